From an optimization exercise on the open Yosys and OpenROAD flow, aimed at small area, a short achievable clock period and few clock cycles; shortcuts taken in it are not production practice. Where RTL was checked, it was by simulation tests only, not by an equivalence proof against the original. The runs stand in the order in which they began. Some may have run side by side, so a run need not build on the results above it, and the first need not be the original design. Some runs may be left out. An edit can pass the tests and still lose a function that they never use. Function not checked in runs 3 to 7, 14, 21 and 22: the RTL went through the layout flow alone. Power is estimated from default activity; no workload was simulated.

**flow/design.v**
```verilog
module hspap (
    input  wire        clk,
    input  wire        rst,           
    input  wire [31:0] cfg_ps,        
    input  wire [31:0] cfg_ppc,       
    input  wire [31:0] cfg_win,       
    input  wire [31:0] cfg_wout,      
    input  wire [31:0] cfg_rate,      
    input  wire        cmd_valid,
    input  wire [31:0] cmd_code,      
    output wire [7:0]  status,
    output wire [12:0] loop_width,
    output wire        rm_we,
    output wire        rm_bank,       
    output wire [13:0] rm_addr,       
    output wire [31:0] rm_wdata
);
    localparam ST_IDLE  = 2'd0;
    localparam ST_BUSY  = 2'd1;
    localparam ST_DONE  = 2'd2;
    localparam ST_ERROR = 2'd3;
    localparam SQ_STEP  = 2'd0;
    localparam SQ_EMIT  = 2'd1;
    localparam SQ_FLUSH = 2'd2;
    wire ppc_ok  = (cfg_ppc == 32'd1) || (cfg_ppc == 32'd2) ||
                   (cfg_ppc == 32'd4) || (cfg_ppc == 32'd8);
    wire [31:0] wmax = (cfg_win > cfg_wout) ? cfg_win : cfg_wout;
    reg  [1:0]  ppc_log2;
    always @(*) begin
        case (cfg_ppc[3:0])
            4'd2:    ppc_log2 = 2'd1;
            4'd4:    ppc_log2 = 2'd2;
            4'd8:    ppc_log2 = 2'd3;
            default: ppc_log2 = 2'd0;
        endcase
    end
    wire [32:0] lw_full = ({1'b0, wmax} + {1'b0, cfg_ppc} - 33'd1) >> ppc_log2;
    reg  [34:0] nregs_full;
    always @(*) begin
        case (ppc_log2)
            2'd0:    nregs_full = ({2'b0, lw_full} + 35'd1) >> 1;
            2'd1:    nregs_full = {2'b0, lw_full};
            2'd2:    nregs_full = {1'b0, lw_full, 1'b0};
            default: nregs_full = {1'b0, lw_full, 1'b0} + {2'b0, lw_full};
        endcase
    end
    reg [3:0] chk_code;
    always @(*) begin
        if (cmd_code != 32'd1 && cmd_code != 32'd2)   chk_code = 4'd6;
        else if (!ppc_ok)                             chk_code = 4'd1;
        else if (cfg_ps < 32'd1 || cfg_ps > 32'd16)   chk_code = 4'd2;
        else if (cfg_win == 32'd0 || cfg_wout == 32'd0) chk_code = 4'd3;
        else if (cfg_rate == 32'd0)                   chk_code = 4'd4;
        else if (nregs_full > 35'd3840)               chk_code = 4'd5;
        else                                          chk_code = 4'd0;
    end
    reg [1:0]  state;
    reg [3:0]  errcode;
    reg [12:0] lw;
    reg        bank;
    reg [1:0]  seq;
    reg [4:0]  ps;
    reg [3:0]  ppc;
    reg [31:0] wout;
    reg [31:0] rate;
    reg [31:0] off;
    reg [3:0]  tap;
    reg [31:0] outc;
    reg [12:0] x;
    reg [2:0]  s;
    reg [1:0]  widx;        
    reg [63:0] lo;
    reg [63:0] hi;
    reg [15:0] last;
    reg [11:0] r;           
    wire [31:0] phase_mask = (32'd1 << ps) - 32'd1;
    wire [31:0] phase      = (off >> (5'd16 - ps)) & phase_mask;
    wire        do_tap     = (off[31:16] != 16'd0);
    wire        do_emit    = !do_tap && (outc < wout);
    wire [31:0] off_nxt  = do_tap ? (off - 32'h0001_0000) :
                           do_emit ? (off + rate) : off;
    wire [3:0]  tap_nxt  = do_tap ? (tap + 4'd1) : tap;
    wire [31:0] outc_nxt = do_emit ? (outc + 32'd1) : outc;
    reg  [3:0]  ent_w;      
    always @(*) begin
        case (ppc)
            4'd4:    ent_w = 4'd10;
            4'd8:    ent_w = 4'd11;
            default: ent_w = 4'd9;
        endcase
    end
    wire [3:0]  tapfield = tap_nxt & (ppc - 4'd1);
    wire [63:0] entry = {32'd0, phase}
                      | ({60'd0, tapfield} << 6)
                      | ({63'd0, do_emit} << (ent_w - 4'd1));
    wire        to_hi     = (ppc == 4'd8) && (s >= 3'd4);
    wire [6:0]  lo_shift  = s * ent_w;
    wire [6:0]  hi_shift  = s[1:0] * 4'd11;
    wire        last_sub  = ({1'b0, s} == ppc - 4'd1);
    wire        last_clk  = (x == lw - 13'd1);
    wire [95:0] g = {8'd0, hi[43:0], lo[43:0]};
    reg  [1:0]  nwords;
    reg  [31:0] emit_word;
    always @(*) begin
        case (ppc)
            4'd1: begin nwords = 2'd1; emit_word = {lo[15:0], last}; end
            4'd2: begin nwords = 2'd1; emit_word = lo[31:0]; end
            4'd4: begin
                nwords    = 2'd2;
                emit_word = widx[0] ? lo[63:32] : lo[31:0];
            end
            default: begin
                nwords = 2'd3;
                case (widx)
                    2'd0:    emit_word = g[31:0];
                    2'd1:    emit_word = g[63:32];
                    default: emit_word = g[95:64];
                endcase
            end
        endcase
    end
    wire emit_now  = (ppc != 4'd1) || x[0];
    wire last_word = (widx == nwords - 2'd1);
    wire flush_now = (ppc == 4'd1) && lw[0];
    assign rm_we    = (state == ST_BUSY) &&
                      (((seq == SQ_EMIT) && emit_now) || ((seq == SQ_FLUSH) && flush_now));
    assign rm_bank  = bank;
    assign rm_addr  = {r, 2'b00};
    assign rm_wdata = (seq == SQ_FLUSH) ? {16'd0, last} : emit_word;
    assign status     = {errcode, 2'b00, state};
    assign loop_width = lw;
    always @(posedge clk) begin
        if (rst) begin
            state   <= ST_IDLE;
            errcode <= 4'd0;
            lw      <= 13'd0;
            bank    <= 1'b0;
            seq     <= SQ_STEP;
        end else if (state != ST_BUSY) begin
            if (cmd_valid) begin
                if (chk_code != 4'd0) begin
                    state   <= ST_ERROR;
                    errcode <= chk_code;
                end else begin
                    state   <= ST_BUSY;
                    errcode <= 4'd0;
                    lw      <= lw_full[12:0];
                    bank    <= (cmd_code == 32'd2);
                    seq     <= SQ_STEP;
                    ps      <= cfg_ps[4:0];
                    ppc     <= cfg_ppc[3:0];
                    wout    <= cfg_wout;
                    rate    <= cfg_rate;
                    off     <= 32'd0;
                    tap     <= 4'd0;
                    outc    <= 32'd0;
                    x       <= 13'd0;
                    s       <= 3'd0;
                    widx    <= 2'd0;
                    lo      <= 64'd0;
                    hi      <= 64'd0;
                    last    <= 16'd0;
                    r       <= 12'd0;
                end
            end
        end else begin
            case (seq)
                SQ_STEP: begin
                    off  <= off_nxt;
                    outc <= outc_nxt;
                    if (to_hi) hi <= hi | (entry << hi_shift);
                    else       lo <= lo | (entry << lo_shift);
                    if (last_sub) begin
                        tap  <= tap_nxt & (ppc - 4'd1);
                        s    <= 3'd0;
                        widx <= 2'd0;
                        seq  <= SQ_EMIT;
                    end else begin
                        tap  <= tap_nxt;
                        s    <= s + 3'd1;
                    end
                end
                SQ_EMIT: begin
                    if (rm_we) r <= r + 12'd1;
                    if (ppc == 4'd1 || last_word) begin
                        if (ppc == 4'd1) last <= lo[15:0];
                        lo <= 64'd0;
                        hi <= 64'd0;
                        x  <= x + 13'd1;
                        seq <= last_clk ? SQ_FLUSH : SQ_STEP;
                    end else begin
                        widx <= widx + 2'd1;
                    end
                end
                default: begin   
                    state <= ST_DONE;
                    seq   <= SQ_STEP;
                end
            endcase
        end
    end
endmodule
```
**flow/run.sh**
```bash
#!/bin/bash
# synth_recipe.tcl (not shown) runs the flow's synth.tcl, then flattens the netlist and writes it again
# the make line also repeats each setting of config.mk as NAME=value (left out here)
make -C /OpenROAD-flow-scripts/flow DESIGN_CONFIG=/design/flow/config.mk WORK_HOME=/design/flow/orfs CLKGATE_MAP_FILE= SYNTH_SCRIPT=/design/flow/synth_recipe.tcl finish
```
**flow/config.mk**
```make
export PLATFORM = sky130hd
export DESIGN_NAME = hspap
export DESIGN_NICKNAME = hspap
export VERILOG_FILES = /design/flow/design.v
export SDC_FILE = /design/flow/constraint.sdc
export NUM_CORES = 4
export LEC_CHECK = 0
export CAP_MARGIN = 20
export CORE_MARGIN = 2
export CORE_UTILIZATION = 40
export PLACE_DENSITY = 0.6
export SLEW_MARGIN = 20
```
**flow/constraint.sdc**
```tcl
create_clock -name core_clock -period 13.0 [get_ports {clk}]
set_input_delay 2.6000 -clock core_clock [delete_from_list [all_inputs] [get_ports {clk}]]
set_output_delay 2.6000 -clock core_clock [all_outputs]
set_load 0.01 [all_outputs]
```
==> results of run 1 <==
[cells by family (layout without fill, tap and decap cells)]
family          Yosys count  in the layout  share of synthesized area
compound gates         1227           1227                      0.250
xor+xnor                172            172                     0.0454
fa+ha+maj               219            219                     0.0831
buf+inv                 508            703                     0.0601
flops                   316            316                      0.279
mux                     192            192                     0.0670
other cells               1              7                   0.000113
simple gates           1487           1487                      0.216
[metal layers]
layer,global-route usage,routed length [µm],up-vias
li1,-,-,15770
met1,0.384,53700,16051
met4,0.100,4620,0
met5,0,0,-
met3,0.0447,9700,253
met2,0.460,57000,1433
[critical path: cells and delay by family]
kind / cells / cell delay (ns)
and+or+nand+nor: 15 / 3.42
muxes: 1 / 0.13
AOI/OAI and AO/OA: 17 / 3.83
adders and majority gates: 4 / 1.32
buffers and inverters: 6 / 1.33
[layout by cell type (no fill, tap or decap), drive strengths merged, types with 49 or more instances in the layout]
cell type	instances
nor2	430
nand2	385
a21oi	340
edfxtp	295
clkdlybuf4s50	257
inv	255
o21ai	223
ha	214
mux2i	125
nor3	123
buf	118
nand3	115
a211oi	101
xnor2	96
xor2	76
nor4	74
and2	62
a31oi	58
nand4	52
a21o	52
a221oi	49
[power by group through the flow]
stage / clock network (mW) / logic (mW) / registers [mW]
after detailed placement: 0 / 2.22 / 1.18
after global placement: 0 / 2.22 / 1.18
after global routing: 1.26 / 2.53 / 1.16
after floorplan: 0 / 1.56 / 1.17
after CTS: 1.23 / 2.23 / 1.16
final: 1.21 / 2.32 / 1.16
[flip-flops by register name, summed over array words and instances (netlist names)]
| name | flops |
|---|---|
| lw | 13 |
| outc | 32 |
| state | 2 |
| ps | 5 |
| lo | 64 |
| tap | 4 |
| hi | 44 |
| wout | 32 |
| off | 32 |
| r | 12 |
| bank | 1 |
| last | 16 |
| s | 3 |
| rate | 32 |
| errcode | 3 |
| seq | 2 |
| ppc | 4 |
| widx | 2 |
| x | 13 |
[worst min path at each step]
stage,start,to,cells past startpoint
global placement,bank$_SDFFE_PP0P_,bank$_SDFFE_PP0P_,2
detailed placement,bank$_SDFFE_PP0P_,bank$_SDFFE_PP0P_,2
finish,bank$_SDFFE_PP0P_,bank$_SDFFE_PP0P_,2
CTS,bank$_SDFFE_PP0P_,bank$_SDFFE_PP0P_,2
global route,bank$_SDFFE_PP0P_,bank$_SDFFE_PP0P_,2
floorplan,bank$_SDFFE_PP0P_,bank$_SDFFE_PP0P_,2
[area by class of cell]
type	instances	area, µm²
Multi-Input combinational cell	3302	22400
Antenna cell	2	5.00
Fill cell	8109	43300
Timing Repair Buffer	375	3610
Sequential cell	316	9280
Clock inverter	28	388
Inverter	258	968
Tap cell	1070	1340
Clock buffer	42	987
[timing repair]
item                                    in CTS  in global routing
hold endpoints to repair                     0                  0
endpoints found under the setup margin       0                307
setup buffers                                0                  2
gates resized for setup                      0                 20
==> summary.md, run 1 <==
| Metric | Value |
|---|---|
| Status | timing/DRC/antenna clean |
| Min-delay worst type | reg -> reg |
| Core area | 0.0822 mm² |
| Crit path launch | cfg_wout[1] |
| Largest net degree at the start of global routing | 79 |
| Combinational Power Share | 0.494 |
| Post-DP Area | 0.0374 mm² |
| Htree depth | 2 |
| Worst hold slack | 0.456 ns |
| Hold Vio Cnt, Final | 0 |
| Sequential area share after synthesis | 0.279 |
| Worst slew pin tran | 1.13 ns |
| CP Class | in -> reg |
| # port buffers | 258 |
| DR pass1 iterations | 6 |
| Initial antenna violation count | 0 |
| Largest cells by area after synthesis | edfxtp_1 (27%), ha_1 (8.0%), a21oi_1 (5.0%) |
| Die height | 293 µm |
| Clock skew | 0.0452 ns |
| Internal | 2.79 mW |
| Wirelength per Cell | 23.2 µm |
| Sequential Power Share | 0.247 |
| Ys async rst share | 0 |
| CP endpoint | ppc[3]$_DFFE_PP_ |
| Period utilisation layout | 0.956 |
| Non-Filler Instances | 5393 |
| VDD IR max | 0.119 mV |
| Vias | 33.5k |
| Startpoint Class | input pin |
| Final worst slack | 0.566 ns |
| YS warnings | 1 |
| Final setup violation count | 0 |
| Tmin final | 12.43 ns |
| Clock Power Share | 0.259 |
| Crit-path slowest cell | a222oi_1 |
| Total power | 4.69 mW |
| Top-count cell post-synth | nor2_1 |
| Reg2reg end | lo[37]$_SDFFCE_PP0P_ |
| Commonest cells in the netlist | nor2_1 (427), nand2_1 (384), a21oi_1 (335) |
| Die area | 0.0856 mm² |
| Number of global-route vias before repair | 31.9k |
| Num Clock Sinks | 316 |
| Top cell by count, worst path | ha_1 |
| Fin util | 0.473 |
| Reg clk slew, reported paths | 0.06 ns |
| Routed vias/inst | 6.21 |
| Cell Rows | 105 |
| Worst rel slew slack | 0.239 |
| Synth Flop Type | edfxtp_1 |
| Post-synth EDFFs | 295 |
| Drt initial violations | 3568 |
| Hold_buf cts | 0 |
| GRT overflow | 0 |
| Remaining antenna violation count | 0 |
| CP endpoint kind | flip-flop |
| Yosys reg bits | 316 |
| Clock Tree Buf Depth | 3 |
| Die Span X | 293 µm |
| Pwr/cell area | 120 mW/mm² |
| First-pass GRT wire length | 192 mm |
| Number of library cell types mapped by synthesis | 115 |
| Crit-path max FO | 34 |
| Final WL | 125 mm |
| TNS Setup | 0 ns |
| Clk latency of the worst-skew pair | 0.58 ns |
| Gate Count Post-Synth | 4122 |
| Max Slew Vio Count | 0 |
| Share of layout cells above drive strength 1 | 0.0833 |
| I/O pin total | 264 |
| FF-to-FF setup slack | 6.06 ns |
| Net switching power | 1.90 mW |
| Post-route cell area | 0.0389 mm² |
| CTS Buf Count | 39 |
| CP required | 13.23 ns |
| Root Buffer | clkbuf_16 |
| Initial Util | 0.405 |
| Avg Inst Size Synth | 8.08 µm² |
| Synth-to-layout area growth | 16.9% |
| Final HPWL DP | 95.9 mm |
| Net Sw Frac | 0.406 |
| Post-synth top area share | 0.266 |
| WP data arrival | 12.67 ns |
| Reg2Reg Launch Point | ps[0]$_DFFE_PP_ |
| Synthesized area | 0.0333 mm² |
| Max Clk Rate | 80.4 MHz |
| GRT Overall Usage | 0.284 |
| CTS tree | built |
| Place WS | -0.103 ns |
| Worst R2R Path Depth | 19 |
| Post-placement cell count | 5319 |
| P_leak | 14.8 nW |
| # DRC | 0 |
| GP Congestion | 1.00 |
| NumNets Final | 4705 |
| Post-synth top area cell | edfxtp_1 |
| Worst stage delay on the critical path | 0.70 ns |
| Max cap viols | 0 |
Testbench counts, summed over its fixed seeds: cycles 53,193.
==> inputs of run 2 (changes only) <==
==> flow/design.v (replaced) <==
module hspap (
    input  wire        clk,
    input  wire        rst,           
    input  wire [31:0] cfg_ps,
    input  wire [31:0] cfg_ppc,
    input  wire [31:0] cfg_win,
    input  wire [31:0] cfg_wout,
    input  wire [31:0] cfg_rate,
    input  wire        cmd_valid,
    input  wire [31:0] cmd_code,
    output wire [7:0]  status,
    output wire [12:0] loop_width,
    output wire        rm_we,
    output wire        rm_bank,
    output wire [13:0] rm_addr,
    output wire [31:0] rm_wdata
);
    localparam ST_IDLE  = 2'd0;
    localparam ST_BUSY  = 2'd1;
    localparam ST_DONE  = 2'd2;
    localparam ST_ERROR = 2'd3;
    wire code_ok = (cmd_code[31:2] == 30'd0) && (cmd_code[1] ^ cmd_code[0]);
    wire ppc_hi0 = (cfg_ppc[31:4] == 28'd0);
    wire p1 = ppc_hi0 && (cfg_ppc[3:0] == 4'd1);
    wire p2 = ppc_hi0 && (cfg_ppc[3:0] == 4'd2);
    wire p4 = ppc_hi0 && (cfg_ppc[3:0] == 4'd4);
    wire p8 = ppc_hi0 && (cfg_ppc[3:0] == 4'd8);
    wire ppc_ok = p1 | p2 | p4 | p8;
    wire ps_ok = (cfg_ps[31:5] == 27'd0) && (cfg_ps[4:0] != 5'd0) &&
                 (!cfg_ps[4] || (cfg_ps[3:0] == 4'd0));
    wire w_ok = (cfg_win != 32'd0) && (cfg_wout != 32'd0);
    wire r_ok = (cfg_rate != 32'd0);
    wire [13:0] lim = p8 ? 14'd10240 : 14'd7680;
    wire big = (cfg_win[31:14] != 18'd0) || (cfg_wout[31:14] != 18'd0) ||
               (cfg_win[13:0] > lim) || (cfg_wout[13:0] > lim);
    reg [3:0] chk_code;
    always @(*) begin
        if (!code_ok)     chk_code = 4'd6;
        else if (!ppc_ok) chk_code = 4'd1;
        else if (!ps_ok)  chk_code = 4'd2;
        else if (!w_ok)   chk_code = 4'd3;
        else if (!r_ok)   chk_code = 4'd4;
        else if (big)     chk_code = 4'd5;
        else              chk_code = 4'd0;
    end
    wire [13:0] m14 = (cfg_win[13:0] > cfg_wout[13:0]) ? cfg_win[13:0] : cfg_wout[13:0];
    wire [2:0]  msk = p8 ? 3'd7 : p4 ? 3'd3 : 3'd1;
    wire [14:0] rup = ({1'b0, m14} + {12'd0, msk}) & ~{12'd0, msk};
    wire [12:0] nc_in = rup[13:1];
    wire [12:0] lw_in = p8 ? rup[15-1:3] : p4 ? rup[14:2] : p2 ? rup[13:1] : m14[12:0];
    wire [1:0]  pk_in = p8 ? 2'd3 : p4 ? 2'd2 : p2 ? 2'd1 : 2'd0;
    reg [1:0]  state;
    reg [3:0]  errcode;
    reg [12:0] lw;
    reg        bank;
    reg        we_r;       
    reg        sel_pa;     
    reg [12:0] dcnt;       
    reg [11:0] addr;
    reg [1:0]  pk;         
    reg [3:0]  sh;         
    reg [15:0] rl, rh;     
    reg [15:0] frac;       
    reg [15:0] intp;       
    reg [13:0] rem;        
    reg [2:0]  tap;
    reg [31:0] wr;
    reg [13:0] pa;
    wire busy = (state == ST_BUSY);
    wire        zA   = (intp == 16'd0);
    wire        emA  = zA && (rem != 14'd0);
    wire        tA   = !zA;
    wire [16:0] s1   = {1'b0, frac} + {1'b0, rl};
    wire [17:0] s2   = {2'b0, frac} + {1'b0, rl, 1'b0};
    wire        c1   = s1[16];
    wire        c2   = s2[17] | (s2[16] & ~c1);    
    wire [15:0] fA   = emA ? s1[15:0] : frac;
    wire        rh0  = (rh == 16'd0);
    wire        rhf  = (rh == 16'hffff);
    wire        zB   = tA ? (intp == 16'd1) : emA ? (c1 ? rhf : rh0) : 1'b1;
    wire        remA1 = emA ? (rem[13:1] != 13'd0) : (rem != 14'd0);
    wire        emB  = zB && remA1;
    wire        tB   = !zB;
    wire [15:0] fB   = !emB ? fA : emA ? s2[15:0] : s1[15:0];
    wire        cI   = emA ? c2 : c1;
    wire [15:0] rh_inc = rh + {15'd0, cI};
    wire [15:0] rh_dec = rh - 16'd1;
    reg  [15:0] iB;
    always @(*) begin
        if (tA && tB)       iB = {intp[15:1] - 15'd1, intp[0]};
        else if (emB)       iB = rh_inc;
        else if (emA && tB) iB = c1 ? rh : rh_dec;
        else                iB = 16'd0;
    end
    wire [13:0] remB = rem - {13'd0, emA} - {13'd0, emB};
    wire [2:0]  tapA = tap + {2'd0, tA};
    wire [2:0]  tapB = tapA + {2'd0, tB};
    wire [15:0] phA = frac >> sh;
    wire [15:0] phB = fA >> sh;
    reg [15:0] eA, eB;
    always @(*) begin
        case (pk)
            2'd0: begin
                eA = phA | {7'd0, emA, 8'd0};
                eB = phB | {7'd0, emB, 8'd0};
            end
            2'd1: begin
                eA = phA | {7'd0, emA, 1'b0, tapA[0], 6'd0};
                eB = phB | {7'd0, emB, 1'b0, tapB[0], 6'd0};
            end
            2'd2: begin
                eA = phA | {6'd0, emA, 1'b0, tapA[1:0], 6'd0};
                eB = phB | {6'd0, emB, 1'b0, tapB[1:0], 6'd0};
            end
            default: begin
                eA = phA | {5'd0, emA, 1'b0, tapA[2:0], 6'd0};
                eB = phB | {5'd0, emB, 1'b0, tapB[2:0], 6'd0};
            end
        endcase
    end
    wire        single = (pk == 2'd0) && (dcnt == 13'd1) && lw[0];
    wire [1:0]  j = (pk == 2'd2) ? {1'b0, dcnt[0]} : (2'd0 - dcnt[1:0]);
    wire [15:0] eBs = single ? 16'd0 : eB;
    reg [31:0] wr_n;
    reg [13:0] pa_n;
    reg        we_n, sel_n;
    always @(*) begin
        wr_n  = wr;
        pa_n  = pa;
        we_n  = 1'b1;
        sel_n = 1'b0;
        case (pk)
            2'd0: wr_n = {eBs, eA};
            2'd1: wr_n = {16'd0, eA} | {7'd0, eB, 9'd0};
            2'd2: begin
                if (j == 2'd0) begin
                    wr_n  = {16'd0, eA} | {6'd0, eB, 10'd0};
                    we_n  = we_r;
                    sel_n = 1'b1;
                end else begin
                    wr_n = wr | {eA[11:0], 20'd0} | {eB[1:0], 30'd0};
                    pa_n = {10'd0, eA[15:12]} | eB[15:2];
                end
            end
            default: begin
                case (j)
                    2'd0: begin
                        wr_n = {16'd0, eA} | {5'd0, eB, 11'd0};
                        we_n = 1'b0;
                    end
                    2'd1: begin
                        wr_n = wr | {eA[9:0], 22'd0};
                        pa_n = {2'd0, ({6'd0, eA[15:10]} | {eB[10:0], 1'b0})};
                    end
                    2'd2: begin
                        wr_n = {({4'd0, eA} | {eB[8:0], 11'd0}), pa[11:0]};
                        pa_n = {7'd0, eB[15:9]};
                    end
                    default: begin
                        wr_n = {8'd0, {17'd0, pa[6:0]} | {6'd0, eA, 2'd0} | {eB[10:0], 13'd0}};
                    end
                endcase
            end
        endcase
    end
    assign rm_we      = we_r;
    assign rm_bank    = bank;
    assign rm_addr    = {addr, 2'b00};
    assign rm_wdata   = sel_pa ? {18'd0, pa} : wr;
    assign status     = {errcode, 2'b00, state};
    assign loop_width = lw;
    always @(posedge clk) begin
        if (rst) begin
            state   <= ST_IDLE;
            errcode <= 4'd0;
            lw      <= 13'd0;
            we_r    <= 1'b0;
        end else if (!busy) begin
            if (cmd_valid) begin
                if (chk_code != 4'd0) begin
                    state   <= ST_ERROR;
                    errcode <= chk_code;
                end else begin
                    state   <= ST_BUSY;
                    errcode <= 4'd0;
                    lw      <= lw_in;
                end
            end
        end else if (dcnt != 13'd0) begin
            we_r   <= we_n;
        end else if (pk == 2'd2 && we_r && !sel_pa) begin
            we_r   <= 1'b1;      
        end else begin
            we_r   <= 1'b0;
            state  <= ST_DONE;
        end
    end
    always @(posedge clk) begin
        if (!busy) begin
            bank   <= (cmd_code[1:0] == 2'd2);
            pk     <= pk_in;
            sh     <= 4'd0 - cfg_ps[3:0];
            rl     <= cfg_rate[15:0];
            rh     <= cfg_rate[31:16];
            frac   <= 16'd0;
            intp   <= 16'd0;
            rem    <= cfg_wout[13:0];
            tap    <= 3'd0;
            dcnt   <= nc_in;
            addr   <= 12'd0;
            sel_pa <= 1'b0;
        end else begin
            addr <= addr + {11'd0, we_r};
            if (dcnt != 13'd0) begin
                dcnt   <= dcnt - 13'd1;
                frac   <= fB;
                intp   <= iB;
                rem    <= remB;
                tap    <= tapB;
                wr     <= wr_n;
                pa     <= pa_n;
                sel_pa <= sel_n;
            end else begin
                sel_pa <= 1'b1;
            end
        end
    end
endmodule
==> run 2 against run 1 <==
Effect of this change:
- sequential share of layout area is 0.72 points higher
- highest routed layer unchanged
- largest cell class unchanged
- clock-buffer cell count is 23 lower
- clock skew down 0.033 ns
- total power fell by 24%
- sequential power down 29%
- first-iteration DRC count shrank 50%
- synthesized cell count shrank 54%
- critical path type unchanged
- global-route usage up 0.25 points
- wire length is 52% lower
- combinational power down 3%
- sequential cell count fell by 137
==> summary.md, run 2 <==
| Metric | Value |
|---|---|
| Status | timing/DRC/antenna clean (unchanged) |
| Largest net degree at the start of global routing | 63 (was 79) |
| Drt initial violations | 1787 (was 3568) |
| Hold_buf cts | 0 (unchanged) |
| Core area | 0.0386 mm² (was 0.0822 mm²) |
| P_leak | 7.01 nW (was 14.8 nW) |
| First-pass GRT wire length | 91.1 mm (was 192 mm) |
| RSZ-0062 raised after global routing | no |
| Clk latency of the worst-skew pair | 0.46 ns (was 0.58 ns) |
| Commonest cells after routing, fill and taps aside | clkdlybuf4s50_1 (258), nand2_1 (193), nor2_1 (186) (was nor2_1 (423), nand2_1 (383), a21oi_1 (331)) |
| Number of global-route vias before repair | 15.6k (was 31.9k) |
| GRT overflow | 0 (unchanged) |
| Commonest cells in the netlist | nand2_1 (193), nor2_1 (188), a21oi_1 (146) (was nor2_1 (427), nand2_1 (384), a21oi_1 (335)) |
| YS warnings | 1 (unchanged) |
| Largest cells by area after synthesis | edfxtp_1 (22%), dfxtp_1 (8.6%), ha_1 (5.9%) (was edfxtp_1 (27%), ha_1 (8.0%), a21oi_1 (5.0%)) |
| Post-route cell area | 0.0192 mm² (was 0.0389 mm²) |
| Post-synth top area cell | edfxtp_1 (unchanged) |
| I/O pin total | 264 (unchanged) |
| Pwr/cell area | 187 mW/mm² (was 120 mW/mm²) |
| Synthesized area | 0.0156 mm² (was 0.0333 mm²) |
| Hold Vio Cnt, Final | 0 (unchanged) |
| CTS Buf Count | 17 (was 39) |
| Post-CTS Setup Repair Bufs | 0 (unchanged) |
| Routed vias/inst | 6.25 (was 6.21) |
| Worst slew pin tran | 1.21 ns (was 1.13 ns) |
| Worst rel slew slack | 0.187 (was 0.239) |
| # DRC | 0 (unchanged) |
| GRT Overall Usage | 0.287 (was 0.284) |
| CTS resizes | 0 (unchanged) |
| Initial antenna violation count | 1 (was 0) |
| Synth-to-layout area growth | 22.9% (was 16.9%) |
| Ys async rst share | 0 (unchanged) |
| Remaining antenna violation count | 0 (unchanged) |
| Total power | 3.58 mW (was 4.69 mW) |
| GP Congestion | 0.966 (was 1.00) |
| Max Slew Vio Count | 0 (unchanged) |
| Max cap viols | 0 (unchanged) |
| Number of library cell types mapped by synthesis | 104 (was 115) |
| WP data arrival | 8.29 ns (was 12.67 ns) |
| Initial Util | 0.404 (was 0.405) |
| Die area | 0.0406 mm² (was 0.0856 mm²) |
| Share of layout cells above drive strength 1 | 0.0694 (was 0.0833) |
| TNS Setup | 0 ns (unchanged) |
| Wirelength per Cell | 22.6 µm (was 23.2 µm) |
| Largest Register | wr (was lo) |
| Cell Rows | 72 (was 105) |
| Final WL | 59.7 mm (was 125 mm) |
| Sequential area share after synthesis | 0.302 (was 0.279) |
| Final HPWL DP | 45.3 mm (was 95.9 mm) |
| Htree depth | 4 (was 2) |
| FILL cells | 3836 (was 8109) |
| CP required | 13.40 ns (was 13.23 ns) |
| Die height | 201 µm (was 293 µm) |
| CP endpoint kind | flip-flop (unchanged) |
| Post-placement cell count | 2605 (was 5319) |
| CTS tree | built (unchanged) |
| Startpoint Class | input pin (unchanged) |
| CP Class | in -> reg (unchanged) |
| Top cell by count, worst path | a31o_2 (was ha_1) |
| Crit-path cells | clkdlybuf4s50_1 > nor4_1 > nand4_1 > nor2_1 > nand4b_1 > inv_1 > ha_1 > a31o_2 > a221oi_1 > o2111ai_1 > or2_2 > o21ai_0 > and3_1 > nand2_1 > a2111oi_0 > a31o_2 |
| Tmin final | 7.89 ns (was 12.43 ns) |
| Post-synth EDFFs | 112 (was 295) |
| Top-count cell post-synth | nand2_1 (was nor2_1) |
| VDD IR max | 0.142 mV (was 0.119 mV) |
| Worst R2R Path Depth | 22 (was 19) |
| Min-delay worst type | reg -> reg (unchanged) |
| Gate Count Post-Synth | 1904 (was 4122) |
| Synth Flop Type | edfxtp_1 (unchanged) |
| Post-synth top area share | 0.216 (was 0.266) |
| Reg clk slew, reported paths | 0.08 ns (was 0.06 ns) |
| Post-DP Area | 0.0186 mm² (was 0.0374 mm²) |
| # port buffers | 258 (unchanged) |
| Place WS | 4.76 ns (was -0.103 ns) |
| Period utilisation layout | 0.607 (was 0.956) |
| DR pass1 iterations | 5 (was 6) |
| Vias | 16.5k (was 33.5k) |
| Worst hold slack | 0.459 ns (was 0.456 ns) |
| Root Buffer | clkbuf_16 (unchanged) |
| Fin util | 0.497 (was 0.473) |
| Worst stage delay on the critical path | 0.82 ns (was 0.70 ns) |
| Commonest non-fill, non-tap cell in the layout | clkdlybuf4s50_1 (was nor2_1) |
| Non-Filler Instances | 2637 (was 5393) |
| Num Clock Sinks | 179 (was 316) |
| Crit-path slowest cell | inv_1 (was a222oi_1) |
| N_diodes | 0 (was 2) |
| Clock skew | 0.0123 ns (was 0.0452 ns) |
| Final setup violation count | 0 (unchanged) |
| Max FFs per register | 32 (was 64) |
| Yosys reg bits | 179 (was 316) |
| Die Span X | 201 µm (was 293 µm) |
| Final worst slack | 5.11 ns (was 0.566 ns) |
| Hold path cells | 2 (unchanged) |
| Max Clk Rate | 127 MHz (was 80.4 MHz) |
| Clock Tree Buf Depth | 2 (was 3) |
| NumNets Final | 2379 (was 4705) |
| Crit-path max FO | 20 (was 34) |
| Avg Inst Size Synth | 8.19 µm² (was 8.08 µm²) |
run 2: changes by cell type in the layout (fill, tap and decap cells not counted), sizes merged, moves of 61 or more:
cell,change
ha,-140
inv,-180
mux2i,-98
nor3,-61
edfxtp,-183
a211oi,-72
nor2,-241
a21oi,-193
o21ai,-102
nand3,-68
nand2,-192
buf,-90
run 2: cell families (layout without fill, tap and decap cells):
group,after synthesis,in the layout,synth area share
simple gates,732,732,0.233
xor+xnor,81,81,0.0460
buf+inv,179,390,0.0472
mux,60,60,0.0468
flops,179,179,0.302
fa+ha+maj,78,78,0.0645
other cells,1,5,0.000241
compound gates,594,594,0.261
run 2: final cells by class:
type / instances / area [µm²] / share of cell area
Clock buffer: 19 / 433 / 0.0226
Clock inverter: 13 / 125 / 0.00653
Inverter: 72 / 275 / 0.0144
Multi-Input combinational cell: 1550 / 10200 / 0.531
Sequential cell: 179 / 4700 / 0.246
Tap cell: 518 / 648 / 0.0338
Timing Repair Buffer: 286 / 2790 / 0.146
run 2: worst max-delay path: cells and delay by family:
kind,cells,cell delay [ns]
and+or+nand+nor,7,2.52
AOI/OAI and AO/OA,6,1.54
buffers and inverters,2,1.23
adders and majority gates,1,0.37
run 2: where the power goes:
part	total, mW	switching, mW	internal [mW]
Combinational	2.24	1.42	0.823
Clock	0.512	0.245	0.267
Sequential	0.828	0.112	0.716
run 2: layer usage:
| layer | share of wire | vias to the layer above | track usage | wire length, µm |
|---|---|---|---|---|
| met5 | 0 | - | 0 | 0 |
| met4 | 0.032 | 0 | 0.103 | 1930 |
| met1 | 0.41 | 7828 | 0.369 | 24500 |
| met3 | 0.078 | 128 | 0.0445 | 4680 |
| li1 | - | 7654 | - | - |
| met2 | 0.48 | 879 | 0.487 | 28600 |
run 2: final timing paths:
kind,end,slack [ns],from
hold / removal,tap[1]$_SDFFE_PN0N_,0.46,tap[1]$_SDFFE_PN0N_
setup / recovery,lw[12]$_SDFFE_PP0P_,5.11,cfg_ppc[10]
setup reg to reg,intp[15]$_SDFFE_PN0N_,7.07,frac[2]$_SDFFE_PN0N_
hold reg to reg,tap[1]$_SDFFE_PN0N_,0.46,tap[1]$_SDFFE_PN0N_
Testbench counts for the RTL of run 2, summed over its fixed seeds: cycles 16,847.
==> inputs of run 3 (changes only) <==
--- a/flow/design.v
+++ b/flow/design.v
@@ -60,7 +60,10 @@
     reg [1:0]  pk;         
     reg [3:0]  sh;         
-    reg [15:0] rl, rh;     
+    reg [15:0] rl;         
+    reg [13:0] rhc;        
+    reg        rhf;        
     reg [15:0] frac;       
-    reg [15:0] intp;       
+    reg [13:0] kc;
+    reg        es, ep;
     reg [13:0] rem;        
     reg [2:0]  tap;
@@ -68,5 +71,9 @@
     reg [13:0] pa;
     wire busy = (state == ST_BUSY);
-    wire        zA   = (intp == 16'd0);
+    wire        k0   = (kc == 14'd0);
+    wire        k1   = (kc == 14'd1);
+    wire        k2   = (kc == 14'd2);
+    wire        zA   = es ? k1 : (k0 && !ep);
+    wire        oneA = es ? k2 : ep ? k0 : k1;
     wire        emA  = zA && (rem != 14'd0);
     wire        tA   = !zA;
@@ -76,7 +83,6 @@
     wire        c2   = s2[17] | (s2[16] & ~c1);    
     wire [15:0] fA   = emA ? s1[15:0] : frac;
-    wire        rh0  = (rh == 16'd0);
-    wire        rhf  = (rh == 16'hffff);
-    wire        zB   = tA ? (intp == 16'd1) : emA ? (c1 ? rhf : rh0) : 1'b1;
+    wire        zE1  = c1 ? rhf : (rhc == 14'd0);   
+    wire        zB   = tA ? oneA : emA ? zE1 : 1'b1;
     wire        remA1 = emA ? (rem[13:1] != 13'd0) : (rem != 14'd0);
     wire        emB  = zB && remA1;
@@ -84,12 +90,24 @@
     wire [15:0] fB   = !emB ? fA : emA ? s2[15:0] : s1[15:0];
     wire        cI   = emA ? c2 : c1;
-    wire [15:0] rh_inc = rh + {15'd0, cI};
-    wire [15:0] rh_dec = rh - 16'd1;
-    reg  [15:0] iB;
-    always @(*) begin
-        if (tA && tB)       iB = {intp[15:1] - 15'd1, intp[0]};
-        else if (emB)       iB = rh_inc;
-        else if (emA && tB) iB = c1 ? rh : rh_dec;
-        else                iB = 16'd0;
+    reg  [13:0] kB;
+    reg         esB, epB;
+    always @(*) begin
+        if (tA && tB) begin
+            kB  = kc - (ep ? 14'd1 : 14'd2);
+            esB = es;
+            epB = 1'b0;
+        end else if (emB) begin
+            kB  = (cI & rhf) ? 14'd0 : rhc;
+            esB = 1'b0;
+            epB = cI & !rhf;
+        end else if (emA && tB) begin
+            kB  = rhc;
+            esB = !c1;
+            epB = 1'b0;
+        end else begin
+            kB  = 14'd0;
+            esB = 1'b0;
+            epB = 1'b0;
+        end
     end
     wire [13:0] remB = rem - {13'd0, emA} - {13'd0, emB};
@@ -202,7 +220,10 @@
             sh     <= 4'd0 - cfg_ps[3:0];
             rl     <= cfg_rate[15:0];
-            rh     <= cfg_rate[31:16];
+            rhc    <= (cfg_rate[31:30] != 2'd0) ? 14'h3fff : cfg_rate[29:16];
+            rhf    <= (cfg_rate[31:16] == 16'hffff);
             frac   <= 16'd0;
-            intp   <= 16'd0;
+            kc     <= 14'd0;
+            es     <= 1'b0;
+            ep     <= 1'b0;
             rem    <= cfg_wout[13:0];
             tap    <= 3'd0;
@@ -215,5 +236,7 @@
                 dcnt   <= dcnt - 13'd1;
                 frac   <= fB;
-                intp   <= iB;
+                kc     <= kB;
+                es     <= esB;
+                ep     <= epB;
                 rem    <= remB;
                 tap    <= tapB;
--- a/flow/config.mk
+++ b/flow/config.mk
@@ -10,3 +10,4 @@
 export CORE_UTILIZATION = 40
 export PLACE_DENSITY = 0.6
+export SETUP_SLACK_MARGIN = 5
 export SLEW_MARGIN = 20
==> run 3 against run 2 <==
Effect of this change:
- still clean
- non-clock buffer count did not move
- die area fell by 1.2%
- register-to-register slack improved by 0.22 ns
- clock-buffer cell count fell by 2
- clock power rose by 11%
- first-iteration DRC count fell by 19%
- worst setup slack improved by 0.38 ns
- combinational power barely moved
- sequential cell count fell by 1
- via count fell by 2.2%
- cell area fell by 0.64%
- hold slack improved by 0.0034 ns
- critical path type unchanged
- largest cell class unchanged
==> summary.md, run 3 <==
| Metric | Value |
|---|---|
| Remaining antenna violation count | 0 (unchanged) |
| CP required | 13.31 ns (was 13.40 ns) |
| Area of the multi-input gates | 0.0101 mm² (was 0.0102 mm²) |
| Synth-to-layout area growth | 23.6% (was 22.9%) |
| Max FFs per register | 32 (unchanged) |
| Die Span X | 200 µm (was 201 µm) |
| Non-Filler Instances | 2607 (was 2637) |
| Number of global-route vias before repair | 15.5k (was 15.6k) |
| Worst stage delay on the critical path | 0.53 ns (was 0.82 ns) |
| Place WS | 5.15 ns (was 4.76 ns) |
| CP endpoint kind | flip-flop (unchanged) |
| Clock Tree Buf Depth | 2 (unchanged) |
| Worst slew pin tran | 1.13 ns (was 1.21 ns) |
| Routed vias/inst | 6.18 (was 6.25) |
| VDD IR max | 0.119 mV (was 0.142 mV) |
| Avg Inst Size Synth | 8.16 µm² (was 8.19 µm²) |
| FF-to-FF setup slack | 7.29 ns (was 7.07 ns) |
| Initial Util | 0.408 (was 0.404) |
| CTS Buf Count | 17 (unchanged) |
| Commonest cells in the netlist | nor2_1 (178), nand2_1 (176), o21ai_0 (154) (was nand2_1 (193), nor2_1 (188), a21oi_1 (146)) |
| # DRC | 0 (unchanged) |
| Ys async rst share | 0 (unchanged) |
| Gate Count Post-Synth | 1886 (was 1904) |
| Final worst slack | 5.48 ns (was 5.11 ns) |
| CP Class | in -> reg (unchanged) |
| I/O pin total | 264 (unchanged) |
| Vias | 16.1k (was 16.5k) |
| Fin util | 0.504 (was 0.497) |
| Post-placement cell count | 2570 (was 2605) |
| CTS tree | built (unchanged) |
| Post-synth top area cell | edfxtp_1 (unchanged) |
| Tmin final | 7.52 ns (was 7.89 ns) |
| Die height | 200 µm (was 201 µm) |
| Synthesized area | 0.0154 mm² (was 0.0156 mm²) |
| Final HPWL DP | 44.7 mm (was 45.3 mm) |
| CTS resizes | 0 (unchanged) |
| Post-CTS Setup Repair Bufs | 0 (unchanged) |
| Largest cells by area after synthesis | edfxtp_1 (22%), dfxtp_1 (8.7%), ha_1 (5.8%) (was edfxtp_1 (22%), dfxtp_1 (8.6%), ha_1 (5.9%)) |
| Startpoint Class | input pin (unchanged) |
| P_leak | 6.96 nW (was 7.01 nW) |
| Root Buffer | clkbuf_16 (unchanged) |
| Reg clk slew, reported paths | 0.08 ns (about the same) |
| # port buffers | 258 (unchanged) |
| Min-delay worst type | reg -> reg (unchanged) |
| Status | timing/DRC/antenna clean (unchanged) |
| Worst rel slew slack | 0.242 (was 0.187) |
| Final setup violation count | 0 (unchanged) |
| TNS Setup | 0 ns (unchanged) |
| Largest Register | wr (unchanged) |
| Clock skew | 0.0211 ns (was 0.0123 ns) |
| Register area | 0.00467 mm² (was 0.00470 mm²) |
| Largest net degree at the start of global routing | 63 (unchanged) |
| Clk latency of the worst-skew pair | 0.46 ns (about the same) |
| Cell Rows | 71 (was 72) |
| Synth Flop Type | edfxtp_1 (unchanged) |
| Commonest non-fill, non-tap cell in the layout | clkdlybuf4s50_1 (unchanged) |
| Worst R2R Path Depth | 17 (was 22) |
| Number of library cell types mapped by synthesis | 100 (was 104) |
| Wirelength per Cell | 22.3 µm (was 22.6 µm) |
| GRT overflow | 0 (unchanged) |
| YS warnings | 1 (unchanged) |
| Initial antenna violation count | 5 (was 1) |
| Crit-path cells | clkdlybuf4s50_1 > nor4_1 > nand4_1 > nor2_1 > nand4b_1 > buf_4 > inv_1 > ha_1 > a31o_2 > a221oi_1 > o211ai_1 > a21oi_1 > o221ai_1 > nor4b_4 > buf_4 > nand2_1 > a2111oi_0 > nor3_1 (was clkdlybuf4s50_1 > nor4_1 > nand4_1 > nor2_1 > nand4b_1 > inv_1 > ha_1 > a31o_2 > a221oi_1 > o2111ai_1 > or2_2 > o21ai_0 > and3_1 > nand2_1 > a2111oi_0 > a31o_2) |
| GRT Overall Usage | 0.287 (about the same) |
| Commonest cells after routing, fill and taps aside | clkdlybuf4s50_1 (258), nor2_1 (177), nand2_1 (176) (was clkdlybuf4s50_1 (258), nand2_1 (193), nor2_1 (186)) |
| Period utilisation layout | 0.578 (was 0.607) |
| Top cell by count, worst path | buf_4 (was a31o_2) |
| Die area | 0.0401 mm² (was 0.0406 mm²) |
| Hold path cells | 2 (unchanged) |
| Top-count cell post-synth | nor2_1 (was nand2_1) |
| Max cap viols | 0 (unchanged) |
| Max Clk Rate | 133 MHz (was 127 MHz) |
| Htree depth | 4 (unchanged) |
| WP data arrival | 7.82 ns (was 8.29 ns) |
| Hold Startpoint | tap[0]$_SDFFE_PN0N_ (was tap[1]$_SDFFE_PN0N_) |
| Hold_buf cts | 0 (unchanged) |
| Regs by FF count | wr (32), frac (16), rl (16) |
| Reg2reg end | rem[7]$_DFFE_PP_ (was intp[15]$_SDFFE_PN0N_) |
| RSZ-0062 raised after global routing | no (unchanged) |
| Hold Crit Endpoint | tap[0]$_SDFFE_PN0N_ (was tap[1]$_SDFFE_PN0N_) |
| Crit-path max FO | 25 (was 20) |
| Sequential area share after synthesis | 0.304 (was 0.302) |
| Num Clock Sinks | 178 (was 179) |
| GP Congestion | 0.967 (was 0.966) |
| Post-synth EDFFs | 111 (was 112) |
| NumNets Final | 2350 (was 2379) |
| Total power | 3.61 mW (was 3.58 mW) |
| Max Slew Vio Count | 0 (unchanged) |
| Drt initial violations | 1447 (was 1787) |
| First-pass GRT wire length | 90.6 mm (was 91.1 mm) |
| Yosys reg bits | 178 (was 179) |
| FILL cells | 3655 (was 3836) |
| Final WL | 58.3 mm (was 59.7 mm) |
| Crit-path slowest cell | a2111oi_0 (was inv_1) |
| DR pass1 iterations | 6 (was 5) |
| Post-synth top area share | 0.217 (was 0.216) |
| Hold Vio Cnt, Final | 0 (unchanged) |
| Share of layout cells above drive strength 1 | 0.0655 (was 0.0694) |
| Reg2Reg Launch Point | frac[0]$_SDFFE_PN0P_ (was frac[2]$_SDFFE_PN0N_) |
| Core area | 0.0378 mm² (was 0.0386 mm²) |
| Pwr/cell area | 190 mW/mm² (was 187 mW/mm²) |
-- run 3: how the worst max path moves through the flow --
stage	start	endpoint	slack, ns	depth (start not counted)
6_report	cfg_ppc[13]	lw[11]$_SDFFE_PP0P_	5.48	18
3_5_place_dp	cfg_ppc[13]	lw[11]$_SDFFE_PP0P_	5.15	18
5_1_grt	cfg_ppc[13]	lw[11]$_SDFFE_PP0P_	5.21	18
3_3_place_gp	cfg_wout[3]	lw[7]$_SDFFE_PP0P_	5.25	18
2_1_floorplan	cfg_wout[3]	lw[7]$_SDFFE_PP0P_	6.09	18
4_1_cts	cfg_ppc[13]	lw[11]$_SDFFE_PP0P_	5.63	18
-- run 3: routing by layer --
metal / GRT usage / routed length [µm]
met3: 0.0597 / 4470
met5: 0 / 13
met2: 0.464 / 27100
met4: 0.125 / 2170
met1: 0.370 / 24600
-- run 3: metrics by stage --
stage / hold WS (ns) / area [µm²]
global route: 0.485 / 19000
floorplan: 0.436 / 15400
finish: 0.463 / 19000
CTS: 0.465 / 19000
detailed placement: 0.452 / 18400
global placement: 0.446 / 18400
-- run 3: report_power, final --
part / total (mW) / switching (mW) / internal, mW
Sequential: 0.815 / 0.107 / 0.708
Clock: 0.568 / 0.244 / 0.324
Combinational: 2.23 / 1.40 / 0.833
Total: 3.61 / 1.75 / 1.87
-- run 3: cells by family (layout without fill, tap and decap cells) --
| group | Yosys count | in the layout | share of synthesized area |
|---|---|---|---|
| AOI/OAI and AO/OA | 601 | 601 | 0.257 |
| adders and majority gates | 76 | 76 | 0.0642 |
| buffers and inverters | 171 | 373 | 0.0447 |
| DFF | 178 | 178 | 0.304 |
| and+or+nand+nor | 702 | 702 | 0.226 |
| other | 1 | 9 | 0.000244 |
| xor gates and xnor gates | 85 | 85 | 0.0484 |
| muxes | 72 | 72 | 0.0553 |
-- run 3: final cells by class --
class	instances	area share
Tap cell	511	0.0336
Antenna cell	4	0.000526
Clock inverter	15	0.0105
Timing Repair Buffer	286	0.147
Multi-Input combinational cell	1541	0.530
Inverter	55	0.0109
Clock buffer	17	0.0223
Sequential cell	178	0.246
-- run 3: worst max-delay path: cells and delay by family --
kind / cells / cell delay, ns
AO/OA/AOI/OAI: 6 / 1.77
AND/OR/NAND/NOR: 7 / 1.70
buffers and inverters: 4 / 1.40
adder cells (fa/ha/maj): 1 / 0.35
==> inputs of run 4 (changes only) <==
--- a/flow/config.mk
+++ b/flow/config.mk
@@ -6,4 +6,5 @@
 export NUM_CORES = 4
 export LEC_CHECK = 0
+export ABC_CLOCK_PERIOD_IN_PS = 3500
 export CAP_MARGIN = 20
 export CORE_MARGIN = 2
==> run 4 against run 3 <==
Effect of this change:
- hold slack is the same
- critical path depth is the same
- still clean
- maximum frequency is the same
- non-clock buffer count is the same
- clock power is essentially flat
- clock skew is the same
- cell count is the same
- sequential power is essentially flat
==> summary.md, run 4 <==
| Metric | Value |
|---|---|
| Largest net degree at the start of global routing | 63 (unchanged) |
| Clk latency of the worst-skew pair | 0.46 ns (about the same) |
| RSZ-0062 raised after global routing | no (unchanged) |
| Worst stage delay on the critical path | 0.53 ns (about the same) |
| # DRC | 0 (unchanged) |
| Die area | 0.0401 mm² (unchanged) |
| Vias | 16.1k (unchanged) |
| NumNets Final | 2350 (unchanged) |
| Core area | 0.0378 mm² (unchanged) |
| Post-synth top area share | 0.217 (unchanged) |
| Share of layout cells above drive strength 1 | 0.0655 (unchanged) |
| Mux contribution to synthesized area | 0.0553 (unchanged) |
| Simple-gate share of the synthesized area | 0.226 (unchanged) |
| CTS tree | built (unchanged) |
| Synthesized area | 0.0154 mm² (unchanged) |
| Worst slew pin tran | 1.13 ns (unchanged) |
| Post-synth EDFFs | 111 (unchanged) |
| Pwr/cell area | 190 mW/mm² (unchanged) |
| CP endpoint kind | flip-flop (unchanged) |
| Regs by FF count | wr (32), frac (16), rl (16) (unchanged) |
| VDD IR max | 0.119 mV (unchanged) |
| Routed vias/inst | 6.18 (unchanged) |
| Sequential area share after synthesis | 0.304 (unchanged) |
| Commonest cells after routing, fill and taps aside | clkdlybuf4s50_1 (258), nor2_1 (177), nand2_1 (176) (unchanged) |
| Hold Vio Cnt, Final | 0 (unchanged) |
| Post-synth top area cell | edfxtp_1 (unchanged) |
| Ys async rst share | 0 (unchanged) |
| I/O pin total | 264 (unchanged) |
| Period utilisation layout | 0.578 (unchanged) |
| Die height | 200 µm (unchanged) |
| Number of library cell types mapped by synthesis | 100 (unchanged) |
| Hold_buf cts | 0 (unchanged) |
| Num Clock Sinks | 178 (unchanged) |
| Worst rel slew slack | 0.242 (unchanged) |
| Min-delay worst type | reg -> reg (unchanged) |
| YS warnings | 1 (unchanged) |
| Post-DP Area | 0.0184 mm² (unchanged) |
| CTS resizes | 0 (unchanged) |
| Startpoint Class | input pin (unchanged) |
| Post-CTS Setup Repair Bufs | 0 (unchanged) |
| Drt initial violations | 1447 (unchanged) |
| Status | timing/DRC/antenna clean (unchanged) |
| Commonest cells in the netlist | nor2_1 (178), nand2_1 (176), o21ai_0 (154) (unchanged) |
| Crit path buf inv count | 4 (unchanged) |
| Crit-path slowest cell | a2111oi_0 (unchanged) |
| GRT Overall Usage | 0.287 (unchanged) |
| Tmin final | 7.52 ns (unchanged) |
| Final HPWL DP | 44.7 mm (unchanged) |
| Remaining antenna violation count | 0 (unchanged) |
| Xor/xnor share of the synthesized area | 0.0484 (unchanged) |
| Yosys reg bits | 178 (unchanged) |
| Gate Count Post-Synth | 1886 (unchanged) |
| WP data arrival | 7.82 ns (about the same) |
| Die Span X | 200 µm (unchanged) |
| Initial Util | 0.408 (unchanged) |
| Max FFs per register | 32 (unchanged) |
| Avg Inst Size Synth | 8.16 µm² (unchanged) |
| Largest cells by area after synthesis | edfxtp_1 (22%), dfxtp_1 (8.7%), ha_1 (5.8%) (unchanged) |
| Clock skew | 0.0211 ns (unchanged) |
| CP Class | in -> reg (unchanged) |
| GP Congestion | 0.967 (unchanged) |
| Adder-cell share of the synthesized area | 0.0642 (unchanged) |
| Number of global-route vias before repair | 15.5k (unchanged) |
| First-pass GRT wire length | 90.6 mm (unchanged) |
| Reg2reg end | rem[7]$_DFFE_PP_ (unchanged) |
| Area fraction in compound gates after synthesis | 0.257 (unchanged) |
| Top cell by count, worst path | buf_4 (unchanged) |
| Max cap viols | 0 (unchanged) |
| Reg clk slew, reported paths | 0.08 ns (about the same) |
| CP required | 13.31 ns (about the same) |
| Reg2Reg Launch Point | frac[0]$_SDFFE_PN0P_ (unchanged) |
| TNS Setup | 0 ns (unchanged) |
| Max Slew Vio Count | 0 (unchanged) |
| # port buffers | 258 (unchanged) |
| Post-route cell area | 0.0190 mm² (unchanged) |
| Cell Rows | 71 (unchanged) |
| Crit path launch | cfg_ppc[13] (unchanged) |
| Commonest non-fill, non-tap cell in the layout | clkdlybuf4s50_1 (unchanged) |
| Largest Register | wr (unchanged) |
| Root Buffer | clkbuf_16 (unchanged) |
| Wirelength per Cell | 22.3 µm (unchanged) |
| Htree depth | 4 (unchanged) |
| Final setup violation count | 0 (unchanged) |
| Synth Flop Type | edfxtp_1 (unchanged) |
| Top-count cell post-synth | nor2_1 (unchanged) |
| Worst R2R Path Depth | 17 (unchanged) |
| Initial antenna violation count | 5 (unchanged) |
| GRT overflow | 0 (unchanged) |
| Max Clk Rate | 133 MHz (unchanged) |
| Synth-to-layout area growth | 23.6% (unchanged) |
| Crit-path max FO | 25 (unchanged) |
| DR pass1 iterations | 6 (unchanged) |
| Crit. path cell count | 18 (unchanged) |
| Final WL | 58.3 mm (unchanged) |
| CTS Buf Count | 17 (unchanged) |
| P_leak | 6.96 nW (unchanged) |
| Clock Tree Buf Depth | 2 (unchanged) |
| CP top delay family | compound AO/OA/AOI/OAI gates (unchanged) |
| Combinational family with the most area after synthesis | compound AO/OA/AOI/OAI gates (unchanged) |
| Crit-path cells | clkdlybuf4s50_1 > nor4_1 > nand4_1 > nor2_1 > nand4b_1 > buf_4 > inv_1 > ha_1 > a31o_2 > a221oi_1 > o211ai_1 > a21oi_1 > o221ai_1 > nor4b_4 > buf_4 > nand2_1 > a2111oi_0 > nor3_1 (unchanged) |
| FF-to-FF setup slack | 7.29 ns (about the same) |
| CP endpoint | lw[11]$_SDFFE_PP0P_ (unchanged) |
==> run 4: cell counts after synthesis <==
Identical to the previous run, type by type.
==> run 4: how the worst min path moves through the flow <==
stage	from	end	slack (ns)	depth (start not counted)
after detailed placement	tap[0]$_SDFFE_PN0N_	tap[0]$_SDFFE_PN0N_	0.45	2
after global routing	tap[0]$_SDFFE_PN0N_	tap[0]$_SDFFE_PN0N_	0.49	2
after CTS	tap[0]$_SDFFE_PN0N_	tap[0]$_SDFFE_PN0N_	0.47	2
after floorplan	tap[0]$_SDFFE_PN0N_	tap[0]$_SDFFE_PN0N_	0.44	2
after global placement	tap[1]$_SDFFE_PN0N_	tap[1]$_SDFFE_PN0N_	0.45	2
final	tap[0]$_SDFFE_PN0N_	tap[0]$_SDFFE_PN0N_	0.46	2
==> run 4: cells by family (layout without fill, tap and decap cells) <==
logic type / after synthesis / count (layout)
compound gates: 601 / 601
xor+xnor: 85 / 85
fa+ha+maj: 76 / 76
buf+inv: 171 / 373
flops: 178 / 178
mux: 72 / 72
other cells: 1 / 9
simple gates: 702 / 702
==> run 4: per-stage QoR <==
stage          utilization  setup WS [ns]  std cells  power (mW)  hold WS (ns)
2_1_floorplan            -           6.09       1890        2.32         0.436
3_3_place_gp         0.487           5.25       2570        2.97         0.446
3_5_place_dp         0.487           5.15       2570        2.99         0.452
4_1_cts              0.504           5.63       2602        3.57         0.465
5_1_grt              0.504           5.21       2607        3.86         0.485
6_report             0.504           5.48       2607        3.61         0.463
==> run 4: worst reg2reg max path: stages (launching register included) <==
cell and delay [ns]:
dfxtp_1 0.47, ha_1 0.25, inv_1 0.07, fa_1 0.41
nor2b_1 0.20, o31ai_1 0.15, a21boi_0 0.65, o211ai_1 0.30
a21boi_0 0.53, or3_1 0.20, and2_1 0.17, fa_1 0.46
ha_1 0.21, nor4b_1 0.69, nand2_1 0.19, nor3_1 0.22
xnor2_1 0.16, o21ai_0 0.09
==> run 4: layout make-up <==
cell class	count	area [µm²]
multi-input combinational	1541	10100
antenna	4	10.0
fill	3655	18700
clock buffer	17	425
clock inverter	15	200
inverter	55	208
timing repair buffer	286	2790
tap	511	639
sequential	178	4670
==> run 4: power by group <==
part / internal [mW] / leakage (nW) / switching [mW] / total, mW
Combinational: 0.833 / 5.02 / 1.40 / 2.23
Sequential: 0.708 / 1.64 / 0.107 / 0.815
Clock: 0.324 / 0.306 / 0.244 / 0.568
==> run 4: metal layers <==
| layer | up-vias | part of all wire | GRT usage |
|---|---|---|---|
| li1 | 7541 | - | - |
| met1 | 7724 | 0.42 | 0.370 |
| met2 | 751 | 0.46 | 0.464 |
| met3 | 103 | 0.077 | 0.0597 |
| met4 | 2 | 0.037 | 0.125 |
| met5 | - | 0.00022 | 0 |
==> inputs of run 5 (changes only) <==
--- a/flow/design.v
+++ b/flow/design.v
@@ -31,5 +31,6 @@
     wire w_ok = (cfg_win != 32'd0) && (cfg_wout != 32'd0);
     wire r_ok = (cfg_rate != 32'd0);
-    wire [13:0] lim = p8 ? 14'd10240 : 14'd7680;
+    wire q8 = cfg_ppc[3], q4 = cfg_ppc[2], q2 = cfg_ppc[1];
+    wire [13:0] lim = q8 ? 14'd10240 : 14'd7680;
     wire big = (cfg_win[31:14] != 18'd0) || (cfg_wout[31:14] != 18'd0) ||
                (cfg_win[13:0] > lim) || (cfg_wout[13:0] > lim);
@@ -45,9 +46,9 @@
     end
     wire [13:0] m14 = (cfg_win[13:0] > cfg_wout[13:0]) ? cfg_win[13:0] : cfg_wout[13:0];
-    wire [2:0]  msk = p8 ? 3'd7 : p4 ? 3'd3 : 3'd1;
+    wire [2:0]  msk = {q8, q8 | q4, 1'b1};
     wire [14:0] rup = ({1'b0, m14} + {12'd0, msk}) & ~{12'd0, msk};
     wire [12:0] nc_in = rup[13:1];
-    wire [12:0] lw_in = p8 ? rup[15-1:3] : p4 ? rup[14:2] : p2 ? rup[13:1] : m14[12:0];
-    wire [1:0]  pk_in = p8 ? 2'd3 : p4 ? 2'd2 : p2 ? 2'd1 : 2'd0;
+    wire [12:0] lw_in = q8 ? {1'b0, rup[14:3]} : q4 ? rup[14:2] : q2 ? rup[13:1] : m14[12:0];
+    wire [1:0]  pk_in = {q8 | q4, q8 | q2};
     reg [1:0]  state;
     reg [3:0]  errcode;
==> flow/flow/run.sh (new file) <==
#!/bin/bash
# Standard ORFS layout, with timing repair aimed below the clock period so
# that the achieved period (clock period less setup slack) is short, and
# small port buffers.
set -euo pipefail
export SETUP_SLACK_MARGIN=8.5
export BUFFER_PORTS_ARGS="-buffer_cell sky130_fd_sc_hd__buf_1"
bash standard.sh > standard_flow.log 2>&1
==> flow/standard.sh (new file) <==
#!/bin/bash
# synth_recipe.tcl (not shown) runs the flow's synth.tcl, then flattens the netlist and writes it again
# the make line also repeats each setting of config.mk as NAME=value (left out here)
make -C /OpenROAD-flow-scripts/flow DESIGN_CONFIG=/design/flow/config.mk WORK_HOME=/design/flow/orfs CLKGATE_MAP_FILE= SYNTH_SCRIPT=/design/flow/synth_recipe.tcl "${@:-finish}"
--- a/flow/config.mk
+++ b/flow/config.mk
@@ -6,9 +6,7 @@
 export NUM_CORES = 4
 export LEC_CHECK = 0
-export ABC_CLOCK_PERIOD_IN_PS = 3500
 export CAP_MARGIN = 20
 export CORE_MARGIN = 2
 export CORE_UTILIZATION = 40
 export PLACE_DENSITY = 0.6
-export SETUP_SLACK_MARGIN = 5
 export SLEW_MARGIN = 20
removed: flow/run.sh
==> run 5 against run 4 <==
Effect of this change:
- global-route usage rose by 1.6 points
- first-iteration DRC count up 27%
- sequential share of layout area decreased by 0.80 points
- combinational power fell by 16%
- sequential power down 3.9%
- still clean on timing, DRC and antenna
- clock-buffer cell count increased by 3
- cell area rose by 3.6%
- critical path type unchanged
- clock power fell by 5.5%
- cell count rose by 2.3%
- critical endpoint is now lw[7]$_SDFFE_PP0P_
- highest routed layer is now met4
==> summary.md, run 5 <==
| Metric | Value |
|---|---|
| Status | timing/DRC/antenna clean (unchanged) |
| Tmin final | 5.62 ns (was 7.52 ns) |
| Max cap viols | 0 (unchanged) |
| DR pass1 iterations | 6 (unchanged) |
| Clk latency of the worst-skew pair | 0.46 ns (about the same) |
| Yosys reg bits | 178 (unchanged) |
| Number of library cell types mapped by synthesis | 95 (was 100) |
| Clock Power Share | 0.168 (was 0.157) |
| GP Congestion | 1.01 (was 0.967) |
| # port buffers | 258 (unchanged) |
| First-pass GRT wire length | 95.1 mm (was 90.6 mm) |
| Top-count cell post-synth | nand2_1 (was nor2_1) |
| Share of layout cells above drive strength 1 | 0.195 (was 0.0655) |
| Root Buffer | clkbuf_16 (unchanged) |
| Largest cells by area after synthesis | edfxtp_1 (22%), dfxtp_1 (8.7%), ha_1 (5.8%) (unchanged) |
| Final setup violation count | 0 (unchanged) |
| GRT overflow | 0 (unchanged) |
| Final WL | 62.9 mm (was 58.3 mm) |
| Crit path launch | cfg_win[11] (was cfg_ppc[13]) |
| Vias | 16.8k (was 16.1k) |
| Ys async rst share | 0 (unchanged) |
| Pwr/cell area | 162 mW/mm² (was 190 mW/mm²) |
| Synth-to-layout area growth | 27.8% (was 23.6%) |
| Core area | 0.0378 mm² (about the same) |
| Largest Register | wr (unchanged) |
| Initial Util | 0.408 (about the same) |
| Sequential area share after synthesis | 0.303 (was 0.304) |
| Hold_buf cts | 0 (unchanged) |
| Clock Tree Buf Depth | 2 (unchanged) |
| Cell Rows | 71 (unchanged) |
| GRT Overall Usage | 0.303 (was 0.287) |
| Synth Flop Type | edfxtp_1 (unchanged) |
| Num Clock Sinks | 178 (unchanged) |
| RSZ-0062 raised after global routing | yes (was no) |
| P_leak | 7.16 nW (was 6.96 nW) |
| Commonest non-fill, non-tap cell in the layout | buf_1 (was clkdlybuf4s50_1) |
| VDD IR max | 0.137 mV (was 0.119 mV) |
| Post-synth top area cell | edfxtp_1 (unchanged) |
| Post-synth EDFFs | 111 (unchanged) |
| Avg Inst Size Synth | 8.27 µm² (was 8.16 µm²) |
| CTS Buf Count | 17 (unchanged) |
| Crit-path max FO | 5 (was 25) |
| Gate Count Post-Synth | 1866 (was 1886) |
| CP required | 13.31 ns (about the same) |
| Internal | 1.69 mW (was 1.87 mW) |
| Worst rel slew slack | 0.270 (was 0.242) |
| Wirelength per Cell | 23.6 µm (was 22.3 µm) |
| Reg2Reg Launch Point | rl[0]$_DFFE_PN_ (was frac[0]$_SDFFE_PN0P_) |
| Routed vias/inst | 6.31 (was 6.18) |
| Reg clk slew, reported paths | 0.08 ns (about the same) |
| Commonest cells after routing, fill and taps aside | buf_1 (229), nand2_1 (164), nor2_1 (141) (was clkdlybuf4s50_1 (258), nor2_1 (177), nand2_1 (176)) |
| Final HPWL DP | 46.0 mm (was 44.7 mm) |
| CP endpoint kind | flip-flop (unchanged) |
| Min-delay worst type | reg -> reg (unchanged) |
| CTS tree | built (unchanged) |
| Hold path cells | 2 (unchanged) |
| TNS Setup | 0 ns (unchanged) |
| Die area | 0.0402 mm² (was 0.0401 mm²) |
| Die Span X | 200 µm (about the same) |
| Hold Vio Cnt, Final | 0 (unchanged) |
| I/O pin total | 264 (unchanged) |
| Regs by FF count | wr (32), frac (16), rl (16) (unchanged) |
| YS warnings | 1 (unchanged) |
| Drt initial violations | 1831 (was 1447) |
| Combinational Power Share | 0.588 (was 0.617) |
| Htree depth | 4 (unchanged) |
| Die height | 200 µm (about the same) |
| Commonest cells in the netlist | nand2_1 (172), nor2_1 (150), o21ai_0 (129) (was nor2_1 (178), nand2_1 (176), o21ai_0 (154)) |
| Hold Startpoint | tap[0]$_SDFFE_PN0N_ (unchanged) |
| Remaining antenna violation count | 0 (unchanged) |
| Max Clk Rate | 178 MHz (was 133 MHz) |
| Initial antenna violation count | 2 (was 5) |
| Worst R2R Path Depth | 19 (was 17) |
| WP data arrival | 5.94 ns (was 7.82 ns) |
| Net Sw Frac | 0.471 (was 0.484) |
| Worst slew pin tran | 1.08 ns (was 1.13 ns) |
| Number of global-route vias before repair | 16.0k (was 15.5k) |
| Post-synth top area share | 0.216 (was 0.217) |
| Max Slew Vio Count | 0 (unchanged) |
| Startpoint Class | input pin (unchanged) |
| Largest net degree at the start of global routing | 72 (was 63) |
| FILL cells | 3602 (was 3655) |
| NumNets Final | 2412 (was 2350) |
| Max FFs per register | 32 (unchanged) |
| Clock skew | 0.0193 ns (was 0.0211 ns) |
| Sequential Power Share | 0.244 (was 0.226) |
| # DRC | 0 (unchanged) |
| CP Class | in -> reg (unchanged) |
| Period utilisation layout | 0.433 (was 0.578) |
| Net switching power | 1.51 mW (was 1.75 mW) |
| Total power | 3.20 mW (was 3.61 mW) |
| Synthesized area | 0.0154 mm² (about the same) |
run 5: area by class of cell:
cell class | instances | area [µm²] | share of cell area
Clock inverter | 12 | 101 | 0.00514
Clock buffer | 20 | 489 | 0.0248
Timing Repair Buffer | 362 | 2170 | 0.110
Inverter | 75 | 379 | 0.0192
Antenna cell | 2 | 5.00 | 0.000254
Sequential cell | 178 | 4680 | 0.238
Multi-Input combinational cell | 1507 | 11300 | 0.571
Tap cell | 511 | 639 | 0.0324
run 5: kinds of logic after synthesis:
group,count (synthesis),share of synthesized area
buf+inv,187,0.0481
other cells,1,0.000243
simple gates,707,0.231
compound gates,565,0.243
mux,76,0.0675
fa+ha+maj,76,0.0640
flops,178,0.303
xor+xnor,76,0.0431
run 5: worst max-delay path: stages:
cell      delay, ns
buf_12         0.11
ha_4           0.26
nand4_1        0.16
buf_4          0.19
nor4_4         0.28
buf_4          0.19
or3_4          0.12
o311a_4        0.19
nand3_4        0.09
inv_2          0.09
fa_2           0.21
inv_2          0.05
a21oi_4        0.26
nor2b_4        0.09
and3_4         0.19
xnor2_2        0.17
nor2_2         0.07
or2_4          0.26
a221oi_2       0.25
a31oi_1        0.11
run 5: path summary, 6_finish.rpt:
kind	to	slack, ns
max reg2reg	rem[11]$_DFFE_PP_	8.45
max	lw[7]$_SDFFE_PP0P_	7.38
min	tap[0]$_SDFFE_PN0N_	0.47
min reg2reg	tap[0]$_SDFFE_PN0N_	0.47
run 5: what timing repair did:
| item | 4_1_cts | 5_1_grt |
|---|---|---|
| gates cloned | 4 | 0 |
| pin swaps | 59 | 57 |
| resized for setup | 236 | 103 |
| setup buffers | 60 | 22 |
| hold endpoints to repair | 0 | 0 |
| endpoints found under the setup margin | 88 | 68 |
run 5: metal layers:
metal,global-route usage,part of all wire,wire (µm)
met3,0.0557,0.080,5070
met1,0.390,0.41,25900
met5,0,0,0
met4,0.131,0.043,2700
met2,0.500,0.47,29300
run 5: stage by stage:
step | util | instances | hold WS, ns | setup WS [ns] | instance area, µm²
2_1_floorplan | - | 1870 | 0.436 | 7.15 | 15900
3_3_place_gp | 0.451 | 2547 | 0.446 | 6.29 | 17000
3_5_place_dp | 0.451 | 2547 | 0.458 | 6.19 | 17100
4_1_cts | 0.504 | 2643 | 0.468 | 7.49 | 19100
5_1_grt | 0.521 | 2666 | 0.493 | 7.24 | 19700
6_report | 0.521 | 2667 | 0.467 | 7.38 | 19700
run 5: power by group through the flow:
| stage | Sequential, mW | Clock (mW) | Combinational (mW) |
|---|---|---|---|
| after floorplan | 0.758 | 0 | 1.14 |
| after global placement | 0.786 | 0 | 1.56 |
| after detailed placement | 0.789 | 0 | 1.57 |
| after CTS | 0.778 | 0.541 | 1.74 |
| after global routing | 0.792 | 0.563 | 2.02 |
| final | 0.783 | 0.537 | 1.88 |
==> inputs of run 6 (changes only) <==
==> flow/flow/run.sh (replaced) <==
#!/bin/bash
# Standard ORFS layout, with timing repair aimed below the clock period so
# that the achieved period (clock period less setup slack) is short.
set -euo pipefail
export SETUP_SLACK_MARGIN=8.5
bash standard.sh > standard_flow.log 2>&1
==> run 6 against run 5 <==
Effect of this change:
- combinational power up 6%
- clock-buffer cell count down 2
- critical path depth up 2
- cell area up 9.1%
- highest routed layer unchanged
==> summary.md, run 6 <==
| Metric | Value |
|---|---|
| Pwr/cell area | 154 mW/mm² (was 162 mW/mm²) |
| Post-placement cell count | 2554 (was 2547) |
| Vias | 16.9k (was 16.8k) |
| Synthesized area | 0.0154 mm² (unchanged) |
| Yosys reg bits | 178 (unchanged) |
| Status | timing/DRC/antenna clean (unchanged) |
| Synth Flop Type | edfxtp_1 (unchanged) |
| Clk latency of the worst-skew pair | 0.45 ns (was 0.46 ns) |
| Combinational family with the most area after synthesis | compound AO/OA/AOI/OAI gates (unchanged) |
| Max cap viols | 0 (unchanged) |
| CTS tree | built (unchanged) |
| Htree depth | 4 (unchanged) |
| Number of global-route vias before repair | 16.6k (was 16.0k) |
| NumNets Final | 2428 (was 2412) |
| Drt initial violations | 1817 (was 1831) |
| Synth-to-layout area growth | 39.4% (was 27.8%) |
| FF-to-FF setup slack | 8.52 ns (was 8.45 ns) |
| Initial antenna violation count | 1 (was 2) |
| GRT overflow | 0 (unchanged) |
| CP required | 13.29 ns (was 13.31 ns) |
| Sequential area share after synthesis | 0.303 (unchanged) |
| VDD IR max | 0.148 mV (was 0.137 mV) |
| Die height | 200 µm (unchanged) |
| Largest net degree at the start of global routing | 65 (was 72) |
| # DRC | 0 (unchanged) |
| Non-Filler Instances | 2682 (was 2667) |
| Hold Vio Cnt, Final | 0 (unchanged) |
| Worst rel slew slack | 0.262 (was 0.270) |
| Commonest cells in the netlist | nand2_1 (172), nor2_1 (150), o21ai_0 (129) (unchanged) |
| Worst hold slack | 0.468 ns (was 0.467 ns) |
| WP data arrival | 5.97 ns (was 5.94 ns) |
| TNS Setup | 0 ns (unchanged) |
| Cell Rows | 71 (unchanged) |
| Final setup violation count | 0 (unchanged) |
| Max Slew Vio Count | 0 (unchanged) |
| Wirelength per Cell | 24.6 µm (was 23.6 µm) |
| CP Class | in -> reg (unchanged) |
| Num Clock Sinks | 178 (unchanged) |
| Gate Count Post-Synth | 1866 (unchanged) |
| DR pass1 iterations | 7 (was 6) |
| Top-count cell post-synth | nand2_1 (unchanged) |
| Number of library cell types mapped by synthesis | 95 (unchanged) |
| Min-delay worst type | reg -> reg (unchanged) |
| Die area | 0.0402 mm² (unchanged) |
| Tmin final | 5.68 ns (was 5.62 ns) |
| Clock skew | 0.0143 ns (was 0.0193 ns) |
| Post-synth top area cell | edfxtp_1 (unchanged) |
| Worst slew pin tran | 1.10 ns (was 1.08 ns) |
| Ys async rst share | 0 (unchanged) |
| Remaining antenna violation count | 0 (unchanged) |
| Post-synth EDFFs | 111 (unchanged) |
| GP Congestion | 0.978 (was 1.01) |
| First-pass GRT wire length | 99.7 mm (was 95.1 mm) |
| RSZ-0062 raised after global routing | yes (unchanged) |
| Hold_buf cts | 0 (unchanged) |
| Period utilisation layout | 0.437 (was 0.433) |
| Max FFs per register | 32 (unchanged) |
| Post-DP Area | 0.0187 mm² (was 0.0171 mm²) |
| Mux contribution to synthesized area | 0.0675 (unchanged) |
| Max Clk Rate | 176 MHz (was 178 MHz) |
| # port buffers | 258 (unchanged) |
| Regs by FF count | wr (32), frac (16), rl (16) (unchanged) |
| Crit-path slowest cell | or4_4 (was nor4_4) |
| CP endpoint kind | flip-flop (unchanged) |
| Avg Inst Size Synth | 8.27 µm² (unchanged) |
| Fin util | 0.569 (was 0.521) |
| Root Buffer | clkbuf_16 (unchanged) |
| CTS Buf Count | 17 (unchanged) |
| P_leak | 7.98 nW (was 7.16 nW) |
| Crit-path max FO | 4 (was 5) |
| Die Span X | 200 µm (unchanged) |
| Final WL | 66.0 mm (was 62.9 mm) |
| Reg clk slew, reported paths | 0.08 ns (about the same) |
| Adder-cell share of the synthesized area | 0.0640 (unchanged) |
| Crit-path cells | buf_12 > clkinv_8 > ha_4 > nand4_1 > buf_4 > nor4_4 > buf_4 > buf_6 > or4_4 > nand3_4 > inv_2 > fa_2 > inv_2 > a21oi_4 > nor2b_4 > buf_6 > nand3_4 > mux2i_4 > xnor2_2 > a221o_1 > a31oi_1 > a211oi_1 (was buf_12 > ha_4 > nand4_1 > buf_4 > nor4_4 > buf_4 > or3_4 > o311a_4 > nand3_4 > inv_2 > fa_2 > inv_2 > a21oi_4 > nor2b_4 > and3_4 > xnor2_2 > nor2_2 > or2_4 > a221oi_2 > a31oi_1) |
| Startpoint Class | input pin (unchanged) |
| Largest Register | wr (unchanged) |
| Post-synth top area share | 0.216 (unchanged) |
| Area fraction in compound gates after synthesis | 0.243 (unchanged) |
| Simple-gate share of the synthesized area | 0.231 (unchanged) |
| Clock Tree Buf Depth | 2 (unchanged) |
| YS warnings | 1 (unchanged) |
| GRT Overall Usage | 0.318 (was 0.303) |
| Routed vias/inst | 6.29 (was 6.31) |
| Post-route cell area | 0.0215 mm² (was 0.0197 mm²) |
| Final HPWL DP | 48.5 mm (was 46.0 mm) |
| Share of layout cells above drive strength 1 | 0.222 (was 0.195) |
| Worst stage delay on the critical path | 0.52 ns (was 0.28 ns) |
| Commonest non-fill, non-tap cell in the layout | clkdlybuf4s50_1 (was buf_1) |
| Core area | 0.0378 mm² (unchanged) |
| Largest cells by area after synthesis | edfxtp_1 (22%), dfxtp_1 (8.7%), ha_1 (5.8%) (unchanged) |
| Xor/xnor share of the synthesized area | 0.0431 (unchanged) |
| I/O pin total | 264 (unchanged) |
| Commonest cells after routing, fill and taps aside | clkdlybuf4s50_1 (172), nand2_1 (165), nor2_1 (139) (was buf_1 (229), nand2_1 (164), nor2_1 (141)) |
| Initial Util | 0.408 (unchanged) |
[run 6: path summary, 6_finish.rpt]
| check | start | to | depth (start not counted) |
|---|---|---|---|
| worst max-delay path | cfg_wout[8] | lw[5]$_SDFFE_PP0P_ | 22 |
| worst min-delay path | tap[0]$_SDFFE_PN0N_ | tap[0]$_SDFFE_PN0N_ | 2 |
| worst max register to register | rl[0]$_DFFE_PN_ | wr[19]$_DFFE_PP_ | 12 |
| worst min register to register | tap[0]$_SDFFE_PN0N_ | tap[0]$_SDFFE_PN0N_ | 2 |
[run 6: cell families after synthesis]
| family | after synthesis |
|---|---|
| XOR/XNOR | 76 |
| AND/OR/NAND/NOR | 707 |
| flip-flops | 178 |
| buffers and inverters | 187 |
| AO/OA/AOI/OAI | 565 |
| multiplexers | 76 |
| other | 1 |
| adder cells (fa/ha/maj) | 76 |
[run 6: stage by stage]
| stage | power [mW] | worst slack (ns) |
|---|---|---|
| 2_1_floorplan | 1.90 | 7.15 |
| 3_3_place_gp | 2.45 | 5.89 |
| 3_5_place_dp | 2.46 | 5.84 |
| 4_1_cts | 3.18 | 7.45 |
| 5_1_grt | 3.49 | 7.24 |
| 6_report | 3.33 | 7.32 |
[run 6: final cells by class]
type                            instances  area, µm²
Fill cell                            3481      16300
Clock buffer                           18        450
Clock inverter                         14        155
Timing Repair Buffer                  380       3780
Sequential cell                       178       4690
Multi-Input combinational cell       1505      11400
Tap cell                              511        639
Antenna cell                            1       2.50
Inverter                               75        382
[run 6: power by group]
group          switching [mW]  internal, mW
combinational            1.19         0.803
sequential             0.0865         0.697
clock                   0.261         0.286
total                    1.54          1.79
[run 6: critical path, delay by kind of cell]
kind	cells	cell delay, ns
AND/OR/NAND/NOR	6	1.05
adder cells (fa/ha/maj)	2	0.60
multiplexers	1	0.18
XOR/XNOR	1	0.12
buffers and inverters	8	0.77
AO/OA/AOI/OAI	4	0.64
[run 6: routing by layer]
layer  up-vias  routed length [µm]  GRT usage
met4         0                2550      0.127
met3       157                4780     0.0479
met5         -                   0          0
li1       7715                   -          -
met2       896               32100      0.549
met1      8103               26500      0.399
[run 6: timing repair]
action	in CTS	in global routing
setup buffers	59	31
resized for setup	440	122
setup endpoints to repair	96	56
cloned	4	0
pin swaps	97	62
==> inputs of run 7 (changes only) <==
--- a/flow/design.v
+++ b/flow/design.v
@@ -45,9 +45,15 @@
         else              chk_code = 4'd0;
     end
-    wire [13:0] m14 = (cfg_win[13:0] > cfg_wout[13:0]) ? cfg_win[13:0] : cfg_wout[13:0];
-    wire [2:0]  msk = {q8, q8 | q4, 1'b1};
-    wire [14:0] rup = ({1'b0, m14} + {12'd0, msk}) & ~{12'd0, msk};
-    wire [12:0] nc_in = rup[13:1];
-    wire [12:0] lw_in = q8 ? {1'b0, rup[14:3]} : q4 ? rup[14:2] : q2 ? rup[13:1] : m14[12:0];
+    wire        wgt  = (cfg_win[13:0] > cfg_wout[13:0]);
+    wire [13:0] m14  = wgt ? cfg_win[13:0] : cfg_wout[13:0];
+    wire [12:0] sw   = q8 ? {3'd0, cfg_win[13:3]} : q4 ? {2'd0, cfg_win[13:2]} : cfg_win[13:1];
+    wire        rw   = q8 ? (cfg_win[2:0] != 3'd0) : q4 ? (cfg_win[1:0] != 2'd0) : cfg_win[0];
+    wire [12:0] so   = q8 ? {3'd0, cfg_wout[13:3]} : q4 ? {2'd0, cfg_wout[13:2]} : cfg_wout[13:1];
+    wire        ro   = q8 ? (cfg_wout[2:0] != 3'd0) : q4 ? (cfg_wout[1:0] != 2'd0) : cfg_wout[0];
+    wire [12:0] cw   = sw + {12'd0, rw};
+    wire [12:0] co   = so + {12'd0, ro};
+    wire [12:0] cm   = wgt ? cw : co;
+    wire [12:0] nc_in = q8 ? {cm[10:0], 2'd0} : q4 ? {cm[11:0], 1'b0} : cm;
+    wire [12:0] lw_in = (q8 | q4 | q2) ? cm : m14[12:0];
     wire [1:0]  pk_in = {q8 | q4, q8 | q2};
     reg [1:0]  state;
@@ -56,5 +62,4 @@
     reg        bank;
     reg        we_r;       
-    reg        sel_pa;     
     reg [12:0] dcnt;       
     reg [11:0] addr;
@@ -70,5 +75,6 @@
     reg [2:0]  tap;
     reg [31:0] wr;
-    reg [13:0] pa;
+    reg [25:0] pa;
+    reg        d2;         
     wire busy = (state == ST_BUSY);
     wire        k0   = (kc == 14'd0);
@@ -112,5 +118,7 @@
         end
     end
-    wire [13:0] remB = rem - {13'd0, emA} - {13'd0, emB};
+    wire [13:0] rem1 = rem - 14'd1;
+    wire [13:0] rem2 = rem - 14'd2;
+    wire [13:0] remB = (emA && emB) ? rem2 : (emA || emB) ? rem1 : rem;
     wire [2:0]  tapA = tap + {2'd0, tA};
     wire [2:0]  tapB = tapA + {2'd0, tB};
@@ -142,11 +150,10 @@
     wire [15:0] eBs = single ? 16'd0 : eB;
     reg [31:0] wr_n;
-    reg [13:0] pa_n;
-    reg        we_n, sel_n;
+    reg [25:0] pa_n;
+    reg        we_n;
     always @(*) begin
         wr_n  = wr;
         pa_n  = pa;
         we_n  = 1'b1;
-        sel_n = 1'b0;
         case (pk)
             2'd0: wr_n = {eBs, eA};
@@ -154,10 +161,10 @@
             2'd2: begin
                 if (j == 2'd0) begin
-                    wr_n  = {16'd0, eA} | {6'd0, eB, 10'd0};
-                    we_n  = we_r;
-                    sel_n = 1'b1;
+                    wr_n = {18'd0, pa[13:0]};
+                    we_n = we_r;
+                    pa_n = {10'd0, eA} | {eB, 10'd0};
                 end else begin
-                    wr_n = wr | {eA[11:0], 20'd0} | {eB[1:0], 30'd0};
-                    pa_n = {10'd0, eA[15:12]} | eB[15:2];
+                    wr_n = {6'd0, pa} | {eA[11:0], 20'd0} | {eB[1:0], 30'd0};
+                    pa_n = {12'd0, ({10'd0, eA[15:12]} | eB[15:2])};
                 end
             end
@@ -170,9 +177,9 @@
                     2'd1: begin
                         wr_n = wr | {eA[9:0], 22'd0};
-                        pa_n = {2'd0, ({6'd0, eA[15:10]} | {eB[10:0], 1'b0})};
+                        pa_n = {14'd0, ({6'd0, eA[15:10]} | {eB[10:0], 1'b0})};
                     end
                     2'd2: begin
                         wr_n = {({4'd0, eA} | {eB[8:0], 11'd0}), pa[11:0]};
-                        pa_n = {7'd0, eB[15:9]};
+                        pa_n = {19'd0, eB[15:9]};
                     end
                     default: begin
@@ -186,5 +193,5 @@
     assign rm_bank    = bank;
     assign rm_addr    = {addr, 2'b00};
-    assign rm_wdata   = sel_pa ? {18'd0, pa} : wr;
+    assign rm_wdata   = wr;
     assign status     = {errcode, 2'b00, state};
     assign loop_width = lw;
@@ -208,5 +215,5 @@
         end else if (dcnt != 13'd0) begin
             we_r   <= we_n;
-        end else if (pk == 2'd2 && we_r && !sel_pa) begin
+        end else if (pk == 2'd2 && !d2) begin
             we_r   <= 1'b1;      
         end else begin
@@ -214,4 +221,12 @@
             state  <= ST_DONE;
         end
+    end
+    always @(posedge clk) begin
+        frac <= busy ? fB : 16'd0;
+        kc   <= busy ? kB : 14'd0;
+        es   <= busy && esB;
+        ep   <= busy && epB;
+        rem  <= busy ? remB : cfg_wout[13:0];
+        tap  <= busy ? tapB : 3'd0;
     end
     always @(posedge clk) begin
@@ -223,28 +238,16 @@
             rhc    <= (cfg_rate[31:30] != 2'd0) ? 14'h3fff : cfg_rate[29:16];
             rhf    <= (cfg_rate[31:16] == 16'hffff);
-            frac   <= 16'd0;
-            kc     <= 14'd0;
-            es     <= 1'b0;
-            ep     <= 1'b0;
-            rem    <= cfg_wout[13:0];
-            tap    <= 3'd0;
             dcnt   <= nc_in;
             addr   <= 12'd0;
-            sel_pa <= 1'b0;
+            d2     <= 1'b0;
         end else begin
             addr <= addr + {11'd0, we_r};
             if (dcnt != 13'd0) begin
                 dcnt   <= dcnt - 13'd1;
-                frac   <= fB;
-                kc     <= kB;
-                es     <= esB;
-                ep     <= epB;
-                rem    <= remB;
-                tap    <= tapB;
                 wr     <= wr_n;
                 pa     <= pa_n;
-                sel_pa <= sel_n;
             end else begin
-                sel_pa <= 1'b1;
+                wr     <= {18'd0, pa[13:0]};
+                d2     <= 1'b1;
             end
         end
==> flow/flow/run.sh (replaced) <==
#!/bin/bash
# Standard ORFS layout, with timing repair aimed below the clock period so
# that the achieved period (clock period less setup slack) is short, and
# small port buffers.
set -euo pipefail
export SETUP_SLACK_MARGIN=9
export BUFFER_PORTS_ARGS="-buffer_cell sky130_fd_sc_hd__buf_1"
bash standard.sh > standard_flow.log 2>&1
==> run 7 against run 6 <==
Effect of this change:
- clock power is 6.0% lower
- total power is 34% higher
- first-iteration DRC count is 1.8% lower
- synthesized area is 3.8% higher
- hold slack better by 0.017 ns
- cell count is 4.5% higher
- highest routed layer unchanged
- largest cell class unchanged
- critical endpoint is now dcnt[9]$_DFFE_PP_
==> summary.md, run 7 <==
| Metric | Value |
|---|---|
| Status | timing/DRC/antenna clean (unchanged) |
| Wirelength per Cell | 23.3 µm (was 24.6 µm) |
| Final worst slack | 8.24 ns (was 7.32 ns) |
| Post-synth top area cell | edfxtp_1 (unchanged) |
| FILL cells | 3516 (was 3481) |
| First-pass GRT wire length | 96.4 mm (was 99.7 mm) |
| Final setup violation count | 0 (unchanged) |
| Pwr/cell area | 205 mW/mm² (was 154 mW/mm²) |
| Min-delay worst type | reg -> reg (unchanged) |
| Reg clk slew, reported paths | 0.08 ns (about the same) |
| Commonest cells in the netlist | nand2_1 (190), nor2_1 (185), edfxtp_1 (123) (was nand2_1 (172), nor2_1 (150), o21ai_0 (129)) |
| Post-synth EDFFs | 123 (was 111) |
| Synth Flop Type | edfxtp_1 (unchanged) |
| Root Buffer | clkbuf_16 (unchanged) |
| Hold Startpoint | rhc[4]$_SDFFCE_PP1N_ (was tap[0]$_SDFFE_PN0N_) |
| Die area | 0.0417 mm² (was 0.0402 mm²) |
| Remaining antenna violation count | 0 (unchanged) |
| Commonest cells after routing, fill and taps aside | buf_1 (222), nand2_1 (184), nor2_1 (174) (was clkdlybuf4s50_1 (172), nand2_1 (165), nor2_1 (139)) |
| Total power | 4.47 mW (was 3.33 mW) |
| I/O pin total | 264 (unchanged) |
| Commonest non-fill, non-tap cell in the layout | buf_1 (was clkdlybuf4s50_1) |
| NumNets Final | 2535 (was 2428) |
| Area fraction in compound gates after synthesis | 0.232 (was 0.243) |
| Die Span X | 204 µm (was 200 µm) |
| # DRC | 0 (unchanged) |
| Htree depth | 4 (unchanged) |
| CP Class | in -> reg (unchanged) |
| Number of library cell types mapped by synthesis | 96 (was 95) |
| Die height | 204 µm (was 200 µm) |
| Gate Count Post-Synth | 1917 (was 1866) |
| CTS tree | built (unchanged) |
| Combinational family with the most area after synthesis | compound AO/OA/AOI/OAI gates (unchanged) |
| Routed vias/inst | 6.35 (was 6.29) |
| Clk latency of the worst-skew pair | 0.48 ns (was 0.45 ns) |
| Number of global-route vias before repair | 17.0k (was 16.6k) |
| Vias | 17.8k (was 16.9k) |
| GRT overflow | 0 (unchanged) |
| Crit path launch | cfg_ppc[2] (was cfg_wout[8]) |
| CP required | 13.20 ns (was 13.29 ns) |
| Max Clk Rate | 210 MHz (was 176 MHz) |
| Xor/xnor share of the synthesized area | 0.0459 (was 0.0431) |
| WP data arrival | 4.96 ns (was 5.97 ns) |
| RSZ-0062 raised after global routing | yes (unchanged) |
| Reg2reg end | pa[3]$_DFFE_PP_ (was wr[19]$_DFFE_PP_) |
| Share of layout cells above drive strength 1 | 0.237 (was 0.222) |
| Largest cells by area after synthesis | edfxtp_1 (23%), dfxtp_1 (8.4%), mux2i_1 (6.2%) (was edfxtp_1 (22%), dfxtp_1 (8.7%), ha_1 (5.8%)) |
| Worst rel slew slack | 0.191 (was 0.262) |
| Max Slew Vio Count | 0 (unchanged) |
| Regs by FF count | wr (32), pa (26) (was wr (32), frac (16), rl (16)) |
| Place WS | 6.81 ns (was 5.84 ns) |
| Final HPWL DP | 43.6 mm (was 48.5 mm) |
| DR pass1 iterations | 6 (was 7) |
| Tmin final | 4.76 ns (was 5.68 ns) |
| Simple-gate share of the synthesized area | 0.223 (was 0.231) |
| Avg Inst Size Synth | 8.36 µm² (was 8.27 µm²) |
| Max FFs per register | 32 (unchanged) |
| GRT Overall Usage | 0.299 (was 0.318) |
| # port buffers | 258 (unchanged) |
| Clock skew | 0.0163 ns (was 0.0143 ns) |
| Max cap viols | 0 (unchanged) |
| Sequential area share after synthesis | 0.314 (was 0.303) |
| Drt initial violations | 1785 (was 1817) |
| Top-count cell post-synth | nand2_1 (unchanged) |
| Startpoint Class | input pin (unchanged) |
| Largest Register | wr (unchanged) |
| Cell Rows | 73 (was 71) |
| Period utilisation layout | 0.366 (was 0.437) |
| Initial Util | 0.404 (was 0.408) |
| Largest net degree at the start of global routing | 86 (was 65) |
| Synth-to-layout area growth | 36.0% (was 39.4%) |
| Post-synth top area share | 0.231 (was 0.216) |
| Mux contribution to synthesized area | 0.0808 (was 0.0675) |
| Adder-cell share of the synthesized area | 0.0592 (was 0.0640) |
| Worst slew pin tran | 1.21 ns (was 1.10 ns) |
| Yosys reg bits | 190 (was 178) |
| Reg2Reg Launch Point | rl[0]$_DFFE_PN_ (unchanged) |
| P_leak | 7.79 nW (was 7.98 nW) |
| Worst R2R Path Depth | 18 (was 12) |
| Hold_buf cts | 0 (unchanged) |
| Core area | 0.0396 mm² (was 0.0378 mm²) |
| Hold Vio Cnt, Final | 0 (unchanged) |
| Hold Crit Endpoint | kc[4]$_SDFF_PN0_ (was tap[0]$_SDFFE_PN0N_) |
| FF-to-FF setup slack | 8.62 ns (was 8.52 ns) |
| CP endpoint kind | flip-flop (unchanged) |
| Hold path cells | 1 (was 2) |
| Synthesized area | 0.0160 mm² (was 0.0154 mm²) |
| GP Congestion | 0.959 (was 0.978) |
| Final WL | 65.3 mm (was 66.0 mm) |
| Initial antenna violation count | 1 (unchanged) |
| Clock Tree Buf Depth | 2 (unchanged) |
| TNS Setup | 0 ns (unchanged) |
| Ys async rst share | 0 (unchanged) |
| YS warnings | 1 (unchanged) |
| Num Clock Sinks | 190 (was 178) |
| VDD IR max | 0.163 mV (was 0.148 mV) |
| CTS Buf Count | 17 (unchanged) |
| Crit-path max FO | 6 (was 4) |
| N_diodes | 0 (was 1) |
## run 7: cell types whose count changed after synthesis, sizes merged, moves of 15 or more
cell     delta
buf        +15
nor2       +35
nand3      -23
o2bb2ai    +15
mux2i      +68
nand2      +18
o21ai      -18
## run 7: cell type report
cell class / count / area (µm²) / area share
inverter: 61 / 270 / 0.0124
sequential: 190 / 5040 / 0.231
tap: 525 / 657 / 0.0302
multi-input combinational: 1551 / 12100 / 0.556
clock inverter: 11 / 93.8 / 0.00431
clock buffer: 21 / 450 / 0.0207
timing repair buffer: 445 / 3170 / 0.145
## run 7: worst max path at each step
stage          slack [ns]  cells after the start                  to
2_1_floorplan        7.43                     19   dcnt[9]$_DFFE_PP_
5_1_grt              8.17                     11   dcnt[9]$_DFFE_PP_
4_1_cts              8.26                     15   dcnt[9]$_DFFE_PP_
3_5_place_dp         6.81                     13  lw[9]$_SDFFE_PP0P_
6_report             8.24                     11   dcnt[9]$_DFFE_PP_
3_3_place_gp         6.92                     13  lw[9]$_SDFFE_PP0P_
## run 7: logic make-up after synthesis
kind of cell               after synthesis
buffers and inverters                  180
DFF                                    190
AOI/OAI and AO/OA                      545
xor gates and xnor gates                84
adders and majority gates               74
other                                    1
muxes                                  118
and+or+nand+nor                        725
## run 7: repair_timing
action                     CTS  global route
setup buffers               75            68
pin swaps                   95           103
gates cloned                 8             3
resized for setup          329           186
setup endpoints to repair  138           111
## run 7: per-layer routing
layer	part of all wire	global-route usage	vias up
li1	-	-	8006
met1	0.38	0.369	8471
met2	0.48	0.501	1090
met3	0.085	0.0507	236
met4	0.053	0.158	0
met5	0	0	-
## run 7: worst max-delay path, stage by stage
cell	delay [ns]
buf_12	0.11
bufbuf_16	0.27
mux2i_1	0.13
o21ai_0	0.43
nand4b_1	0.29
nor3_2	0.33
xnor2_1	0.15
mux2_4	0.31
a21oi_1	0.15
a22o_1	0.14
o21ai_1	0.05
## run 7: per-stage QoR
| stage | cells | hold WS, ns | cell area (µm²) | util |
|---|---|---|---|---|
| floorplan | 1921 | 0.442 | 16200 | - |
| global placement | 2617 | 0.459 | 17500 | 0.442 |
| detailed placement | 2617 | 0.470 | 17500 | 0.442 |
| CTS | 2732 | 0.481 | 20300 | 0.513 |
| global route | 2804 | 0.508 | 21800 | 0.549 |
| finish | 2804 | 0.485 | 21800 | 0.549 |
## run 7: power by group
part / total [mW] / internal [mW] / switching, mW
Combinational: 3.07 / 1.34 / 1.73
Sequential: 0.889 / 0.777 / 0.112
Clock: 0.514 / 0.268 / 0.246
Total: 4.47 / 2.38 / 2.09
==> inputs of run 8 (changes only) <==
--- a/flow/design.v
+++ b/flow/design.v
@@ -62,4 +62,5 @@
     reg        bank;
     reg        we_r;       
+    reg        sel_pa;     
     reg [12:0] dcnt;       
     reg [11:0] addr;
@@ -75,6 +76,5 @@
     reg [2:0]  tap;
     reg [31:0] wr;
-    reg [25:0] pa;
-    reg        d2;         
+    reg [13:0] pa;
     wire busy = (state == ST_BUSY);
     wire        k0   = (kc == 14'd0);
@@ -150,10 +150,11 @@
     wire [15:0] eBs = single ? 16'd0 : eB;
     reg [31:0] wr_n;
-    reg [25:0] pa_n;
-    reg        we_n;
+    reg [13:0] pa_n;
+    reg        we_n, sel_n;
     always @(*) begin
         wr_n  = wr;
         pa_n  = pa;
         we_n  = 1'b1;
+        sel_n = 1'b0;
         case (pk)
             2'd0: wr_n = {eBs, eA};
@@ -161,10 +162,10 @@
             2'd2: begin
                 if (j == 2'd0) begin
-                    wr_n = {18'd0, pa[13:0]};
-                    we_n = we_r;
-                    pa_n = {10'd0, eA} | {eB, 10'd0};
+                    wr_n  = {16'd0, eA} | {6'd0, eB, 10'd0};
+                    we_n  = we_r;
+                    sel_n = 1'b1;
                 end else begin
-                    wr_n = {6'd0, pa} | {eA[11:0], 20'd0} | {eB[1:0], 30'd0};
-                    pa_n = {12'd0, ({10'd0, eA[15:12]} | eB[15:2])};
+                    wr_n = wr | {eA[11:0], 20'd0} | {eB[1:0], 30'd0};
+                    pa_n = {10'd0, eA[15:12]} | eB[15:2];
                 end
             end
@@ -177,9 +178,9 @@
                     2'd1: begin
                         wr_n = wr | {eA[9:0], 22'd0};
-                        pa_n = {14'd0, ({6'd0, eA[15:10]} | {eB[10:0], 1'b0})};
+                        pa_n = {2'd0, ({6'd0, eA[15:10]} | {eB[10:0], 1'b0})};
                     end
                     2'd2: begin
                         wr_n = {({4'd0, eA} | {eB[8:0], 11'd0}), pa[11:0]};
-                        pa_n = {19'd0, eB[15:9]};
+                        pa_n = {7'd0, eB[15:9]};
                     end
                     default: begin
@@ -193,5 +194,5 @@
     assign rm_bank    = bank;
     assign rm_addr    = {addr, 2'b00};
-    assign rm_wdata   = wr;
+    assign rm_wdata   = sel_pa ? {18'd0, pa} : wr;
     assign status     = {errcode, 2'b00, state};
     assign loop_width = lw;
@@ -215,5 +216,5 @@
         end else if (dcnt != 13'd0) begin
             we_r   <= we_n;
-        end else if (pk == 2'd2 && !d2) begin
+        end else if (pk == 2'd2 && we_r && !sel_pa) begin
             we_r   <= 1'b1;      
         end else begin
@@ -240,5 +241,5 @@
             dcnt   <= nc_in;
             addr   <= 12'd0;
-            d2     <= 1'b0;
+            sel_pa <= 1'b0;
         end else begin
             addr <= addr + {11'd0, we_r};
@@ -247,7 +248,7 @@
                 wr     <= wr_n;
                 pa     <= pa_n;
+                sel_pa <= sel_n;
             end else begin
-                wr     <= {18'd0, pa[13:0]};
-                d2     <= 1'b1;
+                sel_pa <= 1'b1;
             end
         end
==> run 8 against run 7 <==
Effect of this change:
- hold slack got worse by 0.0094 ns
- worst setup slack lost 0.17 ns
- wire length fell by 6.7%
- first-iteration DRC count decreased by 1.1%
- total power is 10% lower
- synthesized cell count is 2.4% lower
- largest power group unchanged
- highest routed layer unchanged
==> summary.md, run 8 <==
| Metric | Value |
|---|---|
| # DRC | 0 (unchanged) |
| WP data arrival | 5.13 ns (was 4.96 ns) |
| I/O pin total | 264 (unchanged) |
| Yosys reg bits | 178 (was 190) |
| Routed vias/inst | 6.20 (was 6.35) |
| Max cap viols | 0 (unchanged) |
| Pwr/cell area | 192 mW/mm² (was 205 mW/mm²) |
| Wirelength per Cell | 22.3 µm (was 23.3 µm) |
| TNS Setup | 0 ns (unchanged) |
| Clock skew | 0.0158 ns (was 0.0163 ns) |
| Hold Startpoint | rhc[10]$_SDFFCE_PP1N_ (was rhc[4]$_SDFFCE_PP1N_) |
| Gate Count Post-Synth | 1871 (was 1917) |
| CP required | 13.20 ns (about the same) |
| Number of library cell types mapped by synthesis | 92 (was 96) |
| Drt initial violations | 1765 (was 1785) |
| FF-to-FF setup slack | 8.70 ns (was 8.62 ns) |
| Post-DP Area | 0.0171 mm² (was 0.0175 mm²) |
| Combinational family with the most area after synthesis | simple AND/OR/NAND/NOR gates (was compound AO/OA/AOI/OAI gates) |
| Core area | 0.0378 mm² (was 0.0396 mm²) |
| GRT overflow | 0 (unchanged) |
| # port buffers | 258 (unchanged) |
| Largest cells by area after synthesis | edfxtp_1 (22%), dfxtp_1 (8.7%), ha_1 (5.8%) (was edfxtp_1 (23%), dfxtp_1 (8.4%), mux2i_1 (6.2%)) |
| Crit path launch | cfg_ppc[2] (unchanged) |
| Regs by FF count | wr (32), frac (16), rl (16) (was wr (32), pa (26)) |
| CTS tree | built (unchanged) |
| Xor/xnor share of the synthesized area | 0.0471 (was 0.0459) |
| CTS Buf Count | 17 (unchanged) |
| Initial antenna violation count | 2 (was 1) |
| Vias | 17.0k (was 17.8k) |
| Post-route cell area | 0.0209 mm² (was 0.0218 mm²) |
| Reg2Reg Launch Point | rl[0]$_DFFE_PN_ (unchanged) |
| Initial Util | 0.408 (was 0.404) |
| GP Congestion | 0.967 (was 0.959) |
| Hold_buf cts | 0 (unchanged) |
| Worst slew pin tran | 1.20 ns (was 1.21 ns) |
| Reg2reg end | wr[19]$_DFFE_PP_ (was pa[3]$_DFFE_PP_) |
| Tmin final | 4.92 ns (was 4.76 ns) |
| Startpoint Class | input pin (unchanged) |
| Period utilisation layout | 0.379 (was 0.366) |
| VDD IR max | 0.153 mV (was 0.163 mV) |
| Die Span X | 200 µm (was 204 µm) |
| Post-synth top area share | 0.216 (was 0.231) |
| Commonest cells in the netlist | nor2_1 (194), nand2_1 (189), a21oi_1 (135) (was nand2_1 (190), nor2_1 (185), edfxtp_1 (123)) |
| Largest net degree at the start of global routing | 94 (was 86) |
| Remaining antenna violation count | 0 (unchanged) |
| Commonest cells after routing, fill and taps aside | buf_1 (212), nor2_1 (181), nand2_1 (178) (was buf_1 (222), nand2_1 (184), nor2_1 (174)) |
| Hold Vio Cnt, Final | 0 (unchanged) |
| Avg Inst Size Synth | 8.25 µm² (was 8.36 µm²) |
| Post-synth EDFFs | 111 (was 123) |
| Status | timing/DRC/antenna clean (unchanged) |
| Root Buffer | clkbuf_16 (unchanged) |
| Number of global-route vias before repair | 15.9k (was 17.0k) |
| Share of layout cells above drive strength 1 | 0.245 (was 0.237) |
| Htree depth | 4 (unchanged) |
| NumNets Final | 2482 (was 2535) |
| Commonest non-fill, non-tap cell in the layout | buf_1 (unchanged) |
| RSZ-0062 raised after global routing | yes (unchanged) |
| Reg clk slew, reported paths | 0.08 ns (about the same) |
| Worst hold slack | 0.476 ns (was 0.485 ns) |
| Area fraction in compound gates after synthesis | 0.222 (was 0.232) |
| FILL cells | 3449 (was 3516) |
| CP endpoint | dcnt[12]$_DFFE_PP_ (was dcnt[9]$_DFFE_PP_) |
| Die area | 0.0402 mm² (was 0.0417 mm²) |
| Simple-gate share of the synthesized area | 0.225 (was 0.223) |
| Clk latency of the worst-skew pair | 0.46 ns (was 0.48 ns) |
| Min-delay worst type | reg -> reg (unchanged) |
| First-pass GRT wire length | 90.8 mm (was 96.4 mm) |
| Synth-to-layout area growth | 35.3% (was 36.0%) |
| Crit-path max FO | 6 (unchanged) |
| Max Slew Vio Count | 0 (unchanged) |
| DR pass1 iterations | 6 (unchanged) |
| CP endpoint kind | flip-flop (unchanged) |
| Synthesized area | 0.0154 mm² (was 0.0160 mm²) |
| Largest Register | wr (unchanged) |
| Clock Tree Buf Depth | 2 (unchanged) |
| YS warnings | 1 (unchanged) |
| Top-count cell post-synth | nor2_1 (was nand2_1) |
| Post-synth top area cell | edfxtp_1 (unchanged) |
| Num Clock Sinks | 178 (was 190) |
| Ys async rst share | 0 (unchanged) |
| Final HPWL DP | 41.6 mm (was 43.6 mm) |
| Sequential area share after synthesis | 0.303 (was 0.314) |
| Max Clk Rate | 203 MHz (was 210 MHz) |
| CP Class | in -> reg (unchanged) |
| P_leak | 7.80 nW (was 7.79 nW) |
| Final WL | 61.0 mm (was 65.3 mm) |
| Adder-cell share of the synthesized area | 0.0615 (was 0.0592) |
| Worst R2R Path Depth | 18 (unchanged) |
| Final setup violation count | 0 (unchanged) |
| Max FFs per register | 32 (unchanged) |
| GRT Overall Usage | 0.287 (was 0.299) |
| Die height | 200 µm (was 204 µm) |
| Worst rel slew slack | 0.193 (was 0.191) |
| Cell Rows | 71 (was 73) |
| Synth Flop Type | edfxtp_1 (unchanged) |
| Mux contribution to synthesized area | 0.0987 (was 0.0808) |
[run 8: cell count changes after synthesis, sizes merged, moves of 11 or more]
| cell | change |
|---|---|
| o211ai | -16 |
| edfxtp | -12 |
| a21o | +19 |
| mux2i | -20 |
| mux2 | +27 |
| xor2 | -12 |
| o21ai | +15 |
| a31oi | -14 |
| xnor2 | +11 |
| a21oi | +21 |
| nor2b | +16 |
[run 8: final cells by class]
class                   count  area (µm²)  share of cell area
multi-input cells        1539       11800               0.566
flip-flops and latches    178        4680               0.224
repair buffers            422        2930               0.141
well taps                 511         639              0.0306
clock buffers              20         437              0.0209
inverters                  55         244              0.0117
clock inverters            12         125             0.00599
diodes                      2        5.00            0.000240
[run 8: power by group]
group	switching, mW	leakage (nW)	internal [mW]
Combinational	1.49	5.91	1.16
Sequential	0.112	1.63	0.727
Clock	0.241	0.266	0.268
[run 8: critical path: stages]
cell and delay, ns:
buf_12 0.11, buf_12 0.13, mux2i_4 0.19, o32ai_4 0.27, nand2b_4 0.08, or4b_4 0.57
nor4b_4 0.25, nand2_1 0.09, mux4_2 0.48, nand2_2 0.09, mux2i_1 0.07, a21oi_1 0.13
a21oi_1 0.05
[run 8: through the flow]
step	cells	utilization	worst slack (ns)	power, mW
2_1_floorplan	1875	-	7.69	2.19
3_3_place_gp	2559	0.451	7.00	2.72
3_5_place_dp	2559	0.451	6.98	2.73
4_1_cts	2675	0.519	8.17	3.68
5_1_grt	2739	0.552	7.98	4.21
6_report	2739	0.552	8.08	4.00
[run 8: worst min path at each step]
stage	slack, ns	depth (start not counted)	end
final	0.48	1	kc[10]$_SDFF_PN0_
after global routing	0.49	1	kc[10]$_SDFF_PN0_
after CTS	0.47	1	kc[10]$_SDFF_PN0_
after detailed placement	0.46	1	ep$_DFF_P_
after global placement	0.46	2	lw[3]$_SDFFE_PP0P_
after floorplan	0.43	1	ep$_DFF_P_
[run 8: routing by layer]
metal | wire (µm) | vias up | track usage
li1 | - | 7726 | -
met1 | 24100 | 8037 | 0.365
met2 | 28800 | 999 | 0.473
met3 | 5040 | 222 | 0.0487
met4 | 3050 | 0 | 0.141
met5 | 0 | - | 0
[run 8: timing repair]
item / in CTS / in global routing
setup buffers: 70 / 61
pin swaps: 74 / 90
endpoints found under the setup margin: 133 / 116
cloned: 14 / 0
gates resized for setup: 305 / 162
[run 8: kinds of logic after synthesis]
| group | Yosys count |
|---|---|
| compound gates | 528 |
| xor+xnor | 83 |
| fa+ha+maj | 74 |
| buf+inv | 163 |
| flops | 178 |
| mux | 130 |
| other cells | 1 |
| simple gates | 714 |
Testbench counts for the RTL of run 8, summed over its fixed seeds: cycles 16,847.
==> inputs of run 9 (changes only) <==
--- a/flow/flow/run.sh
+++ b/flow/flow/run.sh
@@ -4,5 +4,5 @@
 # small port buffers.
 set -euo pipefail
-export SETUP_SLACK_MARGIN=9
+export SETUP_SLACK_MARGIN=10
 export BUFFER_PORTS_ARGS="-buffer_cell sky130_fd_sc_hd__buf_1"
 bash standard.sh > standard_flow.log 2>&1
==> run 9 against run 8 <==
Effect of this change:
- clock power up 6.3%
- wire length up 5.6%
- first-iteration DRC count down 6.2%
- die area unchanged
- utilization up 4.4 points
- critical path depth up 4
- synthesized area unchanged
- sequential share of layout area down 1.4 points
- register-to-register slack better by 0.03 ns
- sequential power about the same
- largest cell class unchanged
- largest power group unchanged
==> summary.md, run 9 <==
| Metric | Value |
|---|---|
| Routed vias/inst | 6.20 (about the same) |
| Reg2reg end | wr[19]$_DFFE_PP_ (unchanged) |
| Commonest non-fill, non-tap cell in the layout | nand2_1 (was buf_1) |
| Die Span X | 200 µm (unchanged) |
| Vias | 17.2k (was 17.0k) |
| Synth-to-layout area growth | 46.1% (was 35.3%) |
| Number of global-route vias before repair | 16.7k (was 15.9k) |
| Period utilisation layout | 0.378 (was 0.379) |
| Largest Register | wr (unchanged) |
| Final HPWL DP | 42.8 mm (was 41.6 mm) |
| Crit-path slowest cell | or3_1 (was or4b_4) |
| DR pass1 iterations | 6 (unchanged) |
| Sequential area share after synthesis | 0.303 (unchanged) |
| Post-synth EDFFs | 111 (unchanged) |
| # port buffers | 258 (unchanged) |
| Max Slew Vio Count | 0 (unchanged) |
| Crit-path max FO | 5 (was 6) |
| Worst R2R Path Depth | 18 (unchanged) |
| Crit path launch | cfg_ppc[3] (was cfg_ppc[2]) |
| Non-Filler Instances | 2778 (was 2739) |
| Post-DP Area | 0.0176 mm² (was 0.0171 mm²) |
| Initial antenna violation count | 6 (was 2) |
| CP endpoint kind | flip-flop (unchanged) |
| Clock Tree Buf Depth | 2 (unchanged) |
| Initial Util | 0.408 (unchanged) |
| Pwr/cell area | 201 mW/mm² (was 192 mW/mm²) |
| Remaining antenna violation count | 0 (unchanged) |
| Startpoint Class | input pin (unchanged) |
| CP required | 13.31 ns (was 13.20 ns) |
| First-pass GRT wire length | 96.8 mm (was 90.8 mm) |
| Hold Vio Cnt, Final | 0 (unchanged) |
| GP Congestion | 0.994 (was 0.967) |
| CP Class | in -> reg (unchanged) |
| Post-synth top area share | 0.216 (unchanged) |
| Synthesized area | 0.0154 mm² (unchanged) |
| Cell Rows | 71 (unchanged) |
| Post-synth top area cell | edfxtp_1 (unchanged) |
| Reg2Reg Launch Point | rl[0]$_DFFE_PN_ (unchanged) |
| Share of layout cells above drive strength 1 | 0.333 (was 0.245) |
| Clock skew | 0.0162 ns (was 0.0158 ns) |
| Wirelength per Cell | 23.2 µm (was 22.3 µm) |
| RSZ-0062 raised after global routing | yes (unchanged) |
| Regs by FF count | wr (32), frac (16), rl (16) (unchanged) |
| Reg clk slew, reported paths | 0.07 ns (was 0.08 ns) |
| Drt initial violations | 1656 (was 1765) |
| Clk latency of the worst-skew pair | 0.45 ns (was 0.46 ns) |
| Crit-path cells | clkbuf_16 > buf_4 > buf_16 > ha_4 > nand2_1 > o21bai_1 > a21oi_1 > o2111a_1 > o21ai_1 > a21oi_1 > or3_1 > o211ai_1 > buf_4 > buf_6 > buf_12 > mux2i_1 > nor2_1 (was buf_12 > buf_12 > mux2i_4 > o32ai_4 > nand2b_4 > or4b_4 > nor4b_4 > nand2_1 > mux4_2 > nand2_2 > mux2i_1 > a21oi_1 > a21oi_1) |
| Met1 Use GR | 0.383 (was 0.365) |
| Max Clk Rate | 204 MHz (was 203 MHz) |
| Core area | 0.0378 mm² (unchanged) |
| Grt met3 use | 0.0550 (was 0.0487) |
| Num Clock Sinks | 178 (unchanged) |
| P_leak | 8.56 nW (was 7.80 nW) |
| Largest cells by area after synthesis | edfxtp_1 (22%), dfxtp_1 (8.7%), ha_1 (5.8%) (unchanged) |
| GRT Overall Usage | 0.308 (was 0.287) |
| M2 GR Usage | 0.513 (was 0.473) |
| Number of library cell types mapped by synthesis | 92 (unchanged) |
| CP endpoint | lw[10]$_SDFFE_PP0P_ (was dcnt[12]$_DFFE_PP_) |
| Global routing's busiest layer | met2 (unchanged) |
| Post-placement cell count | 2559 (unchanged) |
| Max cap viols | 0 (unchanged) |
| Max FFs per register | 32 (unchanged) |
| Min-delay worst type | reg -> reg (unchanged) |
| Largest net degree at the start of global routing | 71 (was 94) |
| FF-to-FF setup slack | 8.73 ns (was 8.70 ns) |
| Worst slew pin tran | 1.18 ns (was 1.20 ns) |
| Final WL | 64.4 mm (was 61.0 mm) |
| Die area | 0.0402 mm² (unchanged) |
| I/O pin total | 264 (unchanged) |
| Die height | 200 µm (unchanged) |
| Commonest cells after routing, fill and taps aside | nand2_1 (169), nor2_1 (167), buf_1 (166) (was buf_1 (212), nor2_1 (181), nand2_1 (178)) |
| Post-route cell area | 0.0225 mm² (was 0.0209 mm²) |
| Final setup violation count | 0 (unchanged) |
| Commonest cells in the netlist | nor2_1 (194), nand2_1 (189), a21oi_1 (135) (unchanged) |
| Worst stage delay on the critical path | 0.34 ns (was 0.57 ns) |
| NumNets Final | 2517 (was 2482) |
| GRT overflow | 0 (unchanged) |
| Gate Count Post-Synth | 1871 (unchanged) |
| Yosys reg bits | 178 (unchanged) |
| Worst rel slew slack | 0.214 (was 0.193) |
| Tmin final | 4.91 ns (was 4.92 ns) |
| Ys async rst share | 0 (unchanged) |
| Top-count cell post-synth | nor2_1 (unchanged) |
| TNS Setup | 0 ns (unchanged) |
| Htree depth | 4 (unchanged) |
| YS warnings | 1 (unchanged) |
| Avg Inst Size Synth | 8.25 µm² (unchanged) |
| CTS Buf Count | 17 (unchanged) |
| Synth Flop Type | edfxtp_1 (unchanged) |
| # DRC | 0 (unchanged) |
| VDD IR max | 0.144 mV (was 0.153 mV) |
| WP data arrival | 5.22 ns (was 5.13 ns) |
| Root Buffer | clkbuf_16 (unchanged) |
| Status | timing/DRC/antenna clean (unchanged) |
| CTS tree | built (unchanged) |
==> run 9: changes by cell type in the layout (fill, tap and decap cells not counted), moves of 12 or more <==
cell,change
dfxtp_1,-31
nor2b_1,-15
nor2b_4,+17
buf_1,-46
nor2_1,-14
buf_6,+51
dfxtp_4,+12
buf_4,+13
dfxtp_2,+19
==> run 9: worst min-delay path by stage <==
stage                             startpoint                  to  slack, ns  depth (start not counted)
final                     lw[4]$_SDFFE_PP0P_  lw[4]$_SDFFE_PP0P_       0.48                          2
after global routing      lw[3]$_SDFFE_PP0P_  lw[3]$_SDFFE_PP0P_       0.49                          2
after CTS                 lw[3]$_SDFFE_PP0P_  lw[3]$_SDFFE_PP0P_       0.48                          2
after detailed placement  lw[3]$_SDFFE_PP0P_  lw[3]$_SDFFE_PP0P_       0.46                          2
after global placement    lw[4]$_SDFFE_PP0P_  lw[4]$_SDFFE_PP0P_       0.46                          2
after floorplan                rhf$_DFFE_PN_          ep$_DFF_P_       0.43                          1
==> run 9: timing repair <==
action,CTS,global route
hold buffers,0,0
gates cloned,19,1
setup buffers,108,53
endpoints found under the setup margin,274,226
gates resized for setup,451,188
pin swaps,78,76
==> run 9: critical path, delay by kind of cell <==
| family | cells | cell delay [ns] |
|---|---|---|
| compound gates | 6 | 0.85 |
| fa+ha+maj | 1 | 0.24 |
| buf+inv | 6 | 0.84 |
| mux | 1 | 0.21 |
| simple gates | 3 | 0.47 |
==> run 9: routing by layer <==
layer	share of wire	vias up
met5	0	-
met4	0.050	0
met3	0.078	204
met2	0.47	939
met1	0.40	8271
li1	-	7820
==> run 9: cells by family after synthesis <==
group,Yosys count,share of synthesized area
muxes,130,0.0987
and+or+nand+nor,714,0.225
buffers and inverters,163,0.0422
adders and majority gates,74,0.0615
other,1,0.000243
AOI/OAI and AO/OA,528,0.222
DFF,178,0.303
xor gates and xnor gates,83,0.0471
==> run 9: power breakdown <==
group          total (mW)  internal, mW  switching (mW)
clock               0.542         0.295           0.248
combinational        3.15          1.49            1.67
sequential          0.838         0.725           0.113
==> run 9: area by class of cell <==
class / instances / area [µm²]
antenna: 6 / 15.0
clock buffer: 23 / 532
timing repair buffer: 457 / 3850
sequential: 178 / 4750
multi-input combinational: 1539 / 12400
fill: 3254 / 15300
inverter: 55 / 295
tap: 511 / 639
clock inverter: 9 / 81.3
==> run 9: stage by stage <==
step                      setup WS (ns)  utilization  hold slack [ns]  power [mW]
after floorplan                    7.69            -            0.428        2.37
after global placement             7.05        0.466            0.461        2.87
after detailed placement           6.99        0.466            0.463        2.88
after CTS                          8.18        0.564            0.479        4.14
after global routing               7.98        0.596            0.489        4.75
final                              8.09        0.596            0.475        4.54
==> inputs of run 10 (changes only) <==
==> flow/flow/run.sh (replaced) <==
#!/bin/bash
# Standard ORFS layout, with timing repair aimed below the clock period so
# that the achieved period (clock period less setup slack) is short, small
# port buffers, and adders left to ABC's logic optimisation instead of
# being mapped to ripple-carry full-adder cells.
set -euo pipefail
export SETUP_SLACK_MARGIN=9
export BUFFER_PORTS_ARGS="-buffer_cell sky130_fd_sc_hd__buf_1"
export ADDER_MAP_FILE=
bash standard.sh > standard_flow.log 2>&1
==> run 10 against run 9 <==
Effect of this change:
- still clean on timing, DRC and antenna
- synthesized cell count is 11% higher
- maximum frequency is 1.2% lower
- first-iteration DRC count is 38% higher
- via count is 6.6% higher
- highest routed layer is now met5
==> summary.md, run 10 <==
| Metric | Value |
|---|---|
| Largest Register | wr (unchanged) |
| Crit-path max FO | 5 (unchanged) |
| Largest net degree at the start of global routing | 69 (was 71) |
| Sequential Power Share | 0.245 (was 0.185) |
| CTS tree | built (unchanged) |
| Post-synth top area cell | edfxtp_1 (unchanged) |
| Net Sw Frac | 0.481 (was 0.448) |
| Worst stage delay on the critical path | 0.42 ns (was 0.34 ns) |
| Sequential area share after synthesis | 0.287 (was 0.303) |
| Die area | 0.0423 mm² (was 0.0402 mm²) |
| TNS Setup | 0 ns (unchanged) |
| Clock skew | 0.0114 ns (was 0.0162 ns) |
| CP endpoint kind | flip-flop (unchanged) |
| Final HPWL DP | 46.5 mm (was 42.8 mm) |
| Number of library cell types mapped by synthesis | 103 (was 92) |
| P_leak | 7.70 nW (was 8.56 nW) |
| Root Buffer | clkbuf_16 (unchanged) |
| Gate Count Post-Synth | 2080 (was 1871) |
| Reg2Reg Launch Point | rl[6]$_DFFE_PN_ (was rl[0]$_DFFE_PN_) |
| Final setup violation count | 0 (unchanged) |
| Combinational Power Share | 0.605 (was 0.696) |
| Internal | 1.86 mW (was 2.51 mW) |
| RSZ-0062 raised after global routing | yes (unchanged) |
| Clock Power Share | 0.150 (was 0.120) |
| Hold Startpoint | errcode[0]$_SDFFE_PP0P_ (was lw[4]$_SDFFE_PP0P_) |
| Reg clk slew, reported paths | 0.08 ns (was 0.07 ns) |
| Period utilisation layout | 0.383 (was 0.378) |
| CP required | 13.23 ns (was 13.31 ns) |
| Status | timing/DRC/antenna clean (unchanged) |
| Routed vias/inst | 6.29 (was 6.20) |
| Crit path launch | cfg_wout[0] (was cfg_ppc[3]) |
| Wirelength per Cell | 23.1 µm (was 23.2 µm) |
| First-pass GRT wire length | 99.4 mm (was 96.8 mm) |
| Share of layout cells above drive strength 1 | 0.213 (was 0.333) |
| Yosys reg bits | 178 (unchanged) |
| Number of global-route vias before repair | 17.1k (was 16.7k) |
| GRT overflow | 0 (unchanged) |
| Cell Rows | 73 (was 71) |
| DR pass1 iterations | 6 (unchanged) |
| Avg Inst Size Synth | 7.82 µm² (was 8.25 µm²) |
| Crit-path slowest cell | maj3_4 (was or3_1) |
| Top cell by count, worst path | buf_12 |
| Post-synth EDFFs | 111 (unchanged) |
| Hold Vio Cnt, Final | 0 (unchanged) |
| Largest cells by area after synthesis | edfxtp_1 (20%), dfxtp_1 (8.2%), mux2i_1 (5.2%) (was edfxtp_1 (22%), dfxtp_1 (8.7%), ha_1 (5.8%)) |
| Die Span X | 206 µm (was 200 µm) |
| Die height | 206 µm (was 200 µm) |
| CTS Buf Count | 17 (unchanged) |
| Core area | 0.0399 mm² (was 0.0378 mm²) |
| Top-count cell post-synth | nor2_1 (unchanged) |
| Clk latency of the worst-skew pair | 0.47 ns (was 0.45 ns) |
| YS warnings | 1 (unchanged) |
| CP Class | in -> reg (unchanged) |
| Crit path buf inv count | 3 (was 6) |
| GP Congestion | 0.990 (was 0.994) |
| WP data arrival | 5.20 ns (was 5.22 ns) |
| Post-DP Area | 0.0176 mm² (about the same) |
| Synth Flop Type | edfxtp_1 (unchanged) |
| Post-route cell area | 0.0211 mm² (was 0.0225 mm²) |
| Regs by FF count | wr (32), frac (16), rl (16) (unchanged) |
| Worst rel slew slack | 0.180 (was 0.214) |
| VDD IR max | 0.102 mV (was 0.144 mV) |
| Synthesized area | 0.0163 mm² (was 0.0154 mm²) |
| Min-delay worst type | reg -> reg (unchanged) |
| Ys async rst share | 0 (unchanged) |
| Remaining antenna violation count | 0 (unchanged) |
| Synth-to-layout area growth | 29.7% (was 46.1%) |
| CP top delay family | compound AO/OA/AOI/OAI gates (unchanged) |
| Htree depth | 4 (unchanged) |
| Commonest cells after routing, fill and taps aside | nor2_1 (206), buf_1 (206), nand2_1 (175) (was nand2_1 (169), nor2_1 (167), buf_1 (166)) |
| NumNets Final | 2574 (was 2517) |
| I/O pin total | 264 (unchanged) |
| Commonest cells in the netlist | nor2_1 (212), nand2_1 (177), o21ai_0 (156) (was nor2_1 (194), nand2_1 (189), a21oi_1 (135)) |
| Pwr/cell area | 169 mW/mm² (was 201 mW/mm²) |
| Initial Util | 0.407 (was 0.408) |
| Tmin final | 4.97 ns (was 4.91 ns) |
| Startpoint Class | input pin (unchanged) |
| Max Clk Rate | 201 MHz (was 204 MHz) |
| Vias | 18.4k (was 17.2k) |
| Initial antenna violation count | 5 (was 6) |
| # DRC | 0 (unchanged) |
| Drt initial violations | 2282 (was 1656) |
| FF-to-FF setup slack | 9.06 ns (was 8.73 ns) |
| Num Clock Sinks | 178 (unchanged) |
| FILL cells | 3737 (was 3254) |
| Post-synth top area share | 0.205 (was 0.216) |
| Crit-path cells | buf_12 > nor2b_4 > o2bb2ai_4 > a21oi_2 > a211o_1 > a21o_4 > nor4b_4 > o31ai_4 > maj3_4 > buf_6 > buf_12 > mux2i_4 > nor2b_1 > o31a_1 (was clkbuf_16 > buf_4 > buf_16 > ha_4 > nand2_1 > o21bai_1 > a21oi_1 > o2111a_1 > o21ai_1 > a21oi_1 > or3_1 > o211ai_1 > buf_4 > buf_6 > buf_12 > mux2i_1 > nor2_1) |
| Hold_buf cts | 0 (unchanged) |
| Net switching power | 1.72 mW (was 2.03 mW) |
| Clock Tree Buf Depth | 2 (unchanged) |
| # port buffers | 258 (unchanged) |
| Max FFs per register | 32 (unchanged) |
| Final WL | 67.5 mm (was 64.4 mm) |
| GRT Overall Usage | 0.305 (was 0.308) |
| Max cap viols | 0 (unchanged) |
| Worst slew pin tran | 1.22 ns (was 1.18 ns) |
| Max Slew Vio Count | 0 (unchanged) |
-- run 10: cells by family (layout without fill, tap and decap cells) --
family | after synthesis | count (layout) | synth area share
other cells | 1 | 7 | 0.000231
buf+inv | 225 | 528 | 0.0562
xor+xnor | 126 | 126 | 0.0683
fa+ha+maj | 7 | 10 | 0.00431
compound gates | 611 | 612 | 0.251
mux | 131 | 131 | 0.0849
flops | 178 | 178 | 0.287
simple gates | 801 | 802 | 0.247
-- run 10: layout make-up --
cell class,count,area (µm²),area share
inverter,66,277,0.0131
clock buffer,17,425,0.0202
antenna,2,5.00,0.000237
tap,525,657,0.0311
clock inverter,15,184,0.00872
multi-input combinational,1686,11900,0.563
timing repair buffer,430,2970,0.141
sequential,178,4700,0.223
-- run 10: power by group through the flow --
stage          Sequential [mW]  Combinational, mW  Clock, mW
3_3_place_gp             0.877               1.69          0
6_report                 0.875               2.16      0.535
2_1_floorplan            0.781               1.30          0
4_1_cts                  0.871               1.85      0.547
5_1_grt                  0.888               2.30      0.566
3_5_place_dp             0.880               1.70          0
-- run 10: metal layers --
layer | up-vias | part of all wire | wire length, µm | global-route usage
li1 | 8370 | - | - | -
met4 | 4 | 0.058 | 3900 | 0.159
met3 | 223 | 0.088 | 5920 | 0.0531
met5 | - | 0.00047 | 32 | 0
met1 | 8698 | 0.39 | 26400 | 0.380
met2 | 1076 | 0.46 | 31200 | 0.503
-- run 10: final timing paths --
| kind | end | depth (start not counted) |
|---|---|---|
| worst max-delay path | dcnt[3]$_DFFE_PP_ | 14 |
| worst min-delay path | errcode[0]$_SDFFE_PP0P_ | 2 |
| worst max register to register | wr[31]$_DFFE_PP_ | 12 |
| worst min register to register | errcode[0]$_SDFFE_PP0P_ | 2 |
-- run 10: per-stage QoR --
stage	std cells	worst slack, ns	hold slack (ns)	util	total power, mW
detailed placement	2736	6.86	0.449	0.441	2.58
finish	2919	8.03	0.466	0.528	3.57
global placement	2736	6.95	0.447	0.441	2.56
floorplan	2084	7.79	0.444	-	2.08
global route	2919	7.98	0.498	0.528	3.75
CTS	2832	8.00	0.464	0.490	3.27
-- run 10: repair_timing --
action	4_1_cts	5_1_grt
endpoints found under the setup margin	143	128
cloned	11	8
gates resized for setup	201	191
pin swaps	34	51
setup buffers	53	77
-- run 10: tightest hold or removal path: cells and delay by family, from the launching register on --
kind	cells	cell delay, ns
flip-flops	1	0.32
AO/OA/AOI/OAI	1	0.04
AND/OR/NAND/NOR	1	0.07
==> inputs of run 11 (changes only) <==
--- a/flow/design.v
+++ b/flow/design.v
@@ -32,7 +32,7 @@
     wire r_ok = (cfg_rate != 32'd0);
     wire q8 = cfg_ppc[3], q4 = cfg_ppc[2], q2 = cfg_ppc[1];
-    wire [13:0] lim = q8 ? 14'd10240 : 14'd7680;
     wire big = (cfg_win[31:14] != 18'd0) || (cfg_wout[31:14] != 18'd0) ||
-               (cfg_win[13:0] > lim) || (cfg_wout[13:0] > lim);
+               (q8 ? ((cfg_win[13:0] > 14'd10240) || (cfg_wout[13:0] > 14'd10240))
+                   : ((cfg_win[13:0] > 14'd7680)  || (cfg_wout[13:0] > 14'd7680)));
     reg [3:0] chk_code;
     always @(*) begin
@@ -54,5 +54,4 @@
     wire [12:0] co   = so + {12'd0, ro};
     wire [12:0] cm   = wgt ? cw : co;
-    wire [12:0] nc_in = q8 ? {cm[10:0], 2'd0} : q4 ? {cm[11:0], 1'b0} : cm;
     wire [12:0] lw_in = (q8 | q4 | q2) ? cm : m14[12:0];
     wire [1:0]  pk_in = {q8 | q4, q8 | q2};
@@ -63,5 +62,6 @@
     reg        we_r;       
     reg        sel_pa;     
-    reg [12:0] dcnt;       
+    reg [12:0] cnt;        
+    reg        cact;       
     reg [11:0] addr;
     reg [1:0]  pk;         
@@ -146,6 +146,17 @@
         endcase
     end
-    wire        single = (pk == 2'd0) && (dcnt == 13'd1) && lw[0];
-    wire [1:0]  j = (pk == 2'd2) ? {1'b0, dcnt[0]} : (2'd0 - dcnt[1:0]);
+    wire [12:0] lwm1 = lw - 13'd1;
+    reg  [12:0] cend;
+    always @(*) begin
+        case (pk)
+            2'd0:    cend = {1'b0, lwm1[12:1]};
+            2'd1:    cend = lwm1;
+            2'd2:    cend = {lwm1[11:0], 1'b1};
+            default: cend = {lwm1[10:0], 2'b11};
+        endcase
+    end
+    wire        last   = (cnt == cend);
+    wire        single = (pk == 2'd0) && last && lw[0];
+    wire [1:0]  j = (pk == 2'd2) ? {1'b0, cnt[0]} : cnt[1:0];
     wire [15:0] eBs = single ? 16'd0 : eB;
     reg [31:0] wr_n;
@@ -214,5 +225,5 @@
                 end
             end
-        end else if (dcnt != 13'd0) begin
+        end else if (cact) begin
             we_r   <= we_n;
         end else if (pk == 2'd2 && we_r && !sel_pa) begin
@@ -239,11 +250,13 @@
             rhc    <= (cfg_rate[31:30] != 2'd0) ? 14'h3fff : cfg_rate[29:16];
             rhf    <= (cfg_rate[31:16] == 16'hffff);
-            dcnt   <= nc_in;
+            cnt    <= 13'd0;
+            cact   <= 1'b1;
             addr   <= 12'd0;
             sel_pa <= 1'b0;
         end else begin
             addr <= addr + {11'd0, we_r};
-            if (dcnt != 13'd0) begin
-                dcnt   <= dcnt - 13'd1;
+            if (cact) begin
+                cnt    <= cnt + 13'd1;
+                cact   <= !last;
                 wr     <= wr_n;
                 pa     <= pa_n;
==> flow/flow/run.sh (replaced) <==
#!/bin/bash
# Standard ORFS layout, with timing repair aimed below the clock period so
# that the achieved period (clock period less setup slack) is short, and
# small port buffers.
set -euo pipefail
export SETUP_SLACK_MARGIN=9
export BUFFER_PORTS_ARGS="-buffer_cell sky130_fd_sc_hd__buf_1"
bash standard.sh > standard_flow.log 2>&1
==> run 11 against run 10 <==
Effect of this change:
- still clean
- combinational power is 11% higher
- hold slack better by 0.020 ns
- clock-buffer cell count is 5 higher
- register-to-register slack worse by 0.08 ns
- global-route usage is 0.63 points lower
- sequential power is 6.4% lower
- via count is 4.3% lower
- total power is 5.9% higher
- cell count is 3.7% lower
- worst setup slack better by 0.74 ns
- highest routed layer is now met4
==> summary.md, run 11 <==
| Metric | Value |
|---|---|
| Startpoint Class | input pin (unchanged) |
| Crit-path max FO | 9 (was 5) |
| Gate Count Post-Synth | 2005 (was 2080) |
| # DRC | 0 (unchanged) |
| Crit path launch | cfg_win[12] (was cfg_wout[0]) |
| Synthesized area | 0.0160 mm² (was 0.0163 mm²) |
| Commonest cells in the netlist | nand2_1 (195), nor2_1 (182), o21ai_0 (144) (was nor2_1 (212), nand2_1 (177), o21ai_0 (156)) |
| Drt initial violations | 1604 (was 2282) |
| VDD IR max | 0.119 mV (was 0.102 mV) |
| Max cap viols | 0 (unchanged) |
| Remaining antenna violation count | 0 (unchanged) |
| CP required | 13.34 ns (was 13.23 ns) |
| Worst R2R Path Depth | 17 (was 12) |
| Synth-to-layout area growth | 29.2% (was 29.7%) |
| GP Congestion | 0.960 (was 0.990) |
| Clk latency of the worst-skew pair | 0.47 ns (about the same) |
| I/O pin total | 264 (unchanged) |
| Cell Rows | 73 (unchanged) |
| Max Slew Vio Count | 0 (unchanged) |
| Number of global-route vias before repair | 16.7k (was 17.1k) |
| WP data arrival | 4.57 ns (was 5.20 ns) |
| Max FFs per register | 32 (unchanged) |
| Wirelength per Cell | 22.7 µm (was 23.1 µm) |
| Min-delay worst type | reg -> reg (unchanged) |
| NumNets Final | 2528 (was 2574) |
| Hold_buf cts | 0 (unchanged) |
| CP Class | in -> reg (unchanged) |
| Largest net degree at the start of global routing | 61 (was 69) |
| Largest cells by area after synthesis | edfxtp_1 (18%), dfxtp_1 (10%), ha_1 (4.9%) (was edfxtp_1 (20%), dfxtp_1 (8.2%), mux2i_1 (5.2%)) |
| Commonest cells after routing, fill and taps aside | buf_1 (193), nand2_1 (192), nor2_1 (172) (was nor2_1 (206), buf_1 (206), nand2_1 (175)) |
| Number of library cell types mapped by synthesis | 98 (was 103) |
| Num Clock Sinks | 179 (was 178) |
| Top-count cell post-synth | nand2_1 (was nor2_1) |
| Tmin final | 4.23 ns (was 4.97 ns) |
| Share of layout cells above drive strength 1 | 0.207 (was 0.213) |
| Clock Tree Buf Depth | 2 (unchanged) |
| CTS Buf Count | 17 (unchanged) |
| Yosys reg bits | 179 (was 178) |
| Reg2reg end | wr[18]$_DFFE_PP_ (was wr[31]$_DFFE_PP_) |
| Pwr/cell area | 183 mW/mm² (was 169 mW/mm²) |
| Place WS | 7.33 ns (was 6.86 ns) |
| Worst rel slew slack | 0.181 (was 0.180) |
| Initial antenna violation count | 6 (was 5) |
| Avg Inst Size Synth | 7.97 µm² (was 7.82 µm²) |
| TNS Setup | 0 ns (unchanged) |
| Ys async rst share | 0 (unchanged) |
| Routed vias/inst | 6.26 (was 6.29) |
| Worst slew pin tran | 1.22 ns (about the same) |
| P_leak | 7.54 nW (was 7.70 nW) |
| Hold path cells | 1 (was 2) |
| Max Clk Rate | 236 MHz (was 201 MHz) |
| Vias | 17.6k (was 18.4k) |
| Fin util | 0.522 (was 0.528) |
| Hold Vio Cnt, Final | 0 (unchanged) |
| Commonest non-fill, non-tap cell in the layout | buf_1 |
| Reg clk slew, reported paths | 0.07 ns (was 0.08 ns) |
| Regs by FF count | wr (32), frac (16), rl (16) (unchanged) |
| GRT Overall Usage | 0.299 (was 0.305) |
| Htree depth | 4 (unchanged) |
| Final WL | 63.7 mm (was 67.5 mm) |
| Post-synth top area share | 0.184 (was 0.205) |
| Synth Flop Type | edfxtp_1 (unchanged) |
| Largest Register | wr (unchanged) |
| Status | timing/DRC/antenna clean (unchanged) |
| RSZ-0062 raised after global routing | yes (unchanged) |
| Core area | 0.0395 mm² (was 0.0399 mm²) |
| Die Span X | 204 µm (was 206 µm) |
| Sequential area share after synthesis | 0.286 (was 0.287) |
| FF-to-FF setup slack | 8.98 ns (was 9.06 ns) |
| CP endpoint | lw[0]$_SDFFE_PP0P_ (was dcnt[3]$_DFFE_PP_) |
| CP endpoint kind | flip-flop (unchanged) |
| Final HPWL DP | 44.9 mm (was 46.5 mm) |
| Final worst slack | 8.77 ns (was 8.03 ns) |
| Die area | 0.0416 mm² (was 0.0423 mm²) |
| Initial Util | 0.404 (was 0.407) |
| Clock skew | 0.0112 ns (was 0.0114 ns) |
| DR pass1 iterations | 7 (was 6) |
| Period utilisation layout | 0.326 (was 0.383) |
| First-pass GRT wire length | 95.8 mm (was 99.4 mm) |
| Post-synth EDFFs | 98 (was 111) |
| Final setup violation count | 0 (unchanged) |
| GRT overflow | 0 (unchanged) |
| Post-synth top area cell | edfxtp_1 (unchanged) |
| YS warnings | 1 (unchanged) |
| Post-placement cell count | 2679 (was 2736) |
| Reg2Reg Launch Point | rl[0]$_DFFE_PN_ (was rl[6]$_DFFE_PN_) |
| # port buffers | 258 (unchanged) |
| Total power | 3.78 mW (was 3.57 mW) |
| CTS tree | built (unchanged) |
| Die height | 204 µm (was 206 µm) |
| Non-Filler Instances | 2811 (was 2919) |
| Root Buffer | clkbuf_16 (unchanged) |
## run 11: cell count changes in the layout (fill, tap and decap cells not counted), sizes merged, moves of 17 or more
cell and change:
mux2 -28, ha +63, buf -53, nand2b -24
o22ai -21, a31oi -19, mux2i -25, xnor2 -17
nor2 -26, a211oi +31, nand2 +19
## run 11: logic make-up after synthesis
kind of cell | share of synthesized area
AO/OA/AOI/OAI | 0.253
XOR/XNOR | 0.0526
adder cells (fa/ha/maj) | 0.0531
buffers and inverters | 0.0515
flip-flops | 0.286
multiplexers | 0.0625
other | 0.000235
AND/OR/NAND/NOR | 0.242
## run 11: layout make-up
| type | count | area, µm² |
|---|---|---|
| antenna | 6 | 15.0 |
| clock buffer | 22 | 528 |
| clock inverter | 10 | 126 |
| fill | 3685 | 18900 |
| inverter | 66 | 284 |
| multi-input combinational | 1629 | 12000 |
| sequential | 179 | 4590 |
| tap | 525 | 657 |
| timing repair buffer | 372 | 2400 |
| timing repair inverter | 2 | 22.5 |
## run 11: worst min-delay path by stage
stage	startpoint	end	slack, ns
finish	rhc[0]$_SDFFCE_PP1N_	kc[0]$_SDFF_PN0_	0.49
global route	rhc[4]$_SDFFCE_PP1N_	kc[4]$_SDFF_PN0_	0.51
CTS	rhc[0]$_SDFFCE_PP1N_	kc[0]$_SDFF_PN0_	0.49
detailed placement	rhc[0]$_SDFFCE_PP1N_	kc[0]$_SDFF_PN0_	0.48
global placement	addr[11]$_SDFF_PN0_	addr[11]$_SDFF_PN0_	0.47
floorplan	rhc[3]$_SDFFCE_PP1N_	kc[3]$_SDFF_PN0_	0.45
## run 11: what timing repair did
| action | in CTS | in global routing |
|---|---|---|
| setup buffers | 51 | 36 |
| cloned | 5 | 2 |
| resized for setup | 259 | 207 |
| endpoints found under the setup margin | 122 | 103 |
| pin swaps | 45 | 57 |
## run 11: per-layer routing
metal	track usage	share of wire
met1	0.368	0.39
met2	0.497	0.48
met3	0.0512	0.077
met4	0.160	0.053
met5	0	0
## run 11: critical path: stages
cell and delay [ns]:
clkbuf_4 0.18, ha_1 0.35, a21o_1 0.18, a21oi_2 0.18, nand4b_1 0.18, nand3_4 0.14
buf_12 0.11, mux4_2 0.47, mux2i_1 0.14, nor2_1 0.05
## run 11: power breakdown
group / switching, mW / internal (mW)
Clock: 0.247 / 0.332
Combinational: 1.42 / 0.970
Sequential: 0.107 / 0.711
## run 11: metrics by stage
stage	hold slack, ns	instance area (µm²)
detailed placement	0.480	17300
floorplan	0.446	16200
global placement	0.470	17300
CTS	0.493	19400
finish	0.486	20600
global route	0.514	20600
Testbench counts for the RTL of run 11, summed over its fixed seeds: cycles 16,847.
==> inputs of run 12 (changes only) <==
--- a/flow/config.mk
+++ b/flow/config.mk
@@ -9,4 +9,5 @@
 export CORE_MARGIN = 2
 export CORE_UTILIZATION = 40
+export CTS_BUF_LIST = sky130_fd_sc_hd__clkbuf_4 sky130_fd_sc_hd__clkbuf_8
 export PLACE_DENSITY = 0.6
 export SLEW_MARGIN = 20
==> run 12 against run 11 <==
Effect of this change:
- still clean
- utilization is 0.99 points lower
- clock-buffer cell count shrank 3
- total power shrank 4.3%
- maximum frequency grew 1.1%
- cell count is 0.71% lower
==> summary.md, run 12 <==
| Metric | Value |
|---|---|
| Post-synth top area share | 0.184 (unchanged) |
| Clk latency of the worst-skew pair | 0.54 ns (was 0.47 ns) |
| Fin util | 0.512 (was 0.522) |
| Max Slew Vio Count | 0 (unchanged) |
| Hold path cells | 1 (unchanged) |
| Wirelength per Cell | 22.6 µm (was 22.7 µm) |
| Sequential Power Share | 0.226 (was 0.216) |
| Register area | 0.00459 mm² (about the same) |
| Commonest cells after routing, fill and taps aside | buf_1 (195), nand2_1 (193), nor2_1 (171) (was buf_1 (193), nand2_1 (192), nor2_1 (172)) |
| Wl on met1 | 25.0 mm (about the same) |
| # port buffers | 258 (unchanged) |
| Worst R2R Path Depth | 14 (was 17) |
| Largest net degree at the start of global routing | 61 (unchanged) |
| Clock Power Share | 0.131 (was 0.153) |
| Num Clock Sinks | 179 (unchanged) |
| Final HPWL DP | 44.9 mm (unchanged) |
| Initial Util | 0.404 (unchanged) |
| Total power | 3.62 mW (was 3.78 mW) |
| TNS Setup | 0 ns (unchanged) |
| Crit-path slowest cell | dfxtp_4 (was mux4_2) |
| Period utilisation layout | 0.322 (was 0.326) |
| FILL cells | 3715 (was 3685) |
| Reg clk slew, reported paths | 0.10 ns (was 0.07 ns) |
| Initial antenna violation count | 4 (was 6) |
| Number of global-route vias before repair | 16.6k (was 16.7k) |
| Hold_buf cts | 0 (unchanged) |
| Clock skew | 0.0197 ns (was 0.0112 ns) |
| Top-count cell post-synth | nand2_1 (unchanged) |
| Net switching power | 1.72 mW (was 1.77 mW) |
| Worst slew pin tran | 1.17 ns (was 1.22 ns) |
| I/O pin total | 264 (unchanged) |
| GRT Overall Usage | 0.297 (was 0.299) |
| VDD IR max | 0.126 mV (was 0.119 mV) |
| CP endpoint kind | output pin (was flip-flop) |
| Synth-to-layout area growth | 26.7% (was 29.2%) |
| Reg2Reg Launch Point | rl[0]$_DFFE_PN_ (unchanged) |
| Yosys reg bits | 179 (unchanged) |
| Gate Count Post-Synth | 2005 (unchanged) |
| CP required | 10.40 ns (was 13.34 ns) |
| Htree depth | 4 (unchanged) |
| Pwr/cell area | 179 mW/mm² (was 183 mW/mm²) |
| Hold Vio Cnt, Final | 0 (unchanged) |
| # DRC | 0 (unchanged) |
| First-pass GRT wire length | 95.2 mm (was 95.8 mm) |
| DR pass1 iterations | 8 (was 7) |
| Crit path launch | sel_pa$_SDFF_PN0_ (was cfg_win[12]) |
| GRT overflow | 0 (unchanged) |
| WP data arrival | 1.59 ns (was 4.57 ns) |
| Remaining antenna violation count | 0 (unchanged) |
| Synthesized area | 0.0160 mm² (unchanged) |
| GP Congestion | 0.960 (unchanged) |
| Die height | 204 µm (unchanged) |
| CP endpoint | rm_wdata[5] (was lw[0]$_SDFFE_PP0P_) |
| Max FFs per register | 32 (unchanged) |
| CTS Buf Count | 17 (unchanged) |
| Max Clk Rate | 239 MHz (was 236 MHz) |
| Die area | 0.0416 mm² (unchanged) |
| FF-to-FF setup slack | 9.01 ns (was 8.98 ns) |
| Commonest non-fill, non-tap cell in the layout | buf_1 (unchanged) |
| NumNets Final | 2510 (was 2528) |
| Min-delay worst type | reg -> reg (unchanged) |
| Share of layout cells above drive strength 1 | 0.198 (was 0.207) |
| Met3 wire length | 4.63 mm (was 4.91 mm) |
| Crit-path max FO | 8 (was 9) |
| Area of the multi-input gates | 0.0119 mm² (was 0.0120 mm²) |
| Largest cells by area after synthesis | edfxtp_1 (18%), dfxtp_1 (10%), ha_1 (4.9%) (unchanged) |
| P_leak | 7.35 nW (was 7.54 nW) |
| Post-synth EDFFs | 98 (unchanged) |
| Worst hold slack | 0.493 ns (was 0.486 ns) |
| YS warnings | 1 (unchanged) |
| Avg Inst Size Synth | 7.97 µm² (unchanged) |
| Number of library cell types mapped by synthesis | 98 (unchanged) |
| Tmin final | 4.19 ns (was 4.23 ns) |
| Net Sw Frac | 0.476 (was 0.468) |
| Max cap viols | 0 (unchanged) |
| Worst rel slew slack | 0.214 (was 0.181) |
| Sequential area share after synthesis | 0.286 (unchanged) |
| Drt initial violations | 1737 (was 1604) |
| CTS tree | built (unchanged) |
| Reg2reg end | wr[31]$_DFFE_PP_ (was wr[18]$_DFFE_PP_) |
| Regs by FF count | wr (32), frac (16), rl (16) (unchanged) |
| Combinational Power Share | 0.644 (was 0.630) |
| Routed wl met2 | 30.3 mm (was 30.4 mm) |
| Root Buffer | clkbuf_8 (was clkbuf_16) |
| Die Span X | 204 µm (unchanged) |
| RSZ-0062 raised after global routing | yes (unchanged) |
| Top Metal Used | met4 (unchanged) |
| Clock Tree Buf Depth | 2 (unchanged) |
| Vias | 17.4k (was 17.6k) |
| Worst stage delay on the critical path | 0.44 ns (was 0.47 ns) |
| Synth Flop Type | edfxtp_1 (unchanged) |
| Largest Register | wr (unchanged) |
| Final setup violation count | 0 (unchanged) |
| Routed vias/inst | 6.24 (was 6.26) |
| Final WL | 63.1 mm (was 63.7 mm) |
| Core area | 0.0395 mm² (unchanged) |
| Commonest cells in the netlist | nand2_1 (195), nor2_1 (182), o21ai_0 (144) (unchanged) |
| Post-synth top area cell | edfxtp_1 (unchanged) |
| Startpoint Class | flip-flop (was input pin) |
| Status | timing/DRC/antenna clean (unchanged) |
| CP Class | reg -> out (was in -> reg) |
| Ys async rst share | 0 (unchanged) |
| Internal | 1.90 mW (was 2.01 mW) |
| Cell Rows | 73 (unchanged) |
| Crit-path cells | buf_12 > mux2_4 > buf_6 (was clkbuf_4 > ha_1 > a21o_1 > a21oi_2 > nand4b_1 > nand3_4 > buf_12 > mux4_2 > mux2i_1 > nor2_1) |
## run 12: through the flow
step	instance area [µm²]	setup slack, ns	instances
6_report	20300	8.81	2791
5_1_grt	20300	8.73	2791
4_1_cts	19400	8.80	2766
3_5_place_dp	17300	7.33	2679
3_3_place_gp	17300	7.44	2679
2_1_floorplan	16200	8.39	2009
## run 12: how the worst min path moves through the flow
stage	to	startpoint
detailed placement	kc[0]$_SDFF_PN0_	rhc[0]$_SDFFCE_PP1N_
finish	kc[0]$_SDFF_PN0_	rhc[0]$_SDFFCE_PP1N_
global route	kc[4]$_SDFF_PN0_	rhc[4]$_SDFFCE_PP1N_
floorplan	kc[3]$_SDFF_PN0_	rhc[3]$_SDFFCE_PP1N_
global placement	addr[11]$_SDFF_PN0_	addr[11]$_SDFF_PN0_
CTS	kc[0]$_SDFF_PN0_	rhc[0]$_SDFFCE_PP1N_
## run 12: cells by family after synthesis
family,Yosys count,synth area share
AOI/OAI and AO/OA,598,0.253
xor gates and xnor gates,96,0.0526
adders and majority gates,66,0.0531
buffers and inverters,203,0.0515
DFF,179,0.286
muxes,86,0.0625
other,1,0.000235
and+or+nand+nor,776,0.242
## run 12: layout make-up
class / instances / share of cell area
timing repair buffer: 356 / 0.114
multi-input combinational: 1628 / 0.588
antenna: 4 / 0.000494
inverter: 66 / 0.0135
tap: 525 / 0.0324
timing repair inverter: 1 / 0.000803
sequential: 179 / 0.227
clock inverter: 13 / 0.0107
clock buffer: 19 / 0.0129
## run 12: critical path, delay by kind of cell (launching register included)
family   cells  cell delay, ns
flops        1            0.44
mux          1            0.31
buf+inv      2            0.29
## run 12: power by group through the flow
stage	Combinational, mW	Sequential [mW]	Clock [mW]
final	2.33	0.817	0.473
after global routing	2.49	0.825	0.500
after CTS	2.03	0.809	0.483
after detailed placement	1.82	0.816	0
after global placement	1.81	0.815	0
after floorplan	1.33	0.776	0
## run 12: timing repair
action | in CTS | in global routing
endpoints found under the setup margin | 123 | 109
pin swaps | 55 | 36
gates resized for setup | 287 | 146
cloned | 5 | 1
setup buffers | 50 | 20
## run 12: routing by layer
metal,track usage,vias to the layer above
met2,0.495,905
met1,0.368,8272
met3,0.0462,178
met5,0,-
li1,-,8064
met4,0.159,0
==> inputs of run 13 (changes only) <==
--- a/flow/design.v
+++ b/flow/design.v
@@ -46,5 +46,4 @@
     end
     wire        wgt  = (cfg_win[13:0] > cfg_wout[13:0]);
-    wire [13:0] m14  = wgt ? cfg_win[13:0] : cfg_wout[13:0];
     wire [12:0] sw   = q8 ? {3'd0, cfg_win[13:3]} : q4 ? {2'd0, cfg_win[13:2]} : cfg_win[13:1];
     wire        rw   = q8 ? (cfg_win[2:0] != 3'd0) : q4 ? (cfg_win[1:0] != 2'd0) : cfg_win[0];
@@ -53,6 +52,8 @@
     wire [12:0] cw   = sw + {12'd0, rw};
     wire [12:0] co   = so + {12'd0, ro};
-    wire [12:0] cm   = wgt ? cw : co;
-    wire [12:0] lw_in = (q8 | q4 | q2) ? cm : m14[12:0];
+    wire        q1   = !(q8 | q4 | q2);
+    wire [12:0] lww  = q1 ? cfg_win[12:0]  : cw;
+    wire [12:0] lwo  = q1 ? cfg_wout[12:0] : co;
+    wire [12:0] lw_in = wgt ? lww : lwo;
     wire [1:0]  pk_in = {q8 | q4, q8 | q2};
     reg [1:0]  state;
@@ -121,6 +122,8 @@
     wire [13:0] rem2 = rem - 14'd2;
     wire [13:0] remB = (emA && emB) ? rem2 : (emA || emB) ? rem1 : rem;
-    wire [2:0]  tapA = tap + {2'd0, tA};
-    wire [2:0]  tapB = tapA + {2'd0, tB};
+    wire [2:0]  tap1 = tap + 3'd1;
+    wire [2:0]  tap2 = tap + 3'd2;
+    wire [2:0]  tapA = tA ? tap1 : tap;
+    wire [2:0]  tapB = (tA && tB) ? tap2 : (tA || tB) ? tap1 : tap;
     wire [15:0] phA = frac >> sh;
     wire [15:0] phB = fA >> sh;
--- a/flow/config.mk
+++ b/flow/config.mk
@@ -9,5 +9,4 @@
 export CORE_MARGIN = 2
 export CORE_UTILIZATION = 40
-export CTS_BUF_LIST = sky130_fd_sc_hd__clkbuf_4 sky130_fd_sc_hd__clkbuf_8
 export PLACE_DENSITY = 0.6
 export SLEW_MARGIN = 20
==> run 13 against run 12 <==
Effect of this change:
- critical path depth is 7 higher
- via count is 0.85% higher
- non-clock buffer count increased by 17
- critical path type is now in -> reg
- first-iteration DRC count down 10%
- still clean on timing, DRC and antenna
- hold slack worse by 0.017 ns
- global-route usage shrank 0.16 points
- combinational power fell by 5%
- wire length is essentially flat
==> summary.md, run 13 <==
| Metric | Value |
|---|---|
| Min-delay worst type | reg -> reg (unchanged) |
| Post-synth top area cell | edfxtp_1 (unchanged) |
| Yosys reg bits | 179 (unchanged) |
| Commonest non-fill, non-tap cell in the layout | nand2_1 (was buf_1) |
| Synthesized area | 0.0160 mm² (about the same) |
| Routed vias/inst | 6.22 (was 6.24) |
| Commonest cells in the netlist | nand2_1 (216), nor2_1 (187), o21ai_0 (150) (was nand2_1 (195), nor2_1 (182), o21ai_0 (144)) |
| Number of global-route vias before repair | 16.6k (about the same) |
| Max cap viols | 0 (unchanged) |
| Worst stage delay on the critical path | 0.36 ns (was 0.44 ns) |
| Core area | 0.0395 mm² (unchanged) |
| Internal | 1.81 mW (was 1.90 mW) |
| Net switching power | 1.73 mW (was 1.72 mW) |
| I/O pin total | 264 (unchanged) |
| CP Class | in -> reg (was reg -> out) |
| Crit-path max FO | 7 (was 8) |
| Worst slew pin tran | 1.09 ns (was 1.17 ns) |
| YS warnings | 1 (unchanged) |
| TNS Setup | 0 ns (unchanged) |
| Crit-path slowest cell | a2111oi_2 (was dfxtp_4) |
| Worst R2R Path Depth | 15 (was 14) |
| Number of library cell types mapped by synthesis | 95 (was 98) |
| Final HPWL DP | 43.9 mm (was 44.9 mm) |
| Synth-to-layout area growth | 26.9% (was 26.7%) |
| RSZ-0062 raised after global routing | yes (unchanged) |
| # port buffers | 258 (unchanged) |
| Avg Inst Size Synth | 7.92 µm² (was 7.97 µm²) |
| Max Clk Rate | 234 MHz (was 239 MHz) |
| CTS Buf Count | 17 (unchanged) |
| Post-synth EDFFs | 98 (unchanged) |
| Largest cells by area after synthesis | edfxtp_1 (18%), dfxtp_1 (10%), nand2_1 (5.1%) (was edfxtp_1 (18%), dfxtp_1 (10%), ha_1 (4.9%)) |
| Area of the multi-input gates | 0.0118 mm² (was 0.0119 mm²) |
| Final setup violation count | 0 (unchanged) |
| P_leak | 7.57 nW (was 7.35 nW) |
| Ys async rst share | 0 (unchanged) |
| Max Slew Vio Count | 0 (unchanged) |
| Gate Count Post-Synth | 2019 (was 2005) |
| Vias | 17.6k (was 17.4k) |
| Initial Util | 0.404 (about the same) |
| # DRC | 0 (unchanged) |
| Commonest cells after routing, fill and taps aside | nand2_1 (212), buf_1 (196), nor2_1 (178) (was buf_1 (195), nand2_1 (193), nor2_1 (171)) |
| Remaining antenna violation count | 0 (unchanged) |
| Num Clock Sinks | 179 (unchanged) |
| Startpoint Class | input pin (was flip-flop) |
| Initial antenna violation count | 1 (was 4) |
| Period utilisation layout | 0.329 (was 0.322) |
| NumNets Final | 2542 (was 2510) |
| Die Span X | 204 µm (about the same) |
| Worst rel slew slack | 0.272 (was 0.214) |
| Hold Vio Cnt, Final | 0 (unchanged) |
| Clock Tree Buf Depth | 2 (unchanged) |
| CP required | 13.36 ns (was 10.40 ns) |
| Htree depth | 4 (unchanged) |
| Clock Power Share | 0.145 (was 0.131) |
| Worst hold slack | 0.476 ns (was 0.493 ns) |
| Regs by FF count | wr (32), frac (16), rl (16) (unchanged) |
| GRT overflow | 0 (unchanged) |
| Top-count cell post-synth | nand2_1 (unchanged) |
| Clock skew | 0.0162 ns (was 0.0197 ns) |
| Register area | 0.00458 mm² (was 0.00459 mm²) |
| Status | timing/DRC/antenna clean (unchanged) |
| Largest net degree at the start of global routing | 64 (was 61) |
| Reg clk slew, reported paths | 0.07 ns (was 0.10 ns) |
| Clk latency of the worst-skew pair | 0.48 ns (was 0.54 ns) |
| CTS tree | built (unchanged) |
| Max FFs per register | 32 (unchanged) |
| Final WL | 63.1 mm (about the same) |
| Crit-path cells | buf_2 > inv_1 > ha_1 > a2111oi_2 > o21ai_1 > o21ai_4 > buf_12 > mux2_2 > a21oi_1 > nor3_1 (was buf_12 > mux2_4 > buf_6) |
| Drt initial violations | 1555 (was 1737) |
| Total power | 3.54 mW (was 3.62 mW) |
| WP data arrival | 4.64 ns (was 1.59 ns) |
| Die area | 0.0416 mm² (about the same) |
| DR pass1 iterations | 6 (was 8) |
| Pwr/cell area | 175 mW/mm² (was 179 mW/mm²) |
| Hold path cells | 2 (was 1) |
| VDD IR max | 0.103 mV (was 0.126 mV) |
| Tmin final | 4.28 ns (was 4.19 ns) |
| Largest Register | wr (unchanged) |
| Combinational Power Share | 0.628 (was 0.644) |
| FILL cells | 3802 (was 3715) |
| GRT Overall Usage | 0.295 (was 0.297) |
| Root Buffer | clkbuf_16 (was clkbuf_8) |
| Die height | 204 µm (about the same) |
| First-pass GRT wire length | 95.2 mm (about the same) |
| Post-synth top area share | 0.184 (about the same) |
| Sequential Power Share | 0.226 (about the same) |
| Hold_buf cts | 0 (unchanged) |
| Sequential area share after synthesis | 0.285 (was 0.286) |
| Wirelength per Cell | 22.4 µm (was 22.6 µm) |
| Cell Rows | 73 (unchanged) |
| Share of layout cells above drive strength 1 | 0.188 (was 0.198) |
| CP endpoint kind | flip-flop (was output pin) |
| Net Sw Frac | 0.489 (was 0.476) |
| GP Congestion | 0.990 (was 0.960) |
| Synth Flop Type | edfxtp_1 (unchanged) |
-- run 13: cell types whose count changed after synthesis, moves of 7 or more --
| cell | previous run | this run |
|---|---|---|
| o2bb2ai_1 | 13 | 2 |
| mux2i_1 | 58 | 73 |
| or3_1 | 42 | 32 |
| a21oi_1 | 124 | 136 |
| a221oi_1 | 4 | 11 |
| o211ai_1 | 31 | 21 |
| or2_2 | 12 | 5 |
| nor4_1 | 56 | 65 |
| o21a_1 | 5 | 17 |
| nand2_1 | 195 | 216 |
| nand4_1 | 32 | 25 |
-- run 13: final timing paths --
| path | endpoint | slack [ns] | start |
|---|---|---|---|
| setup / recovery | lw[12]$_SDFFE_PP0P_ | 8.72 | cfg_wout[13] |
| hold / removal | kc[9]$_SDFF_PN0_ | 0.48 | rhc[9]$_SDFFCE_PP1N_ |
| setup reg to reg | wr[18]$_DFFE_PP_ | 9.00 | rl[0]$_DFFE_PN_ |
| hold reg to reg | kc[9]$_SDFF_PN0_ | 0.48 | rhc[9]$_SDFFCE_PP1N_ |
-- run 13: final cells by class --
class / count / share of cell area
flip-flops and latches: 179 / 0.226
clock inverters: 14 / 0.00679
well taps: 525 / 0.0324
repair buffers: 373 / 0.120
inverters: 58 / 0.0118
diodes: 1 / 0.000123
multi-input cells: 1654 / 0.582
repair inverters: 1 / 0.000370
clock buffers: 18 / 0.0212
-- run 13: metrics by stage --
stage / worst slack [ns] / cells / util / area (µm²)
floorplan: 8.33 / 2023 / - / 16200
global placement: 7.32 / 2697 / 0.440 / 17400
detailed placement: 7.29 / 2697 / 0.440 / 17400
CTS: 8.73 / 2797 / 0.495 / 19600
global route: 8.60 / 2823 / 0.513 / 20300
finish: 8.72 / 2823 / 0.513 / 20300
-- run 13: kinds of logic (layout without fill, tap and decap cells) --
kind of cell / count (synthesis) / after routing / share of synthesized area
simple gates: 786 / 790 / 0.245
flops: 179 / 179 / 0.285
buf+inv: 196 / 464 / 0.0495
other cells: 1 / 6 / 0.000235
fa+ha+maj: 63 / 63 / 0.0507
xor+xnor: 97 / 97 / 0.0531
compound gates: 597 / 599 / 0.246
mux: 100 / 100 / 0.0692
-- run 13: per-layer routing --
metal | vias up | wire [µm] | global-route usage | share of wire
met4 | 0 | 3580 | 0.161 | 0.057
li1 | 8131 | - | - | -
met5 | - | 0 | 0 | 0
met1 | 8299 | 25000 | 0.364 | 0.40
met3 | 194 | 4870 | 0.0454 | 0.077
met2 | 943 | 29600 | 0.494 | 0.47
-- run 13: what timing repair did --
item,4_1_cts,5_1_grt
pin swaps,59,60
gates cloned,12,2
gates resized for setup,239,134
setup buffers,56,23
endpoints found under the setup margin,119,98
-- run 13: critical path, delay by kind of cell --
family	cells	cell delay, ns
mux	1	0.34
compound gates	4	0.88
fa+ha+maj	1	0.33
buf+inv	3	0.43
simple gates	1	0.06
-- run 13: power groups by stage --
stage               Sequential, mW  Combinational (mW)  Clock [mW]
CTS                          0.797                1.97       0.524
detailed placement           0.808                1.76           0
global placement             0.805                1.75           0
global route                 0.813                2.38       0.542
floorplan                    0.776                1.28           0
finish                       0.802                2.22       0.514
Testbench counts for the RTL of run 13, summed over its fixed seeds: cycles 16,847.
==> inputs of run 14 (changes only) <==
--- a/flow/design.v
+++ b/flow/design.v
@@ -45,11 +45,16 @@
         else              chk_code = 4'd0;
     end
-    wire        wgt  = (cfg_win[13:0] > cfg_wout[13:0]);
+    wire        wgt;
+    wire [13:0] wgt_s;
+    hspap_ksadd #(.N(14)) u_cmp (.a(cfg_win[13:0]), .b(~cfg_wout[13:0]), .ci(1'b0),
+                                 .s(wgt_s), .co(wgt));
     wire [12:0] sw   = q8 ? {3'd0, cfg_win[13:3]} : q4 ? {2'd0, cfg_win[13:2]} : cfg_win[13:1];
     wire        rw   = q8 ? (cfg_win[2:0] != 3'd0) : q4 ? (cfg_win[1:0] != 2'd0) : cfg_win[0];
     wire [12:0] so   = q8 ? {3'd0, cfg_wout[13:3]} : q4 ? {2'd0, cfg_wout[13:2]} : cfg_wout[13:1];
     wire        ro   = q8 ? (cfg_wout[2:0] != 3'd0) : q4 ? (cfg_wout[1:0] != 2'd0) : cfg_wout[0];
-    wire [12:0] cw   = sw + {12'd0, rw};
-    wire [12:0] co   = so + {12'd0, ro};
+    wire [12:0] cw, co;
+    wire        cw_c, co_c;
+    hspap_ksadd #(.N(13)) u_cw (.a(sw), .b(13'd0), .ci(rw), .s(cw), .co(cw_c));
+    hspap_ksadd #(.N(13)) u_co (.a(so), .b(13'd0), .ci(ro), .s(co), .co(co_c));
     wire        q1   = !(q8 | q4 | q2);
     wire [12:0] lww  = q1 ? cfg_win[12:0]  : cw;
@@ -86,6 +91,10 @@
     wire        emA  = zA && (rem != 14'd0);
     wire        tA   = !zA;
-    wire [16:0] s1   = {1'b0, frac} + {1'b0, rl};
-    wire [17:0] s2   = {2'b0, frac} + {1'b0, rl, 1'b0};
+    wire [16:0] s1;
+    wire [17:0] s2;
+    hspap_ksadd #(.N(16)) u_s1 (.a(frac), .b(rl), .ci(1'b0), .s(s1[15:0]), .co(s1[16]));
+    hspap_ksadd #(.N(16)) u_s2 (.a({1'b0, frac[15:1]}), .b(rl), .ci(1'b0),
+                                .s(s2[16:1]), .co(s2[17]));
+    assign s2[0] = frac[0];
     wire        c1   = s1[16];
     wire        c2   = s2[17] | (s2[16] & ~c1);    
@@ -271,2 +280,32 @@
     end
 endmodule
+module hspap_ksadd #(parameter N = 16) (
+    input  wire [N-1:0] a,
+    input  wire [N-1:0] b,
+    input  wire         ci,
+    output wire [N-1:0] s,
+    output wire         co
+);
+    localparam L = $clog2(N + 1);
+    localparam M = N + 1;
+    wire [(L+1)*M-1:0] g;
+    wire [(L+1)*M-1:0] p;
+    assign g[M-1:0] = {a & b, ci};
+    assign p[M-1:0] = {a ^ b, 1'b0};
+    genvar l, i;
+    generate
+        for (l = 0; l < L; l = l + 1) begin : lv
+            for (i = 0; i < M; i = i + 1) begin : bt
+                if (i >= (1 << l)) begin : cmb
+                    assign g[(l+1)*M+i] = g[l*M+i] | (p[l*M+i] & g[l*M+i-(1<<l)]);
+                    assign p[(l+1)*M+i] = p[l*M+i] & p[l*M+i-(1<<l)];
+                end else begin : pass
+                    assign g[(l+1)*M+i] = g[l*M+i];
+                    assign p[(l+1)*M+i] = p[l*M+i];
+                end
+            end
+        end
+    endgenerate
+    assign s  = p[M-1:1] ^ g[L*M+N-1:L*M];
+    assign co = g[L*M+N];
+endmodule
--- a/flow/config.mk
+++ b/flow/config.mk
@@ -9,4 +9,5 @@
 export CORE_MARGIN = 2
 export CORE_UTILIZATION = 40
+export CTS_BUF_LIST = sky130_fd_sc_hd__clkbuf_4 sky130_fd_sc_hd__clkbuf_8
 export PLACE_DENSITY = 0.6
 export SLEW_MARGIN = 20
==> run 14 against run 13 <==
Effect of this change:
- still clean on timing, DRC and antenna
- synthesized cell count up 3.8%
- maximum frequency is 6.8% lower
- first-iteration DRC count grew 28%
==> summary.md, run 14 <==
| Metric | Value |
|---|---|
| Largest Register | wr (unchanged) |
| Max Clk Rate | 218 MHz (was 234 MHz) |
| Startpoint Class | input pin (unchanged) |
| Pwr/cell area | 194 mW/mm² (was 175 mW/mm²) |
| Top cell by count, worst path | o21a_1 |
| Clock Tree Buf Depth | 2 (unchanged) |
| Final WL | 66.1 mm (was 63.1 mm) |
| Num Clock Sinks | 179 (unchanged) |
| Drt initial violations | 1983 (was 1555) |
| Gate Count Post-Synth | 2095 (was 2019) |
| Wirelength per Cell | 22.8 µm (was 22.4 µm) |
| Root Buffer | clkbuf_8 (was clkbuf_16) |
| Max cap viols | 0 (unchanged) |
| VDD IR max | 0.139 mV (was 0.103 mV) |
| Die height | 207 µm (was 204 µm) |
| Final setup violation count | 0 (unchanged) |
| RSZ-0062 raised after global routing | yes (unchanged) |
| Worst rel slew slack | 0.317 (was 0.272) |
| WP data arrival | 4.99 ns (was 4.64 ns) |
| Number of global-route vias before repair | 17.0k (was 16.6k) |
| Htree depth | 4 (unchanged) |
| Crit-path slowest cell | mux4_2 (was a2111oi_2) |
| Hold Vio Cnt, Final | 0 (unchanged) |
| # DRC | 0 (unchanged) |
| Tmin final | 4.59 ns (was 4.28 ns) |
| Status | timing/DRC/antenna clean (unchanged) |
| Max FFs per register | 32 (unchanged) |
| Number of library cell types mapped by synthesis | 90 (was 95) |
| Commonest non-fill, non-tap cell in the layout | nor2_1 (was nand2_1) |
| DR pass1 iterations | 5 (was 6) |
| Min-delay worst type | reg -> reg (unchanged) |
| Largest net degree at the start of global routing | 79 (was 64) |
| Crit-path cells | buf_12 > clkinv_8 > ha_4 > and3b_1 > o21a_1 > o21a_1 > o21a_1 > o21ai_2 > nand3b_1 > a211oi_4 > buf_4 > mux4_2 > mux2i_1 > nor2_1 (was buf_2 > inv_1 > ha_1 > a2111oi_2 > o21ai_1 > o21ai_4 > buf_12 > mux2_2 > a21oi_1 > nor3_1) |
| Worst stage delay on the critical path | 0.50 ns (was 0.36 ns) |
| GRT overflow | 0 (unchanged) |
| YS warnings | 1 (unchanged) |
| Reg clk slew, reported paths | 0.10 ns (was 0.07 ns) |
| Worst slew pin tran | 1.02 ns (was 1.09 ns) |
| NumNets Final | 2603 (was 2542) |
| Ys async rst share | 0 (unchanged) |
| Synth Flop Type | edfxtp_1 (unchanged) |
| Die area | 0.0427 mm² (was 0.0416 mm²) |
| CP Class | in -> reg (unchanged) |
| CTS tree | built (unchanged) |
| Share of layout cells above drive strength 1 | 0.198 (was 0.188) |
| Fin util | 0.510 (was 0.513) |
| CTS Buf Count | 17 (unchanged) |
| Max Slew Vio Count | 0 (unchanged) |
| Commonest cells in the netlist | nor2_1 (217), nand2_1 (198), o21ai_0 (147) (was nand2_1 (216), nor2_1 (187), o21ai_0 (150)) |
| Initial Util | 0.404 (about the same) |
| Sequential area share after synthesis | 0.278 (was 0.285) |
| Post-synth top area share | 0.179 (was 0.184) |
| Vias | 18.3k (was 17.6k) |
| Die Span X | 207 µm (was 204 µm) |
| Final HPWL DP | 46.6 mm (was 43.9 mm) |
| CP required | 13.40 ns (was 13.36 ns) |
| Core area | 0.0407 mm² (was 0.0395 mm²) |
| Clk latency of the worst-skew pair | 0.53 ns (was 0.48 ns) |
| # port buffers | 258 (unchanged) |
| Post-synth top area cell | edfxtp_1 (unchanged) |
| Largest cells by area after synthesis | edfxtp_1 (18%), dfxtp_1 (9.9%), nor2_1 (5.0%) (was edfxtp_1 (18%), dfxtp_1 (10%), nand2_1 (5.1%)) |
| Period utilisation layout | 0.353 (was 0.329) |
| I/O pin total | 264 (unchanged) |
| Top-count cell post-synth | nor2_1 (was nand2_1) |
| Synthesized area | 0.0164 mm² (was 0.0160 mm²) |
| GP Congestion | 0.946 (was 0.990) |
| Hold_buf cts | 0 (unchanged) |
| Synth-to-layout area growth | 26.3% (was 26.9%) |
| Crit-path max FO | 3 (was 7) |
| Cell Rows | 74 (was 73) |
| Commonest cells after routing, fill and taps aside | nor2_1 (206), buf_1 (205), nand2_1 (194) (was nand2_1 (212), buf_1 (196), nor2_1 (178)) |
| Routed vias/inst | 6.32 (was 6.22) |
| First-pass GRT wire length | 98.9 mm (was 95.2 mm) |
| Avg Inst Size Synth | 7.85 µm² (was 7.92 µm²) |
| Remaining antenna violation count | 0 (unchanged) |
| Crit path buf inv count | 3 (unchanged) |
| TNS Setup | 0 ns (unchanged) |
| CP top delay family | compound AO/OA/AOI/OAI gates (unchanged) |
| P_leak | 7.45 nW (was 7.57 nW) |
| Initial antenna violation count | 1 (unchanged) |
| Clock skew | 0.0235 ns (was 0.0162 ns) |
| CP endpoint kind | flip-flop (unchanged) |
| Regs by FF count | wr (32), frac (16), rl (16) (unchanged) |
| Post-synth EDFFs | 98 (unchanged) |
| Yosys reg bits | 179 (unchanged) |
| GRT Overall Usage | 0.301 (was 0.295) |
## run 14: final cells by class
class / count / area [µm²]
tap: 532 / 666
sequential: 179 / 4590
clock inverter: 15 / 138
timing repair inverter: 1 / 7.51
multi-input combinational: 1714 / 12400
clock buffer: 17 / 234
antenna: 1 / 2.50
inverter: 62 / 256
fill: 3939 / 20000
timing repair buffer: 373 / 2430
## run 14: worst paths after layout
check / to / startpoint / slack, ns / depth (start not counted)
max: lw[0]$_SDFFE_PP0P_ / cfg_wout[1] / 8.41 / 14
min: errcode[0]$_SDFFE_PP0P_ / errcode[0]$_SDFFE_PP0P_ / 0.48 / 2
max reg2reg: wr[28]$_DFFE_PP_ / rl[10]$_DFFE_PN_ / 8.95 / 11
min reg2reg: errcode[0]$_SDFFE_PP0P_ / errcode[0]$_SDFFE_PP0P_ / 0.48 / 2
## run 14: what timing repair did
item,in CTS,in global routing
setup buffers,40,41
pin swaps,32,59
cloned,8,0
setup endpoints to repair,114,107
resized for setup,226,178
## run 14: report_power, final
part	leakage [nW]	total, mW	internal [mW]	switching [mW]
logic	5.66	2.83	1.12	1.71
clock network	0.182	0.384	0.140	0.244
registers	1.61	0.809	0.706	0.103
total	7.45	4.02	1.97	2.06
## run 14: logic make-up (layout without fill, tap and decap cells)
logic type	after synthesis	count (layout)	share of synthesized area
compound gates	639	639	0.263
flops	179	179	0.278
mux	96	96	0.0677
buf+inv	207	468	0.0486
xor+xnor	97	97	0.0517
fa+ha+maj	60	60	0.0470
other cells	1	6	0.000228
simple gates	816	817	0.244
## run 14: metrics by stage
stage	cells	total power, mW	hold WS (ns)	instance area [µm²]	setup WS, ns
final	2894	4.02	0.480	20800	8.41
after CTS	2852	3.62	0.479	19700	8.44
after floorplan	2099	2.32	0.457	16700	8.09
after global placement	2772	2.97	0.461	17900	7.16
after detailed placement	2772	2.99	0.462	17900	7.11
after global routing	2894	4.24	0.516	20800	8.35
## run 14: per-layer routing
metal,wire length [µm],vias up,track usage
met5,0,-,0
met4,2790,0,0.136
met3,4940,163,0.0455
met2,31300,974,0.497
met1,27000,8685,0.388
li1,-,8456,-
## run 14: worst register-to-register path: stages (launching register included)
cell and delay, ns:
edfxtp_1 0.49, ha_2 0.44, and4_1 0.25, o211ai_1 0.22
or2_4 0.35, a311o_1 0.33, and2_4 0.18, mux4_2 0.51
a221oi_4 0.31, o31ai_4 0.17, buf_4 0.20, a311o_1 0.38
==> inputs of run 15 (changes only) <==
==> flow/design.v: back to that of run 13 <==
--- a/flow/flow/run.sh
+++ b/flow/flow/run.sh
@@ -4,5 +4,5 @@
 # small port buffers.
 set -euo pipefail
-export SETUP_SLACK_MARGIN=9
+export SETUP_SLACK_MARGIN=8
 export BUFFER_PORTS_ARGS="-buffer_cell sky130_fd_sc_hd__buf_1"
 bash standard.sh > standard_flow.log 2>&1
==> run 15 against run 14 <==
Effect of this change:
- die area is 2.7% lower
- synthesized cell count shrank 3.6%
- utilization decreased by 6.2 points
- register-to-register slack worse by 0.69 ns
- global-route usage down 2.8 points
- cell count fell by 5.8%
- critical path depth unchanged
- critical path type unchanged
- largest power group unchanged
- highest routed layer unchanged
==> summary.md, run 15 <==
| Metric | Value |
|---|---|
| Regs by FF count | wr (32), frac (16), rl (16) (unchanged) |
| Post-synth top area cell | edfxtp_1 (unchanged) |
| Period utilisation layout | 0.371 (was 0.353) |
| Num Clock Sinks | 179 (unchanged) |
| Sequential area share after synthesis | 0.285 (was 0.278) |
| Mux contribution to synthesized area | 0.0692 (was 0.0677) |
| Final WL | 56.9 mm (was 66.1 mm) |
| Yosys reg bits | 179 (unchanged) |
| NumNets Final | 2446 (was 2603) |
| Min-delay worst type | reg -> reg (unchanged) |
| CP Class | in -> reg (unchanged) |
| CTS Buf Count | 17 (unchanged) |
| Combinational Power Share | 0.599 (was 0.704) |
| Max FFs per register | 32 (unchanged) |
| Synth-to-layout area growth | 10.8% (was 26.3%) |
| Drt initial violations | 1513 (was 1983) |
| Adder-cell share of the synthesized area | 0.0507 (was 0.0470) |
| P_leak | 6.45 nW (was 7.45 nW) |
| Final setup violation count | 0 (unchanged) |
| Root Buffer | clkbuf_8 (unchanged) |
| Net Sw Frac | 0.503 (was 0.512) |
| Post-DP Area | 0.0173 mm² (was 0.0179 mm²) |
| # DRC | 0 (unchanged) |
| Hold_buf cts | 0 (unchanged) |
| Clock Power Share | 0.137 (was 0.095) |
| Crit-path cells | buf_1 > inv_1 > ha_1 > nor2b_1 > o21a_1 > o21a_1 > o21a_1 > o21ai_0 > a21oi_1 > o21ai_1 > buf_4 > mux2_2 > a211oi_1 > nor3_1 (was buf_12 > clkinv_8 > ha_4 > and3b_1 > o21a_1 > o21a_1 > o21a_1 > o21ai_2 > nand3b_1 > a211oi_4 > buf_4 > mux4_2 > mux2i_1 > nor2_1) |
| Synthesized area | 0.0160 mm² (was 0.0164 mm²) |
| Status | timing/DRC/antenna clean (unchanged) |
| Share of layout cells above drive strength 1 | 0.0563 (was 0.198) |
| Largest Register | wr (unchanged) |
| Net switching power | 1.52 mW (was 2.06 mW) |
| Total power | 3.03 mW (was 4.02 mW) |
| N_diodes | 0 (was 1) |
| YS warnings | 1 (unchanged) |
| Largest net degree at the start of global routing | 64 (was 79) |
| Simple-gate share of the synthesized area | 0.245 (was 0.244) |
| GRT overflow | 0 (unchanged) |
| Area fraction in compound gates after synthesis | 0.246 (was 0.263) |
| Clock skew | 0.0202 ns (was 0.0235 ns) |
| Clk latency of the worst-skew pair | 0.53 ns (about the same) |
| TNS Setup | 0 ns (unchanged) |
| Crit-path slowest cell | mux2_2 (was mux4_2) |
| Crit-path max FO | 17 (was 3) |
| Pwr/cell area | 171 mW/mm² (was 194 mW/mm²) |
| Non-Filler Instances | 2726 (was 2894) |
| Post-placement cell count | 2693 (was 2772) |
| Htree depth | 4 (unchanged) |
| CTS resizes | 2 (was 226) |
| I/O pin total | 264 (unchanged) |
| Gate Count Post-Synth | 2019 (was 2095) |
| WP data arrival | 5.25 ns (was 4.99 ns) |
| Initial Util | 0.404 (about the same) |
| Ys async rst share | 0 (unchanged) |
| Reg clk slew, reported paths | 0.11 ns (was 0.10 ns) |
| Sequential Power Share | 0.264 (was 0.201) |
| Largest cells by area after synthesis | edfxtp_1 (18%), dfxtp_1 (10%), nand2_1 (5.1%) (was edfxtp_1 (18%), dfxtp_1 (9.9%), nor2_1 (5.0%)) |
| VDD IR max | 0.109 mV (was 0.139 mV) |
| Avg Inst Size Synth | 7.92 µm² (was 7.85 µm²) |
| RSZ-0062 raised after global routing | no (was yes) |
| Internal | 1.50 mW (was 1.97 mW) |
| Vias | 16.6k (was 18.3k) |
| Number of global-route vias before repair | 15.7k (was 17.0k) |
| Final HPWL DP | 42.7 mm (was 46.6 mm) |
| Remaining antenna violation count | 0 (unchanged) |
| # port buffers | 258 (unchanged) |
| Wirelength per Cell | 20.9 µm (was 22.8 µm) |
| Worst rel slew slack | 0.273 (was 0.317) |
| Commonest non-fill, non-tap cell in the layout | buf_1 (was nor2_1) |
| Worst slew pin tran | 1.09 ns (was 1.02 ns) |
| Die Span X | 204 µm (was 207 µm) |
| Post-synth EDFFs | 98 (unchanged) |
| Post-synth top area share | 0.184 (was 0.179) |
| FF-to-FF setup slack | 8.26 ns (was 8.95 ns) |
| CTS tree | built (unchanged) |
| Synth Flop Type | edfxtp_1 (unchanged) |
| Max Clk Rate | 207 MHz (was 218 MHz) |
| Combinational family with the most area after synthesis | compound AO/OA/AOI/OAI gates (unchanged) |
| Tmin final | 4.83 ns (was 4.59 ns) |
| Startpoint Class | input pin (unchanged) |
| CP required | 13.42 ns (was 13.40 ns) |
| Xor/xnor share of the synthesized area | 0.0531 (was 0.0517) |
| Hold Vio Cnt, Final | 0 (unchanged) |
| Worst stage delay on the critical path | 0.37 ns (was 0.50 ns) |
| Max cap viols | 0 (unchanged) |
| First-pass GRT wire length | 88.8 mm (was 98.9 mm) |
| Die height | 204 µm (was 207 µm) |
| DR pass1 iterations | 5 (unchanged) |
| GRT Overall Usage | 0.273 (was 0.301) |
| Commonest cells after routing, fill and taps aside | buf_1 (256), nand2_1 (216), nor2_1 (186) (was nor2_1 (206), buf_1 (205), nand2_1 (194)) |
| Number of library cell types mapped by synthesis | 95 (was 90) |
| Cell Rows | 73 (was 74) |
| GP Congestion | 0.963 (was 0.946) |
| Max Slew Vio Count | 0 (unchanged) |
| Top cell by count, worst path | o21a_1 (unchanged) |
| FILL cells | 4048 (was 3939) |
| Initial antenna violation count | 0 (was 1) |
| CP endpoint kind | flip-flop (unchanged) |
| Post-route cell area | 0.0177 mm² (was 0.0208 mm²) |
| Core area | 0.0395 mm² (was 0.0407 mm²) |
| Die area | 0.0416 mm² (was 0.0427 mm²) |
| Post-CTS Setup Repair Bufs | 0 (was 40) |
| Routed vias/inst | 6.09 (was 6.32) |
| Commonest cells in the netlist | nand2_1 (216), nor2_1 (187), o21ai_0 (150) (was nor2_1 (217), nand2_1 (198), o21ai_0 (147)) |
| Top-count cell post-synth | nand2_1 (was nor2_1) |
| Clock Tree Buf Depth | 2 (unchanged) |
run 15: per-layer routing:
metal | part of all wire | vias to the layer above | global-route usage | wire [µm]
met5 | 0 | - | 0 | 0
li1 | - | 7927 | - | -
met4 | 0.033 | 0 | 0.0991 | 1890
met1 | 0.43 | 7910 | 0.346 | 24500
met3 | 0.063 | 101 | 0.0451 | 3600
met2 | 0.47 | 650 | 0.465 | 26900
run 15: worst paths after layout:
path | start | end | depth (start not counted)
worst max-delay path | cfg_wout[1] | lw[11]$_SDFFE_PP0P_ | 14
worst max register to register | pk[0]$_DFFE_PN_ | wr[21]$_DFFE_PP_ | 11
worst min-delay path | rhc[9]$_SDFFCE_PP1N_ | kc[9]$_SDFF_PN0_ | 2
worst min register to register | rhc[9]$_SDFFCE_PP1N_ | kc[9]$_SDFF_PN0_ | 2
run 15: cell type report:
cell class,instances,area (µm²),share of cell area
Clock buffer,18,248,0.0140
Clock inverter,14,166,0.00939
Inverter,58,220,0.0124
Multi-Input combinational cell,1648,10700,0.603
Sequential cell,179,4560,0.258
Tap cell,525,657,0.0371
Timing Repair Buffer,284,1170,0.0660
run 15: worst max-delay path, delay by kind of cell:
kind	cells	cell delay, ns
adder cells (fa/ha/maj)	1	0.29
AO/OA/AOI/OAI	7	1.10
AND/OR/NAND/NOR	2	0.20
multiplexers	1	0.37
buffers and inverters	3	0.69
run 15: kinds of logic (layout without fill, tap and decap cells):
group | after synthesis | count (layout)
compound gates | 597 | 597
xor+xnor | 97 | 97
mux | 100 | 100
fa+ha+maj | 63 | 63
buf+inv | 196 | 374
other cells | 1 | 5
flops | 179 | 179
simple gates | 786 | 786
run 15: through the flow:
step,hold slack [ns],setup WS (ns),utilization
after floorplan,0.444,8.00,-
after global placement,0.474,7.29,0.436
after detailed placement,0.481,7.25,0.436
after CTS,0.501,8.12,0.447
after global routing,0.526,8.01,0.448
final,0.497,8.17,0.448
run 15: power groups by stage:
stage                     Sequential, mW  Clock [mW]  Combinational, mW
after floorplan                    0.776           0               1.27
after global placement             0.807           0               1.74
after detailed placement           0.811           0               1.76
after CTS                          0.798       0.425               1.77
after global routing               0.811       0.445               1.97
final                              0.799       0.416               1.81
Testbench counts for the RTL of run 15, summed over its fixed seeds: cycles 16,847.
==> inputs of run 16 (changes only) <==
--- a/flow/flow/run.sh
+++ b/flow/flow/run.sh
@@ -4,5 +4,5 @@
 # small port buffers.
 set -euo pipefail
-export SETUP_SLACK_MARGIN=8
+export SETUP_SLACK_MARGIN=8.5
 export BUFFER_PORTS_ARGS="-buffer_cell sky130_fd_sc_hd__buf_1"
 bash standard.sh > standard_flow.log 2>&1
--- a/flow/config.mk
+++ b/flow/config.mk
@@ -12,2 +12,3 @@
 export PLACE_DENSITY = 0.6
 export SLEW_MARGIN = 20
+export TNS_END_PERCENT = 0
==> run 16 against run 15 <==
Effect of this change:
- via count up 1.5%
- synthesized area did not move
- maximum frequency up 7.8%
- total power is 2.2% higher
- clock skew grew 0.00071 ns
- sequential cell count is the same
- cell count rose by 0.84%
- combinational power rose by 4%
- largest power group unchanged
- highest routed layer unchanged
==> summary.md, run 16 <==
| Metric | Value |
|---|---|
| Initial antenna violation count | 0 (unchanged) |
| Tmin final | 4.47 ns (was 4.83 ns) |
| CP endpoint kind | flip-flop (unchanged) |
| Final WL | 58.3 mm (was 56.9 mm) |
| I/O pin total | 264 (unchanged) |
| Fin util | 0.460 (was 0.448) |
| Clock skew | 0.0209 ns (was 0.0202 ns) |
| FILL cells | 3981 (was 4048) |
| GRT Overall Usage | 0.275 (was 0.273) |
| First-pass GRT wire length | 89.1 mm (was 88.8 mm) |
| Sequential area share after synthesis | 0.285 (unchanged) |
| Reg2reg end | wr[19]$_DFFE_PP_ (was wr[21]$_DFFE_PP_) |
| Htree depth | 4 (unchanged) |
| Synth Flop Type | edfxtp_1 (unchanged) |
| Post-synth top area cell | edfxtp_1 (unchanged) |
| Number of global-route vias before repair | 15.8k (was 15.7k) |
| Mux contribution to synthesized area | 0.0692 (unchanged) |
| Final HPWL DP | 42.9 mm (was 42.7 mm) |
| GP Congestion | 0.974 (was 0.963) |
| Min-delay worst type | reg -> reg (unchanged) |
| Period utilisation layout | 0.344 (was 0.371) |
| Max Slew Vio Count | 0 (unchanged) |
| Hold path cells | 2 (unchanged) |
| Die height | 204 µm (unchanged) |
| Worst rel slew slack | 0.294 (was 0.273) |
| Share of layout cells above drive strength 1 | 0.0868 (was 0.0563) |
| Final setup violation count | 0 (unchanged) |
| Commonest cells after routing, fill and taps aside | buf_1 (246), nand2_1 (214), nor2_1 (185) (was buf_1 (256), nand2_1 (216), nor2_1 (186)) |
| Avg Inst Size Synth | 7.92 µm² (unchanged) |
| CP required | 13.40 ns (was 13.42 ns) |
| Regs by FF count | wr (32), frac (16), rl (16) (unchanged) |
| Ys async rst share | 0 (unchanged) |
| CP Class | in -> reg (unchanged) |
| Synthesized area | 0.0160 mm² (unchanged) |
| Clock Tree Buf Depth | 2 (unchanged) |
| Adder-cell share of the synthesized area | 0.0507 (unchanged) |
| CTS tree | built (unchanged) |
| Synth-to-layout area growth | 13.7% (was 10.8%) |
| Drt initial violations | 1447 (was 1513) |
| Core area | 0.0395 mm² (unchanged) |
| Hold Crit Endpoint | errcode[0]$_SDFFE_PP0P_ (was kc[9]$_SDFF_PN0_) |
| Largest cells by area after synthesis | edfxtp_1 (18%), dfxtp_1 (10%), nand2_1 (5.1%) (unchanged) |
| YS warnings | 1 (unchanged) |
| GRT overflow | 0 (unchanged) |
| Hold Vio Cnt, Final | 0 (unchanged) |
| Vias | 16.8k (was 16.6k) |
| Reg2Reg Launch Point | rl[0]$_DFFE_PN_ (was pk[0]$_DFFE_PN_) |
| Reg clk slew, reported paths | 0.11 ns (about the same) |
| Commonest cells in the netlist | nand2_1 (216), nor2_1 (187), o21ai_0 (150) (unchanged) |
| Die Span X | 204 µm (unchanged) |
| DR pass1 iterations | 6 (was 5) |
| # port buffers | 258 (unchanged) |
| Commonest non-fill, non-tap cell in the layout | buf_1 (unchanged) |
| Crit-path max FO | 6 (was 17) |
| Pwr/cell area | 170 mW/mm² (was 171 mW/mm²) |
| FF-to-FF setup slack | 8.62 ns (was 8.26 ns) |
| Max cap viols | 0 (unchanged) |
| Xor/xnor share of the synthesized area | 0.0531 (unchanged) |
| Max FFs per register | 32 (unchanged) |
| Gate Count Post-Synth | 2019 (unchanged) |
| RSZ-0062 raised after global routing | yes (was no) |
| Largest net degree at the start of global routing | 69 (was 64) |
| Max Clk Rate | 223 MHz (was 207 MHz) |
| Initial Util | 0.404 (unchanged) |
| Post-synth top area share | 0.184 (unchanged) |
| Remaining antenna violation count | 0 (unchanged) |
| Hold Startpoint | errcode[0]$_SDFFE_PP0P_ (was rhc[9]$_SDFFCE_PP1N_) |
| N_diodes | 0 (unchanged) |
| Area fraction in compound gates after synthesis | 0.246 (unchanged) |
| Top-count cell post-synth | nand2_1 (unchanged) |
| Wirelength per Cell | 21.2 µm (was 20.9 µm) |
| Worst slew pin tran | 1.05 ns (was 1.09 ns) |
| Status | timing/DRC/antenna clean (unchanged) |
| Worst R2R Path Depth | 14 (was 11) |
| Combinational family with the most area after synthesis | compound AO/OA/AOI/OAI gates (unchanged) |
| Startpoint Class | input pin (unchanged) |
| Clk latency of the worst-skew pair | 0.53 ns (about the same) |
| Root Buffer | clkbuf_8 (unchanged) |
| VDD IR max | 0.131 mV (was 0.109 mV) |
| Routed vias/inst | 6.13 (was 6.09) |
| CTS Buf Count | 17 (unchanged) |
| Number of library cell types mapped by synthesis | 95 (unchanged) |
| Post-synth EDFFs | 98 (unchanged) |
| Cell Rows | 73 (unchanged) |
| Largest Register | wr (unchanged) |
| WP data arrival | 4.88 ns (was 5.25 ns) |
| TNS Setup | 0 ns (unchanged) |
| Die area | 0.0416 mm² (unchanged) |
| Yosys reg bits | 179 (unchanged) |
| P_leak | 6.63 nW (was 6.45 nW) |
| Num Clock Sinks | 179 (unchanged) |
| NumNets Final | 2469 (was 2446) |
| # DRC | 0 (unchanged) |
| Simple-gate share of the synthesized area | 0.245 (unchanged) |
run 16: cell counts after synthesis:
No cell type changed its count.
run 16: routing by layer:
metal,GRT usage,wire length [µm],share of wire
met5,0,0,0
met4,0.103,1790,0.031
met3,0.0510,4010,0.069
met2,0.469,28000,0.48
met1,0.344,24600,0.42
run 16: what timing repair did:
item | in CTS | in global routing
hold buffers | 0 | 0
gates resized for setup | 15 | 52
gates cloned | 1 | 1
pin swaps | 3 | 9
endpoints found under the setup margin | 22 | 49
setup buffers | 5 | 14
run 16: worst max-delay path by stage:
| stage | to | cells after the start | slack [ns] | start |
|---|---|---|---|---|
| global placement | lw[11]$_SDFFE_PP0P_ | 13 | 7.23 | cfg_wout[1] |
| CTS | wr[19]$_DFFE_PP_ | 12 | 8.46 | pk[0]$_DFFE_PN_ |
| finish | lw[11]$_SDFFE_PP0P_ | 14 | 8.53 | cfg_wout[1] |
| global route | wr[19]$_DFFE_PP_ | 14 | 8.40 | rl[0]$_DFFE_PN_ |
| floorplan | lw[2]$_SDFFE_PP0P_ | 14 | 8.31 | cfg_wout[1] |
| detailed placement | lw[11]$_SDFFE_PP0P_ | 13 | 7.14 | cfg_wout[1] |
run 16: kinds of logic (layout without fill, tap and decap cells):
group | after synthesis | count (layout)
AOI/OAI and AO/OA | 597 | 597
xor gates and xnor gates | 97 | 97
adders and majority gates | 63 | 63
buffers and inverters | 196 | 396
DFF | 179 | 179
muxes | 100 | 100
other | 1 | 5
and+or+nand+nor | 786 | 787
run 16: worst max-delay path, cell delays in order:
cell,delay (ns)
buf_4,0.18
inv_12,0.03
ha_4,0.23
nor2b_1,0.13
o21a_1,0.18
o21a_1,0.17
o21a_1,0.17
o21ai_1,0.12
a21oi_1,0.11
o21ai_4,0.19
buf_12,0.14
mux2_4,0.29
a211oi_1,0.25
nor3_1,0.07
run 16: stage by stage:
step	setup slack, ns	area (µm²)	hold slack (ns)	power, mW	instances
6_report	8.53	18200	0.473	3.10	2749
5_1_grt	8.40	18200	0.507	3.30	2749
4_1_cts	8.46	17900	0.474	2.99	2734
3_5_place_dp	7.14	17300	0.454	2.57	2696
3_3_place_gp	7.23	17300	0.453	2.55	2696
2_1_floorplan	8.31	16100	0.444	2.05	2023
run 16: layout make-up:
type / count / area [µm²] / area share
Timing Repair Buffer: 305 / 1400 / 0.0772
Timing Repair inverter: 1 / 5.00 / 0.000275
Inverter: 58 / 236 / 0.0130
Sequential cell: 179 / 4560 / 0.251
Clock inverter: 15 / 174 / 0.00957
Tap cell: 525 / 657 / 0.0361
Clock buffer: 17 / 234 / 0.0129
Multi-Input combinational cell: 1649 / 10900 / 0.600
run 16: power breakdown:
part	internal [mW]	switching (mW)
clock network	0.176	0.238
logic	0.674	1.21
registers	0.702	0.0950
total	1.55	1.54
==> inputs of run 17 (changes only) <==
--- a/flow/config.mk
+++ b/flow/config.mk
@@ -12,3 +12,2 @@
 export PLACE_DENSITY = 0.6
 export SLEW_MARGIN = 20
-export TNS_END_PERCENT = 0
==> run 17 against run 16 <==
Effect of this change:
- hold slack improved by 0.0031 ns
- non-clock buffer count fell by 2
- clock-buffer cell count up 1
- clock skew about the same
- highest routed layer unchanged
- first-iteration DRC count is 4.1% higher
- total power increased by 1.5%
- largest power group unchanged
- clock power increased by 2%
- sequential cell count unchanged
- combinational power barely moved
- sequential share of layout area is 0.12 points lower
- largest cell class unchanged
- cell count about the same
- still clean on timing, DRC and antenna
==> summary.md, run 17 <==
| Metric | Value |
|---|---|
| Status | timing/DRC/antenna clean (unchanged) |
| Synthesized area | 0.0160 mm² (unchanged) |
| Period utilisation layout | 0.339 (was 0.344) |
| Global routing's busiest layer | met2 (unchanged) |
| Die area | 0.0416 mm² (unchanged) |
| Cell Rows | 73 (unchanged) |
| M2 GR Usage | 0.470 (was 0.469) |
| DR pass1 iterations | 6 (unchanged) |
| # port buffers | 258 (unchanged) |
| Post-synth top area share | 0.184 (unchanged) |
| Clk latency of the worst-skew pair | 0.54 ns (was 0.53 ns) |
| Max cap viols | 0 (unchanged) |
| RSZ-0062 raised after global routing | yes (unchanged) |
| Non-Filler Instances | 2751 (was 2749) |
| Post-synth top area cell | edfxtp_1 (unchanged) |
| Worst rel slew slack | 0.278 (was 0.294) |
| Synth Flop Type | edfxtp_1 (unchanged) |
| CP endpoint kind | flip-flop (unchanged) |
| Sequential area share after synthesis | 0.285 (unchanged) |
| Share of layout cells above drive strength 1 | 0.0949 (was 0.0868) |
| Final WL | 59.6 mm (was 58.3 mm) |
| Number of global-route vias before repair | 15.9k (was 15.8k) |
| WP data arrival | 4.85 ns (was 4.88 ns) |
| Avg Inst Size Synth | 7.92 µm² (unchanged) |
| Tmin final | 4.41 ns (was 4.47 ns) |
| Vias | 16.9k (was 16.8k) |
| Initial Util | 0.404 (unchanged) |
| NumNets Final | 2469 (unchanged) |
| Number of library cell types mapped by synthesis | 95 (unchanged) |
| Clock Tree Buf Depth | 2 (unchanged) |
| Max FFs per register | 32 (unchanged) |
| VDD IR max | 0.131 mV (about the same) |
| Wirelength per Cell | 21.7 µm (was 21.2 µm) |
| Num Clock Sinks | 179 (unchanged) |
| Pwr/cell area | 172 mW/mm² (was 170 mW/mm²) |
| Post-synth EDFFs | 98 (unchanged) |
| Clock skew | 0.0208 ns (was 0.0209 ns) |
| Drt initial violations | 1506 (was 1447) |
| Max Slew Vio Count | 0 (unchanged) |
| Final setup violation count | 0 (unchanged) |
| Commonest cells after routing, fill and taps aside | buf_1 (240), nand2_1 (213), nor2_1 (184) (was buf_1 (246), nand2_1 (214), nor2_1 (185)) |
| FILL cells | 3920 (was 3981) |
| Largest Register | wr (unchanged) |
| Remaining antenna violation count | 0 (unchanged) |
| Commonest non-fill, non-tap cell in the layout | buf_1 (unchanged) |
| Reg clk slew, reported paths | 0.11 ns (about the same) |
| GP Congestion | 0.950 (was 0.974) |
| Crit-path max FO | 7 (was 6) |
| GRT overflow | 0 (unchanged) |
| Grt met3 use | 0.0421 (was 0.0510) |
| Hold Vio Cnt, Final | 0 (unchanged) |
| YS warnings | 1 (unchanged) |
| Routed vias/inst | 6.14 (was 6.13) |
| P_leak | 6.67 nW (was 6.63 nW) |
| Commonest cells in the netlist | nand2_1 (216), nor2_1 (187), o21ai_0 (150) (unchanged) |
| Die height | 204 µm (unchanged) |
| Htree depth | 4 (unchanged) |
| Gate Count Post-Synth | 2019 (unchanged) |
| Synth-to-layout area growth | 14.3% (was 13.7%) |
| GRT Overall Usage | 0.280 (was 0.275) |
| TNS Setup | 0 ns (unchanged) |
| CTS Buf Count | 17 (unchanged) |
| I/O pin total | 264 (unchanged) |
| Min-delay worst type | reg -> reg (unchanged) |
| Regs by FF count | wr (32), frac (16), rl (16) (unchanged) |
| Met1 Use GR | 0.353 (was 0.344) |
| CP Class | in -> reg (unchanged) |
| Root Buffer | clkbuf_8 (unchanged) |
| CTS tree | built (unchanged) |
| Largest net degree at the start of global routing | 72 (was 69) |
| Top-count cell post-synth | nand2_1 (unchanged) |
| First-pass GRT wire length | 90.7 mm (was 89.1 mm) |
| Ys async rst share | 0 (unchanged) |
| Hold_buf cts | 0 (unchanged) |
| Startpoint Class | input pin (unchanged) |
| Core area | 0.0395 mm² (unchanged) |
| Largest cells by area after synthesis | edfxtp_1 (18%), dfxtp_1 (10%), nand2_1 (5.1%) (unchanged) |
| # DRC | 0 (unchanged) |
| Yosys reg bits | 179 (unchanged) |
| Initial antenna violation count | 2 (was 0) |
| CP required | 13.44 ns (was 13.40 ns) |
| Post-placement cell count | 2692 (was 2696) |
| Die Span X | 204 µm (unchanged) |
| Worst slew pin tran | 1.08 ns (was 1.05 ns) |
| Final HPWL DP | 43.6 mm (was 42.9 mm) |
| Max Clk Rate | 227 MHz (was 223 MHz) |
==> run 17: cell counts after synthesis <==
No cell type changed its count.
==> run 17: final timing paths <==
check,startpoint,slack (ns),cells after the start,endpoint
max reg2reg,rl[0]$_DFFE_PN_,8.63,14,wr[31]$_DFFE_PP_
max,cfg_wout[1],8.59,14,lw[1]$_SDFFE_PP0P_
min,rhc[9]$_SDFFCE_PP1N_,0.48,2,kc[9]$_SDFF_PN0_
min reg2reg,rhc[9]$_SDFFCE_PP1N_,0.48,2,kc[9]$_SDFF_PN0_
==> run 17: cell families (layout without fill, tap and decap cells) <==
kind of cell               Yosys count  after routing  synth area share
DFF                                179            179             0.285
buffers and inverters              196            394            0.0495
xor gates and xnor gates            97             97            0.0531
muxes                              100            100            0.0692
other                                1              7          0.000235
and+or+nand+nor                    786            788             0.245
adders and majority gates           63             63            0.0507
AOI/OAI and AO/OA                  597            598             0.246
==> run 17: routing by layer <==
layer	wire, µm	vias to the layer above
met1	24500	8005
met5	0	-
met4	2560	0
li1	-	7987
met2	28400	771
met3	4160	137
==> run 17: power breakdown <==
group	leakage (nW)	total, mW	switching (mW)	internal, mW
Clock	0.213	0.423	0.243	0.180
Sequential	1.60	0.801	0.0986	0.702
Combinational	4.86	1.92	1.24	0.683
==> run 17: worst max-delay path, stage by stage <==
cell     delay [ns]
buf_4          0.18
inv_12         0.03
ha_4           0.22
nor2b_1        0.12
o21a_1         0.18
o21a_1         0.17
o21a_1         0.18
o21ai_1        0.13
a21oi_1        0.11
o21ai_4        0.28
buf_4          0.17
mux4_2         0.27
mux2i_1        0.14
nor2_1         0.05
==> run 17: metrics by stage <==
| step | setup WS (ns) | total power, mW | util | instance area, µm² | hold slack, ns |
|---|---|---|---|---|---|
| global placement | 7.30 | 2.55 | 0.438 | 17300 | 0.467 |
| detailed placement | 7.27 | 2.57 | 0.438 | 17300 | 0.467 |
| global route | 8.48 | 3.32 | 0.462 | 18300 | 0.528 |
| CTS | 8.48 | 3.03 | 0.451 | 17800 | 0.480 |
| finish | 8.59 | 3.14 | 0.462 | 18300 | 0.476 |
| floorplan | 8.33 | 2.05 | - | 16200 | 0.444 |
==> run 17: repair_timing <==
| item | CTS | global route |
|---|---|---|
| setup buffers | 3 | 16 |
| pin swaps | 3 | 21 |
| resized for setup | 14 | 67 |
| gates cloned | 1 | 4 |
| setup endpoints to repair | 33 | 50 |
==> run 17: final cells by class <==
| cell class | instances | area, µm² | area share |
|---|---|---|---|
| multi-input combinational | 1651 | 11000 | 0.601 |
| sequential | 179 | 4570 | 0.250 |
| timing repair buffer | 303 | 1410 | 0.0769 |
| tap | 525 | 657 | 0.0359 |
| clock buffer | 18 | 241 | 0.0132 |
| inverter | 58 | 236 | 0.0129 |
| clock inverter | 14 | 168 | 0.00917 |
| timing repair inverter | 1 | 5.00 | 0.000274 |
| antenna | 2 | 5.00 | 0.000274 |
==> inputs of run 18 (changes only) <==
--- a/flow/flow/run.sh
+++ b/flow/flow/run.sh
@@ -4,5 +4,5 @@
 # small port buffers.
 set -euo pipefail
-export SETUP_SLACK_MARGIN=8.5
+export SETUP_SLACK_MARGIN=8.7
 export BUFFER_PORTS_ARGS="-buffer_cell sky130_fd_sc_hd__buf_1"
 bash standard.sh > standard_flow.log 2>&1
==> run 18 against run 17 <==
Effect of this change:
- still clean on timing, DRC and antenna
- clock power barely moved
- clock skew is 0.0022 ns higher
- clock-buffer cell count did not move
- via count grew 1.7%
- combinational power grew 2%
- global-route usage grew 0.49 points
- wire length increased by 2.4%
==> summary.md, run 18 <==
| Metric | Value |
|---|---|
| Clock skew | 0.0230 ns (was 0.0208 ns) |
| Remaining antenna violation count | 0 (unchanged) |
| Drt initial violations | 1709 (was 1506) |
| CP required | 13.44 ns (about the same) |
| DR pass1 iterations | 6 (unchanged) |
| FF-to-FF setup slack | 8.80 ns (was 8.63 ns) |
| Largest cells by area after synthesis | edfxtp_1 (18%), dfxtp_1 (10%), nand2_1 (5.1%) (unchanged) |
| Initial antenna violation count | 2 (unchanged) |
| Max FFs per register | 32 (unchanged) |
| VDD IR max | 0.128 mV (was 0.131 mV) |
| Ys async rst share | 0 (unchanged) |
| Worst R2R Path Depth | 15 (was 14) |
| Hold_buf cts | 0 (unchanged) |
| Hold Vio Cnt, Final | 0 (unchanged) |
| YS warnings | 1 (unchanged) |
| Synth-to-layout area growth | 18.2% (was 14.3%) |
| Commonest cells after routing, fill and taps aside | buf_1 (229), nand2_1 (212), nor2_1 (183) (was buf_1 (240), nand2_1 (213), nor2_1 (184)) |
| Largest net degree at the start of global routing | 72 (unchanged) |
| Pwr/cell area | 169 mW/mm² (was 172 mW/mm²) |
| WP data arrival | 4.74 ns (was 4.85 ns) |
| Avg Inst Size Synth | 7.92 µm² (unchanged) |
| Max Clk Rate | 233 MHz (was 227 MHz) |
| Htree depth | 4 (unchanged) |
| Reg clk slew, reported paths | 0.11 ns (about the same) |
| FILL cells | 3875 (was 3920) |
| Status | timing/DRC/antenna clean (unchanged) |
| Routed vias/inst | 6.19 (was 6.14) |
| Final worst slack | 8.70 ns (was 8.59 ns) |
| Worst slew pin tran | 1.06 ns (was 1.08 ns) |
| Initial Util | 0.404 (unchanged) |
| Num Clock Sinks | 179 (unchanged) |
| Die height | 204 µm (unchanged) |
| Post-synth top area cell | edfxtp_1 (unchanged) |
| Vias | 17.2k (was 16.9k) |
| Wirelength per Cell | 22.0 µm (was 21.7 µm) |
| Reg2Reg Launch Point | rl[0]$_DFFE_PN_ (unchanged) |
| GRT Overall Usage | 0.284 (was 0.280) |
| Worst rel slew slack | 0.293 (was 0.278) |
| Die area | 0.0416 mm² (unchanged) |
| Startpoint Class | input pin (unchanged) |
| GRT overflow | 0 (unchanged) |
| I/O pin total | 264 (unchanged) |
| Post-synth top area share | 0.184 (unchanged) |
| Hold Crit Endpoint | kc[9]$_SDFF_PN0_ (unchanged) |
| Area fraction in compound gates after synthesis | 0.246 (unchanged) |
| P_leak | 6.98 nW (was 6.67 nW) |
| CTS tree | built (unchanged) |
| CP Class | in -> reg (unchanged) |
| Tmin final | 4.30 ns (was 4.41 ns) |
| First-pass GRT wire length | 92.0 mm (was 90.7 mm) |
| Share of layout cells above drive strength 1 | 0.125 (was 0.0949) |
| # port buffers | 258 (unchanged) |
| Worst hold slack | 0.475 ns (was 0.476 ns) |
| Regs by FF count | wr (32), frac (16), rl (16) (unchanged) |
| Synthesized area | 0.0160 mm² (unchanged) |
| Synth Flop Type | edfxtp_1 (unchanged) |
| Reg2reg end | pa[9]$_DFFE_PP_ (was wr[31]$_DFFE_PP_) |
| Min-delay worst type | reg -> reg (unchanged) |
| CTS Buf Count | 17 (unchanged) |
| Core area | 0.0395 mm² (unchanged) |
| Clock Tree Buf Depth | 2 (unchanged) |
| Sequential area share after synthesis | 0.285 (unchanged) |
| Xor/xnor share of the synthesized area | 0.0531 (unchanged) |
| Combinational family with the most area after synthesis | compound AO/OA/AOI/OAI gates (unchanged) |
| Number of library cell types mapped by synthesis | 95 (unchanged) |
| Number of global-route vias before repair | 16.0k (was 15.9k) |
| Top-count cell post-synth | nand2_1 (unchanged) |
| # DRC | 0 (unchanged) |
| RSZ-0062 raised after global routing | yes (unchanged) |
| GP Congestion | 0.950 (unchanged) |
| Clk latency of the worst-skew pair | 0.54 ns (about the same) |
| Commonest non-fill, non-tap cell in the layout | buf_1 (unchanged) |
| Adder-cell share of the synthesized area | 0.0507 (unchanged) |
| Gate Count Post-Synth | 2019 (unchanged) |
| TNS Setup | 0 ns (unchanged) |
| Die Span X | 204 µm (unchanged) |
| Final WL | 61.1 mm (was 59.6 mm) |
| Hold path cells | 2 (unchanged) |
| Post-synth EDFFs | 98 (unchanged) |
| Period utilisation layout | 0.331 (was 0.339) |
| Place WS | 7.27 ns (unchanged) |
| Root Buffer | clkbuf_8 (unchanged) |
| Simple-gate share of the synthesized area | 0.245 (unchanged) |
| Commonest cells in the netlist | nand2_1 (216), nor2_1 (187), o21ai_0 (150) (unchanged) |
| Largest Register | wr (unchanged) |
| Yosys reg bits | 179 (unchanged) |
| Final setup violation count | 0 (unchanged) |
| Mux contribution to synthesized area | 0.0692 (unchanged) |
| Crit-path max FO | 7 (unchanged) |
| Max cap viols | 0 (unchanged) |
| Hold Startpoint | rhc[9]$_SDFFCE_PP1N_ (unchanged) |
| NumNets Final | 2498 (was 2469) |
| Cell Rows | 73 (unchanged) |
| Max Slew Vio Count | 0 (unchanged) |
| Final HPWL DP | 43.6 mm (unchanged) |
| CP endpoint kind | flip-flop (unchanged) |
run 18: worst max-delay path, cell delays in order:
cell and delay, ns:
clkbuf_4 0.16, inv_1 0.07, ha_1 0.31, and3_4 0.19
a221oi_2 0.29, o21ai_2 0.12, o21ai_4 0.25, buf_6 0.15
mux2_4 0.30, a211oi_2 0.22, nor3_1 0.07
run 18: stage by stage:
step / total power, mW / area, µm² / util / instances
final: 3.19 / 18900 / 0.478 / 2779
after global routing: 3.37 / 18900 / 0.478 / 2779
after CTS: 3.07 / 18200 / 0.459 / 2744
after detailed placement: 2.57 / 17300 / 0.438 / 2692
after global placement: 2.55 / 17300 / 0.438 / 2692
after floorplan: 2.05 / 16200 / - / 2023
run 18: kinds of logic after synthesis:
| kind of cell | after synthesis |
|---|---|
| fa+ha+maj | 63 |
| flops | 179 |
| simple gates | 786 |
| compound gates | 597 |
| xor+xnor | 97 |
| buf+inv | 196 |
| mux | 100 |
| other cells | 1 |
run 18: worst max path at each step:
| stage | start | to | slack (ns) | cells after the start |
|---|---|---|---|---|
| after detailed placement | cfg_wout[1] | lw[11]$_SDFFE_PP0P_ | 7.27 | 13 |
| final | cfg_wout[9] | lw[11]$_SDFFE_PP0P_ | 8.70 | 11 |
| after floorplan | cfg_wout[1] | lw[2]$_SDFFE_PP0P_ | 8.33 | 14 |
| after global routing | cfg_ppc[2] | lw[11]$_SDFFE_PP0P_ | 8.63 | 14 |
| after global placement | cfg_wout[1] | lw[11]$_SDFFE_PP0P_ | 7.30 | 13 |
| after CTS | rl[0]$_DFFE_PN_ | wr[20]$_DFFE_PP_ | 8.59 | 14 |
run 18: power by group:
group	total (mW)	switching (mW)	internal (mW)
combinational	1.96	1.25	0.713
clock	0.422	0.242	0.180
sequential	0.802	0.0990	0.703
total	3.19	1.59	1.60
run 18: layout make-up:
cell class | count | area [µm²] | area share
Antenna cell | 1 | 2.50 | 0.000132
Clock buffer | 18 | 241 | 0.0128
Clock inverter | 14 | 168 | 0.00887
Inverter | 58 | 236 | 0.0125
Multi-Input combinational cell | 1650 | 11200 | 0.591
Sequential cell | 179 | 4570 | 0.242
Tap cell | 525 | 657 | 0.0348
Timing Repair Buffer | 333 | 1850 | 0.0981
Timing Repair inverter | 1 | 5.00 | 0.000265
run 18: metal layers:
metal | up-vias | global-route usage | wire [µm]
met3 | 156 | 0.0454 | 4680
met2 | 848 | 0.482 | 29100
met4 | 0 | 0.123 | 2900
met1 | 8146 | 0.357 | 24400
met5 | - | 0 | 0
li1 | 8045 | - | -
run 18: repair_timing:
action,in CTS,in global routing
resized for setup,73,87
setup endpoints to repair,66,68
pin swaps,14,41
setup buffers,16,28
gates cloned,4,5
==> inputs of run 19 (changes only) <==
--- a/flow/flow/run.sh
+++ b/flow/flow/run.sh
@@ -4,5 +4,5 @@
 # small port buffers.
 set -euo pipefail
-export SETUP_SLACK_MARGIN=8.7
+export SETUP_SLACK_MARGIN=8.5
 export BUFFER_PORTS_ARGS="-buffer_cell sky130_fd_sc_hd__buf_1"
 bash standard.sh > standard_flow.log 2>&1
--- a/flow/config.mk
+++ b/flow/config.mk
@@ -10,4 +10,4 @@
 export CORE_UTILIZATION = 40
 export CTS_BUF_LIST = sky130_fd_sc_hd__clkbuf_4 sky130_fd_sc_hd__clkbuf_8
-export PLACE_DENSITY = 0.6
+export PLACE_DENSITY = 0.7
 export SLEW_MARGIN = 20
==> run 19 against run 18 <==
Effect of this change:
- synthesized area unchanged
- total power down 1.6%
- worst setup slack worse by 0.14 ns
- clock power about the same
- utilization down 1.9 points
- cell count down 1.2%
- sequential power about the same
- critical path type is now reg -> reg
==> summary.md, run 19 <==
| Metric | Value |
|---|---|
| Status | timing/DRC/antenna clean (unchanged) |
| NumNets Final | 2465 (was 2498) |
| Root Buffer | clkbuf_8 (unchanged) |
| # DRC | 0 (unchanged) |
| Final WL | 58.0 mm (was 61.1 mm) |
| Max Slew Vio Count | 0 (unchanged) |
| Initial Util | 0.404 (unchanged) |
| Hold Vio Cnt, Final | 0 (unchanged) |
| DR pass1 iterations | 6 (unchanged) |
| Cell Rows | 73 (unchanged) |
| CTS Buf Count | 17 (unchanged) |
| Largest cells by area after synthesis | edfxtp_1 (18%), dfxtp_1 (10%), nand2_1 (5.1%) (unchanged) |
| Grt met3 use | 0.0438 (was 0.0454) |
| Largest net degree at the start of global routing | 59 (was 72) |
| Ys async rst share | 0 (unchanged) |
| Number of library cell types mapped by synthesis | 95 (unchanged) |
| Commonest cells in the netlist | nand2_1 (216), nor2_1 (187), o21ai_0 (150) (unchanged) |
| Period utilisation layout | 0.341 (was 0.331) |
| Reg clk slew, reported paths | 0.10 ns (was 0.11 ns) |
| Regs by FF count | wr (32), frac (16), rl (16) (unchanged) |
| Wirelength per Cell | 21.1 µm (was 22.0 µm) |
| Clock Tree Buf Depth | 2 (unchanged) |
| Place WS | 7.21 ns (was 7.27 ns) |
| Sequential area share after synthesis | 0.285 (unchanged) |
| Avg Inst Size Synth | 7.92 µm² (unchanged) |
| GP Congestion | 0.962 (was 0.950) |
| # port buffers | 258 (unchanged) |
| Drt initial violations | 1799 (was 1709) |
| Post-synth top area share | 0.184 (unchanged) |
| Max cap viols | 0 (unchanged) |
| GRT overflow | 0 (unchanged) |
| Met1 Use GR | 0.333 (was 0.357) |
| Worst rel slew slack | 0.235 (was 0.293) |
| Clk latency of the worst-skew pair | 0.54 ns (about the same) |
| Post-synth EDFFs | 98 (unchanged) |
| YS warnings | 1 (unchanged) |
| Tmin final | 4.44 ns (was 4.30 ns) |
| Final worst slack | 8.56 ns (was 8.70 ns) |
| GRT Overall Usage | 0.270 (was 0.284) |
| Die area | 0.0416 mm² (unchanged) |
| Total power | 3.14 mW (was 3.19 mW) |
| Register area | 0.00457 mm² (about the same) |
| Worst hold slack | 0.467 ns (was 0.475 ns) |
| Synth Flop Type | edfxtp_1 (unchanged) |
| Hold_buf cts | 0 (unchanged) |
| Die height | 204 µm (unchanged) |
| Synth-to-layout area growth | 13.6% (was 18.2%) |
| First-pass GRT wire length | 88.2 mm (was 92.0 mm) |
| Final setup violation count | 0 (unchanged) |
| Post-route cell area | 0.0182 mm² (was 0.0189 mm²) |
| CP Class | reg -> reg (was in -> reg) |
| Gate Count Post-Synth | 2019 (unchanged) |
| Remaining antenna violation count | 0 (unchanged) |
| CTS tree | built (unchanged) |
| Top-count cell post-synth | nand2_1 (unchanged) |
| Core area | 0.0395 mm² (unchanged) |
| Min-delay worst type | reg -> reg (unchanged) |
| I/O pin total | 264 (unchanged) |
| Htree depth | 4 (unchanged) |
| M2 GR Usage | 0.452 (was 0.482) |
| Post-DP Area | 0.0173 mm² (about the same) |
| WP data arrival | 4.65 ns (was 4.74 ns) |
| Final HPWL DP | 42.3 mm (was 43.6 mm) |
| Max FFs per register | 32 (unchanged) |
| Clock skew | 0.0230 ns (about the same) |
| RSZ-0062 raised after global routing | yes (unchanged) |
| TNS Setup | 0 ns (unchanged) |
| Initial antenna violation count | 1 (was 2) |
| P_leak | 6.62 nW (was 6.98 nW) |
| FILL cells | 3883 (was 3875) |
| CP endpoint kind | flip-flop (unchanged) |
| Worst slew pin tran | 1.15 ns (was 1.06 ns) |
| Post-synth top area cell | edfxtp_1 (unchanged) |
| Area of the multi-input gates | 0.0109 mm² (was 0.0112 mm²) |
| Crit-path max FO | 34 (was 7) |
| Num Clock Sinks | 179 (unchanged) |
| Commonest non-fill, non-tap cell in the layout | buf_1 (unchanged) |
| Startpoint Class | flip-flop (was input pin) |
| Routed vias/inst | 6.20 (was 6.19) |
| Vias | 17.0k (was 17.2k) |
| Pwr/cell area | 173 mW/mm² (was 169 mW/mm²) |
| Max Clk Rate | 225 MHz (was 233 MHz) |
| Largest Register | wr (unchanged) |
| Synthesized area | 0.0160 mm² (unchanged) |
| Die Span X | 204 µm (unchanged) |
| Number of global-route vias before repair | 16.1k (was 16.0k) |
| Yosys reg bits | 179 (unchanged) |
| Commonest cells after routing, fill and taps aside | buf_1 (243), nand2_1 (213), nor2_1 (186) (was buf_1 (229), nand2_1 (212), nor2_1 (183)) |
| CP required | 13.22 ns (was 13.44 ns) |
| VDD IR max | 0.189 mV (was 0.128 mV) |
| Global routing's busiest layer | met2 (unchanged) |
| Share of layout cells above drive strength 1 | 0.0878 (was 0.125) |
==> run 19: worst paths after layout <==
path                                               from  slack [ns]  cells after the start                      end
worst max-delay path                   rem[1]$_DFFE_PP_        8.56                     14         wr[13]$_DFFE_PP_
worst min-delay path            errcode[0]$_SDFFE_PP0P_        0.47                      2  errcode[0]$_SDFFE_PP0P_
worst max register to register         rem[1]$_DFFE_PP_        8.56                     14         wr[13]$_DFFE_PP_
worst min register to register  errcode[0]$_SDFFE_PP0P_        0.47                      2  errcode[0]$_SDFFE_PP0P_
==> run 19: repair_timing <==
action / in CTS / in global routing
setup buffers: 7 / 9
setup endpoints to repair: 31 / 33
pin swaps: 4 / 9
gates cloned: 1 / 2
gates resized for setup: 14 / 51
==> run 19: stage by stage <==
| step | std cells | utilization |
|---|---|---|
| after floorplan | 2023 | - |
| after global routing | 2746 | 0.459 |
| after CTS | 2734 | 0.453 |
| final | 2746 | 0.459 |
| after detailed placement | 2694 | 0.438 |
| after global placement | 2694 | 0.438 |
==> run 19: per-layer routing <==
metal  vias up  wire length [µm]
met5         -                 0
met4         0              2880
met3       160              4340
met2       879             27300
met1      8023             23500
li1       7956                 -
==> run 19: cells by family (layout without fill, tap and decap cells) <==
family          after synthesis  after routing  synth area share
xor+xnor                     97             97            0.0531
other cells                   1              6          0.000235
flops                       179            179             0.285
simple gates                786            787             0.245
fa+ha+maj                    63             63            0.0507
compound gates              597            598             0.246
mux                         100            100            0.0692
buf+inv                     196            391            0.0495
==> run 19: cell type report <==
type,instances,area share
inverter,58,0.0130
tap,525,0.0362
clock inverter,15,0.00978
antenna,1,0.000138
clock buffer,17,0.0129
sequential,179,0.251
timing repair inverter,1,0.000276
timing repair buffer,300,0.0743
multi-input combinational,1650,0.602
==> run 19: where the power goes <==
part           internal, mW  switching [mW]  leakage [nW]
registers             0.702          0.0971          1.60
clock network         0.191           0.228         0.204
logic                 0.678            1.24          4.82
total                  1.57            1.56          6.62
==> run 19: worst max-delay path: stages (launching register included) <==
cell      delay [ns]
edfxtp_1        0.43
inv_1           0.12
ha_1            0.22
nor2b_1         0.36
and4_1          0.45
nor3_4          0.06
buf_4           0.29
a31oi_1         0.39
mux2i_1         0.17
a32oi_1         0.20
o31ai_1         0.09
or4b_1          0.65
nor2_1          0.31
o21a_1          0.18
o21ai_0         0.17
==> inputs of run 20 (changes only) <==
--- a/flow/config.mk
+++ b/flow/config.mk
@@ -10,4 +10,4 @@
 export CORE_UTILIZATION = 40
 export CTS_BUF_LIST = sky130_fd_sc_hd__clkbuf_4 sky130_fd_sc_hd__clkbuf_8
-export PLACE_DENSITY = 0.7
+export PLACE_DENSITY = 0.5
 export SLEW_MARGIN = 20
==> run 20 against run 19 <==
Effect of this change:
- sequential power up 0.8%
- register-to-register slack better by 0.11 ns
- maximum frequency down 0.64%
- cell count up 0.51%
- combinational power up 2%
- hold slack better by 0.028 ns
- via count down 0.85%
- clock skew up 0.0025 ns
- worst setup slack worse by 0.029 ns
- die area unchanged
- wire length up 7.5%
- largest power group unchanged
==> summary.md, run 20 <==
| Metric | Value |
|---|---|
| Regs by FF count | wr (32), frac (16), rl (16) (unchanged) |
| Top-count cell post-synth | nand2_1 (unchanged) |
| Hold Vio Cnt, Final | 0 (unchanged) |
| Final WL | 62.4 mm (was 58.0 mm) |
| Synth-to-layout area growth | 15.6% (was 13.6%) |
| I/O pin total | 264 (unchanged) |
| Crit-path max FO | 14 (was 34) |
| Max Clk Rate | 224 MHz (was 225 MHz) |
| Post-synth EDFFs | 98 (unchanged) |
| Post-synth top area share | 0.184 (unchanged) |
| Num Clock Sinks | 179 (unchanged) |
| Number of global-route vias before repair | 16.0k (was 16.1k) |
| First-pass GRT wire length | 94.4 mm (was 88.2 mm) |
| Routed vias/inst | 6.11 (was 6.20) |
| Yosys reg bits | 179 (unchanged) |
| Initial antenna violation count | 2 (was 1) |
| GRT overflow | 0 (unchanged) |
| Hold_buf cts | 0 (unchanged) |
| Ys async rst share | 0 (unchanged) |
| Total power | 3.18 mW (was 3.14 mW) |
| Startpoint Class | input pin (was flip-flop) |
| DR pass1 iterations | 7 (was 6) |
| Die area | 0.0416 mm² (unchanged) |
| CP Class | in -> reg (was reg -> reg) |
| P_leak | 6.74 nW (was 6.62 nW) |
| Die height | 204 µm (unchanged) |
| Remaining antenna violation count | 0 (unchanged) |
| Tmin final | 4.46 ns (was 4.44 ns) |
| Htree depth | 4 (unchanged) |
| Final setup violation count | 0 (unchanged) |
| Post-placement cell count | 2693 (was 2694) |
| Max cap viols | 0 (unchanged) |
| Min-delay worst type | reg -> reg (unchanged) |
| Commonest cells after routing, fill and taps aside | buf_1 (242), nand2_1 (213), nor2_1 (182) (was buf_1 (243), nand2_1 (213), nor2_1 (186)) |
| # DRC | 0 (unchanged) |
| Non-Filler Instances | 2760 (was 2746) |
| Number of library cell types mapped by synthesis | 95 (unchanged) |
| # port buffers | 258 (unchanged) |
| Pwr/cell area | 172 mW/mm² (was 173 mW/mm²) |
| Worst stage delay on the critical path | 0.24 ns (was 0.65 ns) |
| Largest Register | wr (unchanged) |
| Clock Tree Buf Depth | 2 (unchanged) |
| Max FFs per register | 32 (unchanged) |
| Share of layout cells above drive strength 1 | 0.103 (was 0.0878) |
| Max Slew Vio Count | 0 (unchanged) |
| Clk latency of the worst-skew pair | 0.54 ns (about the same) |
| Status | timing/DRC/antenna clean (unchanged) |
| Post-synth top area cell | edfxtp_1 (unchanged) |
| YS warnings | 1 (unchanged) |
| TNS Setup | 0 ns (unchanged) |
| Gate Count Post-Synth | 2019 (unchanged) |
| VDD IR max | 0.105 mV (was 0.189 mV) |
| GP Congestion | 0.917 (was 0.962) |
| Worst slew pin tran | 1.05 ns (was 1.15 ns) |
| CP top delay family | simple AND/OR/NAND/NOR gates (unchanged) |
| CP required | 13.42 ns (was 13.22 ns) |
| Largest cells by area after synthesis | edfxtp_1 (18%), dfxtp_1 (10%), nand2_1 (5.1%) (unchanged) |
| Commonest cells in the netlist | nand2_1 (216), nor2_1 (187), o21ai_0 (150) (unchanged) |
| NumNets Final | 2479 (was 2465) |
| Die Span X | 204 µm (unchanged) |
| Synth Flop Type | edfxtp_1 (unchanged) |
| CP endpoint kind | flip-flop (unchanged) |
| Reg clk slew, reported paths | 0.11 ns (was 0.10 ns) |
| Root Buffer | clkbuf_8 (unchanged) |
| Sequential area share after synthesis | 0.285 (unchanged) |
| Cell Rows | 73 (unchanged) |
| Largest net degree at the start of global routing | 60 (was 59) |
| Core area | 0.0395 mm² (unchanged) |
| CTS Buf Count | 17 (unchanged) |
| Synthesized area | 0.0160 mm² (unchanged) |
| Avg Inst Size Synth | 7.92 µm² (unchanged) |
| Crit path buf inv count | 3 (was 2) |
| Post-DP Area | 0.0173 mm² (about the same) |
| Clock skew | 0.0254 ns (was 0.0230 ns) |
| Worst rel slew slack | 0.296 (was 0.235) |
| Vias | 16.9k (was 17.0k) |
| RSZ-0062 raised after global routing | yes (unchanged) |
| Crit-path cells | buf_2 > buf_12 > nand2b_1 > o21ai_2 > nand2b_4 > nor3_4 > nand4_1 > buf_4 > nor2_2 > xor2_1 > nor2_1 > a211o_1 > a21oi_1 > a211oi_2 (was inv_1 > ha_1 > nor2b_1 > and4_1 > nor3_4 > buf_4 > a31oi_1 > mux2i_1 > a32oi_1 > o31ai_1 > or4b_1 > nor2_1 > o21a_1 > o21ai_0) |
| Place WS | 7.16 ns (was 7.21 ns) |
| GRT Overall Usage | 0.293 (was 0.270) |
| WP data arrival | 4.89 ns (was 4.65 ns) |
| Drt initial violations | 1547 (was 1799) |
| CTS tree | built (unchanged) |
| Commonest non-fill, non-tap cell in the layout | buf_1 (unchanged) |
| Wirelength per Cell | 22.6 µm (was 21.1 µm) |
| Initial Util | 0.404 (unchanged) |
| Final worst slack | 8.54 ns (was 8.56 ns) |
| Crit-path slowest cell | nand4_1 (was or4b_1) |
| Period utilisation layout | 0.343 (was 0.341) |
| Final HPWL DP | 45.5 mm (was 42.3 mm) |
| Post-route cell area | 0.0185 mm² (was 0.0182 mm²) |
==> run 20: cell counts after synthesis <==
Identical to the previous run, type by type.
==> run 20: final cells by class <==
cell class / count / area (µm²)
Clock inverter: 15 / 190
Antenna cell: 1 / 2.50
Fill cell: 4048 / 21100
Multi-Input combinational cell: 1651 / 11000
Timing Repair inverter: 1 / 7.51
Timing Repair Buffer: 313 / 1550
Tap cell: 525 / 657
Sequential cell: 179 / 4570
Inverter: 58 / 239
Clock buffer: 17 / 234
==> run 20: timing repair <==
action / CTS / global route
cloned: 2 / 5
setup buffers: 13 / 13
pin swaps: 7 / 14
resized for setup: 24 / 74
setup endpoints to repair: 47 / 40
==> run 20: report_power, final <==
part	leakage [nW]	internal, mW	switching (mW)
clock network	0.214	0.164	0.255
registers	1.60	0.702	0.102
logic	4.93	0.695	1.26
==> run 20: per-stage QoR <==
step           hold WS [ns]   util
2_1_floorplan         0.444      -
3_3_place_gp          0.464  0.438
3_5_place_dp          0.473  0.438
4_1_cts               0.499  0.456
5_1_grt               0.531  0.467
6_report              0.495  0.467
==> run 20: routing by layer <==
metal	wire [µm]	vias up	share of wire	global-route usage
met4	2110	2	0.034	0.107
met2	29200	705	0.47	0.488
met1	27300	8044	0.44	0.387
li1	-	8008	-	-
met5	14	-	0.00022	0
met3	3780	114	0.061	0.0413
==> run 20: kinds of logic (layout without fill, tap and decap cells) <==
kind of cell / count (synthesis) / count (layout) / synth area share
other: 1 / 6 / 0.000235
xor gates and xnor gates: 97 / 97 / 0.0531
AOI/OAI and AO/OA: 597 / 598 / 0.246
adders and majority gates: 63 / 63 / 0.0507
muxes: 100 / 100 / 0.0692
DFF: 179 / 179 / 0.285
buffers and inverters: 196 / 404 / 0.0495
and+or+nand+nor: 786 / 788 / 0.245
==> run 20: worst register-to-register path, delay by kind of cell, from the launching register on <==
family,cells,cell delay [ns]
adders and majority gates,2,0.68
buffers and inverters,2,0.24
AOI/OAI and AO/OA,7,1.37
DFF,1,0.49
and+or+nand+nor,3,0.67
muxes,1,0.60
==> run 20: worst paths after layout <==
check | cells past startpoint | startpoint | slack, ns | end
worst max-delay path | 14 | cfg_ppc[3] | 8.54 | lw[9]$_SDFFE_PP0P_
worst min register to register | 1 | rhc[7]$_SDFFCE_PP1N_ | 0.49 | kc[7]$_SDFF_PN0_
worst max register to register | 15 | rl[0]$_DFFE_PN_ | 8.67 | wr[26]$_DFFE_PP_
worst min-delay path | 1 | rhc[7]$_SDFFCE_PP1N_ | 0.49 | kc[7]$_SDFF_PN0_
==> inputs of run 21 (changes only) <==
--- a/flow/design.v
+++ b/flow/design.v
@@ -246,4 +246,7 @@
     end
     always @(posedge clk) begin
+        wr <= wr_n;
+    end
+    always @(posedge clk) begin
         if (!busy) begin
             bank   <= (cmd_code[1:0] == 2'd2);
@@ -259,8 +262,7 @@
         end else begin
             addr <= addr + {11'd0, we_r};
+            cnt  <= cnt + 13'd1;     
             if (cact) begin
-                cnt    <= cnt + 13'd1;
                 cact   <= !last;
-                wr     <= wr_n;
                 pa     <= pa_n;
                 sel_pa <= sel_n;
--- a/flow/config.mk
+++ b/flow/config.mk
@@ -10,4 +10,4 @@
 export CORE_UTILIZATION = 40
 export CTS_BUF_LIST = sky130_fd_sc_hd__clkbuf_4 sky130_fd_sc_hd__clkbuf_8
-export PLACE_DENSITY = 0.5
+export PLACE_DENSITY = 0.6
 export SLEW_MARGIN = 20
==> run 21 against run 20 <==
Effect of this change:
- utilization up 0.69 points
- clock power decreased by 7.6%
- non-clock buffer count rose by 15
- via count decreased by 1.3%
- largest power group unchanged
- first-iteration DRC count decreased by 8.9%
- still clean on timing, DRC and antenna
==> summary.md, run 21 <==
| Metric | Value |
|---|---|
| Regs by FF count | wr (32), frac (16), rl (16) (unchanged) |
| Total power | 3.38 mW (was 3.18 mW) |
| NumNets Final | 2462 (was 2479) |
| Tmin final | 5.03 ns (was 4.46 ns) |
| Reg clk slew, reported paths | 0.10 ns (was 0.11 ns) |
| Simple-gate share of the synthesized area | 0.241 (was 0.245) |
| Crit. path cell count | 12 (was 14) |
| Commonest cells in the netlist | nor2_1 (207), nand2_1 (202), a21oi_1 (145) (was nand2_1 (216), nor2_1 (187), o21ai_0 (150)) |
| GP Congestion | 0.950 (was 0.917) |
| Reg2reg end | wr[12]$_DFFE_PP_ (was wr[26]$_DFFE_PP_) |
| Reg2Reg Launch Point | rl[0]$_DFFE_PN_ (unchanged) |
| Worst slew pin tran | 1.03 ns (was 1.05 ns) |
| TNS Setup | 0 ns (unchanged) |
| Root Buffer | clkbuf_8 (unchanged) |
| Max Clk Rate | 199 MHz (was 224 MHz) |
| Cell Rows | 72 (was 73) |
| Post-DP Area | 0.0171 mm² (was 0.0173 mm²) |
| Number of global-route vias before repair | 15.8k (was 16.0k) |
| Final worst slack | 7.97 ns (was 8.54 ns) |
| Final HPWL DP | 43.7 mm (was 45.5 mm) |
| Commonest non-fill, non-tap cell in the layout | buf_1 (unchanged) |
| Grt met3 use | 0.0371 (was 0.0413) |
| Adder-cell share of the synthesized area | 0.0516 (was 0.0507) |
| Yosys reg bits | 179 (unchanged) |
| Clock skew | 0.0206 ns (was 0.0254 ns) |
| M2 GR Usage | 0.480 (was 0.488) |
| Pwr/cell area | 184 mW/mm² (was 172 mW/mm²) |
| DR pass1 iterations | 5 (was 7) |
| Min-delay worst type | reg -> reg (unchanged) |
| Max Slew Vio Count | 0 (unchanged) |
| Clk latency of the worst-skew pair | 0.52 ns (was 0.54 ns) |
| Top-count cell post-synth | nor2_1 (was nand2_1) |
| CP required | 13.42 ns (about the same) |
| Number of library cell types mapped by synthesis | 107 (was 95) |
| # port buffers | 258 (unchanged) |
| Post-synth EDFFs | 88 (was 98) |
| Worst R2R Path Depth | 13 (was 15) |
| Global routing's busiest layer | met2 (unchanged) |
| Htree depth | 4 (unchanged) |
| Synthesized area | 0.0157 mm² (was 0.0160 mm²) |
| Mux contribution to synthesized area | 0.0744 (was 0.0692) |
| WP data arrival | 5.45 ns (was 4.89 ns) |
| CP top delay family | simple AND/OR/NAND/NOR gates (unchanged) |
| Commonest cells after routing, fill and taps aside | buf_1 (237), nor2_1 (204), nand2_1 (198) (was buf_1 (242), nand2_1 (213), nor2_1 (182)) |
| Initial antenna violation count | 5 (was 2) |
| # DRC | 0 (unchanged) |
| Clock Tree Buf Depth | 2 (unchanged) |
| YS warnings | 1 (unchanged) |
| Die Span X | 202 µm (was 204 µm) |
| Post-synth top area cell | edfxtp_1 (unchanged) |
| Crit path launch | cfg_ppc[2] (was cfg_ppc[3]) |
| First-pass GRT wire length | 90.5 mm (was 94.4 mm) |
| Gate Count Post-Synth | 1977 (was 2019) |
| Synth Flop Type | dfxtp_1 (was edfxtp_1) |
| Xor/xnor share of the synthesized area | 0.0579 (was 0.0531) |
| Num Clock Sinks | 179 (unchanged) |
| Ys async rst share | 0 (unchanged) |
| Crit-path slowest cell | or4b_4 (was nand4_1) |
| Non-Filler Instances | 2740 (was 2760) |
| I/O pin total | 264 (unchanged) |
| Max FFs per register | 32 (unchanged) |
| Combinational family with the most area after synthesis | compound AO/OA/AOI/OAI gates (unchanged) |
| Hold Vio Cnt, Final | 0 (unchanged) |
| Die height | 202 µm (was 204 µm) |
| Post-placement cell count | 2653 (was 2693) |
| Area fraction in compound gates after synthesis | 0.242 (was 0.246) |
| Met1 Use GR | 0.350 (was 0.387) |
| Post-route cell area | 0.0184 mm² (was 0.0185 mm²) |
| CTS Buf Count | 17 (unchanged) |
| Vias | 16.7k (was 16.9k) |
| Sequential area share after synthesis | 0.284 (was 0.285) |
| Largest cells by area after synthesis | edfxtp_1 (17%), dfxtp_1 (12%), mux2i_1 (5.2%) (was edfxtp_1 (18%), dfxtp_1 (10%), nand2_1 (5.1%)) |
| Die area | 0.0409 mm² (was 0.0416 mm²) |
| CP endpoint | lw[11]$_SDFFE_PP0P_ (was lw[9]$_SDFFE_PP0P_) |
| Routed vias/inst | 6.08 (was 6.11) |
| Avg Inst Size Synth | 7.95 µm² (was 7.92 µm²) |
| Place WS | 6.65 ns (was 7.16 ns) |
| P_leak | 6.79 nW (was 6.74 nW) |
| FF-to-FF setup slack | 8.58 ns (was 8.67 ns) |
| CP endpoint kind | flip-flop (unchanged) |
| Crit-path cells | clkbuf_16 > mux2i_1 > o21ai_1 > nand2_1 > or3_4 > or2_1 > or3_4 > or4b_4 > o2111a_1 > o311ai_2 > o311ai_2 > o31ai_1 (was buf_2 > buf_12 > nand2b_1 > o21ai_2 > nand2b_4 > nor3_4 > nand4_1 > buf_4 > nor2_2 > xor2_1 > nor2_1 > a211o_1 > a21oi_1 > a211oi_2) |
| CTS tree | built (unchanged) |
| GRT Overall Usage | 0.281 (was 0.293) |
| Final WL | 59.1 mm (was 62.4 mm) |
| Worst stage delay on the critical path | 0.48 ns (was 0.24 ns) |
| CP Class | in -> reg (unchanged) |
| RSZ-0062 raised after global routing | yes (unchanged) |
| Drt initial violations | 1410 (was 1547) |
| Final setup violation count | 0 (unchanged) |
| Max cap viols | 0 (unchanged) |
| Period utilisation layout | 0.387 (was 0.343) |
| Largest Register | wr (unchanged) |
| Post-synth top area share | 0.168 (was 0.184) |
| Remaining antenna violation count | 0 (unchanged) |
| Synth-to-layout area growth | 16.9% (was 15.6%) |
| Hold Startpoint | addr[11]$_SDFF_PN0_ (was rhc[7]$_SDFFCE_PP1N_) |
| Startpoint Class | input pin (unchanged) |
| Initial Util | 0.406 (was 0.404) |
| Wirelength per Cell | 21.6 µm (was 22.6 µm) |
| Status | timing/DRC/antenna clean (unchanged) |
| Share of layout cells above drive strength 1 | 0.120 (was 0.103) |
| Worst rel slew slack | 0.315 (was 0.296) |
| GRT overflow | 0 (unchanged) |
| Crit path buf inv count | 1 (was 3) |
| Largest net degree at the start of global routing | 76 (was 60) |
| Crit-path max FO | 11 (was 14) |
| VDD IR max | 0.157 mV (was 0.105 mV) |
| Core area | 0.0387 mm² (was 0.0395 mm²) |
==> run 21: cell types whose count changed in the layout (fill, tap and decap cells not counted), moves of 10 or more <==
cell      delta
nor2_1      +22
o21ai_0     -52
o22ai_1     +15
o21ai_1     +29
dfxtp_1     +12
buf_4       +18
nor3_1      -10
nand2_1     -15
edfxtp_1    -10
nand2b_1    -10
==> run 21: worst register-to-register path: stages (launching register included) <==
cell and delay (ns):
edfxtp_1 0.48, ha_1 0.32, fa_2 0.43, a211oi_4 0.31, nor4_1 0.12, or2_2 0.37
o311a_1 0.46, mux2i_2 0.24, o22ai_1 0.19, a221oi_4 0.41, o22ai_1 0.27, a21oi_1 0.23
o221ai_1 0.13, nand2b_1 0.21
==> run 21: cell families after synthesis <==
family                   after synthesis
flip-flops                           179
buffers and inverters                193
adder cells (fa/ha/maj)               63
other                                  1
multiplexers                         106
XOR/XNOR                             104
AO/OA/AOI/OAI                        572
AND/OR/NAND/NOR                      759
==> run 21: repair_timing <==
item                                    CTS  global route
endpoints found under the setup margin   41            39
pin swaps                                13            26
resized for setup                        43            70
setup buffers                            16            29
gates cloned                              4             1
hold buffers                              0             0
==> run 21: layout make-up <==
class | count | area (µm²)
inverters | 67 | 256
clock buffers | 17 | 234
multi-input cells | 1611 | 11000
flip-flops and latches | 179 | 4460
clock inverters | 15 | 131
diodes | 5 | 12.5
fillers | 3886 | 20400
well taps | 518 | 648
repair buffers | 328 | 1640
==> run 21: how the worst min path moves through the flow <==
stage	cells after the start	slack, ns	end
global placement	2	0.47	addr[11]$_SDFF_PN0_
finish	2	0.51	addr[11]$_SDFF_PN0_
global route	2	0.54	addr[10]$_SDFF_PN0_
floorplan	1	0.47	sel_pa$_SDFF_PN0_
CTS	2	0.52	addr[11]$_SDFF_PN0_
detailed placement	2	0.50	addr[11]$_SDFF_PN0_
==> run 21: metrics by stage <==
step	hold slack, ns	util
after CTS	0.516	0.461
after detailed placement	0.500	0.442
after global placement	0.474	0.442
final	0.508	0.474
after floorplan	0.470	-
after global routing	0.538	0.474
==> run 21: where the power goes <==
part	switching [mW]	total [mW]	leakage [nW]	internal (mW)
Clock	0.247	0.388	0.197	0.142
Sequential	0.109	0.827	1.62	0.718
Combinational	1.37	2.16	4.97	0.792
Total	1.72	3.38	6.79	1.65
==> run 21: routing by layer <==
| layer | vias to the layer above | wire length, µm |
|---|---|---|
| met4 | 0 | 2690 |
| met1 | 7959 | 24100 |
| met3 | 132 | 3790 |
| met2 | 736 | 28500 |
| li1 | 7825 | - |
| met5 | - | 0 |
==> inputs of run 22 (changes only) <==
--- a/flow/flow/run.sh
+++ b/flow/flow/run.sh
@@ -4,5 +4,5 @@
 # small port buffers.
 set -euo pipefail
-export SETUP_SLACK_MARGIN=8.5
+export SETUP_SLACK_MARGIN=8.6
 export BUFFER_PORTS_ARGS="-buffer_cell sky130_fd_sc_hd__buf_1"
 bash standard.sh > standard_flow.log 2>&1
==> run 22 against run 21 <==
Effect of this change:
- still clean
- cell area increased by 1.4%
- synthesized cell count unchanged
- hold slack got worse by 0.0045 ns
- die area unchanged
- non-clock buffer count increased by 7
- wire length increased by 1.3%
- cell count increased by 0.18%
- clock power about the same
- clock-buffer cell count increased by 2
- clock skew increased by 0.0081 ns
- sequential cell count unchanged
==> summary.md, run 22 <==
| Metric | Value |
|---|---|
| Status | timing/DRC/antenna clean (unchanged) |
| Fin util | 0.481 (was 0.474) |
| Clock skew | 0.0287 ns (was 0.0206 ns) |
| Worst rel slew slack | 0.308 (was 0.315) |
| Max FFs per register | 32 (unchanged) |
| Crit-path cells | buf_2 > mux2i_1 > o21ai_2 > nand2_2 > or3_4 > or2_4 > or3_4 > or4b_4 > o2111a_1 > o311ai_2 > o311ai_1 > o31ai_1 (was clkbuf_16 > mux2i_1 > o21ai_1 > nand2_1 > or3_4 > or2_1 > or3_4 > or4b_4 > o2111a_1 > o311ai_2 > o311ai_2 > o31ai_1) |
| I/O pin total | 264 (unchanged) |
| VDD IR max | 0.131 mV (was 0.157 mV) |
| Worst hold slack | 0.504 ns (was 0.508 ns) |
| Routed vias/inst | 6.18 (was 6.08) |
| Initial antenna violation count | 2 (was 5) |
| Largest Register | wr (unchanged) |
| Place WS | 6.72 ns (was 6.65 ns) |
| Startpoint Class | input pin (unchanged) |
| Top cell by count, worst path | or3_4 |
| Non-Filler Instances | 2745 (was 2740) |
| Sequential area share after synthesis | 0.284 (unchanged) |
| Initial Util | 0.406 (unchanged) |
| Hold Startpoint | addr[11]$_SDFF_PN0_ (unchanged) |
| WP data arrival | 5.43 ns (was 5.45 ns) |
| Largest cells by area after synthesis | edfxtp_1 (17%), dfxtp_1 (12%), mux2i_1 (5.2%) (unchanged) |
| Area of the multi-input gates | 0.0111 mm² (was 0.0110 mm²) |
| # DRC | 0 (unchanged) |
| Final WL | 59.8 mm (was 59.1 mm) |
| FILL cells | 3833 (was 3886) |
| Xor/xnor share of the synthesized area | 0.0579 (unchanged) |
| Min-delay worst type | reg -> reg (unchanged) |
| Adder-cell share of the synthesized area | 0.0516 (unchanged) |
| Die Span X | 202 µm (unchanged) |
| Total power | 3.40 mW (was 3.38 mW) |
| CP Class | in -> reg (unchanged) |
| Mux contribution to synthesized area | 0.0744 (unchanged) |
| Root Buffer | clkbuf_8 (unchanged) |
| Post-synth EDFFs | 88 (unchanged) |
| GRT overflow | 0 (unchanged) |
| Period utilisation layout | 0.386 (was 0.387) |
| Final worst slack | 7.98 ns (was 7.97 ns) |
| Commonest non-fill, non-tap cell in the layout | buf_1 (unchanged) |
| P_leak | 6.88 nW (was 6.79 nW) |
| Post-synth top area share | 0.168 (unchanged) |
| Core area | 0.0387 mm² (unchanged) |
| Die area | 0.0409 mm² (unchanged) |
| Commonest cells after routing, fill and taps aside | buf_1 (236), nor2_1 (200), nand2_1 (198) (was buf_1 (237), nor2_1 (204), nand2_1 (198)) |
| Clk latency of the worst-skew pair | 0.52 ns (about the same) |
| Number of global-route vias before repair | 15.8k (about the same) |
| Max Clk Rate | 199 MHz (about the same) |
| Wirelength per Cell | 21.8 µm (was 21.6 µm) |
| RSZ-0062 raised after global routing | yes (unchanged) |
| Yosys reg bits | 179 (unchanged) |
| CP endpoint kind | flip-flop (unchanged) |
| Hold Vio Cnt, Final | 0 (unchanged) |
| Reg clk slew, reported paths | 0.10 ns (about the same) |
| Simple-gate share of the synthesized area | 0.241 (unchanged) |
| First-pass GRT wire length | 90.9 mm (was 90.5 mm) |
| NumNets Final | 2470 (was 2462) |
| # port buffers | 258 (unchanged) |
| GRT Overall Usage | 0.282 (was 0.281) |
| Post-synth top area cell | edfxtp_1 (unchanged) |
| Max cap viols | 0 (unchanged) |
| Largest net degree at the start of global routing | 74 (was 76) |
| Ys async rst share | 0 (unchanged) |
| Post-DP Area | 0.0172 mm² (was 0.0171 mm²) |
| Cell Rows | 72 (unchanged) |
| Regs by FF count | wr (32), frac (16), rl (16) (unchanged) |
| Area fraction in compound gates after synthesis | 0.242 (unchanged) |
| Worst slew pin tran | 1.04 ns (was 1.03 ns) |
| Pwr/cell area | 183 mW/mm² (was 184 mW/mm²) |
| CTS tree | built (unchanged) |
| Synthesized area | 0.0157 mm² (unchanged) |
| Crit path launch | cfg_win[5] (was cfg_ppc[2]) |
| GP Congestion | 0.949 (was 0.950) |
| Commonest cells in the netlist | nor2_1 (207), nand2_1 (202), a21oi_1 (145) (unchanged) |
| Avg Inst Size Synth | 7.95 µm² (unchanged) |
| CP required | 13.41 ns (was 13.42 ns) |
| Hold_buf cts | 0 (unchanged) |
| Share of layout cells above drive strength 1 | 0.131 (was 0.120) |
| DR pass1 iterations | 5 (unchanged) |
| Crit-path slowest cell | or4b_4 (unchanged) |
| Reg2Reg Launch Point | kc[6]$_SDFF_PN0_ (was rl[0]$_DFFE_PN_) |
| Final HPWL DP | 43.2 mm (was 43.7 mm) |
| Synth Flop Type | dfxtp_1 (unchanged) |
| TNS Setup | 0 ns (unchanged) |
| Register area | 0.00446 mm² (unchanged) |
| Post-placement cell count | 2657 (was 2653) |
| Crit-path max FO | 8 (was 11) |
| Post-route cell area | 0.0186 mm² (was 0.0184 mm²) |
| Worst stage delay on the critical path | 0.48 ns (about the same) |
| Final setup violation count | 0 (unchanged) |
| Gate Count Post-Synth | 1977 (unchanged) |
| YS warnings | 1 (unchanged) |
| Number of library cell types mapped by synthesis | 107 (unchanged) |
| Num Clock Sinks | 179 (unchanged) |
| Synth-to-layout area growth | 18.5% (was 16.9%) |
| CTS Buf Count | 17 (unchanged) |
| Max Slew Vio Count | 0 (unchanged) |
| Top-count cell post-synth | nor2_1 (unchanged) |
| Drt initial violations | 1642 (was 1410) |
| Die height | 202 µm (unchanged) |
| Vias | 17.0k (was 16.7k) |
| Htree depth | 4 (unchanged) |
| Remaining antenna violation count | 0 (unchanged) |
| Clock Tree Buf Depth | 2 (unchanged) |
| Combinational family with the most area after synthesis | compound AO/OA/AOI/OAI gates (unchanged) |
| Tmin final | 5.02 ns (was 5.03 ns) |
-- run 22: cell type report --
| class | count | area share |
|---|---|---|
| clock buffers | 19 | 0.0140 |
| clock inverters | 13 | 0.00611 |
| multi-input cells | 1612 | 0.595 |
| inverters | 67 | 0.0138 |
| repair buffers | 335 | 0.0967 |
| well taps | 518 | 0.0348 |
| diodes | 2 | 0.000269 |
| flip-flops and latches | 179 | 0.240 |
-- run 22: final timing paths --
check / cells past startpoint / slack [ns] / to
hold reg to reg: 2 / 0.50 / addr[11]$_SDFF_PN0_
setup reg to reg: 11 / 8.73 / pa[0]$_DFFE_PP_
setup / recovery: 12 / 7.98 / lw[11]$_SDFFE_PP0P_
hold / removal: 2 / 0.50 / addr[11]$_SDFF_PN0_
-- run 22: power breakdown --
part           switching (mW)  internal [mW]  leakage (nW)  total [mW]
logic                    1.38          0.806          5.06        2.19
registers               0.106          0.718          1.62       0.824
clock network           0.242          0.150         0.199       0.391
total                    1.73           1.67          6.88        3.40
-- run 22: critical path: cells and delay by family --
kind	cells	cell delay, ns
AO/OA/AOI/OAI	5	0.92
AND/OR/NAND/NOR	5	1.56
buffers and inverters	1	0.20
multiplexers	1	0.14
-- run 22: timing repair --
item / in CTS / in global routing
setup endpoints to repair: 50 / 60
gates cloned: 4 / 2
setup buffers: 35 / 13
resized for setup: 77 / 79
pin swaps: 23 / 26
-- run 22: layer usage --
| metal | share of wire | routed length (µm) | vias up | GRT usage |
|---|---|---|---|---|
| met5 | 0 | 0 | - | 0 |
| met4 | 0.044 | 2640 | 0 | 0.119 |
| met3 | 0.078 | 4660 | 163 | 0.0403 |
| met2 | 0.48 | 28500 | 920 | 0.478 |
| met1 | 0.40 | 24100 | 8007 | 0.359 |
| li1 | - | - | 7867 | - |
-- run 22: logic make-up after synthesis --
| family | Yosys count |
|---|---|
| other | 1 |
| buffers and inverters | 193 |
| adders and majority gates | 63 |
| and+or+nand+nor | 759 |
| AOI/OAI and AO/OA | 572 |
| xor gates and xnor gates | 104 |
| muxes | 106 |
| DFF | 179 |
==> inputs of run 23 (changes only) <==
--- a/flow/design.v
+++ b/flow/design.v
@@ -246,7 +246,4 @@
     end
     always @(posedge clk) begin
-        wr <= wr_n;
-    end
-    always @(posedge clk) begin
         if (!busy) begin
             bank   <= (cmd_code[1:0] == 2'd2);
@@ -262,7 +259,8 @@
         end else begin
             addr <= addr + {11'd0, we_r};
-            cnt  <= cnt + 13'd1;     
             if (cact) begin
+                cnt    <= cnt + 13'd1;
                 cact   <= !last;
+                wr     <= wr_n;
                 pa     <= pa_n;
                 sel_pa <= sel_n;
--- a/flow/flow/run.sh
+++ b/flow/flow/run.sh
@@ -4,5 +4,5 @@
 # small port buffers.
 set -euo pipefail
-export SETUP_SLACK_MARGIN=8.6
+export SETUP_SLACK_MARGIN=8.5
 export BUFFER_PORTS_ARGS="-buffer_cell sky130_fd_sc_hd__buf_1"
 bash standard.sh > standard_flow.log 2>&1
--- a/flow/config.mk
+++ b/flow/config.mk
@@ -6,8 +6,8 @@
 export NUM_CORES = 4
 export LEC_CHECK = 0
-export CAP_MARGIN = 20
+export CAP_MARGIN = 5
 export CORE_MARGIN = 2
 export CORE_UTILIZATION = 40
 export CTS_BUF_LIST = sky130_fd_sc_hd__clkbuf_4 sky130_fd_sc_hd__clkbuf_8
 export PLACE_DENSITY = 0.6
-export SLEW_MARGIN = 20
+export SLEW_MARGIN = 5
==> run 23 against run 22 <==
Effect of this change:
- clock-buffer cell count fell by 1
- worst setup slack improved by 0.61 ns
- critical path type unchanged
- still clean
- utilization fell by 2.2 points
- total power fell by 7.8%
- register-to-register slack got worse by 0.10 ns
- largest power group unchanged
- synthesized cell count rose by 2.1%
- maximum frequency rose by 14%
- synthesized area rose by 1.7%
- highest routed layer unchanged
- sequential power fell by 2.8%
==> summary.md, run 23 <==
| Metric | Value |
|---|---|
| Commonest cells in the netlist | nand2_1 (216), nor2_1 (187), o21ai_0 (150) (was nor2_1 (207), nand2_1 (202), a21oi_1 (145)) |
| Number of library cell types mapped by synthesis | 95 (was 107) |
| Crit path buf inv count | 2 (was 1) |
| Max Clk Rate | 227 MHz (was 199 MHz) |
| Number of global-route vias before repair | 15.9k (was 15.8k) |
| Hold_buf cts | 0 (unchanged) |
| Drt initial violations | 1512 (was 1642) |
| Post-placement cell count | 2692 (was 2657) |
| Clk latency of the worst-skew pair | 0.54 ns (was 0.52 ns) |
| Ys async rst share | 0 (unchanged) |
| Yosys reg bits | 179 (unchanged) |
| # port buffers | 258 (unchanged) |
| Hold path cells | 2 (unchanged) |
| Worst R2R Path Depth | 14 (was 11) |
| Area of the multi-input gates | 0.0109 mm² (was 0.0111 mm²) |
| Gate Count Post-Synth | 2019 (was 1977) |
| Worst slew pin tran | 1.11 ns (was 1.04 ns) |
| Worst rel slew slack | 0.260 (was 0.308) |
| Hold Vio Cnt, Final | 0 (unchanged) |
| VDD IR max | 0.130 mV (was 0.131 mV) |
| Worst hold slack | 0.478 ns (was 0.504 ns) |
| Vias | 16.9k (was 17.0k) |
| Combinational family with the most area after synthesis | compound AO/OA/AOI/OAI gates (unchanged) |
| GRT Overall Usage | 0.280 (was 0.282) |
| Clock skew | 0.0200 ns (was 0.0287 ns) |
| GRT overflow | 0 (unchanged) |
| NumNets Final | 2465 (was 2470) |
| Max cap viols | 0 (unchanged) |
| Mux contribution to synthesized area | 0.0692 (was 0.0744) |
| Share of layout cells above drive strength 1 | 0.0892 (was 0.131) |
| CP required | 13.40 ns (was 13.41 ns) |
| Root Buffer | clkbuf_8 (unchanged) |
| Wirelength per Cell | 21.6 µm (was 21.8 µm) |
| Initial antenna violation count | 2 (unchanged) |
| TNS Setup | 0 ns (unchanged) |
| Num Clock Sinks | 179 (unchanged) |
| P_leak | 6.63 nW (was 6.88 nW) |
| Max Slew Vio Count | 0 (unchanged) |
| Pwr/cell area | 173 mW/mm² (was 183 mW/mm²) |
| Largest cells by area after synthesis | edfxtp_1 (18%), dfxtp_1 (10%), nand2_1 (5.1%) (was edfxtp_1 (17%), dfxtp_1 (12%), mux2i_1 (5.2%)) |
| Hold Crit Endpoint | kc[9]$_SDFF_PN0_ (was addr[11]$_SDFF_PN0_) |
| Fin util | 0.459 (was 0.481) |
| Die height | 204 µm (was 202 µm) |
| Hold Startpoint | rhc[9]$_SDFFCE_PP1N_ (was addr[11]$_SDFF_PN0_) |
| RSZ-0062 raised after global routing | no (was yes) |
| GP Congestion | 0.950 (was 0.949) |
| FF-to-FF setup slack | 8.63 ns (was 8.73 ns) |
| Crit-path slowest cell | o21ai_4 (was or4b_4) |
| CP top delay family | compound AO/OA/AOI/OAI gates (was simple AND/OR/NAND/NOR gates) |
| Non-Filler Instances | 2748 (was 2745) |
| Crit-path cells | clkbuf_2 > ha_4 > nor2b_1 > o21a_1 > o21a_1 > o21a_1 > o21ai_1 > a21oi_1 > o21ai_4 > buf_4 > mux4_2 > mux2i_1 > nor2_1 (was buf_2 > mux2i_1 > o21ai_2 > nand2_2 > or3_4 > or2_4 > or3_4 > or4b_4 > o2111a_1 > o311ai_2 > o311ai_1 > o31ai_1) |
| Reg2reg end | wr[31]$_DFFE_PP_ (was pa[0]$_DFFE_PP_) |
| Regs by FF count | wr (32), frac (16), rl (16) (unchanged) |
| Adder-cell share of the synthesized area | 0.0507 (was 0.0516) |
| Register area | 0.00457 mm² (was 0.00446 mm²) |
| Final setup violation count | 0 (unchanged) |
| Clock Tree Buf Depth | 2 (unchanged) |
| Die area | 0.0416 mm² (was 0.0409 mm²) |
| # DRC | 0 (unchanged) |
| CTS Buf Count | 17 (unchanged) |
| Largest net degree at the start of global routing | 72 (was 74) |
| Simple-gate share of the synthesized area | 0.245 (was 0.241) |
| Commonest non-fill, non-tap cell in the layout | buf_1 (unchanged) |
| Avg Inst Size Synth | 7.92 µm² (was 7.95 µm²) |
| Reg clk slew, reported paths | 0.11 ns (was 0.10 ns) |
| Wl on met1 | 24.4 mm (was 24.1 mm) |
| Die Span X | 204 µm (was 202 µm) |
| Sequential area share after synthesis | 0.285 (was 0.284) |
| Commonest cells after routing, fill and taps aside | buf_1 (240), nand2_1 (213), nor2_1 (185) (was buf_1 (236), nor2_1 (200), nand2_1 (198)) |
| WP data arrival | 4.81 ns (was 5.43 ns) |
| Routed vias/inst | 6.15 (was 6.18) |
| Max FFs per register | 32 (unchanged) |
| Synth-to-layout area growth | 13.5% (was 18.5%) |
| Post-route cell area | 0.0181 mm² (was 0.0186 mm²) |
| Worst stage delay on the critical path | 0.27 ns (was 0.48 ns) |
| Post-DP Area | 0.0173 mm² (was 0.0172 mm²) |
| Cell Rows | 73 (was 72) |
| Routed wl met2 | 28.2 mm (was 28.5 mm) |
| YS warnings | 1 (unchanged) |
| I/O pin total | 264 (unchanged) |
| Remaining antenna violation count | 0 (unchanged) |
| Post-synth top area cell | edfxtp_1 (unchanged) |
| Area fraction in compound gates after synthesis | 0.246 (was 0.242) |
| Initial Util | 0.404 (was 0.406) |
| Largest Register | wr (unchanged) |
| Top cell by count, worst path | o21a_1 (was or3_4) |
| CP Class | in -> reg (unchanged) |
| Post-synth top area share | 0.184 (was 0.168) |
| FILL cells | 3931 (was 3833) |
| Min-delay worst type | reg -> reg (unchanged) |
| Synthesized area | 0.0160 mm² (was 0.0157 mm²) |
| CP endpoint kind | flip-flop (unchanged) |
| Top Metal Used | met4 (unchanged) |
| Crit-path max FO | 7 (was 8) |
| Core area | 0.0395 mm² (was 0.0387 mm²) |
| Period utilisation layout | 0.339 (was 0.386) |
| CTS tree | built (unchanged) |
| Xor/xnor share of the synthesized area | 0.0531 (was 0.0579) |
| Met3 wire length | 4.17 mm (was 4.66 mm) |
| Status | timing/DRC/antenna clean (unchanged) |
| Synth Flop Type | edfxtp_1 (was dfxtp_1) |
| First-pass GRT wire length | 90.7 mm (was 90.9 mm) |
| Startpoint Class | input pin (unchanged) |
| Post-synth EDFFs | 98 (was 88) |
| Final HPWL DP | 43.6 mm (was 43.2 mm) |
| Top-count cell post-synth | nand2_1 (was nor2_1) |
| Reg2Reg Launch Point | rl[0]$_DFFE_PN_ (was kc[6]$_SDFF_PN0_) |
| Tmin final | 4.41 ns (was 5.02 ns) |
| Htree depth | 4 (unchanged) |
| Final WL | 59.4 mm (was 59.8 mm) |
| DR pass1 iterations | 7 (was 5) |
## run 23: worst max-delay path by stage
stage	from	endpoint	slack, ns	depth (start not counted)
after floorplan	cfg_wout[1]	lw[2]$_SDFFE_PP0P_	8.33	14
after global placement	cfg_wout[1]	lw[11]$_SDFFE_PP0P_	7.30	13
after detailed placement	cfg_wout[1]	lw[11]$_SDFFE_PP0P_	7.27	13
after CTS	cfg_win[1]	lw[11]$_SDFFE_PP0P_	8.48	12
after global routing	rl[0]$_DFFE_PN_	wr[31]$_DFFE_PP_	8.48	14
final	cfg_win[1]	lw[1]$_SDFFE_PP0P_	8.59	13
## run 23: layout make-up
type / count / share of cell area
diodes: 3 / 0.000414
clock buffers: 18 / 0.0133
clock inverters: 14 / 0.00924
inverters: 58 / 0.0130
multi-input cells: 1650 / 0.601
flip-flops and latches: 179 / 0.252
well taps: 525 / 0.0362
repair buffers: 300 / 0.0746
repair inverters: 1 / 0.000276
## run 23: cell families after synthesis
kind of cell             count (synthesis)
XOR/XNOR                                97
buffers and inverters                  196
AO/OA/AOI/OAI                          597
adder cells (fa/ha/maj)                 63
flip-flops                             179
other                                    1
multiplexers                           100
AND/OR/NAND/NOR                        786
## run 23: worst reg2reg max path, stage by stage (launching register included)
cell and delay [ns]:
edfxtp_1 0.50, ha_1 0.29, inv_1 0.08, fa_1 0.22, nor2b_2 0.08, o31ai_2 0.39
a211o_1 0.31, nand4_1 0.25, nand2_1 0.23, o22ai_1 0.14, a211oi_1 0.57, nor2_1 0.14
a21oi_1 0.47, a21oi_1 0.18, a311o_1 0.29
## run 23: per-stage QoR
stage | power (mW) | worst slack [ns]
floorplan | 2.05 | 8.33
detailed placement | 2.57 | 7.27
finish | 3.14 | 8.59
CTS | 3.03 | 8.48
global placement | 2.55 | 7.30
global route | 3.32 | 8.48
## run 23: metal layers
layer,track usage,up-vias
li1,-,7980
met1,0.353,8036
met2,0.470,753
met3,0.0421,131
met4,0.128,0
met5,0,-
## run 23: repair_timing
action,in CTS,in global routing
setup endpoints to repair,33,50
setup buffers,3,15
gates cloned,1,2
pin swaps,3,11
gates resized for setup,14,55
hold endpoints to repair,0,0
## run 23: power breakdown
part	switching, mW	total (mW)	internal [mW]	leakage [nW]
clock	0.242	0.422	0.180	0.213
sequential	0.0988	0.801	0.702	1.60
combinational	1.24	1.92	0.681	4.82
Testbench counts for the RTL of run 23, summed over its fixed seeds: cycles 16,847.
==> inputs of run 24 (changes only) <==
--- a/flow/config.mk
+++ b/flow/config.mk
@@ -6,8 +6,8 @@
 export NUM_CORES = 4
 export LEC_CHECK = 0
-export CAP_MARGIN = 5
+export CAP_MARGIN = 10
 export CORE_MARGIN = 2
 export CORE_UTILIZATION = 40
 export CTS_BUF_LIST = sky130_fd_sc_hd__clkbuf_4 sky130_fd_sc_hd__clkbuf_8
 export PLACE_DENSITY = 0.6
-export SLEW_MARGIN = 5
+export SLEW_MARGIN = 10
==> run 24 against run 23 <==
Effect of this change:
- cell area stayed put
- non-clock buffer count unchanged
- clock-buffer cell count did not move
- critical path type unchanged
==> summary.md, run 24 <==
| Metric | Value |
|---|---|
| Status | timing/DRC/antenna clean (unchanged) |
| First-pass GRT wire length | 90.7 mm (unchanged) |
| Startpoint Class | input pin (unchanged) |
| Tmin final | 4.41 ns (unchanged) |
| Avg Inst Size Synth | 7.92 µm² (unchanged) |
| Post-route cell area | 0.0181 mm² (unchanged) |
| CP top delay family | compound AO/OA/AOI/OAI gates (unchanged) |
| I/O pin total | 264 (unchanged) |
| TNS Setup | 0 ns (unchanged) |
| CTS tree | built (unchanged) |
| Place WS | 7.27 ns (unchanged) |
| Pwr/cell area | 173 mW/mm² (unchanged) |
| DR pass1 iterations | 7 (unchanged) |
| P_leak | 6.63 nW (unchanged) |
| Commonest cells after routing, fill and taps aside | buf_1 (240), nand2_1 (213), nor2_1 (185) (unchanged) |
| Largest cells by area after synthesis | edfxtp_1 (18%), dfxtp_1 (10%), nand2_1 (5.1%) (unchanged) |
| Num Clock Sinks | 179 (unchanged) |
| CP required | 13.40 ns (about the same) |
| Post-placement cell count | 2692 (unchanged) |
| Clock skew | 0.0200 ns (unchanged) |
| Combinational family with the most area after synthesis | compound AO/OA/AOI/OAI gates (unchanged) |
| Final HPWL DP | 43.6 mm (unchanged) |
| Commonest non-fill, non-tap cell in the layout | buf_1 (unchanged) |
| RSZ-0062 raised after global routing | no (unchanged) |
| Vias | 16.9k (unchanged) |
| CP endpoint kind | flip-flop (unchanged) |
| Hold Vio Cnt, Final | 0 (unchanged) |
| Worst hold slack | 0.478 ns (unchanged) |
| Crit path buf inv count | 2 (unchanged) |
| Regs by FF count | wr (32), frac (16), rl (16) (unchanged) |
| Net Sw Frac | 0.502 (unchanged) |
| Internal | 1.56 mW (unchanged) |
| WP data arrival | 4.81 ns (about the same) |
| VDD IR max | 0.130 mV (unchanged) |
| Wirelength per Cell | 21.6 µm (unchanged) |
| Share of layout cells above drive strength 1 | 0.0892 (unchanged) |
| Post-synth top area share | 0.184 (unchanged) |
| Synth-to-layout area growth | 13.5% (unchanged) |
| Top cell by count, worst path | o21a_1 (unchanged) |
| Die Span X | 204 µm (unchanged) |
| Crit-path max FO | 7 (unchanged) |
| Commonest cells in the netlist | nand2_1 (216), nor2_1 (187), o21ai_0 (150) (unchanged) |
| Clk latency of the worst-skew pair | 0.54 ns (about the same) |
| Yosys reg bits | 179 (unchanged) |
| NumNets Final | 2465 (unchanged) |
| Net switching power | 1.58 mW (unchanged) |
| Crit-path slowest cell | o21ai_4 (unchanged) |
| Simple-gate share of the synthesized area | 0.245 (unchanged) |
| Period utilisation layout | 0.339 (unchanged) |
| Largest net degree at the start of global routing | 72 (unchanged) |
| Sequential Power Share | 0.255 (about the same) |
| Adder-cell share of the synthesized area | 0.0507 (unchanged) |
| Final setup violation count | 0 (unchanged) |
| Xor/xnor share of the synthesized area | 0.0531 (unchanged) |
| Combinational Power Share | 0.610 (about the same) |
| Mux contribution to synthesized area | 0.0692 (unchanged) |
| Synth Flop Type | edfxtp_1 (unchanged) |
| Fin util | 0.459 (unchanged) |
| Sequential area share after synthesis | 0.285 (unchanged) |
| Cell Rows | 73 (unchanged) |
| Total power | 3.14 mW (unchanged) |
| Worst slew pin tran | 1.11 ns (unchanged) |
| Remaining antenna violation count | 0 (unchanged) |
| Htree depth | 4 (unchanged) |
| Non-Filler Instances | 2748 (unchanged) |
| Max Clk Rate | 227 MHz (unchanged) |
| Worst rel slew slack | 0.260 (unchanged) |
| Hold_buf cts | 0 (unchanged) |
| Gate Count Post-Synth | 2019 (unchanged) |
| Number of global-route vias before repair | 15.9k (unchanged) |
| Reg clk slew, reported paths | 0.11 ns (about the same) |
| GRT Overall Usage | 0.280 (unchanged) |
| Routed vias/inst | 6.15 (unchanged) |
| Max FFs per register | 32 (unchanged) |
| Max Slew Vio Count | 0 (unchanged) |
| Clock Tree Buf Depth | 2 (unchanged) |
| Drt initial violations | 1512 (unchanged) |
| # DRC | 0 (unchanged) |
| Min-delay worst type | reg -> reg (unchanged) |
| Core area | 0.0395 mm² (unchanged) |
| Top-count cell post-synth | nand2_1 (unchanged) |
| Final worst slack | 8.59 ns (unchanged) |
| Initial Util | 0.404 (unchanged) |
| Crit-path cells | clkbuf_2 > ha_4 > nor2b_1 > o21a_1 > o21a_1 > o21a_1 > o21ai_1 > a21oi_1 > o21ai_4 > buf_4 > mux4_2 > mux2i_1 > nor2_1 (unchanged) |
| Initial antenna violation count | 2 (unchanged) |
| YS warnings | 1 (unchanged) |
| Synthesized area | 0.0160 mm² (unchanged) |
| Largest Register | wr (unchanged) |
| GP Congestion | 0.950 (unchanged) |
| Post-DP Area | 0.0173 mm² (unchanged) |
| Ys async rst share | 0 (unchanged) |
| CP Class | in -> reg (unchanged) |
| Die area | 0.0416 mm² (unchanged) |
| Post-synth top area cell | edfxtp_1 (unchanged) |
| Post-synth EDFFs | 98 (unchanged) |
| # port buffers | 258 (unchanged) |
| Die height | 204 µm (unchanged) |
| Clock Power Share | 0.134 (about the same) |
| Root Buffer | clkbuf_8 (unchanged) |
| CTS Buf Count | 17 (unchanged) |
| Worst stage delay on the critical path | 0.27 ns (about the same) |
| Max cap viols | 0 (unchanged) |
| Area fraction in compound gates after synthesis | 0.246 (unchanged) |
| GRT overflow | 0 (unchanged) |
| Number of library cell types mapped by synthesis | 95 (unchanged) |
| Final WL | 59.4 mm (unchanged) |
run 24: worst paths after layout:
kind / start / endpoint / slack [ns] / cells past startpoint
max: cfg_win[1] / lw[1]$_SDFFE_PP0P_ / 8.59 / 13
min: rhc[9]$_SDFFCE_PP1N_ / kc[9]$_SDFF_PN0_ / 0.48 / 2
max reg2reg: rl[0]$_DFFE_PN_ / wr[31]$_DFFE_PP_ / 8.63 / 14
min reg2reg: rhc[9]$_SDFFCE_PP1N_ / kc[9]$_SDFF_PN0_ / 0.48 / 2
run 24: power by group through the flow:
stage	Clock [mW]	Sequential [mW]	Combinational [mW]
4_1_cts	0.431	0.798	1.81
5_1_grt	0.449	0.812	2.06
2_1_floorplan	0	0.776	1.28
6_report	0.422	0.801	1.92
3_3_place_gp	0	0.807	1.74
3_5_place_dp	0	0.811	1.75
run 24: per-layer routing:
metal | vias up | track usage | routed length [µm]
met1 | 8036 | 0.353 | 24400
met2 | 753 | 0.470 | 28200
met4 | 0 | 0.128 | 2680
li1 | 7980 | - | -
met5 | - | 0 | 0
met3 | 131 | 0.0421 | 4170
run 24: kinds of logic after synthesis:
family	count (synthesis)
other	1
xor gates and xnor gates	97
adders and majority gates	63
and+or+nand+nor	786
DFF	179
buffers and inverters	196
muxes	100
AOI/OAI and AO/OA	597
run 24: worst min-delay path, delay by kind of cell, from the launching register on:
kind / cells / cell delay, ns
compound gates: 1 / 0.06
flops: 1 / 0.35
simple gates: 1 / 0.05
run 24: layout make-up:
cell class,count,area [µm²]
fillers,3931,21400
multi-input cells,1650,10900
flip-flops and latches,179,4570
repair buffers,300,1350
well taps,525,657
clock buffers,18,241
inverters,58,236
clock inverters,14,168
diodes,3,7.51
repair inverters,1,5.00
run 24: timing repair:
item                                    in CTS  in global routing
resized for setup                           14                 55
pin swaps                                    3                 11
endpoints found under the setup margin      33                 50
gates cloned                                 1                  2
setup buffers                                3                 15

port drivers added, routing unchanged:
In the flow no input, the clock included, has a driving cell. The finished layouts below were timed again as built, in two steps. Step 1 (the two cells are an assumption about what drives the block):
set clk [get_ports {clk}]
set_driving_cell -lib_cell sky130_fd_sc_hd__clkbuf_16 $clk
set_driving_cell -lib_cell sky130_fd_sc_hd__buf_2 [delete_from_list [all_inputs] $clk]
Step 2 also shifts input and output timing later by t, the mid clock arrival at the registers, as if the neighbouring blocks saw the same clock. a / b / c = ideal ports / drivers / drivers and shift; a / b = the first two.
| run | shift t [ns] | setup slack, ns | hold WS [ns] | worst setup path after step 2 | latest minus earliest clock arrival (ns) |
|---|---|---|---|---|---|
| run 1 | 0.621 | 0.566 / 0.596 / -0.024 | 0.456 / 0.456 / 0.456 | input to register | 0.045 / 0.045 |
| run 2 | 0.508 | 5.107 / 5.136 / 4.628 | 0.459 / 0.459 / 0.459 | input to register | 0.012 / 0.013 |
| run 3 | 0.502 | 5.483 / 5.512 / 5.011 | 0.463 / 0.463 / 0.463 | input to register | 0.021 / 0.021 |
| run 4 | 0.502 | 5.483 / 5.512 / 5.011 | 0.463 / 0.463 / 0.463 | input to register | 0.021 / 0.021 |
| run 5 | 0.512 | 7.375 / 7.359 / 6.847 | 0.467 / 0.467 / 0.467 | input to register | 0.019 / 0.019 |
| run 6 | 0.498 | 7.323 / 7.289 / 6.791 | 0.468 / 0.468 / 0.468 | input to register | 0.015 / 0.015 |
| run 7 | 0.520 | 8.242 / 8.239 / 7.719 | 0.485 / 0.485 / 0.485 | input to register | 0.017 / 0.017 |
| run 8 | 0.504 | 8.076 / 8.080 / 7.576 | 0.476 / 0.476 / 0.476 | input to register | 0.016 / 0.016 |
| run 9 | 0.499 | 8.088 / 8.101 / 7.602 | 0.475 / 0.475 / 0.475 | input to register | 0.017 / 0.017 |
| run 10 | 0.511 | 8.027 / 8.018 / 7.507 | 0.466 / 0.466 / 0.466 | input to register | 0.012 / 0.012 |
| run 11 | 0.518 | 8.767 / 8.764 / 8.246 | 0.486 / 0.486 / 0.486 | input to register | 0.011 / 0.011 |
| run 12 | 0.582 | 8.812 / 8.761 / 8.262 | 0.493 / 0.493 / 0.493 | input to register | 0.020 / 0.020 |
| run 13 | 0.527 | 8.719 / 8.721 / 8.194 | 0.476 / 0.476 / 0.476 | input to register | 0.017 / 0.016 |
| run 14 | 0.566 | 8.409 / 8.391 / 7.825 | 0.480 / 0.480 / 0.480 | input to register | 0.024 / 0.023 |
| run 15 | 0.568 | 8.174 / 8.200 / 7.632 | 0.497 / 0.497 / 0.497 | input to register | 0.020 / 0.020 |
| run 16 | 0.575 | 8.526 / 8.551 / 7.976 | 0.473 / 0.473 / 0.473 | input to register | 0.021 / 0.021 |
| run 17 | 0.579 | 8.594 / 8.618 / 8.044 | 0.476 / 0.476 / 0.476 | input to register | 0.021 / 0.021 |
| run 18 | 0.583 | 8.700 / 8.693 / 8.109 | 0.475 / 0.475 / 0.475 | input to register | 0.024 / 0.023 |
| run 19 | 0.583 | 8.564 / 8.564 / 8.012 | 0.467 / 0.467 / 0.467 | input to register | 0.024 / 0.023 |
| run 20 | 0.583 | 8.535 / 8.571 / 7.988 | 0.495 / 0.495 / 0.495 | input to register | 0.025 / 0.026 |
| run 21 | 0.553 | 7.968 / 7.931 / 7.378 | 0.508 / 0.508 / 0.508 | input to register | 0.020 / 0.020 |
| run 22 | 0.548 | 7.985 / 7.987 / 7.438 | 0.504 / 0.504 / 0.504 | input to register | 0.028 / 0.029 |
| run 23 | 0.583 | 8.591 / 8.611 / 8.028 | 0.478 / 0.478 / 0.478 | input to register | 0.021 / 0.020 |
| run 24 | 0.583 | 8.591 / 8.611 / 8.028 | 0.478 / 0.478 / 0.478 | input to register | 0.021 / 0.020 |
With both steps, setup timing fails in run 1, where it was met with ideal ports. The setup slack of run 18, which loses most, moves by -0.007 ns with the drivers and by -0.591 ns with both steps.
